What follows belongs to an exercise in optimizing a design on an open flow for a short achievable clock period and few clock cycles per item; a production flow would make more cautious choices.
At most, simulation tests tie the RTL to the original design; equivalence was not proved.
Runs are listed by start time; runs that overlapped did not see each other's results, and the first one shown may already differ from the original design.
Some runs may be left out. An edit can pass the tests and still lose a function that they never use.
For runs 11 to 18, only the layout was checked, not whether the RTL still works.
In runs 4 to 18 the design's own scripts or RTL, not TritonCTS, make the clock network.
The clock input has no modelled driver; a real chip could not lean on it and would need a root buffer or a full tree.
Power is estimated from default activity; no workload was simulated.

[design/flow/run.sh]
#!/bin/bash
# synth_recipe.tcl (not shown) runs the flow's synth.tcl, then flattens the netlist and writes it again
# the make line also repeats each setting of config.mk as NAME=value (left out here)
make -C /OpenROAD-flow-scripts/flow DESIGN_CONFIG=/design/flow/config.mk WORK_HOME=/design/flow/orfs CLKGATE_MAP_FILE= SYNTH_SCRIPT=/design/flow/synth_recipe.tcl finish
[design/flow/config.mk]
export PLATFORM = sky130hd
export DESIGN_NAME = gfe
export DESIGN_NICKNAME = gfe
export VERILOG_FILES = /design/flow/design.v
export SDC_FILE = /design/flow/constraint.sdc
export NUM_CORES = 4
export LEC_CHECK = 0
export CAP_MARGIN = 20
export CORE_MARGIN = 2
export CORE_UTILIZATION = 40
export PLACE_DENSITY = 0.6
export SLEW_MARGIN = 20
[design/flow/constraint.sdc]
create_clock -name core_clock -period 5.5 [get_ports {clk}]
set_input_delay 1.1000 -clock core_clock [delete_from_list [all_inputs] [get_ports {clk}]]
set_output_delay 1.1000 -clock core_clock [all_outputs]
set_load 0.01 [all_outputs]
[design/flow/design.v]
module gfe (
    input  wire        clk,
    input  wire        rst,           
    input  wire        cfg_mode,      
    input  wire [3:0]  cfg_base_col,  
    input  wire        in_valid,
    output wire        in_ready,
    input  wire [7:0]  in_data,
    output wire        out_valid,
    input  wire        out_ready,
    output reg  [7:0]  out_data,
    input  wire        stat_rd,
    input  wire [7:0]  stat_addr,
    output reg         stat_rvalid,
    output reg  [31:0] stat_rdata
);
    localparam [2:0] S_LISTEN = 3'd0,
                     S_ACCUM  = 3'd1,
                     S_RENDER = 3'd2,
                     S_ACK    = 3'd3,
                     S_DIAG   = 3'd4,
                     S_FAULT  = 3'd5;
    localparam [3:0] C_EOF_AT_BOUNDARY = 4'd1,
                     C_EOF_MID_FRAME   = 4'd2,
                     C_RX_OVERRUN      = 4'd3,
                     C_NET_READ_ERROR  = 4'd4,
                     C_ACK_WRITE_ERROR = 4'd5,
                     C_DISPLAY_ERROR   = 4'd6,
                     C_PROTOCOL        = 4'd7;
    localparam [7:0] T_NET_ACCEPT   = 8'h10,
                     T_NET_READ     = 8'h11,
                     T_NET_WRITE    = 8'h12,
                     T_DISP_CLEAR   = 8'h20,
                     T_DISP_TEXT    = 8'h21,
                     T_DISP_LOAD    = 8'h22,
                     T_DISP_CURSOR  = 8'h23,
                     T_DISP_CHAR    = 8'h24;
    localparam [7:0] T_NET_ACCEPTED = 8'h18,
                     T_NET_DATA     = 8'h19,
                     T_NET_READ_ERR = 8'h1A,
                     T_NET_WR_DONE  = 8'h1B,
                     T_NET_WR_ERR   = 8'h1C,
                     T_DISP_OK      = 8'h28,
                     T_DISP_ERR     = 8'h29;
    localparam [7:0] ACK_CHAR = 8'h41;
    localparam [127:0] DIAG_TEXT = "DISPLAY I/O FAIL";
    reg  [2:0]  state;
    reg  [4:0]  step;
    reg  [1:0]  dstep;
    reg  [5:0]  offset;
    reg         fault;
    reg  [3:0]  cause;
    reg  [31:0] frames;
    reg  [7:0]  rxbuf [0:39];
    reg  [7:0]  tbuf  [0:7];
    reg         mode;
    reg  [3:0]  base_col;
    reg         req_pending;    
    reg  [4:0]  out_idx;        
    localparam [1:0] D_TAG = 2'd0, D_LEN = 2'd1, D_DATA = 2'd2;
    reg  [1:0]  dec_phase;
    reg  [7:0]  dec_left;       
    reg  [7:0]  dec_len;        
    reg         dec_keep;       
    reg  [5:0]  wr_ptr;         
    function [63:0] transpose;
        input [39:0] cm;    
        integer r, c;
        begin
            transpose = 64'd0;
            for (r = 0; r < 8; r = r + 1)
                for (c = 0; c < 5; c = c + 1)
                    transpose[8*r + (4 - c)] = cm[8*c + (7 - r)];
        end
    endfunction
    reg  [2:0]  tp_glyph;
    wire [39:0] tp_in = {rxbuf[5*tp_glyph + 4], rxbuf[5*tp_glyph + 3],
                         rxbuf[5*tp_glyph + 2], rxbuf[5*tp_glyph + 1],
                         rxbuf[5*tp_glyph + 0]};
    wire [63:0] tp_out = transpose(tp_in);
    wire [3:0] cell_k    = step[4:1] - 4'd4;         
    wire [3:0] cur_col = base_col + {2'b00, cell_k[1:0]};
    reg [4:0] req_len;
    always @(*) begin
        case (state)
            S_LISTEN: req_len = 5'd1;
            S_ACCUM:  req_len = 5'd2;
            S_RENDER: req_len = (step < 5'd8) ? 5'd10 : (step[0] ? 5'd2 : 5'd3);
            S_ACK:    req_len = 5'd2;
            S_DIAG:   req_len = (dstep == 2'd0) ? 5'd1 :
                                (dstep == 2'd1) ? 5'd3 : 5'd18;
            default:  req_len = 5'd1;
        endcase
    end
    always @(*) begin
        out_data = 8'h00;
        case (state)
            S_LISTEN: out_data = T_NET_ACCEPT;
            S_ACCUM:  out_data = (out_idx == 5'd0) ? T_NET_READ : (8'd40 - {2'b00, offset});
            S_RENDER:
                if (step < 5'd8) begin
                    if (out_idx == 5'd0)      out_data = T_DISP_LOAD;
                    else if (out_idx == 5'd1) out_data = {3'b000, step};
                    else                      out_data = tbuf[out_idx - 5'd2];
                end else if (!step[0]) begin
                    if (out_idx == 5'd0)      out_data = T_DISP_CURSOR;
                    else if (out_idx == 5'd1) out_data = {4'd0, cur_col};
                    else                      out_data = {7'd0, cell_k[2]};
                end else begin
                    if (out_idx == 5'd0)      out_data = T_DISP_CHAR;
                    else                      out_data = {5'd0, cell_k[2:0]};
                end
            S_ACK:    out_data = (out_idx == 5'd0) ? T_NET_WRITE : ACK_CHAR;
            S_DIAG:
                if (dstep == 2'd0) begin
                    out_data = T_DISP_CLEAR;
                end else if (dstep == 2'd1) begin
                    out_data = (out_idx == 5'd0) ? T_DISP_CURSOR : 8'h00;
                end else begin
                    if (out_idx == 5'd0)      out_data = T_DISP_TEXT;
                    else if (out_idx == 5'd1) out_data = 8'd16;
                    else                      out_data = DIAG_TEXT[8*(17 - out_idx) +: 8];
                end
            default:  out_data = 8'h00;
        endcase
    end
    assign out_valid = req_pending;
    wire   out_fire  = out_valid && out_ready;
    assign in_ready = !req_pending;
    wire   in_fire  = in_valid && in_ready;
    wire [31:0] status_word = {9'd0, dstep, step, 2'b00, offset, cause, fault, state};
    wire [31:0] config_word = {24'd0, base_col, 3'b000, mode};
    always @(posedge clk) begin
        if (rst) begin
            stat_rvalid <= 1'b0;
            stat_rdata  <= 32'd0;
        end else begin
            stat_rvalid <= stat_rd;
            if (stat_rd) begin
                case (stat_addr)
                    8'h00:   stat_rdata <= status_word;
                    8'h01:   stat_rdata <= frames;
                    8'h02:   stat_rdata <= config_word;
                    default: stat_rdata <= 32'd0;
                endcase
            end
        end
    end
    wire [6:0] need = 7'd40 - {1'b0, offset};
    always @(*) begin
        if (state == S_RENDER) tp_glyph = step[2:0] + 3'd1;
        else                   tp_glyph = 3'd0;
    end
    integer i;
    always @(posedge clk) begin
        if (rst) begin
            state       <= S_LISTEN;
            step        <= 5'd0;
            dstep       <= 2'd0;
            offset      <= 6'd0;
            fault       <= 1'b0;
            cause       <= 4'd0;
            frames      <= 32'd0;
            mode        <= cfg_mode;
            base_col    <= cfg_base_col;
            req_pending <= 1'b1;
            out_idx     <= 5'd0;
            dec_phase   <= D_TAG;
            dec_left    <= 8'd0;
            dec_len     <= 8'd0;
            dec_keep    <= 1'b0;
            wr_ptr      <= 6'd0;
        end else begin
            if (out_fire) begin
                if (out_idx == req_len - 5'd1) begin
                    req_pending <= 1'b0;
                    out_idx     <= 5'd0;
                end else begin
                    out_idx <= out_idx + 5'd1;
                end
            end
            if (in_fire) begin
                case (dec_phase)
                    D_TAG: begin
                        if (in_data == T_NET_DATA) begin
                            dec_phase <= D_LEN;
                        end else if (fault) begin
                            if (state == S_DIAG && in_data == T_DISP_OK) begin
                                dstep <= dstep + 2'd1;
                                if (dstep == 2'd2) state <= S_FAULT;
                                else               req_pending <= 1'b1;
                            end else if (state == S_DIAG && in_data == T_DISP_ERR) begin
                                state <= S_FAULT;
                            end
                        end else begin
                            case (state)
                                S_LISTEN:
                                    if (in_data == T_NET_ACCEPTED) begin
                                        state       <= S_ACCUM;
                                        offset      <= 6'd0;
                                        step        <= 5'd0;
                                        req_pending <= 1'b1;
                                    end else begin
                                        fault <= 1'b1; cause <= C_PROTOCOL; state <= S_FAULT;
                                    end
                                S_ACCUM:
                                    if (in_data == T_NET_READ_ERR) begin
                                        fault <= 1'b1; cause <= C_NET_READ_ERROR; state <= S_FAULT;
                                    end else begin
                                        fault <= 1'b1; cause <= C_PROTOCOL; state <= S_FAULT;
                                    end
                                S_RENDER:
                                    if (in_data == T_DISP_OK) begin
                                        if (step <= 5'd6)
                                            for (i = 0; i < 8; i = i + 1)
                                                tbuf[i] <= tp_out[8*i +: 8];
                                        if (step == 5'd23) begin
                                            frames <= frames + 32'd1;
                                            step   <= 5'd0;
                                            if (mode) begin
                                                state <= S_ACK;
                                            end else begin
                                                state  <= S_ACCUM;
                                                offset <= 6'd0;
                                            end
                                        end else begin
                                            step <= step + 5'd1;
                                        end
                                        req_pending <= 1'b1;
                                    end else if (in_data == T_DISP_ERR) begin
                                        fault       <= 1'b1;
                                        cause       <= C_DISPLAY_ERROR;
                                        state       <= S_DIAG;
                                        dstep       <= 2'd0;
                                        req_pending <= 1'b1;
                                    end else begin
                                        fault <= 1'b1; cause <= C_PROTOCOL; state <= S_FAULT;
                                    end
                                S_ACK:
                                    if (in_data == T_NET_WR_DONE) begin
                                        state       <= S_ACCUM;
                                        offset      <= 6'd0;
                                        step        <= 5'd0;
                                        req_pending <= 1'b1;
                                    end else if (in_data == T_NET_WR_ERR) begin
                                        fault <= 1'b1; cause <= C_ACK_WRITE_ERROR; state <= S_FAULT;
                                    end else begin
                                        fault <= 1'b1; cause <= C_PROTOCOL; state <= S_FAULT;
                                    end
                                default: ;
                            endcase
                        end
                    end
                    D_LEN: begin
                        dec_len  <= in_data;
                        dec_left <= in_data;
                        dec_keep <= 1'b0;
                        wr_ptr   <= offset;
                        if (in_data == 8'd0) begin
                            dec_phase <= D_TAG;
                        end else begin
                            dec_phase <= D_DATA;
                        end
                        if (!fault) begin
                            if (state != S_ACCUM) begin
                                fault <= 1'b1; cause <= C_PROTOCOL; state <= S_FAULT;
                            end else if (in_data == 8'd0) begin
                                fault <= 1'b1;
                                cause <= (offset == 6'd0) ? C_EOF_AT_BOUNDARY : C_EOF_MID_FRAME;
                                state <= S_FAULT;
                            end else if ({1'b0, in_data} > {2'b00, need}) begin
                                fault <= 1'b1; cause <= C_RX_OVERRUN; state <= S_FAULT;
                            end else begin
                                dec_keep <= 1'b1;
                            end
                        end
                    end
                    D_DATA: begin
                        if (dec_keep) begin
                            rxbuf[wr_ptr] <= in_data;
                            wr_ptr <= wr_ptr + 6'd1;
                        end
                        dec_left <= dec_left - 8'd1;
                        if (dec_left == 8'd1) begin
                            dec_phase <= D_TAG;
                            if (dec_keep) begin
                                if (offset + dec_len[5:0] == 6'd40) begin
                                    offset <= 6'd40;
                                    state  <= S_RENDER;
                                    step   <= 5'd0;
                                    for (i = 0; i < 8; i = i + 1)
                                        tbuf[i] <= tp_out[8*i +: 8];
                                end else begin
                                    offset <= offset + dec_len[5:0];
                                end
                                req_pending <= 1'b1;
                            end
                        end
                    end
                    default: dec_phase <= D_TAG;
                endcase
            end
        end
    end
endmodule
==> results of run 1 <==
## cells in the mapped netlist (8+ instances only)
cell type and number:
xnor2_1 24, a41oi_1 10, clkbuf_1 161, edfxtp_1 365
and3_1 92, nor4_1 11, nor2_1 197, o211ai_1 16
inv_1 35, a211o_1 9, a22oi_1 53, o31ai_1 9
nor3_1 28, or3_1 27, o221ai_1 8, nand2b_1 13
a21oi_1 107, ha_1 44, buf_2 44, a31oi_1 68
a22o_1 12, nand2_1 586, nor2b_1 57, o21ai_0 53
nand3_1 188, mux2i_1 174, a311oi_1 35, a211oi_1 73
a222oi_1 8, buf_1 39, xor2_1 40, mux2_2 37
a32oi_1 9, and2_1 12, nand4_1 27, mux4_2 154
dfxtp_1 114, o22ai_1 58
## kinds of logic (layout without fill, tap and decap cells)
| kind of cell | after synthesis | in the layout |
|---|---|---|
| DFF | 479 | 479 |
| buffers and inverters | 291 | 323 |
| adders and majority gates | 46 | 46 |
| other | 0 | 6 |
| AOI/OAI and AO/OA | 581 | 581 |
| and+or+nand+nor | 1285 | 1285 |
| xor gates and xnor gates | 65 | 65 |
| muxes | 366 | 366 |
## layer usage
metal	up-vias	wire length [um]	track usage, %
met5	-	28	0
met4	4	6370	13.8
met3	299	14000	6.99
met2	1747	52500	43.9
met1	13785	51100	42.6
li1	11800	-	-
## critical path, stage by stage, from the launching register on
cell	delay [ns]
dfxtp_1	0.70
inv_1	0.28
ha_1	0.61
nor2b_1	0.10
or4_1	0.49
o211ai_1	0.12
o211ai_1	0.13
a21oi_1	0.17
nor2_1	0.05
o211ai_1	0.26
clkdlybuf4s50_1	0.60
## state kept, by name (all words and copies together), names as in the netlist, 3 cells and up
name / flops
frames: 32
step: 5
base_col: 4
state: 3
stat_rdata: 32
dec_len: 6
out_idx: 5
wr_ptr: 6
rxbuf: 320
tbuf: 40
offset: 6
cause: 3
dec_left: 8
## report_power, final
| part | internal, uW | switching (uW) |
|---|---|---|
| Sequential | 3930 | 53.9 |
| Combinational | 906 | 1660 |
| Clock | 2180 | 1590 |
| Total | 7020 | 3300 |
## area by class of cell
class / count / share of cell area (%)
clock buffers: 70 / 4.33
clock inverters: 32 / 0.923
multi-input cells: 2343 / 48.2
flip-flops and latches: 479 / 37.9
inverters: 39 / 0.454
repair buffers: 182 / 4.45
diodes: 6 / 0.0429
well taps: 1040 / 3.72
## stage by stage
step                instances  worst slack [ns]  power [uW]  hold WS [ns]
floorplan                3113             0.754        5630         0.433
global placement         4083             0.940        6540         0.451
detailed placement       4083             0.894        6560         0.456
CTS                      4185             0.249       10300         0.464
global route             4186           0.00981       10700         0.487
finish                   4191             0.264       10300         0.458
## final timing paths
check                   end  slack (ns)  cells after the start
max             out_data[0]        0.26                     10
min          stat_rdata[24]        0.46                      2
max reg2reg      tbuf[0][2]        0.84                     13
min reg2reg  stat_rdata[24]        0.46                      2
==> results.sh, run 1 <==
export IMPL_clock_skew_ns=0.0367
export IMPL_die_area_mm2=0.0801
export IMPL_critical_path_class="register to output pin"
export IMPL_overflow=0
export IMPL_cellPowerDensity_mw_per_mm2=295
export IMPL_synthSimpleGateAreaFrac_pct=19.0
export IMPL_clock_fmax_mhz=191
export IMPL_vias_per_cell=6.59
export IMPL_vias=27635
export IMPL_synth_xor_area_share_pct=1.85
export IMPL_final_hold_viol_count=0
export IMPL_grt_pass1_wl_mm=180
export IMPL_coreArea_mm2=0.0772
export IMPL_place_gp_congestion=1.02
export IMPL_grt_pass1_vias=25683
export IMPL_synth_area_top_cells="edfxtp_1, mux4_2, dfxtp_1"
export IMPL_cp_startpoint="out_idx[1]"
export IMPL_period_minus_slack_ns=5.24
export IMPL_holdBufCountCts=0
export IMPL_initial_core_util_pct=40.3
export IMPL_outcome="timing/DRC/antenna clean"
export IMPL_synth_fa_ha_area_share_pct=1.90
export IMPL_htree_num_levels=2
export IMPL_critical_path_max_fanout=15
export IMPL_ff_latch_area_mm2=0.0132
export IMPL_yosysSeqAreaShare_pct=42.5
export IMPL_ctsResizeCount=0
export IMPL_post_route_drc_count=0
export IMPL_ys_types=83
export IMPL_arrival_ns=4.14
export IMPL_fin_setup_tns_ns=0
export IMPL_fill_cells=7181
export IMPL_ir_drop_mv=0.278
export IMPL_netlist_area_mm2=0.0311
export IMPL_port_buffers=68
export IMPL_synth_compound_area_share_pct=12.8
export IMPL_numCtsBuffers=56
export IMPL_dpl_cell_area_mm2=0.0331
export IMPL_postCtsSetupBuffers=0
export IMPL_hold_path_class="register to register"
export IMPL_cts_tree="built"
export IMPL_slew_limit_headroom_pct=19.7
export IMPL_grt_start_max_net_pins=119
export IMPL_num_rows=102
export IMPL_reg2reg_from="step[0]"
export IMPL_fp_dieH_um=283
export IMPL_critPathRequiredTime_ns=4.40
export IMPL_post_route_util_pct=45.3
export IMPL_setup_viol=0
export IMPL_ant_nets=0
export IMPL_synth_top_cell_by_area="edfxtp_1"
export IMPL_drtIter0Drc=4128
export IMPL_worst_pin_slew_ns=1.20
export IMPL_final_cell_mix="nand2_1, edfxtp_1, nor2_1"
export IMPL_period_share_pct=95.2
export IMPL_synthFlopType="edfxtp_1"
export IMPL_synthMuxAreaShare_pct=18.1
export IMPL_wire_per_inst_um=29.6
export IMPL_wl_mm=124
export IMPL_grt_util_all_layers_pct=30.2
export IMPL_stdcell_area_mm2=0.0350
export IMPL_multi_input_area_mm2=0.0169
export IMPL_die_width_um=283
export IMPL_drt_first_pass_iters=6
export IMPL_clk_latency_ns=0.64
export IMPL_cp_start_kind="register"
export IMPL_ys_async_sr_fraction_pct=0
export IMPL_clock_root_buffer="clkbuf_16"
export IMPL_synthCells=3113
export IMPL_antenna_found_initial=7
export IMPL_worstSetupEndpointType="output pin"
export IMPL_hp_start="stat_rdata[24]"
export IMPL_synth_edf_count=365
export IMPL_synth_comb_area_leader="simple AND/OR/NAND/NOR gates"
export IMPL_dp_hpwl_mm=86.9
export IMPL_layout_commonest_cell="nand2_1"
export IMPL_synth_top_cell_area_share_pct=35.2
export IMPL_ys_seq_elements=479
export IMPL_drv_cap=0
export IMPL_syn_num_nets=3185
export IMPL_io_pins=69
export IMPL_slew_violations=0
export IMPL_nets=3173
export IMPL_clock_path_buffers=3
export IMPL_drive_gt1_share_pct=13.9
export IMPL_area_delta_synth_final_pct=12.3
export IMPL_clkTransAtPathRegs_ns=0.06
export IMPL_yosys_warnings=2
export IMPL_avgSynthCellArea_um2=10.0
export IMPL_rsz0062_at_grt="no"
export IMPL_p_leak_uw=0.0117
export IMPL_numClockSinks=479
Testbench counts, summed over its fixed seeds: cycles 88,724, frames 384.
==> inputs of run 2 (changes only) <==
==> design/flow/design.v (replaced) <==
module gfe (
    input  wire        clk,
    input  wire        rst,           
    input  wire        cfg_mode,      
    input  wire [3:0]  cfg_base_col,  
    input  wire        in_valid,
    output wire        in_ready,
    input  wire [7:0]  in_data,
    output wire        out_valid,
    input  wire        out_ready,
    output wire [7:0]  out_data,
    input  wire        stat_rd,
    input  wire [7:0]  stat_addr,
    output reg         stat_rvalid,
    output reg  [31:0] stat_rdata
);
    localparam [2:0] S_LISTEN = 3'd0,
                     S_ACCUM  = 3'd1,
                     S_RENDER = 3'd2,
                     S_ACK    = 3'd3,
                     S_DIAG   = 3'd4,
                     S_FAULT  = 3'd5;
    localparam [3:0] C_EOF_AT_BOUNDARY = 4'd1,
                     C_EOF_MID_FRAME   = 4'd2,
                     C_RX_OVERRUN      = 4'd3,
                     C_NET_READ_ERROR  = 4'd4,
                     C_ACK_WRITE_ERROR = 4'd5,
                     C_DISPLAY_ERROR   = 4'd6,
                     C_PROTOCOL        = 4'd7;
    localparam [7:0] T_NET_ACCEPT   = 8'h10,
                     T_NET_READ     = 8'h11,
                     T_NET_WRITE    = 8'h12,
                     T_DISP_CLEAR   = 8'h20,
                     T_DISP_TEXT    = 8'h21,
                     T_DISP_LOAD    = 8'h22,
                     T_DISP_CURSOR  = 8'h23,
                     T_DISP_CHAR    = 8'h24;
    localparam [7:0] T_NET_ACCEPTED = 8'h18,
                     T_NET_DATA     = 8'h19,
                     T_NET_READ_ERR = 8'h1A,
                     T_NET_WR_DONE  = 8'h1B,
                     T_NET_WR_ERR   = 8'h1C,
                     T_DISP_OK      = 8'h28,
                     T_DISP_ERR     = 8'h29;
    localparam [7:0] ACK_CHAR = 8'h41;
    localparam [127:0] DIAG_TEXT = "DISPLAY I/O FAIL";
    reg  [2:0]  state;
    reg  [4:0]  step;
    reg  [1:0]  dstep;
    reg  [5:0]  offset;
    reg         fault;
    reg  [3:0]  cause;
    reg  [31:0] frames;
    reg  [7:0]  rxbuf [0:39];
    reg         mode;
    reg  [3:0]  base_col;
    reg  [5:0]  need;           
    wire st_listen = (state == S_LISTEN);
    wire st_accum  = (state == S_ACCUM);
    wire st_render = (state == S_RENDER);
    wire st_ack    = (state == S_ACK);
    wire st_diag   = (state == S_DIAG);
    reg         ph_tag, ph_len, ph_data;    
    reg  [7:0]  dec_left;       
    reg         dec_last;       
    reg  [7:0]  dec_len;        
    reg         dec_keep;       
    reg         f_q;
    reg  [7:0]  in_q;
    reg         tag_q, len_q, data_q, last_q;
    reg  [7:0]  oa;             
    reg         ov;             
    reg  [7:0]  sb [0:16];      
    reg  [16:0] sv;             
    reg         load_q;         
    reg         rdy;            
    reg  [5:0]  wr_ptr;         
    genvar g;
    integer n, i;
    function [63:0] transpose;
        input [39:0] cm;    
        integer r, c;
        begin
            transpose = 64'd0;
            for (r = 0; r < 8; r = r + 1)
                for (c = 0; c < 5; c = c + 1)
                    transpose[8*r + (4 - c)] = cm[8*c + (7 - r)];
        end
    endfunction
    wire [39:0] glyph [0:7];
    generate
        for (g = 0; g < 8; g = g + 1) begin : g_glyph
            assign glyph[g] = {rxbuf[5*g + 4], rxbuf[5*g + 3], rxbuf[5*g + 2],
                               rxbuf[5*g + 1], rxbuf[5*g + 0]};
        end
    endgenerate
    wire [2:0]  tp_glyph = st_render ? step[2:0] + 3'd1 : 3'd0;
    reg  [63:0] tnext;
    always @(posedge clk) tnext <= transpose(glyph[tp_glyph]);
    wire       dec_fill = (dec_len == {2'b00, need});    
    wire [5:0] need_after = need - dec_len[5:0];
    wire [4:0] nstep   = step + 5'd1;
    wire [3:0] cell_k  = nstep[4:1] - 4'd4;              
    wire [3:0] cur_col = base_col + {2'b00, cell_k[1:0]};
    reg [7:0] ok_tag;
    always @(*) begin
        case (state)
            S_LISTEN: ok_tag = T_NET_READ;
            S_ACCUM:  ok_tag = dec_fill ? T_DISP_LOAD : T_NET_READ;
            S_RENDER:
                if (step == 5'd23)     ok_tag = mode ? T_NET_WRITE : T_NET_READ;
                else if (step < 5'd7)  ok_tag = T_DISP_LOAD;
                else if (step[0])      ok_tag = T_DISP_CURSOR;
                else                   ok_tag = T_DISP_CHAR;
            S_ACK:    ok_tag = T_NET_READ;
            default:  ok_tag = (dstep == 2'd0) ? T_DISP_CURSOR : T_DISP_TEXT;
        endcase
    end
    reg [7:0]  nt [0:16];
    reg [16:0] nm;
    always @(*) begin
        for (n = 0; n < 17; n = n + 1) nt[n] = 8'h00;
        nm = 17'd0;
        case (state)
            S_LISTEN, S_ACK: begin
                nt[0] = 8'd40;
                nm    = 17'h00001;
            end
            S_ACCUM:
                if (dec_fill) begin
                    nt[0] = 8'd0;
                    for (n = 0; n < 8; n = n + 1) nt[n + 1] = tnext[8*n +: 8];
                    nm = 17'h001ff;
                end else begin
                    nt[0] = {2'b00, need_after};
                    nm    = 17'h00001;
                end
            S_RENDER:
                if (step == 5'd23) begin
                    nt[0] = mode ? ACK_CHAR : 8'd40;
                    nm    = 17'h00001;
                end else if (step < 5'd7) begin
                    nt[0] = {3'b000, nstep};
                    for (n = 0; n < 8; n = n + 1) nt[n + 1] = tnext[8*n +: 8];
                    nm = 17'h001ff;
                end else if (step[0]) begin
                    nt[0] = {4'd0, cur_col};
                    nt[1] = {7'd0, cell_k[2]};
                    nm    = 17'h00003;
                end else begin
                    nt[0] = {5'd0, cell_k[2:0]};
                    nm    = 17'h00001;
                end
            S_DIAG:
                if (dstep == 2'd0) begin
                    nm = 17'h00003;
                end else begin
                    nt[0] = 8'd16;
                    for (n = 0; n < 16; n = n + 1) nt[n + 1] = DIAG_TEXT[8*(15 - n) +: 8];
                    nm = 17'h1ffff;
                end
            default: ;
        endcase
    end
    assign out_valid = ov;
    assign out_data  = oa;
    assign in_ready  = rdy;
    wire out_fire = ov && out_ready;
    wire in_fire  = in_valid && rdy;
    wire i18 = (in_data == T_NET_ACCEPTED);
    wire i19 = (in_data == T_NET_DATA);
    wire i1b = (in_data == T_NET_WR_DONE);
    wire i28 = (in_data == T_DISP_OK);
    wire i29 = (in_data == T_DISP_ERR);
    wire i00 = (in_data == 8'd0);
    wire e_ok  = in_fire && ((ph_tag && ((i18 && st_listen) ||
                                         (i28 && (st_render || (st_diag && dstep != 2'd2))) ||
                                         (i1b && st_ack))) ||
                             (ph_data && dec_last && dec_keep));
    wire e_err = in_fire && ph_tag && i29 && st_render;
    wire e_end = in_fire && ((ph_tag && !i19) || (ph_len && i00) || (ph_data && dec_last));
    wire [7:0]  sx [0:16];
    wire [16:0] svx = load_q ? nm : sv;
    generate
        for (g = 0; g < 17; g = g + 1) begin : g_sx
            assign sx[g] = load_q ? nt[g] : sb[g];
        end
    endgenerate
    reg        rd_q;
    reg  [7:0] addr_q;
    reg        rd_qq;
    reg  [1:0] sel_qq;      
    wire [31:0] status_word = {9'd0, dstep, step, 2'b00, offset, cause, fault, state};
    wire [31:0] config_word = {24'd0, base_col, 3'b000, mode};
    always @(posedge clk) begin
        if (rst) begin
            rd_q        <= 1'b0;
            rd_qq       <= 1'b0;
            stat_rvalid <= 1'b0;
        end else begin
            rd_q        <= stat_rd;
            rd_qq       <= rd_q;
            stat_rvalid <= rd_qq;
        end
        addr_q <= stat_addr;
        if (addr_q[7:2] != 6'd0)      sel_qq <= 2'd3;
        else if (addr_q[1:0] == 2'd0) sel_qq <= 2'd0;
        else if (addr_q[1:0] == 2'd1) sel_qq <= 2'd1;
        else if (addr_q[1:0] == 2'd2) sel_qq <= 2'd2;
        else                          sel_qq <= 2'd3;
        case (sel_qq)
            2'd0:    stat_rdata <= status_word;
            2'd1:    stat_rdata <= frames;
            2'd2:    stat_rdata <= config_word;
            default: stat_rdata <= 32'd0;
        endcase
    end
    always @(posedge clk) begin
        in_q <= in_data;
        if (rst) begin
            oa       <= T_NET_ACCEPT;
            ov       <= 1'b1;
            sv       <= 17'd0;
            load_q   <= 1'b0;
            rdy      <= 1'b0;
            ph_tag   <= 1'b1;
            ph_len   <= 1'b0;
            ph_data  <= 1'b0;
            dec_left <= 8'd0;
            dec_last <= 1'b0;
            dec_len  <= 8'd0;
            f_q      <= 1'b0;
            tag_q    <= 1'b0;
            len_q    <= 1'b0;
            data_q   <= 1'b0;
            last_q   <= 1'b0;
        end else begin
            f_q    <= in_fire;
            tag_q  <= in_fire && ph_tag;
            len_q  <= in_fire && ph_len;
            data_q <= in_fire && ph_data;
            last_q <= dec_last;
            load_q <= e_ok;
            if (in_fire) begin
                if (ph_tag && i19) begin
                    ph_tag <= 1'b0;
                    ph_len <= 1'b1;
                end
                if (ph_len) begin
                    dec_len  <= in_data;
                    dec_left <= in_data;
                    dec_last <= (in_data == 8'd1);
                    ph_len   <= 1'b0;
                    if (i00) ph_tag  <= 1'b1;
                    else     ph_data <= 1'b1;
                end
                if (ph_data) begin
                    dec_left <= dec_left - 8'd1;
                    dec_last <= (dec_left == 8'd2);
                    if (dec_last) begin
                        ph_data <= 1'b0;
                        ph_tag  <= 1'b1;
                    end
                end
            end
            if (e_ok) begin
                oa <= ok_tag;
                ov <= 1'b1;
            end else if (e_err) begin
                oa <= T_DISP_CLEAR;
                ov <= 1'b1;
            end else if (out_fire) begin
                oa <= sx[0];
                ov <= svx[0];
            end
            if (out_fire) begin
                for (i = 0; i < 16; i = i + 1) begin
                    sb[i] <= sx[i + 1];
                    sv[i] <= svx[i + 1];
                end
                sv[16] <= 1'b0;
            end else begin
                for (i = 0; i < 17; i = i + 1)
                    sb[i] <= sx[i];
                sv <= svx;
            end
            rdy <= !e_end && (!ov || (out_ready && !svx[0]));
        end
    end
    always @(posedge clk) begin
        if (rst) begin
            state    <= S_LISTEN;
            step     <= 5'd0;
            dstep    <= 2'd0;
            offset   <= 6'd0;
            need     <= 6'd40;
            fault    <= 1'b0;
            cause    <= 4'd0;
            frames   <= 32'd0;
            mode     <= cfg_mode;
            base_col <= cfg_base_col;
            dec_keep <= 1'b0;
            wr_ptr   <= 6'd0;
        end else begin
            if (tag_q) begin
                if (in_q == T_NET_DATA) begin
                end else if (fault) begin
                    if (state == S_DIAG && in_q == T_DISP_OK) begin
                        dstep <= dstep + 2'd1;
                        if (dstep == 2'd2) state <= S_FAULT;
                    end else if (state == S_DIAG && in_q == T_DISP_ERR) begin
                        state <= S_FAULT;
                    end
                end else begin
                    case (state)
                        S_LISTEN:
                            if (in_q == T_NET_ACCEPTED) begin
                                state  <= S_ACCUM;
                                offset <= 6'd0;
                                need   <= 6'd40;
                                step   <= 5'd0;
                            end else begin
                                fault <= 1'b1; cause <= C_PROTOCOL; state <= S_FAULT;
                            end
                        S_ACCUM:
                            if (in_q == T_NET_READ_ERR) begin
                                fault <= 1'b1; cause <= C_NET_READ_ERROR; state <= S_FAULT;
                            end else begin
                                fault <= 1'b1; cause <= C_PROTOCOL; state <= S_FAULT;
                            end
                        S_RENDER:
                            if (in_q == T_DISP_OK) begin
                                if (step == 5'd23) begin
                                    frames <= frames + 32'd1;
                                    step   <= 5'd0;
                                    if (mode) begin
                                        state <= S_ACK;
                                    end else begin
                                        state  <= S_ACCUM;
                                        offset <= 6'd0;
                                        need   <= 6'd40;
                                    end
                                end else begin
                                    step <= nstep;
                                end
                            end else if (in_q == T_DISP_ERR) begin
                                fault <= 1'b1;
                                cause <= C_DISPLAY_ERROR;
                                state <= S_DIAG;
                                dstep <= 2'd0;
                            end else begin
                                fault <= 1'b1; cause <= C_PROTOCOL; state <= S_FAULT;
                            end
                        S_ACK:
                            if (in_q == T_NET_WR_DONE) begin
                                state  <= S_ACCUM;
                                offset <= 6'd0;
                                need   <= 6'd40;
                                step   <= 5'd0;
                            end else if (in_q == T_NET_WR_ERR) begin
                                fault <= 1'b1; cause <= C_ACK_WRITE_ERROR; state <= S_FAULT;
                            end else begin
                                fault <= 1'b1; cause <= C_PROTOCOL; state <= S_FAULT;
                            end
                        default: ;
                    endcase
                end
            end
            if (len_q) begin
                wr_ptr <= offset;
                if (!fault) begin
                    if (state != S_ACCUM) begin
                        fault <= 1'b1; cause <= C_PROTOCOL; state <= S_FAULT;
                    end else if (in_q == 8'd0) begin
                        fault <= 1'b1;
                        cause <= (offset == 6'd0) ? C_EOF_AT_BOUNDARY : C_EOF_MID_FRAME;
                        state <= S_FAULT;
                    end else if (in_q > {2'b00, need}) begin
                        fault    <= 1'b1; cause <= C_RX_OVERRUN; state <= S_FAULT;
                        dec_keep <= 1'b0;
                    end
                end
            end
            if (data_q && dec_keep) begin
                rxbuf[wr_ptr] <= in_q;
                wr_ptr <= wr_ptr + 6'd1;
                if (last_q) begin
                    if (dec_fill) begin
                        offset <= 6'd40;
                        need   <= 6'd0;
                        state  <= S_RENDER;
                        step   <= 5'd0;
                    end else begin
                        offset <= offset + dec_len[5:0];
                        need   <= need_after;
                    end
                end
            end
            if (in_fire && ph_len)
                dec_keep <= st_accum && (in_data != 8'd0);
        end
    end
endmodule
--- a/design/flow/config.mk
+++ b/design/flow/config.mk
@@ -10,3 +10,4 @@
 export CORE_UTILIZATION = 40
 export PLACE_DENSITY = 0.6
+export SETUP_SLACK_MARGIN = 3.5
 export SLEW_MARGIN = 20
==> run 2 against run 1 <==
Net effect: routed wire length is 23% lower; via count is 20% lower; count of clock-buffer cells in the layout is 28 higher; still clean; clock power is 27% higher.
==> results.sh, run 2 <==
export IMPL_outcome="timing/DRC/antenna clean"
export IMPL_fp_dieH_um=268
export IMPL_hp_start="addr_q[1]"
export IMPL_dpl_cell_area_mm2=0.0300
export IMPL_hold_path_class="register to register"
export IMPL_die_width_um=268
export IMPL_r2r_setup_slack_ns=3.12
export IMPL_crit_path_max_incr_delay_ns=0.36
export IMPL_clkTransAtPathRegs_ns=0.06
export IMPL_synth_area_top_cells="edfxtp_1, dfxtp_1, nand2_1"
export IMPL_path_cells="ha_4 > xor2_4 > buf_12 > buf_16 > ha_4 > a21oi_2 > or3_4 > a21oi_4 > o221ai_2 > a22oi_1"
export IMPL_ff_latch_area_mm2=0.0182
export IMPL_period_share_pct=43.2
export IMPL_cellPowerDensity_mw_per_mm2=284
export IMPL_slew_limit_headroom_pct=44.4
export IMPL_arrival_ns=2.84
export IMPL_synth_top_cell_by_area="edfxtp_1"
export IMPL_drive_gt1_share_pct=36.2
export IMPL_post_route_drc_count=0
export IMPL_numCtsBuffers=72
export IMPL_wire_per_inst_um=25.7
export IMPL_drv_cap=0
export IMPL_synth_common_cells="edfxtp_1, nand2_1, dfxtp_1"
export IMPL_slew_violations=0
export IMPL_cts_tree="built"
export IMPL_worst_pin_slew_ns=0.832
export IMPL_stdcell_area_mm2=0.0388
export IMPL_ys_seq_elements=672
export IMPL_critical_path_max_fanout=3
export IMPL_ant_nets=0
export IMPL_reg_largest_list="rxbuf x320, sb x136, tnext x40"
export IMPL_htree_num_levels=3
export IMPL_nets=2763
export IMPL_layout_commonest_cell="edfxtp_1"
export IMPL_synthCells=2369
export IMPL_synth_top_cell_area_share_pct=49.6
export IMPL_slowest_stage="dfxtp_4"
export IMPL_grt_start_max_net_pins=93
export IMPL_largest_reg_flops=320
export IMPL_yosysMostFrequentCell="edfxtp_1"
export IMPL_final_hold_viol_count=0
export IMPL_avgSynthCellArea_um2=11.8
export IMPL_die_area_mm2=0.0719
export IMPL_area_delta_synth_final_pct=39.0
export IMPL_vias=22117
export IMPL_ir_drop_mv=0.182
export IMPL_wl_mm=95.0
export IMPL_synthFlopType="edfxtp_1"
export IMPL_overflow=0
export IMPL_holdBufCountCts=0
export IMPL_grt_util_all_layers_pct=24.8
export IMPL_dp_hpwl_mm=46.1
export IMPL_reg2reg_from="step[0]"
export IMPL_coreArea_mm2=0.0688
export IMPL_clock_skew_ns=0.0289
export IMPL_ys_async_sr_fraction_pct=0
export IMPL_cp_startpoint="step[0]"
export IMPL_num_rows=96
export IMPL_port_buffers=68
export IMPL_clk_latency_ns=0.62
export IMPL_final_cell_mix="edfxtp_1, nand2_1, buf_4"
export IMPL_critical_path_class="register to register"
export IMPL_drt_first_pass_iters=8
export IMPL_grt_pass1_wl_mm=134
export IMPL_multi_input_area_mm2=0.0119
export IMPL_rsz0062_at_grt="yes"
export IMPL_io_pins=69
export IMPL_synth_edf_count=461
export IMPL_clock_path_buffers=3
export IMPL_top_register="rxbuf"
export IMPL_syn_num_nets=2423
export IMPL_drtIter0Drc=2390
export IMPL_grt_pass1_vias=20824
export IMPL_yosysSeqAreaShare_pct=64.7
export IMPL_ys_types=89
export IMPL_cp_start_kind="register"
export IMPL_numClockSinks=672
export IMPL_place_gp_congestion=0.878
export IMPL_setup_viol=0
export IMPL_worstSetupEndpointType="register"
export IMPL_initial_core_util_pct=40.6
export IMPL_cp_common_cell="ha_4"
export IMPL_fin_setup_tns_ns=0
export IMPL_critPathRequiredTime_ns=5.96
export IMPL_clock_root_buffer="clkbuf_16"
export IMPL_p_leak_uw=0.0139
export IMPL_netlist_area_mm2=0.0279
export IMPL_vias_per_cell=5.98
export IMPL_yosys_warnings=3
export IMPL_antenna_found_initial=4
export IMPL_clock_fmax_mhz=421
export IMPL_fill_cells=5279
export IMPL_period_minus_slack_ns=2.38
==> run 2: cell types whose count changed after synthesis, moves of 31 or more <==
cell and delta:
and3_1 -76, mux2i_1 -84, a211oi_1 -59, o22ai_1 -49, dfxtp_1 +97, nand2_1 -273
a311oi_1 -31, clkbuf_1 -55, a21oi_1 +71, mux4_2 -153, nand3_1 -103, xor2_1 -36
o21ai_0 +37, edfxtp_1 +96
==> run 2: metrics by stage <==
stage | setup WS [ns] | hold slack [ns] | utilization, % | cells | power, uW
after global routing | 3.06 | 0.438 | 56.4 | 3699 | 11300
after CTS | 3.17 | 0.429 | 53.6 | 3607 | 11000
after global placement | 1.79 | 0.400 | 43.6 | 3240 | 6130
after detailed placement | 1.74 | 0.406 | 43.6 | 3241 | 6150
after floorplan | 2.88 | 0.392 | - | 2369 | 6020
final | 3.12 | 0.414 | 56.4 | 3700 | 11000
==> run 2: area by class of cell <==
cell class,count,share of cell area [%]
antenna,1,0.00645
clock buffer,98,5.22
timing repair inverter,2,0.0645
sequential,672,47.0
clock inverter,35,0.680
tap,931,3.00
timing repair buffer,409,12.9
multi-input combinational,1511,30.6
inverter,41,0.526
==> run 2: routing by layer <==
| metal | global-route usage, % | vias up | part of all wire, % |
|---|---|---|---|
| met5 | 0 | - | 0 |
| met4 | 10.7 | 0 | 5.6 |
| met3 | 5.10 | 336 | 9.4 |
| met2 | 40.0 | 1213 | 46 |
| met1 | 32.4 | 10990 | 38 |
| li1 | - | 9578 | - |
==> run 2: worst max-delay path, delay by kind of cell (launching register included) <==
| family | cells | cell delay, ns |
|---|---|---|
| buf+inv | 2 | 0.28 |
| fa+ha+maj | 2 | 0.44 |
| xor+xnor | 1 | 0.15 |
| simple gates | 1 | 0.34 |
| compound gates | 4 | 0.65 |
| flops | 1 | 0.36 |
==> run 2: cell families after synthesis <==
logic type,share of synthesized area [%]
buffers and inverters,2.84
AND/OR/NAND/NOR,13.7
adder cells (fa/ha/maj),1.34
XOR/XNOR,1.07
flip-flops,64.7
multiplexers,3.63
AO/OA/AOI/OAI,12.7
==> run 2: what timing repair did <==
item / CTS / global route
cloned: 27 / 4
pin swaps: 179 / 125
endpoints found under the setup margin: 647 / 456
endpoints found under the hold margin: 0 / 0
setup buffers: 206 / 88
gates resized for setup: 713 / 212
==> run 2: final timing paths <==
kind | to | cells past startpoint
setup / recovery | sb[0][3] | 10
hold / removal | sel_qq[1] | 1
setup reg to reg | sb[0][3] | 10
hold reg to reg | sel_qq[1] | 1
==> run 2: power by group <==
group / switching [uW] / internal, uW / total (uW)
Combinational: 355 / 250 / 605
Clock: 2050 / 2730 / 4790
Sequential: 82.6 / 5530 / 5620
Total: 2490 / 8510 / 11000
Testbench counts for the RTL of run 2, summed over its fixed seeds: cycles 88,757, frames 384.
==> inputs of run 3 (changes only) <==
--- a/design/flow/design.v
+++ b/design/flow/design.v
@@ -51,5 +51,4 @@
     reg         fault;
     reg  [3:0]  cause;
-    reg  [31:0] frames;
     reg  [7:0]  rxbuf [0:39];
     reg         mode;
@@ -61,4 +60,5 @@
     wire st_ack    = (state == S_ACK);
     wire st_diag   = (state == S_DIAG);
+    wire [31:0] frames = {frames_hi, frames_lo};
     reg         ph_tag, ph_len, ph_data;    
     reg  [7:0]  dec_left;       
@@ -76,4 +76,7 @@
     reg         rdy;            
     reg  [5:0]  wr_ptr;         
+    reg         rst_q;          
+    reg  [15:0] frames_lo, frames_hi;
+    reg         frames_cy;      
     genvar g;
     integer n, i;
@@ -96,6 +99,16 @@
     endgenerate
     wire [2:0]  tp_glyph = st_render ? step[2:0] + 3'd1 : 3'd0;
+    reg  [7:0]  gsel;
+    reg  [39:0] gmux;
     reg  [63:0] tnext;
-    always @(posedge clk) tnext <= transpose(glyph[tp_glyph]);
+    always @(*) begin
+        gmux = 40'd0;
+        for (n = 0; n < 8; n = n + 1)
+            if (gsel[n]) gmux = gmux | glyph[n];
+    end
+    always @(posedge clk) begin
+        for (n = 0; n < 8; n = n + 1) gsel[n] <= (tp_glyph == n);
+        tnext <= transpose(gmux);
+    end
     wire       dec_fill = (dec_len == {2'b00, need});    
     wire [5:0] need_after = need - dec_len[5:0];
@@ -163,4 +176,10 @@
         endcase
     end
+    reg [7:0]  nt_q [0:16];
+    reg [16:0] nm_q;
+    always @(posedge clk) begin
+        for (n = 0; n < 17; n = n + 1) nt_q[n] <= nt[n];
+        nm_q <= nm;
+    end
     assign out_valid = ov;
     assign out_data  = oa;
@@ -174,6 +193,7 @@
     wire i29 = (in_data == T_DISP_ERR);
     wire i00 = (in_data == 8'd0);
+    wire st_diag_go = st_diag && (dstep != 2'd2);
     wire e_ok  = in_fire && ((ph_tag && ((i18 && st_listen) ||
-                                         (i28 && (st_render || (st_diag && dstep != 2'd2))) ||
+                                         (i28 && (st_render || st_diag_go)) ||
                                          (i1b && st_ack))) ||
                              (ph_data && dec_last && dec_keep));
@@ -181,8 +201,8 @@
     wire e_end = in_fire && ((ph_tag && !i19) || (ph_len && i00) || (ph_data && dec_last));
     wire [7:0]  sx [0:16];
-    wire [16:0] svx = load_q ? nm : sv;
+    wire [16:0] svx = load_q ? nm_q : sv;
     generate
         for (g = 0; g < 17; g = g + 1) begin : g_sx
-            assign sx[g] = load_q ? nt[g] : sb[g];
+            assign sx[g] = load_q ? nt_q[g] : sb[g];
         end
     endgenerate
@@ -217,5 +237,10 @@
     end
     always @(posedge clk) begin
-        in_q <= in_data;
+        in_q  <= in_data;
+        rst_q <= rst;
+        if (rst) begin
+            mode     <= cfg_mode;
+            base_col <= cfg_base_col;
+        end
         if (rst) begin
             oa       <= T_NET_ACCEPT;
@@ -229,5 +254,4 @@
             dec_left <= 8'd0;
             dec_last <= 1'b0;
-            dec_len  <= 8'd0;
             f_q      <= 1'b0;
             tag_q    <= 1'b0;
@@ -248,5 +272,4 @@
                 end
                 if (ph_len) begin
-                    dec_len  <= in_data;
                     dec_left <= in_data;
                     dec_last <= (in_data == 8'd1);
@@ -264,13 +287,12 @@
                 end
             end
-            if (e_ok) begin
-                oa <= ok_tag;
-                ov <= 1'b1;
-            end else if (e_err) begin
-                oa <= T_DISP_CLEAR;
-                ov <= 1'b1;
-            end else if (out_fire) begin
-                oa <= sx[0];
-                ov <= svx[0];
+            if (ov) begin
+                if (out_ready) begin
+                    oa <= sx[0];
+                    ov <= svx[0];
+                end
+            end else begin
+                oa <= (st_render && in_data[0]) ? T_DISP_CLEAR : ok_tag;
+                ov <= e_ok || e_err;
             end
             if (out_fire) begin
@@ -287,20 +309,23 @@
             rdy <= !e_end && (!ov || (out_ready && !svx[0]));
         end
+        if (in_fire && ph_len) dec_len <= in_data;
     end
     always @(posedge clk) begin
-        if (rst) begin
-            state    <= S_LISTEN;
-            step     <= 5'd0;
-            dstep    <= 2'd0;
-            offset   <= 6'd0;
-            need     <= 6'd40;
-            fault    <= 1'b0;
-            cause    <= 4'd0;
-            frames   <= 32'd0;
-            mode     <= cfg_mode;
-            base_col <= cfg_base_col;
-            dec_keep <= 1'b0;
-            wr_ptr   <= 6'd0;
+        if (rst_q) begin
+            state     <= S_LISTEN;
+            step      <= 5'd0;
+            dstep     <= 2'd0;
+            offset    <= 6'd0;
+            need      <= 6'd40;
+            fault     <= 1'b0;
+            cause     <= 4'd0;
+            frames_lo <= 16'd0;
+            frames_hi <= 16'd0;
+            frames_cy <= 1'b0;
+            dec_keep  <= 1'b0;
+            wr_ptr    <= 6'd0;
         end else begin
+            frames_cy <= 1'b0;
+            if (frames_cy) frames_hi <= frames_hi + 16'd1;
             if (tag_q) begin
                 if (in_q == T_NET_DATA) begin
@@ -332,6 +357,7 @@
                             if (in_q == T_DISP_OK) begin
                                 if (step == 5'd23) begin
-                                    frames <= frames + 32'd1;
-                                    step   <= 5'd0;
+                                    frames_lo <= frames_lo + 16'd1;
+                                    frames_cy <= (frames_lo == 16'hffff);
+                                    step      <= 5'd0;
                                     if (mode) begin
                                         state <= S_ACK;
==> run 3 against run 2 <==
Net effect: core utilization is 5.4 points lower; synthesized cell count shrank 6.5%; sequential power up 8.5%; global-route usage decreased by 3.7 points; critical path type unchanged; clock power rose by 8.6%; power rose by 7.5%; routed wire length decreased by 16%; via count shrank 11%; count of clock-buffer cells in the layout rose by 7; clock skew down 0.0094 ns; critical path depth decreased by 2; still clean; sequential cell count rose by 63; highest routed layer unchanged.
==> results.sh, run 3 <==
export IMPL_yosysSeqAreaShare_pct=67.4
export IMPL_numClockSinks=735
export IMPL_io_pins=69
export IMPL_wl_mm=80.1
export IMPL_period_share_pct=41.1
export IMPL_coreArea_mm2=0.0714
export IMPL_synthFlopType="edfxtp_1"
export IMPL_synth_edf_count=469
export IMPL_worstSetupEndpointType="register"
export IMPL_hp_start="addr_q[0]"
export IMPL_drive_gt1_share_pct=27.7
export IMPL_placed_cells=3130
export IMPL_clock_root_buffer="clkbuf_16"
export IMPL_clock_path_buffers=3
export IMPL_clk_latency_ns=0.62
export IMPL_outcome="timing/DRC/antenna clean"
export IMPL_avgSynthCellArea_um2=13.0
export IMPL_place_gp_congestion=0.846
export IMPL_grt_pass1_vias=19307
export IMPL_fin_setup_tns_ns=0
export IMPL_numCtsBuffers=76
export IMPL_stdcell_area_mm2=0.0364
export IMPL_clock_fmax_mhz=442
export IMPL_drtIter0Drc=1879
export IMPL_clkTransAtPathRegs_ns=0.06
export IMPL_slew_limit_headroom_pct=35.1
export IMPL_reg2reg_from="dec_len[0]"
export IMPL_grt_util_all_layers_pct=21.1
export IMPL_instances_no_fill=3434
export IMPL_vias=19642
export IMPL_yosysMostFrequentCell="edfxtp_1"
export IMPL_cp_startpoint="dec_len[0]"
export IMPL_final_cell_mix="edfxtp_1, dfxtp_1, nand2_1"
export IMPL_ys_seq_elements=735
export IMPL_grt_start_max_net_pins=66
export IMPL_ir_drop_mv=0.202
export IMPL_clockPowerShare_pct=43.9
export IMPL_area_delta_synth_final_pct=26.3
export IMPL_ant_nets=0
export IMPL_power_uw=11800
export IMPL_vias_per_cell=5.72
export IMPL_fp_dieH_um=272
export IMPL_die_width_um=272
export IMPL_antenna_cells=0
export IMPL_p_leak_uw=0.0126
export IMPL_arrival_ns=2.81
export IMPL_synth_common_cells="edfxtp_1, dfxtp_1, nand2_1"
export IMPL_yosys_warnings=4
export IMPL_hold_slack_ns=0.407
export IMPL_p_switching_uw=2510
export IMPL_synth_top_cell_area_share_pct=48.9
export IMPL_path_cells="ha_4 > nand4_1 > or4b_4 > nor2_4 > nand2_4 > a21oi_4 > buf_6 > and2_1"
export IMPL_netlist_area_mm2=0.0288
export IMPL_layout_commonest_cell="edfxtp_1"
export IMPL_initial_core_util_pct=40.3
export IMPL_top_register="rxbuf"
export IMPL_final_hold_viol_count=0
export IMPL_grt_pass1_wl_mm=119
export IMPL_ys_types=88
export IMPL_port_buffers=68
export IMPL_synth_area_top_cells="edfxtp_1, dfxtp_1, a22oi_1"
export IMPL_htree_num_levels=3
export IMPL_slew_violations=0
export IMPL_dpl_cell_area_mm2=0.0307
export IMPL_wire_per_inst_um=23.3
export IMPL_synthCells=2215
export IMPL_syn_num_nets=2270
export IMPL_critical_path_max_fanout=8
export IMPL_rsz0062_at_grt="yes"
export IMPL_setup_viol=0
export IMPL_overflow=0
export IMPL_reg_largest_list="rxbuf x320, sb x136, nt_q x49"
export IMPL_clock_skew_ns=0.0195
export IMPL_num_rows=98
export IMPL_period_minus_slack_ns=2.26
export IMPL_critPathRequiredTime_ns=6.05
export IMPL_p_int_uw=9320
export IMPL_worst_pin_slew_ns=0.970
export IMPL_die_area_mm2=0.0741
export IMPL_hold_path_class="register to register"
export IMPL_nets=2476
export IMPL_drt_first_pass_iters=5
export IMPL_critical_path_class="register to register"
export IMPL_cp_start_kind="register"
export IMPL_largest_reg_flops=320
export IMPL_combPwrFrac_pct=4.6
export IMPL_pwr_share_seq_pct=51.5
export IMPL_antenna_found_initial=5
export IMPL_drv_cap=0
export IMPL_cellPowerDensity_mw_per_mm2=325
export IMPL_synth_top_cell_by_area="edfxtp_1"
export IMPL_slowest_stage="or4b_4"
export IMPL_dp_hpwl_mm=43.3
export IMPL_switching_share_pct=21.2
export IMPL_ys_async_sr_fraction_pct=0
export IMPL_crit_path_max_incr_delay_ns=0.53
export IMPL_post_route_drc_count=0
export IMPL_cts_tree="built"
[run 3: cell count changes after synthesis, sizes merged, moves of 42 or more]
cell,previous run,this run
dfxtp,211,266
nand4,8,50
mux4,1,44
nand2,313,231
nand3,85,30
a22oi,72,161
a21oi,178,91
[run 3: cells by family after synthesis]
family | Yosys count | share of synthesized area [%]
DFF | 735 | 67.4
and+or+nand+nor | 675 | 11.3
AOI/OAI and AO/OA | 465 | 10.8
buffers and inverters | 162 | 2.20
muxes | 108 | 5.68
xor gates and xnor gates | 41 | 1.25
adders and majority gates | 29 | 1.34
[run 3: routing by layer]
layer | vias up | routed length [um] | global-route usage, %
met5 | - | 0 | 0
met1 | 9884 | 33700 | 28.4
met4 | 0 | 2640 | 7.92
met2 | 803 | 37800 | 33.9
met3 | 183 | 5890 | 3.84
li1 | 8772 | - | -
[run 3: timing repair]
item                       4_1_cts  5_1_grt
setup buffers                  112       44
gates cloned                     6        1
hold buffers                     0        0
hold endpoints to repair         0        0
setup endpoints to repair      776      440
pin swaps                       57       69
gates resized for setup        462      125
[run 3: area by class of cell]
class                   count  area [um^2]
fillers                  5949        35000
multi-input cells        1322        10100
flip-flops and latches    735        19500
repair buffers            251         2820
clock buffers             105         2140
inverters                  34          148
well taps                 950         1190
clock inverters            36          390
repair inverters            1         8.76
[run 3: power by group through the flow]
stage | logic (uW) | registers (uW) | clock network [uW]
CTS | 520 | 6090 | 5270
finish | 540 | 6100 | 5200
global route | 580 | 6110 | 5490
global placement | 361 | 6250 | 0
floorplan | 308 | 6190 | 0
detailed placement | 377 | 6250 | 0
[run 3: final timing paths]
kind | to | slack, ns | cells after the start
setup reg to reg | nt_q[1][3] | 3.24 | 8
setup / recovery | nt_q[1][3] | 3.24 | 8
hold reg to reg | sel_qq[0] | 0.41 | 1
hold / removal | sel_qq[0] | 0.41 | 1
[run 3: metrics by stage]
step	setup slack (ns)	util, %
6_report	3.24	50.9
3_5_place_dp	1.78	43.0
3_3_place_gp	1.82	43.0
2_1_floorplan	2.95	-
5_1_grt	3.17	50.9
4_1_cts	3.29	49.3
[run 3: worst max-delay path, delay by kind of cell (launching register included)]
family / cells / cell delay (ns)
compound gates: 1 / 0.21
fa+ha+maj: 1 / 0.32
buf+inv: 1 / 0.16
flops: 1 / 0.48
simple gates: 5 / 1.04
Testbench counts for the RTL of run 3, summed over its fixed seeds: cycles 88,757, frames 384.
==> inputs of run 4 (changes only) <==
==> design/flow/design.v (replaced) <==
module gfe (
    input  wire        clk,
    input  wire        rst,           
    input  wire        cfg_mode,      
    input  wire [3:0]  cfg_base_col,  
    input  wire        in_valid,
    output wire        in_ready,
    input  wire [7:0]  in_data,
    output wire        out_valid,
    input  wire        out_ready,
    output wire [7:0]  out_data,
    input  wire        stat_rd,
    input  wire [7:0]  stat_addr,
    output reg         stat_rvalid,
    output reg  [31:0] stat_rdata
);
    localparam [2:0] S_LISTEN = 3'd0,
                     S_ACCUM  = 3'd1,
                     S_RENDER = 3'd2,
                     S_ACK    = 3'd3,
                     S_DIAG   = 3'd4,
                     S_FAULT  = 3'd5;
    localparam [3:0] C_EOF_AT_BOUNDARY = 4'd1,
                     C_EOF_MID_FRAME   = 4'd2,
                     C_RX_OVERRUN      = 4'd3,
                     C_NET_READ_ERROR  = 4'd4,
                     C_ACK_WRITE_ERROR = 4'd5,
                     C_DISPLAY_ERROR   = 4'd6,
                     C_PROTOCOL        = 4'd7;
    localparam [7:0] T_NET_ACCEPT   = 8'h10,
                     T_NET_READ     = 8'h11,
                     T_NET_WRITE    = 8'h12,
                     T_DISP_CLEAR   = 8'h20,
                     T_DISP_TEXT    = 8'h21,
                     T_DISP_LOAD    = 8'h22,
                     T_DISP_CURSOR  = 8'h23,
                     T_DISP_CHAR    = 8'h24;
    localparam [7:0] T_NET_ACCEPTED = 8'h18,
                     T_NET_DATA     = 8'h19,
                     T_NET_READ_ERR = 8'h1A,
                     T_NET_WR_DONE  = 8'h1B,
                     T_NET_WR_ERR   = 8'h1C,
                     T_DISP_OK      = 8'h28,
                     T_DISP_ERR     = 8'h29;
    localparam [7:0] ACK_CHAR = 8'h41;
    localparam [127:0] DIAG_TEXT = "DISPLAY I/O FAIL";
    reg  [2:0]  state;
    reg  [4:0]  step;
    reg  [1:0]  dstep;
    reg  [5:0]  offset;
    reg         fault;
    reg  [3:0]  cause;
    reg  [15:0] frames_lo, frames_hi;
    reg         frames_cy;      
    reg  [7:0]  rxbuf [0:39];
    reg         mode;
    reg  [3:0]  base_col;
    reg  [5:0]  need;           
    reg         rst_q;          
    wire [31:0] frames = {frames_hi, frames_lo};
    wire st_listen = (state == S_LISTEN);
    wire st_accum  = (state == S_ACCUM);
    wire st_render = (state == S_RENDER);
    wire st_ack    = (state == S_ACK);
    wire st_diag   = (state == S_DIAG);
    wire step_last = (step == 5'd23);
    reg         f_q;            
    reg  [7:0]  b_q;            
    reg         b00, b01, b02;  
    reg         bkle, bfill;    
    reg         p_tag, p_len, p_data;    
    reg         l_q;            
    reg  [7:0]  k_cnt;          
    reg         kc1;            
    reg         keep_r;         
    reg         fill_r;         
    reg  [7:0]  len_r;          
    reg         b19;            
    wire nx_len  = p_tag && b19;
    wire nx_data = (p_len && !b00) || (p_data && !l_q);
    wire nx_tag  = !nx_len && !nx_data;
    wire [7:0] cnt_now  = p_len ? b_q : k_cnt;       
    wire       last_now = p_len ? b01 : kc1;
    wire [7:0] len_now  = p_len ? b_q : len_r;
    wire       keep_now = p_len ? (st_accum && !b00 && bkle) : keep_r;
    wire       fill_now = p_len ? bfill : fill_r;    
    reg  [5:0]  offset_after, need_after;
    reg         ev_accum0;      
    reg         ev_step;        
    reg         ev_derr;        
    reg         ev_dok;         
    reg         ev_dend;        
    reg         ev_data;        
    reg         ev_dlast;       
    reg         ev_len;         
    reg         ev_f4, ev_f5, ev_f7, ev_feof, ev_f3;    
    reg  [7:0]  oa;             
    reg         ov;             
    reg  [7:0]  sb [0:16];      
    reg  [16:0] sv;             
    reg         load_q;         
    reg         rdy;            
    reg  [39:0] wr_sel;         
    reg  [39:0] we_q;           
    reg  [7:0]  wd_q;           
    genvar g;
    integer n, i;
    function [63:0] transpose;
        input [39:0] cm;    
        integer r, c;
        begin
            transpose = 64'd0;
            for (r = 0; r < 8; r = r + 1)
                for (c = 0; c < 5; c = c + 1)
                    transpose[8*r + (4 - c)] = cm[8*c + (7 - r)];
        end
    endfunction
    wire [39:0] glyph [0:7];
    generate
        for (g = 0; g < 8; g = g + 1) begin : g_glyph
            assign glyph[g] = {rxbuf[5*g + 4], rxbuf[5*g + 3], rxbuf[5*g + 2],
                               rxbuf[5*g + 1], rxbuf[5*g + 0]};
        end
    endgenerate
    wire [2:0]  tp_glyph = st_render ? step[2:0] + 3'd1 : 3'd0;
    reg  [7:0]  gsel;
    reg  [39:0] gmux;
    reg  [63:0] tnext;
    always @(*) begin
        gmux = 40'd0;
        for (n = 0; n < 8; n = n + 1)
            if (gsel[n]) gmux = gmux | glyph[n];
    end
    always @(posedge clk) begin
        for (n = 0; n < 8; n = n + 1) gsel[n] <= (tp_glyph == n);
        tnext <= transpose(gmux);
    end
    wire [4:0] nstep   = step + 5'd1;
    wire [3:0] cell_k  = nstep[4:1] - 4'd4;              
    wire [3:0] cur_col = base_col + {2'b00, cell_k[1:0]};
    reg [7:0] ok_tag;
    always @(*) begin
        case (state)
            S_LISTEN: ok_tag = T_NET_READ;
            S_ACCUM:  ok_tag = fill_now ? T_DISP_LOAD : T_NET_READ;
            S_RENDER:
                if (step_last)         ok_tag = mode ? T_NET_WRITE : T_NET_READ;
                else if (step < 5'd7)  ok_tag = T_DISP_LOAD;
                else if (step[0])      ok_tag = T_DISP_CURSOR;
                else                   ok_tag = T_DISP_CHAR;
            S_ACK:    ok_tag = T_NET_READ;
            default:  ok_tag = (dstep == 2'd0) ? T_DISP_CURSOR : T_DISP_TEXT;
        endcase
    end
    reg [7:0]  nt [0:16];
    reg [16:0] nm;
    always @(*) begin
        for (n = 0; n < 17; n = n + 1) nt[n] = 8'h00;
        nm = 17'd0;
        case (state)
            S_LISTEN, S_ACK: begin
                nt[0] = 8'd40;
                nm    = 17'h00001;
            end
            S_ACCUM:
                if (fill_now) begin
                    nt[0] = 8'd0;
                    for (n = 0; n < 8; n = n + 1) nt[n + 1] = tnext[8*n +: 8];
                    nm = 17'h001ff;
                end else begin
                    nt[0] = {2'b00, need - len_now[5:0]};
                    nm    = 17'h00001;
                end
            S_RENDER:
                if (step_last) begin
                    nt[0] = mode ? ACK_CHAR : 8'd40;
                    nm    = 17'h00001;
                end else if (step < 5'd7) begin
                    nt[0] = {3'b000, nstep};
                    for (n = 0; n < 8; n = n + 1) nt[n + 1] = tnext[8*n +: 8];
                    nm = 17'h001ff;
                end else if (step[0]) begin
                    nt[0] = {4'd0, cur_col};
                    nt[1] = {7'd0, cell_k[2]};
                    nm    = 17'h00003;
                end else begin
                    nt[0] = {5'd0, cell_k[2:0]};
                    nm    = 17'h00001;
                end
            S_DIAG:
                if (dstep == 2'd0) begin
                    nm = 17'h00003;
                end else begin
                    nt[0] = 8'd16;
                    for (n = 0; n < 16; n = n + 1) nt[n + 1] = DIAG_TEXT[8*(15 - n) +: 8];
                    nm = 17'h1ffff;
                end
            default: ;
        endcase
    end
    reg [7:0]  nt_q [0:16];
    reg [16:0] nm_q;
    always @(posedge clk) begin
        for (n = 0; n < 17; n = n + 1) nt_q[n] <= nt[n];
        nm_q <= nm;
    end
    assign out_valid = ov;
    assign out_data  = oa;
    assign in_ready  = rdy;
    wire [7:0]  sx [0:16];
    wire [16:0] svx = load_q ? nm_q : sv;
    generate
        for (g = 0; g < 17; g = g + 1) begin : g_sx
            assign sx[g] = load_q ? nt_q[g] : sb[g];
        end
    endgenerate
    wire in_fire, ov_d, rdy_d, load_d;
    wire i19, i00, i01, i02, kle, keq;
    wire [11:0] ev_d;
    gfe_fast u_fast (
        .in_valid (in_valid),
        .in_data  (in_data),
        .out_ready(out_ready),
        .rdy      (rdy),
        .ov       (ov),
        .more     (svx[0]),
        .nx_tag   (nx_tag),
        .nx_len   (nx_len),
        .nx_data  (nx_data),
        .last_now (last_now),
        .keep_now (keep_now),
        .fault    (fault),
        .s_listen (st_listen),
        .s_accum  (st_accum),
        .s_render (st_render),
        .s_ack    (st_ack),
        .s_diag   (st_diag),
        .diag_go  (dstep != 2'd2),
        .need     (need),
        .fire     (in_fire),
        .ov_d     (ov_d),
        .rdy_d    (rdy_d),
        .load_d   (load_d),
        .i19      (i19),
        .i00      (i00),
        .i01      (i01),
        .i02      (i02),
        .kle      (kle),
        .keq      (keq),
        .ev       (ev_d)
    );
    reg        rd_q;
    reg  [7:0] addr_q;
    reg        rd_qq;
    reg  [1:0] sel_qq;      
    wire [31:0] status_word = {9'd0, dstep, step, 2'b00, offset, cause, fault, state};
    wire [31:0] config_word = {24'd0, base_col, 3'b000, mode};
    always @(posedge clk) begin
        if (rst) begin
            rd_q        <= 1'b0;
            rd_qq       <= 1'b0;
            stat_rvalid <= 1'b0;
        end else begin
            rd_q        <= stat_rd;
            rd_qq       <= rd_q;
            stat_rvalid <= rd_qq;
        end
        addr_q <= stat_addr;
        if (addr_q[7:2] != 6'd0)      sel_qq <= 2'd3;
        else if (addr_q[1:0] == 2'd0) sel_qq <= 2'd0;
        else if (addr_q[1:0] == 2'd1) sel_qq <= 2'd1;
        else if (addr_q[1:0] == 2'd2) sel_qq <= 2'd2;
        else                          sel_qq <= 2'd3;
        case (sel_qq)
            2'd0:    stat_rdata <= status_word;
            2'd1:    stat_rdata <= frames;
            2'd2:    stat_rdata <= config_word;
            default: stat_rdata <= 32'd0;
        endcase
    end
    always @(posedge clk) begin
        rst_q <= rst;
        if (rst) begin
            mode     <= cfg_mode;
            base_col <= cfg_base_col;
        end
        len_r  <= len_now;
        keep_r <= keep_now;
        fill_r <= fill_now;
        offset_after <= offset + len_now[5:0];
        need_after   <= need - len_now[5:0];
        if (rst) begin
            oa     <= T_NET_ACCEPT;
            ov     <= 1'b1;
            sv     <= 17'd0;
            load_q <= 1'b0;
            rdy    <= 1'b0;
            f_q    <= 1'b0;
            p_tag  <= 1'b0;
            p_len  <= 1'b0;
            p_data <= 1'b0;
            b_q    <= 8'd0;
            b19    <= 1'b0;
            b00    <= 1'b0;
            b01    <= 1'b0;
            b02    <= 1'b0;
            bkle   <= 1'b0;
            bfill  <= 1'b0;
            l_q    <= 1'b0;
            kc1    <= 1'b0;
            {ev_accum0, ev_step, ev_derr, ev_dok, ev_dend, ev_data, ev_dlast, ev_len,
             ev_f4, ev_f5, ev_f7, ev_feof, ev_f3} <= 13'd0;
        end else begin
            f_q    <= in_fire;
            load_q <= load_d;
            if (in_fire) begin
                p_tag  <= nx_tag;
                p_len  <= nx_len;
                p_data <= nx_data;
                b_q    <= in_data;
                b19    <= i19;
                b00    <= i00;
                b01    <= i01;
                b02    <= i02;
                bkle   <= kle;
                bfill  <= keq;
                l_q    <= last_now;
                k_cnt  <= cnt_now - 8'd1;
                kc1    <= p_len ? b02 : (k_cnt == 8'd2);
            end
            {ev_accum0, ev_step, ev_derr, ev_dok, ev_dend, ev_dlast, ev_len,
             ev_f4, ev_f5, ev_f7, ev_feof, ev_f3} <= in_fire ? ev_d : 12'd0;
            ev_data <= in_fire && nx_data && keep_now;
            if (ov) begin
                if (out_ready) oa <= sx[0];
            end else begin
                oa <= (st_render && in_data[0]) ? T_DISP_CLEAR : ok_tag;
            end
            ov <= ov_d;
            if (ov && out_ready) begin
                for (i = 0; i < 16; i = i + 1) begin
                    sb[i] <= sx[i + 1];
                    sv[i] <= svx[i + 1];
                end
                sv[16] <= 1'b0;
            end else begin
                for (i = 0; i < 17; i = i + 1)
                    sb[i] <= sx[i];
                sv <= svx;
            end
            rdy <= rdy_d;
        end
    end
    always @(posedge clk) begin
        for (n = 0; n < 40; n = n + 1) begin
            we_q[n] <= ev_data && wr_sel[n];
            if (we_q[n]) rxbuf[n] <= wd_q;
        end
        wd_q <= b_q;
    end
    always @(posedge clk) begin
        if (rst_q) begin
            state     <= S_LISTEN;
            step      <= 5'd0;
            dstep     <= 2'd0;
            offset    <= 6'd0;
            need      <= 6'd40;
            fault     <= 1'b0;
            cause     <= 4'd0;
            frames_lo <= 16'd0;
            frames_hi <= 16'd0;
            frames_cy <= 1'b0;
            wr_sel    <= 40'd0;
        end else begin
            frames_cy <= 1'b0;
            if (frames_cy) frames_hi <= frames_hi + 16'd1;
            if (ev_accum0) begin
                state  <= S_ACCUM;
                offset <= 6'd0;
                need   <= 6'd40;
                step   <= 5'd0;
            end
            if (ev_step) begin
                if (step_last) begin
                    frames_lo <= frames_lo + 16'd1;
                    frames_cy <= (frames_lo == 16'hffff);
                    step      <= 5'd0;
                    if (mode) begin
                        state <= S_ACK;
                    end else begin
                        state  <= S_ACCUM;
                        offset <= 6'd0;
                        need   <= 6'd40;
                    end
                end else begin
                    step <= nstep;
                end
            end
            if (ev_derr) begin
                fault <= 1'b1;
                cause <= C_DISPLAY_ERROR;
                state <= S_DIAG;
                dstep <= 2'd0;
            end
            if (ev_dok) begin
                dstep <= dstep + 2'd1;
                if (dstep == 2'd2) state <= S_FAULT;
            end
            if (ev_dend) state <= S_FAULT;
            if (ev_f4)   begin fault <= 1'b1; cause <= C_NET_READ_ERROR;  state <= S_FAULT; end
            if (ev_f5)   begin fault <= 1'b1; cause <= C_ACK_WRITE_ERROR; state <= S_FAULT; end
            if (ev_f7)   begin fault <= 1'b1; cause <= C_PROTOCOL;        state <= S_FAULT; end
            if (ev_f3)   begin fault <= 1'b1; cause <= C_RX_OVERRUN;      state <= S_FAULT; end
            if (ev_feof) begin
                fault <= 1'b1;
                cause <= (offset == 6'd0) ? C_EOF_AT_BOUNDARY : C_EOF_MID_FRAME;
                state <= S_FAULT;
            end
            if (ev_len)
                for (n = 0; n < 40; n = n + 1) wr_sel[n] <= (offset == n);
            if (ev_data)
                wr_sel <= {wr_sel[38:0], 1'b0};
            if (ev_dlast) begin
                if (fill_r) begin
                    offset <= 6'd40;
                    need   <= 6'd0;
                    state  <= S_RENDER;
                    step   <= 5'd0;
                end else begin
                    offset <= offset_after;
                    need   <= need_after;
                end
            end
        end
    end
endmodule
module gfe_fast (
    input  wire        in_valid,
    input  wire [7:0]  in_data,
    input  wire        out_ready,
    input  wire        rdy,         
    input  wire        ov,          
    input  wire        more,        
    input  wire        nx_tag,      
    input  wire        nx_len,      
    input  wire        nx_data,     
    input  wire        last_now,    
    input  wire        keep_now,    
    input  wire        fault,
    input  wire        s_listen, s_accum, s_render, s_ack, s_diag,
    input  wire        diag_go,     
    input  wire [5:0]  need,
    output wire        fire,        
    output wire        ov_d,        
    output wire        rdy_d,       
    output wire        load_d,      
    output wire        i19, i00, i01, i02,
    output wire        kle,         
    output wire        keq,         
    output wire [11:0] ev           
);
    wire i18   = (in_data == 8'h18);
    wire i1a   = (in_data == 8'h1A);
    wire i1b   = (in_data == 8'h1B);
    wire i1c   = (in_data == 8'h1C);
    wire i2829 = (in_data[7:1] == 7'h14);
    wire i28   = i2829 && !in_data[0];
    wire i29   = i2829 && in_data[0];
    assign i19 = (in_data == 8'h19);
    assign i00 = (in_data == 8'h00);
    assign i01 = (in_data == 8'h01);
    assign i02 = (in_data == 8'h02);
    assign kle = (in_data <= {2'b00, need});
    assign keq = (in_data == {2'b00, need});
    assign fire = in_valid && rdy;
    wire t_listen = nx_tag && s_listen;
    wire t_accum  = nx_tag && s_accum;
    wire t_render = nx_tag && s_render;
    wire t_ack    = nx_tag && s_ack;
    wire t_diag   = nx_tag && s_diag;
    wire d_go     = nx_data && last_now && keep_now;
    wire m_ok  = (i18 && t_listen) || (i28 && (t_render || (t_diag && diag_go))) ||
                 (i1b && t_ack) || d_go;
    wire m_go  = m_ok || (i29 && t_render);
    wire m_end = (nx_tag && !i19) || (nx_len && i00) || (nx_data && last_now);
    wire done  = out_ready && !more;    
    assign load_d = fire && m_ok;
    assign ov_d   = ov ? !done : (fire && m_go);
    assign rdy_d  = !(fire && m_end) && (!ov || done);
    wire e_accum0 = (t_listen && i18) || (t_ack && i1b);
    wire e_step   = t_render && i28;
    wire e_derr   = t_render && i29;
    wire e_dok    = t_diag && i28;
    wire e_dend   = t_diag && i29;
    wire e_f4     = t_accum && i1a;
    wire e_f5     = t_ack && i1c;
    wire e_f7     = (!i19 && ((t_listen && !i18) || (t_accum && !i1a) ||
                              (t_render && !i2829) || (t_ack && !i1b && !i1c))) ||
                    (nx_len && !fault && !s_accum);
    wire e_len    = nx_len;
    wire e_feof   = nx_len && s_accum && i00;
    wire e_f3     = nx_len && s_accum && !i00 && !kle;
    assign ev = {e_accum0, e_step, e_derr, e_dok, e_dend, d_go, e_len, e_f4, e_f5, e_f7, e_feof, e_f3};
endmodule
==> design/flow/flow/run.sh (new file) <==
#!/bin/bash
# The standard layout (standard.sh: ORFS from synthesis to the final
# layout), except that the clock tree is built by flow/cts_tree.tcl: four
# root buffers fed by the clock port, each driving leaf buffers that each
# drive a group of nearby flip-flops (two buffer levels on every clock path).
# The make output goes to flow_make.log here; ORFS keeps each step's log
# under orfs/logs/.
set -euo pipefail
export PRE_CTS_TCL="$PWD/flow/cts_tree.tcl"
export TREE_PER_LEAF=32
bash standard.sh > flow_make.log 2>&1
==> design/flow/flow/cts_tree.tcl (new file) <==
# Two-level clock tree. The clock sinks are split by placement into four
# quadrants of equal count; each quadrant gets a root buffer fed straight
# from the clock port, driving one leaf buffer per group of at most
# TREE_PER_LEAF sinks (a grid of equal-count groups within the quadrant).
# Replaces clock_tree_synthesis in ORFS's cts.tcl (sourced as PRE_CTS_TCL).

rename clock_tree_synthesis orfs_clock_tree_synthesis

# split a list of {iterm x y} into n groups of near-equal count along index idx
proc tree_split {items idx n} {
  set sorted [lsort -integer -index $idx $items]
  set len [llength $sorted]
  set out {}
  for {set g 0} {$g < $n} {incr g} {
    set a [expr {($g * $len) / $n}]
    set b [expr {(($g + 1) * $len) / $n - 1}]
    set part [lrange $sorted $a $b]
    if { [llength $part] > 0 } { lappend out $part }
  }
  return $out
}

proc tree_centroid {items} {
  set cx 0
  set cy 0
  foreach s $items {
    set cx [expr {$cx + [lindex $s 1]}]
    set cy [expr {$cy + [lindex $s 2]}]
  }
  set n [llength $items]
  return [list [expr {$cx / $n}] [expr {$cy / $n}]]
}

proc tree_buffer {block master name in_net out_net x y} {
  set buf [odb::dbInst_create $block $master $name]
  [$buf findITerm A] connect $in_net
  [$buf findITerm X] connect $out_net
  $buf setLocation $x $y
  $buf setPlacementStatus PLACED
  return $buf
}

proc clock_tree_synthesis {args} {
  set per_leaf 40
  if { [info exists ::env(TREE_PER_LEAF)] } { set per_leaf $::env(TREE_PER_LEAF) }
  set db [ord::get_db]
  set block [ord::get_db_block]
  set clk_net [$block findNet clk]
  set master [$db findMaster sky130_fd_sc_hd__clkbuf_16]
  $clk_net setSigType CLOCK

  set sinks {}
  foreach it [$clk_net getITerms] {
    set xy [$it getAvgXY]
    lappend sinks [list $it [lindex $xy 1] [lindex $xy 2]]
  }
  puts "clock tree: [llength $sinks] sinks"

  set q 0
  set l 0
  foreach half [tree_split $sinks 1 2] {
    foreach quad [tree_split $half 2 2] {
      set root_net [odb::dbNet_create $block clktree_root_net_$q]
      $root_net setSigType CLOCK
      # leaf groups: columns by x, then rows by y
      set k [expr {int(ceil(double([llength $quad]) / $per_leaf))}]
      set cols [expr {int(ceil(sqrt($k)))}]
      set leaves {}
      foreach col [tree_split $quad 1 $cols] {
        set rows [expr {int(ceil(double([llength $col]) / $per_leaf))}]
        foreach grp [tree_split $col 2 $rows] {
          set net [odb::dbNet_create $block clktree_leaf_net_$l]
          $net setSigType CLOCK
          foreach s $grp {
            set it [lindex $s 0]
            $it disconnect
            $it connect $net
          }
          set c [tree_centroid $grp]
          tree_buffer $block $master clktree_leaf_$l $root_net $net [lindex $c 0] [lindex $c 1]
          lappend leaves [list {} [lindex $c 0] [lindex $c 1]]
          incr l
        }
      }
      set c [tree_centroid $leaves]
      tree_buffer $block $master clktree_root_$q $clk_net $root_net [lindex $c 0] [lindex $c 1]
      incr q
    }
  }
  puts "clock tree: $q root buffers, $l leaf buffers"

  global_connect
  set_propagated_clock [all_clocks]
}
==> design/flow/standard.sh (new file) <==
#!/bin/bash
# synth_recipe.tcl (not shown) runs the flow's synth.tcl, then flattens the netlist and writes it again
# the make line also repeats each setting of config.mk as NAME=value (left out here)
make -C /OpenROAD-flow-scripts/flow DESIGN_CONFIG=/design/flow/config.mk WORK_HOME=/design/flow/orfs CLKGATE_MAP_FILE= SYNTH_SCRIPT=/design/flow/synth_recipe.tcl "${@:-finish}"
--- a/design/flow/config.mk
+++ b/design/flow/config.mk
@@ -12,2 +12,3 @@
 export SETUP_SLACK_MARGIN = 3.5
 export SLEW_MARGIN = 20
+export SYNTH_HIERARCHICAL = 1
removed: design/flow/run.sh
==> run 4 against run 3 <==
Net effect: still clean; sequential power up 13%; final cell count grew 2.9%; critical path type unchanged; combinational power shrank 11%; die area is 10% higher; routed wire length fell by 4.5%; register-to-register slack gained 0.16 ns; synthesized cell count up 9.2%; final area fell by 1.8%; core utilization is 5.6 points lower; first-iteration DRC count shrank 17%; largest power group unchanged.
==> results.sh, run 4 <==
export IMPL_ant_nets=0
export IMPL_setup_viol=0
export IMPL_dp_hpwl_mm=46.1
export IMPL_synth_area_top_cells="edfxtp_1, dfxtp_1, a22oi_1"
export IMPL_synthMuxAreaShare_pct=6.20
export IMPL_yosysSeqAreaShare_pct=68.0
export IMPL_synth_xor_area_share_pct=1.02
export IMPL_path_cells="buf_4 > mux2i_4 > ha_1 > nor2b_1 > o31a_1 > o21a_1 > o211ai_1"
export IMPL_initial_core_util_pct=40.3
export IMPL_drv_cap=0
export IMPL_clock_skew_ns=0.0163
export IMPL_critical_path_class="register to register"
export IMPL_synth_edf_count=469
export IMPL_fp_dieH_um=286
export IMPL_synth_common_cells="edfxtp_1, dfxtp_1, nand2_1"
export IMPL_stdcell_area_mm2=0.0357
export IMPL_reg_largest_list="rxbuf x320, sb x136, nt_q x49"
export IMPL_grt_pass1_vias=19146
export IMPL_arrival_ns=2.38
export IMPL_ir_drop_mv=0.177
export IMPL_crit_path_max_incr_delay_ns=0.41
export IMPL_die_width_um=286
export IMPL_cp_start_kind="register"
export IMPL_drt_first_pass_iters=5
export IMPL_overflow=0
export IMPL_grt_util_all_layers_pct=18.1
export IMPL_clk_latency_ns=0.40
export IMPL_yosysMostFrequentCell="edfxtp_1"
export IMPL_port_buffers=68
export IMPL_rsz0062_at_grt="yes"
export IMPL_synth_top_cell_by_area="edfxtp_1"
export IMPL_coreArea_mm2=0.0787
export IMPL_netlist_area_mm2=0.0317
export IMPL_synth_fa_ha_area_share_pct=1.14
export IMPL_post_route_drc_count=0
export IMPL_antenna_found_initial=4
export IMPL_io_pins=69
export IMPL_critPathRequiredTime_ns=5.78
export IMPL_antenna_cells=0
export IMPL_worst_pin_slew_ns=0.974
export IMPL_slowest_stage="dfxtp_4"
export IMPL_synthSimpleGateAreaFrac_pct=10.7
export IMPL_critical_path_top_delay_family="compound AO/OA/AOI/OAI gates"
export IMPL_vias_per_cell=5.55
export IMPL_cellPowerDensity_mw_per_mm2=292
export IMPL_hold_slack_ns=0.417
export IMPL_ys_types=82
export IMPL_final_hold_viol_count=0
export IMPL_syn_num_nets=2472
export IMPL_clock_fmax_mhz=477
export IMPL_ys_async_sr_fraction_pct=0
export IMPL_vias=19600
export IMPL_yosys_warnings=11
export IMPL_outcome="timing/DRC/antenna clean"
export IMPL_area_delta_synth_final_pct=12.6
export IMPL_clkTransAtPathRegs_ns=0.09
export IMPL_wire_per_inst_um=21.6
export IMPL_nets=2538
export IMPL_p_leak_uw=0.0122
export IMPL_num_rows=103
export IMPL_fin_setup_tns_ns=0
export IMPL_grt_pass1_wl_mm=117
export IMPL_fill_cells=6907
export IMPL_synthCells=2419
export IMPL_period_minus_slack_ns=2.10
export IMPL_synth_comb_area_leader="simple AND/OR/NAND/NOR gates"
export IMPL_ys_seq_elements=843
export IMPL_layout_commonest_cell="edfxtp_1"
export IMPL_slew_violations=0
export IMPL_synthFlopType="edfxtp_1"
export IMPL_ff_latch_area_mm2=0.0217
export IMPL_synth_compound_area_share_pct=10.2
export IMPL_largest_reg_flops=320
export IMPL_grt_start_max_net_pins=91
export IMPL_final_cell_mix="edfxtp_1, dfxtp_1, nand2_1"
export IMPL_top_register="rxbuf"
export IMPL_drive_gt1_share_pct=16.9
export IMPL_dpl_cell_area_mm2=0.0336
export IMPL_wl_mm=76.5
export IMPL_place_gp_congestion=0.774
export IMPL_synth_top_cell_area_share_pct=44.4
export IMPL_multi_input_area_mm2=0.00989
export IMPL_critical_path_max_fanout=6
export IMPL_period_share_pct=38.2
export IMPL_slew_limit_headroom_pct=34.9
export IMPL_hold_path_class="register to register"
export IMPL_drtIter0Drc=1558
export IMPL_avgSynthCellArea_um2=13.1
export IMPL_worstSetupEndpointType="register"
export IMPL_cp_num_buf_inv=1
export IMPL_die_area_mm2=0.0815
[run 4: where the power goes]
part	total, uW	internal (uW)	switching (uW)
clock network	3100	1310	1790
registers	6870	6780	90.1
logic	478	220	258
total	10400	8300	2140
[run 4: logic make-up after synthesis]
logic type,count (synthesis)
AOI/OAI and AO/OA,484
buffers and inverters,206
adders and majority gates,27
DFF,843
muxes,139
xor gates and xnor gates,37
and+or+nand+nor,683
[run 4: Yosys stat by module (local to each module, per instance)]
module / area, um^2 / cells inside / flip-flops and latches / copies in the design
gfe: 31100 / 2324 / 843 / 1
gfe_fast: 621 / 95 / 0 / 1
[run 4: worst paths after layout]
check,from,end,slack (ns),cells after the start
setup / recovery,p_len,nt_q[0][5],3.40,7
hold reg to reg,addr_q[1],sel_qq[1],0.42,1
hold / removal,addr_q[1],sel_qq[1],0.42,1
setup reg to reg,p_len,nt_q[0][5],3.40,7
[run 4: layout make-up]
| class | count | share of cell area (%) |
|---|---|---|
| inverter | 52 | 0.557 |
| timing repair inverter | 2 | 0.0350 |
| timing repair buffer | 173 | 4.57 |
| sequential | 843 | 60.6 |
| buffer | 40 | 2.80 |
| tap | 1050 | 3.68 |
| multi-input combinational | 1373 | 27.7 |
[run 4: timing repair]
action	4_1_cts	5_1_grt
cloned	8	4
pin swaps	23	18
hold buffers	0	0
resized for setup	323	63
setup buffers	51	15
endpoints found under the hold margin	0	0
endpoints found under the setup margin	480	190
[run 4: stage by stage]
step	setup slack [ns]	utilization [%]	power, uW	instances
after floorplan	1.87	-	7290	2419
after global placement	1.79	42.6	7410	3415
after detailed placement	1.75	42.6	7430	3415
after CTS	3.40	44.8	10500	3514
after global routing	3.36	45.4	10800	3533
final	3.40	45.4	10400	3533
[run 4: per-layer routing]
layer	track usage, %	vias up	wire length (um)
li1	-	9047	-
met1	26.6	9885	34500
met2	29.5	573	36100
met3	1.53	95	4080
met4	3.52	0	1730
met5	0	-	0
Testbench counts for the RTL of run 4, summed over its fixed seeds: cycles 88,757, frames 384.
==> inputs of run 5 (changes only) <==
==> design/flow/design.v (replaced) <==
module gfe (
    input  wire        clk,
    input  wire        rst,           
    input  wire        cfg_mode,      
    input  wire [3:0]  cfg_base_col,  
    input  wire        in_valid,
    output wire        in_ready,
    input  wire [7:0]  in_data,
    output wire        out_valid,
    input  wire        out_ready,
    output wire [7:0]  out_data,
    input  wire        stat_rd,
    input  wire [7:0]  stat_addr,
    output reg         stat_rvalid,
    output reg  [31:0] stat_rdata
);
    localparam [2:0] S_LISTEN = 3'd0,
                     S_ACCUM  = 3'd1,
                     S_RENDER = 3'd2,
                     S_ACK    = 3'd3,
                     S_DIAG   = 3'd4,
                     S_FAULT  = 3'd5;
    localparam [3:0] C_EOF_AT_BOUNDARY = 4'd1,
                     C_EOF_MID_FRAME   = 4'd2,
                     C_RX_OVERRUN      = 4'd3,
                     C_NET_READ_ERROR  = 4'd4,
                     C_ACK_WRITE_ERROR = 4'd5,
                     C_DISPLAY_ERROR   = 4'd6,
                     C_PROTOCOL        = 4'd7;
    localparam [7:0] T_NET_ACCEPT   = 8'h10,
                     T_NET_READ     = 8'h11,
                     T_NET_WRITE    = 8'h12,
                     T_DISP_CLEAR   = 8'h20,
                     T_DISP_TEXT    = 8'h21,
                     T_DISP_LOAD    = 8'h22,
                     T_DISP_CURSOR  = 8'h23,
                     T_DISP_CHAR    = 8'h24;
    localparam [7:0] T_NET_ACCEPTED = 8'h18,
                     T_NET_DATA     = 8'h19,
                     T_NET_READ_ERR = 8'h1A,
                     T_NET_WR_DONE  = 8'h1B,
                     T_NET_WR_ERR   = 8'h1C,
                     T_DISP_OK      = 8'h28,
                     T_DISP_ERR     = 8'h29;
    localparam [7:0] ACK_CHAR = 8'h41;
    localparam [127:0] DIAG_TEXT = "DISPLAY I/O FAIL";
    reg  [2:0]  state;
    reg  [4:0]  step;
    reg  [1:0]  dstep;
    reg  [5:0]  offset;
    reg         fault;
    reg  [3:0]  cause;
    reg  [15:0] frames_lo, frames_hi;
    reg         frames_cy;      
    reg  [7:0]  rxbuf [0:39];
    reg         mode;
    reg  [3:0]  base_col;
    reg         s_listen, s_accum, s_render, s_ack, s_diag;    
    reg         diag_go;        
    reg  [4:0]  nstep;          
    reg         step_last;      
    reg  [5:0]  need;           
    reg  [3:0]  bcol [0:3];     
    reg         rst_q;          
    wire [31:0] frames = {frames_hi, frames_lo};
    reg         f_q;            
    reg  [7:0]  b_q;            
    reg         b18, b19, b1a, b1b, b1c, b28, b29;    
    reg         b00, b01, b02;  
    reg         bkle, bfill;    
    reg  [5:0]  bsub;           
    reg         p_tag, p_len, p_data;    
    reg         l_q;            
    reg  [7:0]  k_cnt;          
    reg         kc1;            
    reg         keep_r;         
    reg         fill_r;         
    reg  [7:0]  len_r;          
    wire nx_len  = p_tag && b19;
    wire nx_data = (p_len && !b00) || (p_data && !l_q);
    wire nx_tag  = !nx_len && !nx_data;
    wire [7:0] cnt_now  = p_len ? b_q : k_cnt;       
    wire       last_now = p_len ? b01 : kc1;
    wire [7:0] len_now  = p_len ? b_q : len_r;
    wire       keep_now = p_len ? (s_accum && !b00 && bkle) : keep_r;
    wire       fill_now = p_len ? bfill : fill_r;    
    reg  [5:0]  offset_after, need_after;
    reg  [7:0]  oa;             
    reg         ov;             
    reg  [7:0]  sb [0:16];      
    reg  [16:0] sv;             
    reg         load_q;         
    reg         rdy;            
    reg  [39:0] wr_sel;         
    reg  [39:0] we_q;           
    reg  [7:0]  wd_q;           
    genvar g;
    integer n, i;
    function [63:0] transpose;
        input [39:0] cm;    
        integer r, c;
        begin
            transpose = 64'd0;
            for (r = 0; r < 8; r = r + 1)
                for (c = 0; c < 5; c = c + 1)
                    transpose[8*r + (4 - c)] = cm[8*c + (7 - r)];
        end
    endfunction
    wire [39:0] glyph [0:7];
    generate
        for (g = 0; g < 8; g = g + 1) begin : g_glyph
            assign glyph[g] = {rxbuf[5*g + 4], rxbuf[5*g + 3], rxbuf[5*g + 2],
                               rxbuf[5*g + 1], rxbuf[5*g + 0]};
        end
    endgenerate
    wire [2:0]  tp_glyph = s_render ? nstep[2:0] : 3'd0;
    reg  [7:0]  gsel;
    reg  [39:0] gmux;
    reg  [63:0] tnext;
    always @(*) begin
        gmux = 40'd0;
        for (n = 0; n < 8; n = n + 1)
            if (gsel[n]) gmux = gmux | glyph[n];
    end
    always @(posedge clk) begin
        for (n = 0; n < 8; n = n + 1) gsel[n] <= (tp_glyph == n);
        tnext <= transpose(gmux);
        for (n = 0; n < 4; n = n + 1) bcol[n] <= base_col + n;
    end
    wire [2:0] cell_k  = {nstep[4], nstep[2:1]};
    wire [3:0] cur_col = bcol[nstep[2:1]];                
    wire       step_lt7 = !nstep[4] && !nstep[3];         
    reg [7:0] ok_tag;
    always @(*) begin
        ok_tag = T_NET_READ;
        if (s_accum && fill_now)            ok_tag = T_DISP_LOAD;
        if (s_render) begin
            if (step_last)                  ok_tag = mode ? T_NET_WRITE : T_NET_READ;
            else if (step_lt7)              ok_tag = T_DISP_LOAD;
            else if (!nstep[0])             ok_tag = T_DISP_CURSOR;
            else                            ok_tag = T_DISP_CHAR;
        end
        if (s_diag)                         ok_tag = (dstep == 2'd0) ? T_DISP_CURSOR : T_DISP_TEXT;
    end
    reg [7:0]  nt [0:16];
    reg [16:0] nm;
    always @(*) begin
        for (n = 0; n < 17; n = n + 1) nt[n] = 8'h00;
        nm = 17'd0;
        if (s_listen || s_ack) begin
            nt[0] = 8'd40;
            nm    = 17'h00001;
        end
        if (s_accum) begin
            if (fill_now) begin
                nt[0] = 8'd0;
                for (n = 0; n < 8; n = n + 1) nt[n + 1] = tnext[8*n +: 8];
                nm = 17'h001ff;
            end else begin
                nt[0] = {2'b00, p_len ? bsub : need_after};
                nm    = 17'h00001;
            end
        end
        if (s_render) begin
            if (step_last) begin
                nt[0] = mode ? ACK_CHAR : 8'd40;
                nm    = 17'h00001;
            end else if (step_lt7) begin
                nt[0] = {3'b000, nstep};
                for (n = 0; n < 8; n = n + 1) nt[n + 1] = tnext[8*n +: 8];
                nm = 17'h001ff;
            end else if (!nstep[0]) begin
                nt[0] = {4'd0, cur_col};
                nt[1] = {7'd0, cell_k[2]};
                nm    = 17'h00003;
            end else begin
                nt[0] = {5'd0, cell_k};
                nm    = 17'h00001;
            end
        end
        if (s_diag) begin
            if (dstep == 2'd0) begin
                nm = 17'h00003;
            end else begin
                nt[0] = 8'd16;
                for (n = 0; n < 16; n = n + 1) nt[n + 1] = DIAG_TEXT[8*(15 - n) +: 8];
                nm = 17'h1ffff;
            end
        end
    end
    reg [7:0]  nt_q [0:16];
    reg [16:0] nm_q;
    always @(posedge clk) begin
        for (n = 0; n < 17; n = n + 1) nt_q[n] <= nt[n];
        nm_q <= nm;
    end
    assign out_valid = ov;
    assign out_data  = oa;
    assign in_ready  = rdy;
    wire [7:0]  sx [0:16];
    wire [16:0] svx = load_q ? nm_q : sv;
    generate
        for (g = 0; g < 17; g = g + 1) begin : g_sx
            assign sx[g] = load_q ? nt_q[g] : sb[g];
        end
    endgenerate
    wire in_fire, ov_d, rdy_d, load_d;
    wire i18, i19, i1a, i1b, i1c, i28, i29, i00, i01, i02;
    wire kle, keq;
    wire [5:0] ksub;
    gfe_hs u_hs (
        .in_valid (in_valid),
        .in_data  (in_data),
        .out_ready(out_ready),
        .rdy      (rdy),
        .ov       (ov),
        .more     (svx[0]),
        .t_listen (nx_tag && s_listen),
        .t_render (nx_tag && s_render),
        .t_diag_go(nx_tag && s_diag && diag_go),
        .t_ack    (nx_tag && s_ack),
        .nx_tag   (nx_tag),
        .nx_len   (nx_len),
        .d_end    (nx_data && last_now),
        .d_go     (nx_data && last_now && keep_now),
        .fire     (in_fire),
        .ov_d     (ov_d),
        .rdy_d    (rdy_d),
        .load_d   (load_d)
    );
    gfe_dec u_dec (
        .in_data  (in_data),
        .i18      (i18),
        .i19      (i19),
        .i1a      (i1a),
        .i1b      (i1b),
        .i1c      (i1c),
        .i28      (i28),
        .i29      (i29),
        .i00      (i00),
        .i01      (i01),
        .i02      (i02)
    );
    gfe_cmp u_cmp (
        .in_data  (in_data),
        .need     (need),
        .kle      (kle),
        .keq      (keq),
        .ksub     (ksub)
    );
    reg        rd_q;
    reg  [7:0] addr_q;
    reg        rd_qq;
    reg  [1:0] sel_qq;      
    wire [31:0] status_word = {9'd0, dstep, step, 2'b00, offset, cause, fault, state};
    wire [31:0] config_word = {24'd0, base_col, 3'b000, mode};
    always @(posedge clk) begin
        if (rst) begin
            rd_q        <= 1'b0;
            rd_qq       <= 1'b0;
            stat_rvalid <= 1'b0;
        end else begin
            rd_q        <= stat_rd;
            rd_qq       <= rd_q;
            stat_rvalid <= rd_qq;
        end
        addr_q <= stat_addr;
        if (addr_q[7:2] != 6'd0)      sel_qq <= 2'd3;
        else if (addr_q[1:0] == 2'd0) sel_qq <= 2'd0;
        else if (addr_q[1:0] == 2'd1) sel_qq <= 2'd1;
        else if (addr_q[1:0] == 2'd2) sel_qq <= 2'd2;
        else                          sel_qq <= 2'd3;
        case (sel_qq)
            2'd0:    stat_rdata <= status_word;
            2'd1:    stat_rdata <= frames;
            2'd2:    stat_rdata <= config_word;
            default: stat_rdata <= 32'd0;
        endcase
    end
    always @(posedge clk) begin
        rst_q <= rst;
        if (rst) begin
            mode     <= cfg_mode;
            base_col <= cfg_base_col;
        end
        len_r  <= len_now;
        keep_r <= keep_now;
        fill_r <= fill_now;
        offset_after <= offset + len_now[5:0];
        need_after   <= need - len_now[5:0];
        if (rst) begin
            oa     <= T_NET_ACCEPT;
            ov     <= 1'b1;
            sv     <= 17'd0;
            load_q <= 1'b0;
            rdy    <= 1'b0;
            f_q    <= 1'b0;
            p_tag  <= 1'b0;
            p_len  <= 1'b0;
            p_data <= 1'b0;
            b_q    <= 8'd0;
            {b18, b19, b1a, b1b, b1c, b28, b29, b00, b01, b02, bkle, bfill} <= 12'd0;
            l_q    <= 1'b0;
            kc1    <= 1'b0;
        end else begin
            f_q    <= in_fire;
            load_q <= load_d;
            if (in_fire) begin
                p_tag  <= nx_tag;
                p_len  <= nx_len;
                p_data <= nx_data;
                b_q    <= in_data;
                {b18, b19, b1a, b1b, b1c, b28, b29, b00, b01, b02, bkle, bfill} <=
                    {i18, i19, i1a, i1b, i1c, i28, i29, i00, i01, i02, kle, keq};
                l_q    <= last_now;
                k_cnt  <= cnt_now - 8'd1;
                kc1    <= p_len ? b02 : (k_cnt == 8'd2);
            end
            if (in_fire) bsub <= ksub;
            if (ov) begin
                if (out_ready) oa <= sx[0];
            end else begin
                oa <= (s_render && in_data[0]) ? T_DISP_CLEAR : ok_tag;
            end
            ov <= ov_d;
            if (ov && out_ready) begin
                for (i = 0; i < 16; i = i + 1) begin
                    sb[i] <= sx[i + 1];
                    sv[i] <= svx[i + 1];
                end
                sv[16] <= 1'b0;
            end else begin
                for (i = 0; i < 17; i = i + 1)
                    sb[i] <= sx[i];
                sv <= svx;
            end
            rdy <= rdy_d;
        end
    end
    wire tag_q  = f_q && p_tag;
    wire len_q  = f_q && p_len;
    wire data_q = f_q && p_data;
    wire ev_accum0 = tag_q && ((s_listen && b18) || (s_ack && b1b));
    wire ev_step   = tag_q && s_render && b28;
    wire ev_derr   = tag_q && s_render && b29;
    wire ev_dok    = tag_q && s_diag && b28;
    wire ev_dend   = tag_q && s_diag && b29;
    wire ev_f4     = tag_q && s_accum && b1a;
    wire ev_f5     = tag_q && s_ack && b1c;
    wire ev_f7     = (tag_q && !b19 && ((s_listen && !b18) || (s_accum && !b1a) ||
                                        (s_render && !b28 && !b29) || (s_ack && !b1b && !b1c))) ||
                     (len_q && !fault && !s_accum);
    wire ev_feof   = len_q && s_accum && b00;
    wire ev_f3     = len_q && s_accum && !b00 && !bkle;
    wire ev_data   = data_q && keep_r;
    wire ev_dlast  = ev_data && l_q;
    wire ev_fault  = ev_f4 || ev_f5 || ev_f7 || ev_feof || ev_f3;
    reg [2:0] nstate;
    always @(*) begin
        nstate = state;
        if (ev_accum0)                    nstate = S_ACCUM;
        if (ev_step && step_last)         nstate = mode ? S_ACK : S_ACCUM;
        if (ev_derr)                      nstate = S_DIAG;
        if ((ev_dok && !diag_go) || ev_dend || ev_fault) nstate = S_FAULT;
        if (ev_dlast && fill_r)           nstate = S_RENDER;
    end
    always @(posedge clk) begin
        for (n = 0; n < 40; n = n + 1) begin
            we_q[n] <= ev_data && wr_sel[n];
            if (we_q[n]) rxbuf[n] <= wd_q;
        end
        wd_q <= b_q;
    end
    always @(posedge clk) begin
        if (rst_q) begin
            state     <= S_LISTEN;
            s_listen  <= 1'b1;
            s_accum   <= 1'b0;
            s_render  <= 1'b0;
            s_ack     <= 1'b0;
            s_diag    <= 1'b0;
            step      <= 5'd0;
            nstep     <= 5'd1;
            step_last <= 1'b0;
            dstep     <= 2'd0;
            diag_go   <= 1'b1;
            offset    <= 6'd0;
            need      <= 6'd40;
            fault     <= 1'b0;
            cause     <= 4'd0;
            frames_lo <= 16'd0;
            frames_hi <= 16'd0;
            frames_cy <= 1'b0;
            wr_sel    <= 40'd0;
        end else begin
            state    <= nstate;
            s_listen <= (nstate == S_LISTEN);
            s_accum  <= (nstate == S_ACCUM);
            s_render <= (nstate == S_RENDER);
            s_ack    <= (nstate == S_ACK);
            s_diag   <= (nstate == S_DIAG);
            frames_cy <= 1'b0;
            if (frames_cy) frames_hi <= frames_hi + 16'd1;
            if (ev_accum0 || (ev_step && step_last) || (ev_dlast && fill_r)) begin
                step      <= 5'd0;
                nstep     <= 5'd1;
                step_last <= 1'b0;
            end else if (ev_step) begin
                step      <= nstep;
                nstep     <= nstep + 5'd1;
                step_last <= (nstep == 5'd23);
            end
            if (ev_accum0 || (ev_step && step_last && !mode)) begin
                offset <= 6'd0;
                need   <= 6'd40;
            end
            if (ev_step && step_last) begin
                frames_lo <= frames_lo + 16'd1;
                frames_cy <= (frames_lo == 16'hffff);
            end
            if (ev_derr) begin
                fault   <= 1'b1;
                cause   <= C_DISPLAY_ERROR;
                dstep   <= 2'd0;
                diag_go <= 1'b1;
            end
            if (ev_dok) begin
                dstep   <= dstep + 2'd1;
                diag_go <= (dstep == 2'd0);
            end
            if (ev_fault) fault <= 1'b1;
            if (ev_f4)   cause <= C_NET_READ_ERROR;
            if (ev_f5)   cause <= C_ACK_WRITE_ERROR;
            if (ev_f7)   cause <= C_PROTOCOL;
            if (ev_f3)   cause <= C_RX_OVERRUN;
            if (ev_feof) cause <= (offset == 6'd0) ? C_EOF_AT_BOUNDARY : C_EOF_MID_FRAME;
            if (len_q)
                for (n = 0; n < 40; n = n + 1) wr_sel[n] <= (offset == n);
            if (ev_data)
                wr_sel <= {wr_sel[38:0], 1'b0};
            if (ev_dlast) begin
                if (fill_r) begin
                    offset <= 6'd40;
                    need   <= 6'd0;
                end else begin
                    offset <= offset_after;
                    need   <= need_after;
                end
            end
        end
    end
endmodule
module gfe_hs (
    input  wire        in_valid,
    input  wire [7:0]  in_data,
    input  wire        out_ready,
    input  wire        rdy,         
    input  wire        ov,          
    input  wire        more,        
    input  wire        t_listen,    
    input  wire        t_render,    
    input  wire        t_diag_go,   
    input  wire        t_ack,       
    input  wire        nx_tag,      
    input  wire        nx_len,      
    input  wire        d_end,       
    input  wire        d_go,        
    output wire        fire,        
    output wire        ov_d,        
    output wire        rdy_d,       
    output wire        load_d       
);
    wire i18   = (in_data == 8'h18);
    wire i19   = (in_data == 8'h19);
    wire i1b   = (in_data == 8'h1B);
    wire i2829 = (in_data[7:1] == 7'h14);
    wire i28   = i2829 && !in_data[0];
    wire i00   = (in_data == 8'h00);
    assign fire = in_valid && rdy;
    wire m_ok  = (i18 && t_listen) || (i28 && (t_render || t_diag_go)) || (i1b && t_ack) || d_go;
    wire m_go  = m_ok || (i2829 && t_render);
    wire m_end = (nx_tag && !i19) || (nx_len && i00) || d_end;
    wire done  = out_ready && !more;    
    assign load_d = fire && m_ok;
    assign ov_d   = ov ? !done : (fire && m_go);
    assign rdy_d  = !(fire && m_end) && (!ov || done);
endmodule
module gfe_dec (
    input  wire [7:0]  in_data,
    output wire        i18, i19, i1a, i1b, i1c, i28, i29, i00, i01, i02
);
    assign i18 = (in_data == 8'h18);
    assign i19 = (in_data == 8'h19);
    assign i1a = (in_data == 8'h1A);
    assign i1b = (in_data == 8'h1B);
    assign i1c = (in_data == 8'h1C);
    assign i28 = (in_data == 8'h28);
    assign i29 = (in_data == 8'h29);
    assign i00 = (in_data == 8'h00);
    assign i01 = (in_data == 8'h01);
    assign i02 = (in_data == 8'h02);
endmodule
module gfe_cmp (
    input  wire [7:0]  in_data,
    input  wire [5:0]  need,
    output wire        kle,         
    output wire        keq,         
    output wire [5:0]  ksub         
);
    assign kle  = (in_data <= {2'b00, need});
    assign keq  = (in_data == {2'b00, need});
    assign ksub = need - in_data[5:0];
endmodule
==> run 5 against run 4 <==
Net effect: sequential power is 3% higher; critical path type is now input pin to register; global-route usage is 0.27 points higher; clock skew is 0.0062 ns higher; power is 2.7% higher; critical path depth is 1 lower; synthesized cell count is 4.3% higher; via count is 3.5% higher; core utilization is 0.17 points lower; first-iteration DRC count is 3.5% higher; die area is 3.0% higher.
==> results.sh, run 5 <==
export IMPL_outcome="timing/DRC/antenna clean"
export IMPL_cellPowerDensity_mw_per_mm2=294
export IMPL_ys_types=88
export IMPL_fp_dieH_um=290
export IMPL_clk_latency_ns=0.41
export IMPL_ys_async_sr_fraction_pct=0
export IMPL_cp_startpoint="in_data[5]"
export IMPL_hold_path_class="register to register"
export IMPL_vias_per_cell=5.59
export IMPL_p_leak_uw=0.0123
export IMPL_slowest_stage="ha_4"
export IMPL_die_width_um=290
export IMPL_crit_path_max_incr_delay_ns=0.29
export IMPL_reg2reg_from="p_len"
export IMPL_critical_path_max_fanout=8
export IMPL_dr_wl_met2_mm=38.0
export IMPL_worstRegToRegCells=8
export IMPL_final_hold_viol_count=0
export IMPL_clkTransAtPathRegs_ns=0.10
export IMPL_largest_reg_flops=320
export IMPL_routed_top_layer="met5"
export IMPL_worstSetupEndpointType="register"
export IMPL_synthFlopType="edfxtp_1"
export IMPL_grt_util_all_layers_pct=18.3
export IMPL_synth_top_cell_by_area="edfxtp_1"
export IMPL_ant_nets=0
export IMPL_die_area_mm2=0.0840
export IMPL_r2r_end="need_after[4]"
export IMPL_vias=20277
export IMPL_slew_limit_headroom_pct=31.8
export IMPL_critical_path_top_delay_family="compound AO/OA/AOI/OAI gates"
export IMPL_wl_mm=79.2
export IMPL_drv_cap=0
export IMPL_overflow=0
export IMPL_yosys_warnings=12
export IMPL_period_minus_slack_ns=2.06
export IMPL_crit_end="bsub[5]"
export IMPL_path_cells="buf_4 > ha_4 > inv_4 > and3_4 > a211o_1 > a311o_1"
export IMPL_nets=2627
export IMPL_r2r_setup_slack_ns=3.57
export IMPL_cp_start_kind="input pin"
export IMPL_path_depth=6
export IMPL_dr_wl_met3_mm=3.81
export IMPL_clock_fmax_mhz=486
export IMPL_stdcell_area_mm2=0.0365
export IMPL_arrival_ns=2.22
export IMPL_ys_seq_elements=868
export IMPL_drt_first_pass_iters=5
export IMPL_antenna_cells=0
export IMPL_slew_violations=0
export IMPL_fin_setup_tns_ns=0
export IMPL_multi_input_area_mm2=0.0102
export IMPL_placed_cells=3538
export IMPL_grt_pass1_wl_mm=121
export IMPL_top_register="rxbuf"
export IMPL_rsz0062_at_grt="yes"
export IMPL_cp_num_buf_inv=2
export IMPL_instances_no_fill=3626
export IMPL_grt_start_max_net_pins=92
export IMPL_clock_skew_ns=0.0225
export IMPL_dp_hpwl_mm=47.5
export IMPL_avgSynthCellArea_um2=12.9
export IMPL_antenna_found_initial=3
export IMPL_initial_core_util_pct=40.5
export IMPL_num_rows=104
export IMPL_synth_edf_count=475
export IMPL_area_delta_synth_final_pct=11.6
export IMPL_fill_cells=7214
export IMPL_final_cell_mix="edfxtp_1, dfxtp_1, nand2_1"
export IMPL_met1_length_mm=35.9
export IMPL_synthCells=2523
export IMPL_synth_common_cells="edfxtp_1, dfxtp_1, nand2_1"
export IMPL_wire_per_inst_um=21.9
export IMPL_port_buffers=68
export IMPL_yosysMostFrequentCell="edfxtp_1"
export IMPL_layout_commonest_cell="edfxtp_1"
export IMPL_ff_latch_area_mm2=0.0222
export IMPL_reg_largest_list="rxbuf x320, sb x136, nt_q x48"
export IMPL_io_pins=69
export IMPL_critPathRequiredTime_ns=5.67
export IMPL_ir_drop_mv=0.253
export IMPL_drtIter0Drc=1613
export IMPL_worst_pin_slew_ns=1.02
export IMPL_netlist_area_mm2=0.0327
export IMPL_place_gp_congestion=0.800
export IMPL_synth_area_top_cells="edfxtp_1, dfxtp_1, a22oi_1"
export IMPL_post_route_drc_count=0
export IMPL_coreArea_mm2=0.0807
export IMPL_dpl_cell_area_mm2=0.0346
export IMPL_critical_path_class="input pin to register"
export IMPL_drive_gt1_share_pct=14.3
export IMPL_syn_num_nets=2582
export IMPL_yosysSeqAreaShare_pct=67.7
export IMPL_period_share_pct=37.4
export IMPL_synth_top_cell_area_share_pct=43.7
export IMPL_setup_viol=0
export IMPL_grt_pass1_vias=19951
[run 5: cell types whose count changed after synthesis, moves of 14 or more]
cell      change
dfxtp_1      +19
a221oi_1     -14
and2_1       -43
nor2_1       -14
buf_2        +15
buf_4        -14
a21oi_1      +28
nand2_1      +66
and3_1       +25
[run 5: modules after synthesis (local to each module, per instance)]
module	copies in the design	cells	cell area, um^2	flops+latches
gfe_dec	1	20	129	0
gfe_hs	1	24	155	0
gfe_cmp	1	51	380	0
gfe	1	2428	32000	868
[run 5: worst min path at each step]
| stage | end | depth (start not counted) | from |
|---|---|---|---|
| 2_1_floorplan | wd_q[7] | 0 | b_q[7] |
| 3_3_place_gp | sel_qq[0] | 1 | addr_q[0] |
| 3_5_place_dp | sel_qq[1] | 1 | addr_q[1] |
| 4_1_cts | sel_qq[1] | 1 | addr_q[1] |
| 5_1_grt | wd_q[6] | 0 | b_q[6] |
| 6_report | sel_qq[1] | 1 | addr_q[1] |
[run 5: kinds of logic after synthesis]
group	after synthesis	share of synthesized area (%)
AO/OA/AOI/OAI	491	9.81
XOR/XNOR	50	1.34
adder cells (fa/ha/maj)	33	1.33
buffers and inverters	213	2.68
flip-flops	868	67.7
multiplexers	147	6.33
AND/OR/NAND/NOR	721	10.8
[run 5: metrics by stage]
stage	total power, uW	hold slack (ns)	util, %	setup slack, ns
after floorplan	7510	0.350	-	1.88
after global placement	7630	0.396	42.8	1.73
after detailed placement	7650	0.402	42.9	1.61
after CTS	10800	0.423	44.7	3.46
after global routing	11100	0.437	45.2	3.43
final	10700	0.424	45.2	3.44
[run 5: final cells by class]
type                       count  area share, %
buffer                        40           2.75
inverter                      67          0.793
multi-input combinational   1445           27.9
sequential                   868           60.9
tap                         1060           3.64
timing repair buffer         145           4.08
timing repair inverter         1         0.0206
[run 5: routing by layer]
layer,up-vias,global-route usage (%)
met1,10303,26.4
met5,-,0
met4,2,2.96
met3,83,1.44
met2,561,30.9
li1,9328,-
[run 5: where the power goes]
group	switching (uW)	leakage [uW]	internal (uW)
registers	87.3	0.00734	6980
logic	270	0.00452	220
clock network	1860	0.000493	1310
[run 5: repair_timing]
action / in CTS / in global routing
setup endpoints to repair: 494 / 133
hold endpoints to repair: 0 / 0
cloned: 8 / 2
resized for setup: 326 / 64
hold buffers: 0 / 0
setup buffers: 26 / 12
pin swaps: 14 / 14
Testbench counts for the RTL of run 5, summed over its fixed seeds: cycles 88,757, frames 384.
==> inputs of run 6 (changes only) <==
--- a/design/flow/config.mk
+++ b/design/flow/config.mk
@@ -8,6 +8,6 @@
 export CAP_MARGIN = 20
 export CORE_MARGIN = 2
-export CORE_UTILIZATION = 40
-export PLACE_DENSITY = 0.6
+export CORE_UTILIZATION = 55
+export PLACE_DENSITY = 0.75
 export SETUP_SLACK_MARGIN = 3.5
 export SLEW_MARGIN = 20
==> run 6 against run 5 <==
Net effect: final area shrank 1.5%; routed wire length shrank 6.5%; clock skew grew 0.0019 ns; clock power shrank 2%; final cell count shrank 8.0%; critical path type unchanged; largest cell class unchanged.
==> results.sh, run 6 <==
export IMPL_critical_path_class="input pin to register"
export IMPL_rsz0062_at_grt="yes"
export IMPL_holdBufCountCts=0
export IMPL_ys_async_sr_fraction_pct=0
export IMPL_setup_viol=0
export IMPL_synth_area_top_cells="edfxtp_1, dfxtp_1, a22oi_1"
export IMPL_num_rows=89
export IMPL_post_route_drc_count=0
export IMPL_period_minus_slack_ns=2.03
export IMPL_largest_reg_flops=320
export IMPL_slew_violations=0
export IMPL_arrival_ns=2.19
export IMPL_clkTransAtPathRegs_ns=0.10
export IMPL_outcome="timing/DRC/antenna clean"
export IMPL_stdcell_area_mm2=0.0359
export IMPL_initial_core_util_pct=55.5
export IMPL_layout_commonest_cell="edfxtp_1"
export IMPL_ir_drop_mv=0.276
export IMPL_grt_pass1_wl_mm=114
export IMPL_drv_cap=0
export IMPL_synth_top_cell_area_share_pct=43.7
export IMPL_ys_seq_elements=868
export IMPL_top_register="rxbuf"
export IMPL_yosysMostFrequentCell="edfxtp_1"
export IMPL_port_buffers=68
export IMPL_io_pins=69
export IMPL_cp_start_kind="input pin"
export IMPL_die_width_um=248
export IMPL_clock_fmax_mhz=492
export IMPL_drtIter0Drc=2110
export IMPL_wl_mm=74.1
export IMPL_avgSynthCellArea_um2=12.9
export IMPL_synthFlopType="edfxtp_1"
export IMPL_grt_start_max_net_pins=92
export IMPL_synth_top_cell_by_area="edfxtp_1"
export IMPL_wire_per_inst_um=22.2
export IMPL_vias_per_cell=6.15
export IMPL_worstSetupEndpointType="register"
export IMPL_reg_largest_list="rxbuf x320, sb x136, nt_q x48"
export IMPL_drt_first_pass_iters=6
export IMPL_yosys_warnings=12
export IMPL_holdPathStages=1
export IMPL_dp_hpwl_mm=45.4
export IMPL_coreArea_mm2=0.0589
export IMPL_antenna_found_initial=1
export IMPL_hold_slack_ns=0.427
export IMPL_overflow=0
export IMPL_critical_path_max_fanout=3
export IMPL_worstRegToRegCells=6
export IMPL_yosysSeqAreaShare_pct=67.7
export IMPL_drive_gt1_share_pct=13.7
export IMPL_nets=2623
export IMPL_hold_path_class="register to register"
export IMPL_cellPowerDensity_mw_per_mm2=297
export IMPL_fp_dieH_um=248
export IMPL_critPathRequiredTime_ns=5.66
export IMPL_period_share_pct=36.9
export IMPL_ys_types=88
export IMPL_placed_cells=3249
export IMPL_instances_no_fill=3335
export IMPL_grt_pass1_vias=19733
export IMPL_netlist_area_mm2=0.0327
export IMPL_dpl_cell_area_mm2=0.0342
export IMPL_clock_skew_ns=0.0244
export IMPL_fill_cells=4324
export IMPL_final_hold_viol_count=0
export IMPL_die_area_mm2=0.0614
export IMPL_grt_util_all_layers_pct=23.8
export IMPL_p_leak_uw=0.0123
export IMPL_antenna_cells=0
export IMPL_clk_latency_ns=0.40
export IMPL_synth_edf_count=475
export IMPL_synth_common_cells="edfxtp_1, dfxtp_1, nand2_1"
export IMPL_vias=20522
export IMPL_final_cell_mix="edfxtp_1, dfxtp_1, nand2_1"
export IMPL_synthCells=2523
export IMPL_syn_num_nets=2582
export IMPL_area_delta_synth_final_pct=9.95
export IMPL_worst_pin_slew_ns=0.987
export IMPL_fin_setup_tns_ns=0
export IMPL_ant_nets=0
export IMPL_slew_limit_headroom_pct=34.2
export IMPL_place_gp_congestion=0.831
[run 6: per-stage QoR]
step | setup WS [ns] | util, % | power (uW)
finish | 3.47 | 61.0 | 10700
global route | 3.45 | 61.0 | 11000
CTS | 3.48 | 60.6 | 10700
detailed placement | 1.78 | 58.1 | 7640
global placement | 1.90 | 58.1 | 7610
floorplan | 1.88 | - | 7510
[run 6: cells by family after synthesis]
family,count (synthesis),share of synthesized area [%]
adders and majority gates,33,1.33
AOI/OAI and AO/OA,491,9.81
xor gates and xnor gates,50,1.34
buffers and inverters,213,2.68
and+or+nand+nor,721,10.8
DFF,868,67.7
muxes,147,6.33
[run 6: per-module statistics from Yosys (local to each module, per instance)]
module,flip-flops and latches,cells,times used,cell area [um^2]
gfe_dec,0,20,1,129
gfe_hs,0,24,1,155
gfe_cmp,0,51,1,380
gfe,868,2428,1,32000
[run 6: cell type report]
class                           instances  area [um^2]  area share, %
Buffer                                 40         1000           2.79
Inverter                               67          289          0.805
Multi-Input combinational cell       1444        10100           28.0
Sequential cell                       868        22200           61.8
Tap cell                              773          967           2.69
Timing Repair Buffer                  142         1390           3.87
Timing Repair inverter                  1         7.51         0.0209
[run 6: repair_timing]
action,CTS,global route
setup buffers,27,11
pin swaps,9,4
gates resized for setup,317,34
gates cloned,7,1
setup endpoints to repair,420,135
[run 6: routing by layer]
layer  track usage [%]  share of wire, %
met3              1.72               6.2
met1              33.9                42
met5                 0                 0
met4              5.79               2.8
met2              40.0                49
[run 6: final timing paths]
path	from	to	slack, ns
worst max register to register	p_len	kc1	3.53
worst min register to register	addr_q[0]	sel_qq[0]	0.43
worst max-delay path	in_data[1]	bsub[5]	3.47
worst min-delay path	addr_q[0]	sel_qq[0]	0.43
[run 6: worst max-delay path: stages]
cell     delay, ns
buf_12        0.09
inv_4         0.03
ha_4          0.26
nor2b_4       0.13
o31a_1        0.17
nor4_1        0.06
a311o_1       0.32
[run 6: power breakdown]
part	total [uW]	internal (uW)	switching (uW)
Clock	3110	1310	1800
Combinational	469	217	251
Sequential	7080	6980	98.9
Total	10700	8500	2150
==> inputs of run 7 (changes only) <==
--- a/design/flow/design.v
+++ b/design/flow/design.v
@@ -68,6 +68,5 @@
     reg         b18, b19, b1a, b1b, b1c, b28, b29;    
     reg         b00, b01, b02;  
-    reg         bkle, bfill;    
-    reg  [5:0]  bsub;           
+    reg         bfill;          
     reg         p_tag, p_len, p_data;    
     reg         l_q;            
@@ -83,4 +82,5 @@
     wire       last_now = p_len ? b01 : kc1;
     wire [7:0] len_now  = p_len ? b_q : len_r;
+    wire       bkle     = (b_q <= {2'b00, need});    
     wire       keep_now = p_len ? (s_accum && !b00 && bkle) : keep_r;
     wire       fill_now = p_len ? bfill : fill_r;    
@@ -92,4 +92,5 @@
     reg         load_q;         
     reg         rdy;            
+    reg         idle;           
     reg  [39:0] wr_sel;         
     reg  [39:0] we_q;           
@@ -158,5 +159,5 @@
                 nm = 17'h001ff;
             end else begin
-                nt[0] = {2'b00, p_len ? bsub : need_after};
+                nt[0] = {2'b00, p_len ? need - b_q[5:0] : need_after};
                 nm    = 17'h00001;
             end
@@ -207,6 +208,5 @@
     wire in_fire, ov_d, rdy_d, load_d;
     wire i18, i19, i1a, i1b, i1c, i28, i29, i00, i01, i02;
-    wire kle, keq;
-    wire [5:0] ksub;
+    wire keq, idle_d;
     gfe_hs u_hs (
         .in_valid (in_valid),
@@ -227,5 +227,6 @@
         .ov_d     (ov_d),
         .rdy_d    (rdy_d),
-        .load_d   (load_d)
+        .load_d   (load_d),
+        .idle_d   (idle_d)
     );
     gfe_dec u_dec (
@@ -245,7 +246,5 @@
         .in_data  (in_data),
         .need     (need),
-        .kle      (kle),
-        .keq      (keq),
-        .ksub     (ksub)
+        .keq      (keq)
     );
     reg        rd_q;
@@ -300,5 +299,6 @@
             p_data <= 1'b0;
             b_q    <= 8'd0;
-            {b18, b19, b1a, b1b, b1c, b28, b29, b00, b01, b02, bkle, bfill} <= 12'd0;
+            {b18, b19, b1a, b1b, b1c, b28, b29, b00, b01, b02, bfill} <= 11'd0;
+            idle   <= 1'b0;
             l_q    <= 1'b0;
             kc1    <= 1'b0;
@@ -311,18 +311,18 @@
                 p_data <= nx_data;
                 b_q    <= in_data;
-                {b18, b19, b1a, b1b, b1c, b28, b29, b00, b01, b02, bkle, bfill} <=
-                    {i18, i19, i1a, i1b, i1c, i28, i29, i00, i01, i02, kle, keq};
+                {b18, b19, b1a, b1b, b1c, b28, b29, b00, b01, b02, bfill} <=
+                    {i18, i19, i1a, i1b, i1c, i28, i29, i00, i01, i02, keq};
                 l_q    <= last_now;
                 k_cnt  <= cnt_now - 8'd1;
                 kc1    <= p_len ? b02 : (k_cnt == 8'd2);
             end
-            if (in_fire) bsub <= ksub;
-            if (ov) begin
-                if (out_ready) oa <= sx[0];
-            end else begin
+            if (idle) begin
                 oa <= (s_render && in_data[0]) ? T_DISP_CLEAR : ok_tag;
+            end else if (out_ready) begin
+                oa <= sx[0];
             end
-            ov <= ov_d;
-            if (ov && out_ready) begin
+            ov   <= ov_d;
+            idle <= idle_d;
+            if (out_ready) begin
                 for (i = 0; i < 16; i = i + 1) begin
                     sb[i] <= sx[i + 1];
@@ -469,5 +469,6 @@
     output wire        ov_d,        
     output wire        rdy_d,       
-    output wire        load_d       
+    output wire        load_d,      
+    output wire        idle_d       
 );
     wire i18   = (in_data == 8'h18);
@@ -485,4 +486,5 @@
     assign ov_d   = ov ? !done : (fire && m_go);
     assign rdy_d  = !(fire && m_end) && (!ov || done);
+    assign idle_d = !ov_d && rdy_d;
 endmodule
 module gfe_dec (
@@ -504,10 +506,6 @@
     input  wire [7:0]  in_data,
     input  wire [5:0]  need,
-    output wire        kle,         
-    output wire        keq,         
-    output wire [5:0]  ksub         
+    output wire        keq          
 );
-    assign kle  = (in_data <= {2'b00, need});
     assign keq  = (in_data == {2'b00, need});
-    assign ksub = need - in_data[5:0];
 endmodule
--- a/design/flow/flow/cts_tree.tcl
+++ b/design/flow/flow/cts_tree.tcl
@@ -47,5 +47,8 @@
   set block [ord::get_db_block]
   set clk_net [$block findNet clk]
+  set leaf_cell sky130_fd_sc_hd__clkbuf_16
+  if { [info exists ::env(TREE_LEAF_CELL)] } { set leaf_cell $::env(TREE_LEAF_CELL) }
   set master [$db findMaster sky130_fd_sc_hd__clkbuf_16]
+  set leaf_master [$db findMaster $leaf_cell]
   $clk_net setSigType CLOCK
 
@@ -78,5 +81,5 @@
           }
           set c [tree_centroid $grp]
-          tree_buffer $block $master clktree_leaf_$l $root_net $net [lindex $c 0] [lindex $c 1]
+          tree_buffer $block $leaf_master clktree_leaf_$l $root_net $net [lindex $c 0] [lindex $c 1]
           lappend leaves [list {} [lindex $c 0] [lindex $c 1]]
           incr l
--- a/design/flow/config.mk
+++ b/design/flow/config.mk
@@ -8,6 +8,6 @@
 export CAP_MARGIN = 20
 export CORE_MARGIN = 2
-export CORE_UTILIZATION = 55
-export PLACE_DENSITY = 0.75
+export CORE_UTILIZATION = 40
+export PLACE_DENSITY = 0.6
 export SETUP_SLACK_MARGIN = 3.5
 export SLEW_MARGIN = 20
==> run 7 against run 6 <==
Net effect: sequential share of layout area down 1.7 points; fmax down 16%; largest power group unchanged; core utilization down 16 points; worst hold slack worse by 0.0023 ns; still clean on timing, DRC and antenna; critical endpoint is now ov; power down 1.5%; final area up 2.1%.
==> results.sh, run 7 <==
export IMPL_synth_edf_count=469
export IMPL_r2r_end="ov"
export IMPL_final_cell_mix="edfxtp_1, dfxtp_1, nor2_1"
export IMPL_final_hold_viol_count=0
export IMPL_synthFlopType="edfxtp_1"
export IMPL_synth_area_top_cells="edfxtp_1, dfxtp_1, mux2i_1"
export IMPL_worstSetupEndpointType="register"
export IMPL_r2r_setup_slack_ns=3.08
export IMPL_reg2reg_from="need[1]"
export IMPL_period_share_pct=44.0
export IMPL_die_area_mm2=0.0840
export IMPL_switching_share_pct=20.1
export IMPL_period_minus_slack_ns=2.42
export IMPL_slew_violations=0
export IMPL_avgSynthCellArea_um2=13.4
export IMPL_slowest_stage="dfxtp_4"
export IMPL_ys_types=84
export IMPL_hp_start="addr_q[1]"
export IMPL_clkTransAtPathRegs_ns=0.09
export IMPL_grt_pass1_wl_mm=117
export IMPL_reg_largest_list="rxbuf x320, sb x136, nt_q x48"
export IMPL_critical_path_class="register to register"
export IMPL_ff_latch_area_mm2=0.0220
export IMPL_setup_viol=0
export IMPL_p_switching_uw=2110
export IMPL_ir_drop_mv=0.235
export IMPL_drtIter0Drc=1647
export IMPL_fp_dieH_um=290
export IMPL_clock_skew_ns=0.0264
export IMPL_p_int_uw=8390
export IMPL_clk_latency_ns=0.41
export IMPL_combPwrFrac_pct=3.8
export IMPL_synth_common_cells="edfxtp_1, dfxtp_1, nor2_1"
export IMPL_power_uw=10500
export IMPL_overflow=0
export IMPL_p_leak_uw=0.0132
export IMPL_ys_async_sr_fraction_pct=0
export IMPL_largest_reg_flops=320
export IMPL_layout_commonest_cell="edfxtp_1"
export IMPL_holdPathStages=1
export IMPL_vias=19597
export IMPL_initial_core_util_pct=40.5
export IMPL_syn_num_nets=2497
export IMPL_grt_pass1_vias=19287
export IMPL_clockPowerShare_pct=29.8
export IMPL_drive_gt1_share_pct=17.2
export IMPL_synth_top_cell_area_share_pct=43.1
export IMPL_rsz0062_at_grt="yes"
export IMPL_antenna_found_initial=0
export IMPL_top_register="rxbuf"
export IMPL_grt_start_max_net_pins=131
export IMPL_synth_top_cell_by_area="edfxtp_1"
export IMPL_vias_per_cell=5.51
export IMPL_cp_start_kind="register"
export IMPL_area_delta_synth_final_pct=12.2
export IMPL_cellPowerDensity_mw_per_mm2=286
export IMPL_yosys_warnings=12
export IMPL_fin_setup_tns_ns=0
export IMPL_clock_fmax_mhz=413
export IMPL_hold_path_class="register to register"
export IMPL_grt_util_all_layers_pct=17.7
export IMPL_worstRegToRegCells=11
export IMPL_num_rows=104
export IMPL_yosysMostFrequentCell="edfxtp_1"
export IMPL_worst_pin_slew_ns=0.806
export IMPL_wl_mm=76.8
export IMPL_yosysSeqAreaShare_pct=67.2
export IMPL_critical_path_max_fanout=2
export IMPL_nets=2558
export IMPL_io_pins=69
export IMPL_pwr_share_seq_pct=66.4
export IMPL_coreArea_mm2=0.0807
export IMPL_holdBufCountCts=0
export IMPL_arrival_ns=2.71
export IMPL_ant_nets=0
export IMPL_path_cells="inv_6 > ha_4 > nor2b_4 > o211ai_1 > nand3_1 > nand3_2 > a32o_2 > and2_4 > o31a_4 > or2_4 > or2_4"
export IMPL_ys_seq_elements=862
export IMPL_drv_cap=0
export IMPL_critPathRequiredTime_ns=5.79
export IMPL_crit_path_max_incr_delay_ns=0.38
export IMPL_slew_limit_headroom_pct=46.2
export IMPL_outcome="timing/DRC/antenna clean"
export IMPL_dp_hpwl_mm=46.7
export IMPL_multi_input_area_mm2=0.0106
export IMPL_min_to="sel_qq[1]"
export IMPL_cp_common_cell="or2_4"
export IMPL_die_width_um=290
export IMPL_post_route_drc_count=0
export IMPL_place_gp_congestion=0.857
export IMPL_drt_first_pass_iters=5
export IMPL_antenna_cells=0
export IMPL_wire_per_inst_um=21.6
export IMPL_netlist_area_mm2=0.0327
export IMPL_fill_cells=7138
export IMPL_synthCells=2438
export IMPL_port_buffers=68
run 7: repair_timing:
| action | CTS | global route |
|---|---|---|
| setup buffers | 30 | 19 |
| endpoints found under the setup margin | 499 | 276 |
| pin swaps | 20 | 30 |
| gates cloned | 3 | 1 |
| resized for setup | 300 | 94 |
run 7: worst max path at each step:
stage	slack [ns]	end	startpoint	cells past startpoint
finish	3.08	ov	need[1]	11
global route	3.03	ov	need[1]	11
CTS	3.10	ov	need[1]	11
detailed placement	2.32	sb[8][2]	out_ready	5
global placement	2.38	ov	in_data[0]	6
floorplan	1.99	sb[0][0]	rst	2
run 7: layout make-up:
type	instances	area share, %
Sequential cell	862	60.1
Multi-Input combinational cell	1375	28.8
Timing Repair Buffer	155	3.99
Tap cell	1060	3.62
Buffer	40	2.73
Inverter	65	0.710
run 7: per-module statistics from Yosys (local to each module, per instance):
| module | cell area (um^2) | times used | cells | flip-flops and latches |
|---|---|---|---|---|
| gfe_hs | 188 | 1 | 28 | 0 |
| gfe | 32300 | 1 | 2381 | 862 |
| gfe_cmp | 75.1 | 1 | 9 | 0 |
| gfe_dec | 129 | 1 | 20 | 0 |
run 7: power by group through the flow:
stage / sequential, uW / combinational, uW / clock (uW)
6_report: 6970 / 399 / 3120
5_1_grt: 6990 / 438 / 3430
4_1_cts: 6970 / 389 / 3210
3_5_place_dp: 7120 / 371 / 0
3_3_place_gp: 7120 / 355 / 0
2_1_floorplan: 7110 / 265 / 0
run 7: cell families (layout without fill, tap and decap cells):
family                   Yosys count  after routing  synth area share, %
AO/OA/AOI/OAI                    422            422                 9.05
XOR/XNOR                          60             60                 1.61
adder cells (fa/ha/maj)           33             33                 1.33
buffers and inverters            201            260                 2.57
flip-flops                       862            862                 67.2
multiplexers                     200            200                 8.00
AND/OR/NAND/NOR                  660            660                 10.2
run 7: through the flow:
| step | hold WS, ns | util, % | instances | setup WS (ns) | cell area, um^2 |
|---|---|---|---|---|---|
| 3_3_place_gp | 0.403 | 42.9 | 3463 | 2.38 | 34600 |
| 6_report | 0.424 | 45.4 | 3557 | 3.08 | 36700 |
| 3_5_place_dp | 0.405 | 43.0 | 3464 | 2.32 | 34700 |
| 2_1_floorplan | 0.389 | - | 2438 | 1.99 | 33100 |
| 4_1_cts | 0.426 | 44.7 | 3537 | 3.10 | 36100 |
| 5_1_grt | 0.450 | 45.4 | 3557 | 3.03 | 36700 |
run 7: critical path, delay by kind of cell, from the launching register on:
kind | cells | cell delay, ns
AO/OA/AOI/OAI | 3 | 0.66
AND/OR/NAND/NOR | 6 | 0.97
buffers and inverters | 1 | 0.04
flip-flops | 1 | 0.38
adder cells (fa/ha/maj) | 1 | 0.25
run 7: routing by layer:
layer  GRT usage [%]  share of wire [%]
met1            25.5                 45
met4            2.99                2.1
met5               0                  0
met3            1.81                5.1
met2            29.6                 48
Testbench counts for the RTL of run 7, summed over its fixed seeds: cycles 88,757, frames 384.
==> inputs of run 8 (changes only) <==
--- a/design/flow/design.v
+++ b/design/flow/design.v
@@ -68,5 +68,5 @@
     reg         b18, b19, b1a, b1b, b1c, b28, b29;    
     reg         b00, b01, b02;  
-    reg         bfill;          
+    reg         bkle, bfill;    
     reg         p_tag, p_len, p_data;    
     reg         l_q;            
@@ -82,5 +82,4 @@
     wire       last_now = p_len ? b01 : kc1;
     wire [7:0] len_now  = p_len ? b_q : len_r;
-    wire       bkle     = (b_q <= {2'b00, need});    
     wire       keep_now = p_len ? (s_accum && !b00 && bkle) : keep_r;
     wire       fill_now = p_len ? bfill : fill_r;    
@@ -92,5 +91,4 @@
     reg         load_q;         
     reg         rdy;            
-    reg         idle;           
     reg  [39:0] wr_sel;         
     reg  [39:0] we_q;           
@@ -208,5 +206,5 @@
     wire in_fire, ov_d, rdy_d, load_d;
     wire i18, i19, i1a, i1b, i1c, i28, i29, i00, i01, i02;
-    wire keq, idle_d;
+    wire kle, keq;
     gfe_hs u_hs (
         .in_valid (in_valid),
@@ -227,6 +225,5 @@
         .ov_d     (ov_d),
         .rdy_d    (rdy_d),
-        .load_d   (load_d),
-        .idle_d   (idle_d)
+        .load_d   (load_d)
     );
     gfe_dec u_dec (
@@ -246,4 +243,5 @@
         .in_data  (in_data),
         .need     (need),
+        .kle      (kle),
         .keq      (keq)
     );
@@ -299,6 +297,5 @@
             p_data <= 1'b0;
             b_q    <= 8'd0;
-            {b18, b19, b1a, b1b, b1c, b28, b29, b00, b01, b02, bfill} <= 11'd0;
-            idle   <= 1'b0;
+            {b18, b19, b1a, b1b, b1c, b28, b29, b00, b01, b02, bkle, bfill} <= 12'd0;
             l_q    <= 1'b0;
             kc1    <= 1'b0;
@@ -311,17 +308,16 @@
                 p_data <= nx_data;
                 b_q    <= in_data;
-                {b18, b19, b1a, b1b, b1c, b28, b29, b00, b01, b02, bfill} <=
-                    {i18, i19, i1a, i1b, i1c, i28, i29, i00, i01, i02, keq};
+                {b18, b19, b1a, b1b, b1c, b28, b29, b00, b01, b02, bkle, bfill} <=
+                    {i18, i19, i1a, i1b, i1c, i28, i29, i00, i01, i02, kle, keq};
                 l_q    <= last_now;
                 k_cnt  <= cnt_now - 8'd1;
                 kc1    <= p_len ? b02 : (k_cnt == 8'd2);
             end
-            if (idle) begin
+            if (ov) begin
+                if (out_ready) oa <= sx[0];
+            end else begin
                 oa <= (s_render && in_data[0]) ? T_DISP_CLEAR : ok_tag;
-            end else if (out_ready) begin
-                oa <= sx[0];
             end
-            ov   <= ov_d;
-            idle <= idle_d;
+            ov <= ov_d;
             if (out_ready) begin
                 for (i = 0; i < 16; i = i + 1) begin
@@ -469,6 +465,5 @@
     output wire        ov_d,        
     output wire        rdy_d,       
-    output wire        load_d,      
-    output wire        idle_d       
+    output wire        load_d       
 );
     wire i18   = (in_data == 8'h18);
@@ -486,5 +481,4 @@
     assign ov_d   = ov ? !done : (fire && m_go);
     assign rdy_d  = !(fire && m_end) && (!ov || done);
-    assign idle_d = !ov_d && rdy_d;
 endmodule
 module gfe_dec (
@@ -506,6 +500,8 @@
     input  wire [7:0]  in_data,
     input  wire [5:0]  need,
+    output wire        kle,         
     output wire        keq          
 );
+    assign kle  = (in_data <= {2'b00, need});
     assign keq  = (in_data == {2'b00, need});
 endmodule
--- a/design/flow/flow/cts_tree.tcl
+++ b/design/flow/flow/cts_tree.tcl
@@ -47,8 +47,5 @@
   set block [ord::get_db_block]
   set clk_net [$block findNet clk]
-  set leaf_cell sky130_fd_sc_hd__clkbuf_16
-  if { [info exists ::env(TREE_LEAF_CELL)] } { set leaf_cell $::env(TREE_LEAF_CELL) }
   set master [$db findMaster sky130_fd_sc_hd__clkbuf_16]
-  set leaf_master [$db findMaster $leaf_cell]
   $clk_net setSigType CLOCK
 
@@ -81,5 +78,5 @@
           }
           set c [tree_centroid $grp]
-          tree_buffer $block $leaf_master clktree_leaf_$l $root_net $net [lindex $c 0] [lindex $c 1]
+          tree_buffer $block $master clktree_leaf_$l $root_net $net [lindex $c 0] [lindex $c 1]
           lappend leaves [list {} [lindex $c 0] [lindex $c 1]]
           incr l
--- a/design/flow/config.mk
+++ b/design/flow/config.mk
@@ -8,6 +8,6 @@
 export CAP_MARGIN = 20
 export CORE_MARGIN = 2
-export CORE_UTILIZATION = 40
-export PLACE_DENSITY = 0.6
+export CORE_UTILIZATION = 55
+export PLACE_DENSITY = 0.75
 export SETUP_SLACK_MARGIN = 3.5
 export SLEW_MARGIN = 20
==> run 8 against run 7 <==
Net effect: still clean; sequential share of layout area is 1.7 points higher; sequential cell count stayed put; fmax grew 20%; via count increased by 1.6%; critical path type is now register to output pin; highest routed layer unchanged; register-to-register slack improved by 0.48 ns.
==> results.sh, run 8 <==
export IMPL_cellPowerDensity_mw_per_mm2=294
export IMPL_arrival_ns=0.91
export IMPL_grt_start_max_net_pins=74
export IMPL_top_register="rxbuf"
export IMPL_die_area_mm2=0.0612
export IMPL_place_gp_congestion=0.884
export IMPL_vias=19908
export IMPL_netlist_area_mm2=0.0326
export IMPL_outcome="timing/DRC/antenna clean"
export IMPL_synth_xor_area_share_pct=1.26
export IMPL_layout_commonest_cell="edfxtp_1"
export IMPL_critical_path_top_delay_family="flip-flops"
export IMPL_synth_comb_area_leader="simple AND/OR/NAND/NOR gates"
export IMPL_area_delta_synth_final_pct=9.21
export IMPL_avgSynthCellArea_um2=13.3
export IMPL_grt_pass1_vias=19468
export IMPL_syn_num_nets=2513
export IMPL_synth_area_top_cells="edfxtp_1, dfxtp_1, a22oi_1"
export IMPL_wl_mm=72.9
export IMPL_synthCells=2454
export IMPL_clk_latency_ns=0.40
export IMPL_ir_drop_mv=0.270
export IMPL_holdBufCountCts=0
export IMPL_post_route_util_pct=60.6
export IMPL_clock_skew_ns=0.0182
export IMPL_fp_dieH_um=247
export IMPL_ys_async_sr_fraction_pct=0
export IMPL_placed_cells=3180
export IMPL_fin_ws_ns=3.49
export IMPL_worstSetupEndpointType="output pin"
export IMPL_drv_cap=0
export IMPL_period_share_pct=36.5
export IMPL_slew_limit_headroom_pct=20.9
export IMPL_slowest_stage="dfxtp_4"
export IMPL_crit_path_max_incr_delay_ns=0.35
export IMPL_post_route_drc_count=0
export IMPL_initial_core_util_pct=55.4
export IMPL_ys_seq_elements=862
export IMPL_synth_top_cell_area_share_pct=43.2
export IMPL_grt_util_all_layers_pct=23.3
export IMPL_critPathRequiredTime_ns=4.40
export IMPL_antenna_found_initial=0
export IMPL_critical_path_max_fanout=2
export IMPL_path_cells="dlymetal6s2s_1"
export IMPL_final_cell_mix="edfxtp_1, dfxtp_1, nor2_1"
export IMPL_dp_slack_ns=2.28
export IMPL_final_hold_viol_count=0
export IMPL_dp_hpwl_mm=45.2
export IMPL_fill_cells=4433
export IMPL_synthMuxAreaShare_pct=7.95
export IMPL_yosysSeqAreaShare_pct=67.3
export IMPL_synth_fa_ha_area_share_pct=1.34
export IMPL_clkTransAtPathRegs_ns=0.09
export IMPL_cp_start_kind="register"
export IMPL_nets=2536
export IMPL_instances_no_fill=3248
export IMPL_critical_path_class="register to output pin"
export IMPL_ant_nets=0
export IMPL_yosysMostFrequentCell="edfxtp_1"
export IMPL_rsz0062_at_grt="yes"
export IMPL_synthSimpleGateAreaFrac_pct=10.2
export IMPL_grt_pass1_wl_mm=111
export IMPL_drt_first_pass_iters=5
export IMPL_p_leak_uw=0.0130
export IMPL_io_pins=69
export IMPL_coreArea_mm2=0.0588
export IMPL_wire_per_inst_um=22.4
export IMPL_largest_reg_flops=320
export IMPL_antenna_cells=0
export IMPL_synth_edf_count=469
export IMPL_cp_num_buf_inv=1
export IMPL_num_rows=89
export IMPL_setup_viol=0
export IMPL_port_buffers=68
export IMPL_worst_pin_slew_ns=1.19
export IMPL_die_width_um=247
export IMPL_synthFlopType="edfxtp_1"
export IMPL_synth_top_cell_by_area="edfxtp_1"
export IMPL_ys_types=77
export IMPL_synth_common_cells="edfxtp_1, dfxtp_1, nor2_1"
export IMPL_period_minus_slack_ns=2.01
export IMPL_overflow=0
export IMPL_synth_compound_area_share_pct=9.51
export IMPL_slew_violations=0
export IMPL_drive_gt1_share_pct=13.7
export IMPL_fin_setup_tns_ns=0
export IMPL_drtIter0Drc=1787
export IMPL_hold_path_class="register to register"
export IMPL_yosys_warnings=12
export IMPL_vias_per_cell=6.13
export IMPL_clock_fmax_mhz=498
export IMPL_reg_largest_list="rxbuf x320, sb x136, nt_q x48"
-- run 8: changes by cell type in the layout (fill, tap and decap cells not counted), sizes merged, moves of 8 or more --
cell and delta:
buf -38, nor2 -18, a221oi -10, or3 +8, nand2 +9, a21oi +31, o21ai +11, xnor2 -10
and3 +27, and2 -35
-- run 8: logic make-up (layout without fill, tap and decap cells) --
group | after synthesis | count (layout)
adders and majority gates | 33 | 33
DFF | 862 | 862
xor gates and xnor gates | 47 | 47
AOI/OAI and AO/OA | 458 | 458
muxes | 198 | 198
buffers and inverters | 202 | 223
and+or+nand+nor | 654 | 654
-- run 8: timing repair --
action / CTS / global route
setup endpoints to repair: 478 / 180
hold endpoints to repair: 0 / 0
setup buffers: 14 / 9
pin swaps: 6 / 7
resized for setup: 270 / 53
gates cloned: 4 / 1
-- run 8: Yosys stat by module, one instance, submodules excluded --
module	area, um^2	cells inside	copies in the design	flip-flops and latches
gfe_cmp	161	23	1	0
gfe_hs	155	24	1	0
gfe_dec	129	20	1	0
gfe	32200	2387	1	862
-- run 8: layer usage --
| metal | up-vias | global-route usage (%) | wire, um |
|---|---|---|---|
| met1 | 9929 | 32.8 | 30400 |
| met3 | 117 | 2.24 | 5020 |
| met2 | 754 | 39.1 | 35500 |
| li1 | 9108 | - | - |
| met5 | - | 0 | 0 |
| met4 | 0 | 5.79 | 2030 |
-- run 8: layout make-up --
class	count	area, um^2	area share, %
plain buffers	40	1000	2.81
inverters	63	253	0.710
multi-input cells	1390	10300	28.8
flip-flops and latches	862	22000	61.9
well taps	773	967	2.72
repair buffers	117	1070	3.00
repair inverters	3	21.3	0.0597
-- run 8: worst register-to-register path: cells and delay by family (launching register included) --
family             cells  cell delay, ns
AOI/OAI and AO/OA      2            0.32
DFF                    1            0.40
and+or+nand+nor        6            1.12
-- run 8: worst paths after layout --
| path | cells after the start | startpoint | endpoint | slack, ns |
|---|---|---|---|---|
| worst min register to register | 1 | addr_q[0] | sel_qq[0] | 0.42 |
| worst min-delay path | 1 | addr_q[0] | sel_qq[0] | 0.42 |
| worst max-delay path | 1 | ov | out_valid | 3.49 |
| worst max register to register | 8 | p_len | ov | 3.56 |
-- run 8: power breakdown --
part / internal (uW) / switching [uW] / leakage (uW)
logic: 172 / 203 / 0.00448
clock network: 1310 / 1790 / 0.000493
registers: 6900 / 86.4 / 0.00802
-- run 8: through the flow --
step	power, uW	instance area [um^2]	hold WS (ns)
after detailed placement	7490	34100	0.401
final	10500	35600	0.421
after global placement	7470	34100	0.398
after floorplan	7370	33100	0.350
after CTS	10500	35300	0.423
after global routing	10700	35600	0.429
Testbench counts for the RTL of run 8, summed over its fixed seeds: cycles 88,757, frames 384.
==> inputs of run 9 (changes only) <==
--- a/design/flow/config.mk
+++ b/design/flow/config.mk
@@ -8,6 +8,6 @@
 export CAP_MARGIN = 20
 export CORE_MARGIN = 2
-export CORE_UTILIZATION = 55
-export PLACE_DENSITY = 0.75
+export CORE_UTILIZATION = 40
+export PLACE_DENSITY = 0.6
 export SETUP_SLACK_MARGIN = 3.5
 export SLEW_MARGIN = 20
==> run 9 against run 8 <==
Net effect: first-iteration DRC count decreased by 24%; clock skew increased by 0.0055 ns; via count decreased by 0.69%; sequential share of layout area decreased by 0.66 points; combinational power about the same; clock power increased by 1%; die area increased by 37%; final area increased by 1.1%; global-route usage decreased by 5.3 points; worst setup slack improved by 0.031 ns; critical endpoint is now out_data[0]; largest power group unchanged.
==> results.sh, run 9 <==
export IMPL_synth_area_top_cells="edfxtp_1, dfxtp_1, a22oi_1"
export IMPL_synth_common_cells="edfxtp_1, dfxtp_1, nor2_1"
export IMPL_clock_fmax_mhz=506
export IMPL_coreArea_mm2=0.0805
export IMPL_clock_skew_ns=0.0238
export IMPL_critical_path_class="register to output pin"
export IMPL_synth_edf_count=469
export IMPL_yosys_warnings=12
export IMPL_post_route_drc_count=0
export IMPL_grt_pass1_wl_mm=118
export IMPL_netlist_area_mm2=0.0326
export IMPL_drtIter0Drc=1354
export IMPL_drive_gt1_share_pct=14.6
export IMPL_final_cell_mix="edfxtp_1, dfxtp_1, nor2_1"
export IMPL_dp_hpwl_mm=47.2
export IMPL_drv_cap=0
export IMPL_layout_commonest_cell="edfxtp_1"
export IMPL_ys_seq_elements=862
export IMPL_arrival_ns=0.88
export IMPL_drt_first_pass_iters=5
export IMPL_critical_path_top_delay_family="flip-flops"
export IMPL_met1_usage_pct=25.7
export IMPL_area_delta_synth_final_pct=10.4
export IMPL_path_cells="buf_6"
export IMPL_setup_viol=0
export IMPL_cellPowerDensity_mw_per_mm2=292
export IMPL_crit_path_max_incr_delay_ns=0.37
export IMPL_slowest_stage="dfxtp_2"
export IMPL_use_met2_pct=29.8
export IMPL_rsz0062_at_grt="yes"
export IMPL_hold_path_class="register to register"
export IMPL_synth_top_cell_area_share_pct=43.2
export IMPL_ys_types=77
export IMPL_period_share_pct=36.0
export IMPL_worst_pin_slew_ns=0.759
export IMPL_vias_per_cell=5.58
export IMPL_critical_path_max_fanout=2
export IMPL_fin_setup_tns_ns=0
export IMPL_multi_input_area_mm2=0.0102
export IMPL_p_leak_uw=0.0130
export IMPL_port_buffers=68
export IMPL_ff_latch_area_mm2=0.0220
export IMPL_instances_no_fill=3546
export IMPL_grt_util_all_layers_pct=18.0
export IMPL_placed_cells=3472
export IMPL_syn_num_nets=2513
export IMPL_clk_latency_ns=0.41
export IMPL_die_width_um=289
export IMPL_reg_largest_list="rxbuf x320, sb x136, nt_q x48"
export IMPL_avgSynthCellArea_um2=13.3
export IMPL_synthFlopType="edfxtp_1"
export IMPL_grt_start_max_net_pins=62
export IMPL_num_rows=104
export IMPL_dp_slack_ns=2.29
export IMPL_cp_num_buf_inv=1
export IMPL_fp_dieH_um=289
export IMPL_place_gp_congestion=0.826
export IMPL_worstSetupEndpointType="output pin"
export IMPL_top_register="rxbuf"
export IMPL_ys_async_sr_fraction_pct=0
export IMPL_antenna_found_initial=2
export IMPL_grt_pass1_vias=19651
export IMPL_die_area_mm2=0.0838
export IMPL_synthCells=2454
export IMPL_io_pins=69
export IMPL_nets=2546
export IMPL_synth_top_cell_by_area="edfxtp_1"
export IMPL_yosysSeqAreaShare_pct=67.3
export IMPL_fin_ws_ns=3.52
export IMPL_yosysMostFrequentCell="edfxtp_1"
export IMPL_ant_nets=0
export IMPL_cp_start_kind="register"
export IMPL_ir_drop_mv=0.277
export IMPL_slew_violations=0
export IMPL_critPathRequiredTime_ns=4.40
export IMPL_fill_cells=7173
export IMPL_hold_slack_ns=0.421
export IMPL_wire_per_inst_um=21.8
export IMPL_vias=19771
export IMPL_initial_core_util_pct=40.5
export IMPL_globalRouteMet3Util_pct=1.73
export IMPL_overflow=0
export IMPL_period_minus_slack_ns=1.98
export IMPL_slew_limit_headroom_pct=49.3
export IMPL_outcome="timing/DRC/antenna clean"
export IMPL_final_hold_viol_count=0
export IMPL_wl_mm=77.3
export IMPL_largest_reg_flops=320
export IMPL_gr_max_usage_layer="met2"
export IMPL_clkTransAtPathRegs_ns=0.10
[run 9: metrics by stage]
step / instance area, um^2 / util, % / total power, uW
3_5_place_dp: 34500 / 42.8 / 7490
5_1_grt: 36000 / 44.7 / 10800
4_1_cts: 35800 / 44.4 / 10600
3_3_place_gp: 34500 / 42.8 / 7470
6_report: 36000 / 44.7 / 10500
2_1_floorplan: 33100 / - / 7370
[run 9: Yosys stat by module (local to each module, per instance)]
module | copies in the design | cells
gfe_cmp | 1 | 23
gfe | 1 | 2387
gfe_dec | 1 | 20
gfe_hs | 1 | 24
[run 9: where the power goes]
part           switching, uW  leakage [uW]  internal (uW)
Clock                   1830      0.000493           1310
Combinational            203       0.00450            173
Sequential              81.7       0.00803           6900
[run 9: per-layer routing]
metal	wire length, um	share of wire, %
met3	3970	5.1
met4	2050	2.6
met2	36800	48
met1	34500	45
met5	0	0
[run 9: kinds of logic after synthesis]
kind of cell / count (synthesis) / share of synthesized area [%]
mux: 198 / 7.95
buf+inv: 202 / 2.45
compound gates: 458 / 9.51
fa+ha+maj: 33 / 1.34
flops: 862 / 67.3
simple gates: 654 / 10.2
xor+xnor: 47 / 1.26
[run 9: repair_timing]
action,CTS,global route
pin swaps,6,6
hold buffers,0,0
hold endpoints to repair,0,0
resized for setup,285,56
setup buffers,23,5
setup endpoints to repair,486,208
cloned,4,1
[run 9: worst paths after layout]
check	slack, ns	from	cells after the start	to
max reg2reg	3.56	p_len	8	offset_after[4]
max	3.52	oa[0]	1	out_data[0]
min	0.42	tnext[16]	2	nt_q[3][0]
min reg2reg	0.42	tnext[16]	2	nt_q[3][0]
[run 9: layout make-up]
| cell class | count | area share, % |
|---|---|---|
| sequential | 862 | 61.2 |
| multi-input combinational | 1390 | 28.4 |
| tap | 1060 | 3.68 |
| timing repair buffer | 127 | 3.14 |
| buffer | 40 | 2.78 |
| inverter | 63 | 0.706 |
| timing repair inverter | 3 | 0.0591 |
| antenna | 1 | 0.00695 |
==> inputs of run 10 (changes only) <==
--- a/design/flow/config.mk
+++ b/design/flow/config.mk
@@ -10,5 +10,5 @@
 export CORE_UTILIZATION = 40
 export PLACE_DENSITY = 0.6
-export SETUP_SLACK_MARGIN = 3.5
+export SETUP_SLACK_MARGIN = 3.8
 export SLEW_MARGIN = 20
 export SYNTH_HIERARCHICAL = 1
==> run 10 against run 9 <==
Net effect: sequential cell count did not move; still clean; core utilization rose by 3.9 points; largest cell class unchanged; fmax fell by 1.9%; power rose by 1.0%.
==> results.sh, run 10 <==
export IMPL_wl_mm=84.2
export IMPL_ir_drop_mv=0.184
export IMPL_die_width_um=289
export IMPL_synth_top_cell_area_share_pct=43.2
export IMPL_initial_core_util_pct=40.5
export IMPL_syn_num_nets=2513
export IMPL_crit_path_max_incr_delay_ns=0.38
export IMPL_clock_skew_ns=0.0339
export IMPL_grt_pass1_wl_mm=125
export IMPL_final_hold_viol_count=0
export IMPL_port_buffers=68
export IMPL_worst_pin_slew_ns=0.683
export IMPL_antenna_cells=0
export IMPL_overflow=0
export IMPL_ys_types=77
export IMPL_slew_violations=0
export IMPL_clk_latency_ns=0.41
export IMPL_drt_first_pass_iters=5
export IMPL_synthCells=2454
export IMPL_worstSetupEndpointType="output pin"
export IMPL_hold_path_class="register to register"
export IMPL_yosysMostFrequentCell="edfxtp_1"
export IMPL_synth_top_cell_by_area="edfxtp_1"
export IMPL_coreArea_mm2=0.0805
export IMPL_multi_input_area_mm2=0.0114
export IMPL_final_cell_mix="edfxtp_1, dfxtp_1, nor2_1"
export IMPL_synth_common_cells="edfxtp_1, dfxtp_1, nor2_1"
export IMPL_yosysSeqAreaShare_pct=67.3
export IMPL_post_route_drc_count=0
export IMPL_period_share_pct=36.7
export IMPL_ys_seq_elements=862
export IMPL_critPathRequiredTime_ns=4.40
export IMPL_antenna_found_initial=3
export IMPL_grt_pass1_vias=20364
export IMPL_slowest_stage="dfxtp_4"
export IMPL_fp_dieH_um=289
export IMPL_largest_reg_flops=320
export IMPL_reg_largest_list="rxbuf x320, sb x136, nt_q x48"
export IMPL_rsz0062_at_grt="yes"
export IMPL_avgSynthCellArea_um2=13.3
export IMPL_ant_nets=0
export IMPL_outcome="timing/DRC/antenna clean"
export IMPL_p_leak_uw=0.0143
export IMPL_num_rows=104
export IMPL_grt_start_max_net_pins=75
export IMPL_wire_per_inst_um=23.0
export IMPL_synthFlopType="edfxtp_1"
export IMPL_io_pins=69
export IMPL_die_area_mm2=0.0838
export IMPL_dp_hpwl_mm=46.9
export IMPL_cellPowerDensity_mw_per_mm2=271
export IMPL_top_register="rxbuf"
export IMPL_cp_num_buf_inv=1
export IMPL_nets=2664
export IMPL_synth_edf_count=469
export IMPL_critical_path_top_delay_family="flip-flops"
export IMPL_cp_start_kind="register"
export IMPL_vias_per_cell=5.60
export IMPL_slew_limit_headroom_pct=54.5
export IMPL_ff_latch_area_mm2=0.0221
export IMPL_setup_viol=0
export IMPL_clock_fmax_mhz=496
export IMPL_drive_gt1_share_pct=25.2
export IMPL_vias=20520
export IMPL_place_gp_congestion=0.829
export IMPL_post_route_util_pct=48.6
export IMPL_power_uw=10600
export IMPL_fin_setup_tns_ns=0
export IMPL_area_delta_synth_final_pct=20.0
export IMPL_drv_cap=0
export IMPL_fill_cells=6776
export IMPL_path_cells="buf_6"
export IMPL_critical_path_max_fanout=2
export IMPL_layout_commonest_cell="edfxtp_1"
export IMPL_netlist_area_mm2=0.0326
export IMPL_arrival_ns=0.92
export IMPL_yosys_warnings=12
export IMPL_grt_util_all_layers_pct=19.3
export IMPL_period_minus_slack_ns=2.02
export IMPL_synth_area_top_cells="edfxtp_1, dfxtp_1, a22oi_1"
export IMPL_ys_async_sr_fraction_pct=0
export IMPL_holdBufCountCts=0
export IMPL_critical_path_class="register to output pin"
export IMPL_drtIter0Drc=1664
export IMPL_clkTransAtPathRegs_ns=0.11
-- run 10: final timing paths --
kind	start	endpoint	slack, ns	depth (start not counted)
max	rdy	in_ready	3.48	1
min	addr_q[1]	sel_qq[1]	0.42	1
max reg2reg	p_len	nt_q[0][4]	3.56	7
min reg2reg	addr_q[1]	sel_qq[1]	0.42	1
-- run 10: per-layer routing --
metal	vias up	global-route usage (%)	wire length, um	part of all wire (%)
li1	9397	-	-	-
met1	10469	26.8	36600	43
met2	540	32.6	41100	49
met3	112	1.69	4090	4.9
met4	2	4.79	2410	2.9
met5	-	0	13	0.015
-- run 10: timing repair --
item / CTS / global route
endpoints found under the setup margin: 554 / 303
setup buffers: 72 / 46
resized for setup: 500 / 163
cloned: 28 / 7
pin swaps: 60 / 86
-- run 10: Yosys stat by module (local to each module, per instance) --
module	area [um^2]	flops+latches	times used
gfe	32200	862	1
gfe_cmp	161	0	1
gfe_dec	129	0	1
gfe_hs	155	0	1
-- run 10: where the power goes --
group / switching [uW] / internal (uW) / total, uW
Combinational: 238 / 239 / 477
Sequential: 81.0 / 6890 / 6970
Clock: 1850 / 1310 / 3150
-- run 10: layout make-up --
class	count	share of cell area (%)
well taps	1060	3.39
multi-input cells	1396	29.2
repair inverters	1	0.0224
inverters	63	0.716
repair buffers	241	7.67
flip-flops and latches	862	56.5
plain buffers	40	2.56
-- run 10: cell families after synthesis --
group / Yosys count / share of synthesized area [%]
flip-flops: 862 / 67.3
AND/OR/NAND/NOR: 654 / 10.2
AO/OA/AOI/OAI: 458 / 9.51
buffers and inverters: 202 / 2.45
multiplexers: 198 / 7.95
XOR/XNOR: 47 / 1.26
adder cells (fa/ha/maj): 33 / 1.34
-- run 10: per-stage QoR --
stage	instance area (um^2)	hold WS (ns)	worst slack, ns	cells
after floorplan	33500	0.350	1.99	2454
after global placement	34700	0.400	2.31	3470
after detailed placement	34700	0.400	2.25	3470
after CTS	37900	0.422	3.47	3610
after global routing	39100	0.432	3.46	3663
final	39100	0.418	3.48	3663
==> inputs of run 11 (changes only) <==
--- a/design/flow/design.v
+++ b/design/flow/design.v
@@ -84,5 +84,4 @@
     wire       keep_now = p_len ? (s_accum && !b00 && bkle) : keep_r;
     wire       fill_now = p_len ? bfill : fill_r;    
-    reg  [5:0]  offset_after, need_after;
     reg  [7:0]  oa;             
     reg         ov;             
@@ -157,5 +156,5 @@
                 nm = 17'h001ff;
             end else begin
-                nt[0] = {2'b00, p_len ? need - b_q[5:0] : need_after};
+                nt[0] = {2'b00, need - len_now[5:0]};
                 nm    = 17'h00001;
             end
@@ -284,6 +283,9 @@
         keep_r <= keep_now;
         fill_r <= fill_now;
-        offset_after <= offset + len_now[5:0];
-        need_after   <= need - len_now[5:0];
+        if (in_fire) begin
+            b_q <= in_data;
+            {b18, b19, b1a, b1b, b1c, b28, b29, b00, b01, b02, bkle, bfill} <=
+                {i18, i19, i1a, i1b, i1c, i28, i29, i00, i01, i02, kle, keq};
+        end
         if (rst) begin
             oa     <= T_NET_ACCEPT;
@@ -296,6 +298,4 @@
             p_len  <= 1'b0;
             p_data <= 1'b0;
-            b_q    <= 8'd0;
-            {b18, b19, b1a, b1b, b1c, b28, b29, b00, b01, b02, bkle, bfill} <= 12'd0;
             l_q    <= 1'b0;
             kc1    <= 1'b0;
@@ -307,7 +307,4 @@
                 p_len  <= nx_len;
                 p_data <= nx_data;
-                b_q    <= in_data;
-                {b18, b19, b1a, b1b, b1c, b28, b29, b00, b01, b02, bkle, bfill} <=
-                    {i18, i19, i1a, i1b, i1c, i28, i29, i00, i01, i02, kle, keq};
                 l_q    <= last_now;
                 k_cnt  <= cnt_now - 8'd1;
@@ -440,6 +437,6 @@
                     need   <= 6'd0;
                 end else begin
-                    offset <= offset_after;
-                    need   <= need_after;
+                    offset <= offset + len_r[5:0];
+                    need   <= need - len_r[5:0];
                 end
             end
==> design/flow/flow/run.sh (replaced) <==
#!/bin/bash
# The standard layout (standard.sh: ORFS from synthesis to the final
# layout), except that the clock tree is built by flow/cts_tree.tcl: four
# clkinv_16 fed by the clock port, each driving clkinv_8 that each drive a
# group of nearby flip-flops (two inverting stages on every clock path, so
# the flip-flops see the clock's own polarity).
# The make output goes to flow_make.log here; ORFS keeps each step's log
# under orfs/logs/.
set -euo pipefail
export PRE_CTS_TCL="$PWD/flow/cts_tree.tcl"
export TREE_PER_LEAF=24
export TREE_ROOT_CELL=sky130_fd_sc_hd__clkinv_16
export TREE_LEAF_CELL=sky130_fd_sc_hd__clkinv_8
bash standard.sh > flow_make.log 2>&1
--- a/design/flow/flow/cts_tree.tcl
+++ b/design/flow/flow/cts_tree.tcl
@@ -35,5 +35,7 @@
   set buf [odb::dbInst_create $block $master $name]
   [$buf findITerm A] connect $in_net
-  [$buf findITerm X] connect $out_net
+  set out [$buf findITerm X]
+  if { $out == "NULL" || $out == "" } { set out [$buf findITerm Y] }
+  $out connect $out_net
   $buf setLocation $x $y
   $buf setPlacementStatus PLACED
@@ -47,5 +49,10 @@
   set block [ord::get_db_block]
   set clk_net [$block findNet clk]
-  set master [$db findMaster sky130_fd_sc_hd__clkbuf_16]
+  set leaf_cell sky130_fd_sc_hd__clkbuf_16
+  if { [info exists ::env(TREE_LEAF_CELL)] } { set leaf_cell $::env(TREE_LEAF_CELL) }
+  set root_cell sky130_fd_sc_hd__clkbuf_16
+  if { [info exists ::env(TREE_ROOT_CELL)] } { set root_cell $::env(TREE_ROOT_CELL) }
+  set master [$db findMaster $root_cell]
+  set leaf_master [$db findMaster $leaf_cell]
   $clk_net setSigType CLOCK
 
@@ -78,5 +85,5 @@
           }
           set c [tree_centroid $grp]
-          tree_buffer $block $master clktree_leaf_$l $root_net $net [lindex $c 0] [lindex $c 1]
+          tree_buffer $block $leaf_master clktree_leaf_$l $root_net $net [lindex $c 0] [lindex $c 1]
           lappend leaves [list {} [lindex $c 0] [lindex $c 1]]
           incr l
--- a/design/flow/config.mk
+++ b/design/flow/config.mk
@@ -10,5 +10,5 @@
 export CORE_UTILIZATION = 40
 export PLACE_DENSITY = 0.6
-export SETUP_SLACK_MARGIN = 3.8
+export SETUP_SLACK_MARGIN = 4.0
 export SLEW_MARGIN = 20
 export SYNTH_HIERARCHICAL = 1
==> run 11 against run 10 <==
Net effect: clock power decreased by 24%; power is 1.9% lower; largest cell class unchanged; global-route usage rose by 0.96 points; area after synthesis shrank 1.1%; die area down 1.1%.
==> results.sh, run 11 <==
export IMPL_outcome="timing/DRC/antenna clean"
export IMPL_synth_top_cell_area_share_pct=45.5
export IMPL_dp_hpwl_mm=47.0
export IMPL_period_minus_slack_ns=1.99
export IMPL_grt_pass1_vias=20997
export IMPL_synth_edf_count=489
export IMPL_synth_area_top_cells="edfxtp_1, dfxtp_1, a22oi_1"
export IMPL_num_rows=104
export IMPL_ys_types=80
export IMPL_slowest_stage="and4b_1"
export IMPL_vias_per_cell=5.68
export IMPL_reg_largest_list="rxbuf x320, sb x136, nt_q x48"
export IMPL_netlist_area_mm2=0.0322
export IMPL_drive_gt1_share_pct=33.2
export IMPL_drtIter0Drc=1791
export IMPL_layout_commonest_cell="edfxtp_1"
export IMPL_clock_fmax_mhz=503
export IMPL_wire_per_inst_um=23.7
export IMPL_port_buffers=68
export IMPL_critical_path_class="input pin to register"
export IMPL_coreArea_mm2=0.0802
export IMPL_ant_nets=0
export IMPL_top_register="rxbuf"
export IMPL_worstSetupEndpointType="register"
export IMPL_die_area_mm2=0.0829
export IMPL_period_share_pct=36.1
export IMPL_place_gp_congestion=0.856
export IMPL_grt_pass1_wl_mm=129
export IMPL_cp_start_kind="input pin"
export IMPL_worst_pin_slew_ns=0.874
export IMPL_rsz0062_at_grt="yes"
export IMPL_dpl_cell_area_mm2=0.0345
export IMPL_final_hold_viol_count=0
export IMPL_wl_mm=87.6
export IMPL_io_pins=69
export IMPL_drv_cap=0
export IMPL_cellPowerDensity_mw_per_mm2=253
export IMPL_antenna_found_initial=1
export IMPL_initial_core_util_pct=40.2
export IMPL_slew_violations=0
export IMPL_drt_first_pass_iters=5
export IMPL_arrival_ns=2.21
export IMPL_power_uw=10400
export IMPL_crit_path_max_incr_delay_ns=0.30
export IMPL_hold_path_class="register to register"
export IMPL_syn_num_nets=2455
export IMPL_die_width_um=288
export IMPL_clkTransAtPathRegs_ns=0.10
export IMPL_clk_latency_ns=0.27
export IMPL_dp_slack_ns=1.92
export IMPL_holdPathStages=1
export IMPL_r2r_setup_slack_ns=3.60
export IMPL_hold_slack_ns=0.424
export IMPL_avgSynthCellArea_um2=13.5
export IMPL_area_delta_synth_final_pct=27.5
export IMPL_synth_common_cells="edfxtp_1, dfxtp_1, a22oi_1"
export IMPL_synthCells=2396
export IMPL_yosysMostFrequentCell="edfxtp_1"
export IMPL_yosys_warnings=12
export IMPL_fin_setup_tns_ns=0
export IMPL_synth_top_cell_by_area="edfxtp_1"
export IMPL_stdcell_area_mm2=0.0411
export IMPL_slew_limit_headroom_pct=41.7
export IMPL_synthFlopType="edfxtp_1"
export IMPL_grt_util_all_layers_pct=20.2
export IMPL_grt_start_max_net_pins=85
export IMPL_fin_ws_ns=3.51
export IMPL_ys_async_sr_fraction_pct=0
export IMPL_worstRegToRegCells=8
export IMPL_p_leak_uw=0.0144
export IMPL_ir_drop_mv=0.251
export IMPL_setup_viol=0
export IMPL_path_cells="buf_12 > nor3_4 > and4b_1 > a21oi_2 > o311ai_2 > or2_2"
export IMPL_post_route_drc_count=0
export IMPL_ys_seq_elements=850
export IMPL_yosysSeqAreaShare_pct=67.9
export IMPL_clock_skew_ns=0.0207
export IMPL_fp_dieH_um=288
export IMPL_largest_reg_flops=320
export IMPL_final_cell_mix="edfxtp_1, dfxtp_1, a22oi_1"
export IMPL_overflow=0
export IMPL_critPathRequiredTime_ns=5.72
export IMPL_critical_path_max_fanout=5
export IMPL_nets=2700
export IMPL_vias=21023
-- run 11: changes by cell type in the layout (fill, tap and decap cells not counted), moves of 16 or more --
| cell | change |
|---|---|
| clkinv_8 | +36 |
| a21oi_1 | -24 |
| buf_16 | +23 |
| clkbuf_16 | -31 |
| buf_6 | +33 |
| nor2_1 | -22 |
| dfxtp_1 | -50 |
| buf_12 | +17 |
| o21ai_0 | -16 |
| mux2i_1 | -30 |
| edfxtp_1 | +20 |
-- run 11: logic make-up after synthesis --
| logic type | after synthesis | synth area share, % |
|---|---|---|
| AOI/OAI and AO/OA | 445 | 9.41 |
| xor gates and xnor gates | 51 | 1.39 |
| adders and majority gates | 33 | 1.35 |
| buffers and inverters | 193 | 2.41 |
| DFF | 850 | 67.9 |
| muxes | 172 | 7.27 |
| and+or+nand+nor | 652 | 10.2 |
-- run 11: per-stage QoR --
| stage | utilization [%] | instances |
|---|---|---|
| 2_1_floorplan | - | 2396 |
| 3_3_place_gp | 43.1 | 3407 |
| 3_5_place_dp | 43.1 | 3407 |
| 4_1_cts | 49.5 | 3652 |
| 5_1_grt | 51.3 | 3700 |
| 6_report | 51.3 | 3702 |
-- run 11: timing repair --
item | 4_1_cts | 5_1_grt
setup endpoints to repair | 652 | 530
setup buffers | 135 | 40
gates cloned | 70 | 7
hold buffers | 0 | 0
pin swaps | 107 | 113
gates resized for setup | 677 | 224
-- run 11: critical path: cells and delay by family --
| kind | cells | cell delay [ns] |
|---|---|---|
| AOI/OAI and AO/OA | 2 | 0.28 |
| buffers and inverters | 1 | 0.11 |
| and+or+nand+nor | 3 | 0.72 |
-- run 11: cell type report --
type / instances / area, um^2
antenna: 3 / 7.51
fill: 6586 / 39000
inverter: 96 / 941
multi-input combinational: 1359 / 11900
sequential: 850 / 22100
tap: 1060 / 1330
timing repair buffer: 329 / 4760
timing repair inverter: 5 / 37.5
-- run 11: power breakdown --
group	leakage (uW)	total (uW)	switching [uW]	internal, uW
combinational	0.00664	1000	449	551
clock	0.000294	2400	2080	320
sequential	0.00748	7000	140	6860
total	0.0144	10400	2670	7730
-- run 11: path summary, 6_finish.rpt --
kind / end / from
max: ov / in_data[2]
max reg2reg: nt_q[0][4] / p_len
min: sel_qq[1] / addr_q[1]
min reg2reg: sel_qq[1] / addr_q[1]
-- run 11: per-module statistics from Yosys, one instance, submodules excluded --
module / flip-flops and latches / cell area [um^2]
gfe_cmp: 0 / 161
gfe_hs: 0 / 155
gfe: 850 / 31800
gfe_dec: 0 / 129
-- run 11: layer usage --
layer	GRT usage, %	vias to the layer above	share of wire (%)
met3	1.86	96	5.3
met4	4.75	0	2.2
met1	28.3	10830	43
li1	-	9450	-
met5	0	-	0
met2	34.2	647	49
==> inputs of run 12 (changes only) <==
--- a/design/flow/design.v
+++ b/design/flow/design.v
@@ -464,17 +464,21 @@
     output wire        load_d       
 );
-    wire i18   = (in_data == 8'h18);
-    wire i19   = (in_data == 8'h19);
-    wire i1b   = (in_data == 8'h1B);
-    wire i2829 = (in_data[7:1] == 7'h14);
-    wire i28   = i2829 && !in_data[0];
-    wire i00   = (in_data == 8'h00);
+    wire h0 = (in_data[7:4] == 4'h0);
+    wire h1 = (in_data[7:4] == 4'h1);
+    wire h2 = (in_data[7:4] == 4'h2);
+    wire l0 = (in_data[3:0] == 4'h0);
+    wire l8 = (in_data[3:0] == 4'h8);
+    wire l9 = (in_data[3:0] == 4'h9);
+    wire lb = (in_data[3:0] == 4'hB);
+    wire l89 = (in_data[3:1] == 3'b100);
     assign fire = in_valid && rdy;
-    wire m_ok  = (i18 && t_listen) || (i28 && (t_render || t_diag_go)) || (i1b && t_ack) || d_go;
-    wire m_go  = m_ok || (i2829 && t_render);
-    wire m_end = (nx_tag && !i19) || (nx_len && i00) || d_end;
+    wire m_ok  = (l8 && ((h1 && t_listen) || (h2 && (t_render || t_diag_go)))) ||
+                 (lb && h1 && t_ack) || d_go;
+    wire m_go  = (l8 && ((h1 && t_listen) || (h2 && t_diag_go))) || (l89 && h2 && t_render) ||
+                 (lb && h1 && t_ack) || d_go;
+    wire m_end = (nx_tag && !(h1 && l9)) || (nx_len && h0 && l0) || d_end;
     wire done  = out_ready && !more;    
     assign load_d = fire && m_ok;
-    assign ov_d   = ov ? !done : (fire && m_go);
+    assign ov_d   = (ov && !done) || (fire && m_go);    
     assign rdy_d  = !(fire && m_end) && (!ov || done);
 endmodule
==> run 12 against run 11 <==
Net effect: sequential share of layout area shrank 0.67 points; worst setup slack lost 0.13 ns; first-iteration DRC count grew 18%; sequential cell count is the same; global-route usage grew 0.70 points; still clean; final area grew 1.1%; register-to-register slack lost 0.18 ns; largest power group unchanged; routed wire length grew 3.9%; synthesized cell count shrank 0.17%; combinational power shrank 7%; clock skew grew 0.0057 ns.
==> results.sh, run 12 <==
export IMPL_outcome="timing/DRC/antenna clean"
export IMPL_reg_largest_list="rxbuf x320, sb x136, nt_q x48"
export IMPL_pwr_share_seq_pct=67.5
export IMPL_grt_pass1_wl_mm=133
export IMPL_area_delta_synth_final_pct=28.8
export IMPL_drt_first_pass_iters=6
export IMPL_post_route_drc_count=0
export IMPL_synth_xor_area_share_pct=1.38
export IMPL_period_share_pct=38.5
export IMPL_placed_cells=3409
export IMPL_slew_limit_headroom_pct=38.9
export IMPL_critPathRequiredTime_ns=5.68
export IMPL_combPwrFrac_pct=9.0
export IMPL_wire_per_inst_um=24.3
export IMPL_holdBufCountCts=0
export IMPL_critical_path_top_delay_family="simple AND/OR/NAND/NOR gates"
export IMPL_synthSimpleGateAreaFrac_pct=10.3
export IMPL_crit_path_max_incr_delay_ns=0.31
export IMPL_wl_mm=91.0
export IMPL_arrival_ns=2.30
export IMPL_path_cells="buf_6 > buf_8 > and4bb_1 > o311ai_2 > nand2_1 > a21o_1 > or2_4"
export IMPL_cp_startpoint="in_data[0]"
export IMPL_synthCells=2392
export IMPL_hp_start="b_q[7]"
export IMPL_layout_commonest_cell="edfxtp_1"
export IMPL_synth_top_cell_by_area="edfxtp_1"
export IMPL_synth_comb_area_leader="simple AND/OR/NAND/NOR gates"
export IMPL_ys_async_sr_fraction_pct=0
export IMPL_nets=2743
export IMPL_synthMuxAreaShare_pct=7.27
export IMPL_hold_path_class="register to register"
export IMPL_vias=21460
export IMPL_critical_path_max_fanout=7
export IMPL_fill_cells=6558
export IMPL_instances_no_fill=3742
export IMPL_ir_drop_mv=0.322
export IMPL_hold_slack_ns=0.413
export IMPL_final_hold_viol_count=0
export IMPL_synth_common_cells="edfxtp_1, dfxtp_1, a22oi_1"
export IMPL_slew_violations=0
export IMPL_vias_per_cell=5.73
export IMPL_drive_gt1_share_pct=34.7
export IMPL_die_width_um=288
export IMPL_dp_hpwl_mm=47.0
export IMPL_clockPowerShare_pct=23.5
export IMPL_switching_share_pct=25.8
export IMPL_worst_pin_slew_ns=0.916
export IMPL_setup_viol=0
export IMPL_drv_cap=0
export IMPL_drtIter0Drc=2119
export IMPL_yosys_warnings=12
export IMPL_synth_area_top_cells="edfxtp_1, dfxtp_1, a22oi_1"
export IMPL_period_minus_slack_ns=2.12
export IMPL_io_pins=69
export IMPL_synth_top_cell_area_share_pct=45.5
export IMPL_synth_compound_area_share_pct=9.38
export IMPL_top_register="rxbuf"
export IMPL_cellPowerDensity_mw_per_mm2=249
export IMPL_cp_start_kind="input pin"
export IMPL_grt_start_max_net_pins=53
export IMPL_syn_num_nets=2451
export IMPL_stdcell_area_mm2=0.0416
export IMPL_final_cell_mix="edfxtp_1, dfxtp_1, a22oi_1, nor2_1, buf_6"
export IMPL_num_rows=104
export IMPL_yosysMostFrequentCell="edfxtp_1"
export IMPL_dpl_cell_area_mm2=0.0345
export IMPL_yosysSeqAreaShare_pct=67.9
export IMPL_dr_wl_met3_mm=5.48
export IMPL_initial_core_util_pct=40.3
export IMPL_overflow=0
export IMPL_critical_path_class="input pin to register"
export IMPL_clock_skew_ns=0.0264
export IMPL_synthFlopType="edfxtp_1"
export IMPL_die_area_mm2=0.0829
export IMPL_met1_length_mm=38.6
export IMPL_p_leak_uw=0.0148
export IMPL_fp_dieH_um=288
export IMPL_p_int_uw=7680
export IMPL_rsz0062_at_grt="yes"
export IMPL_antenna_found_initial=0
export IMPL_slowest_stage="o311ai_2"
export IMPL_clock_fmax_mhz=473
export IMPL_ant_nets=0
export IMPL_synth_fa_ha_area_share_pct=1.35
export IMPL_avgSynthCellArea_um2=13.5
export IMPL_largest_reg_flops=320
export IMPL_clkTransAtPathRegs_ns=0.10
export IMPL_coreArea_mm2=0.0802
export IMPL_place_gp_congestion=0.839
export IMPL_dr_wl_met2_mm=45.0
export IMPL_port_buffers=68
export IMPL_synth_edf_count=489
export IMPL_antenna_cells=0
export IMPL_multi_input_area_mm2=0.0121
export IMPL_fin_setup_tns_ns=0
export IMPL_p_switching_uw=2660
export IMPL_clk_latency_ns=0.28
export IMPL_grt_util_all_layers_pct=20.9
export IMPL_worstSetupEndpointType="register"
export IMPL_ys_seq_elements=850
export IMPL_netlist_area_mm2=0.0323
export IMPL_routed_top_layer="met4"
export IMPL_grt_pass1_vias=21315
export IMPL_ff_latch_area_mm2=0.0221
export IMPL_cp_num_buf_inv=2
export IMPL_reg2reg_from="p_data"
export IMPL_ys_types=85
-- run 12: final timing paths --
check	to	depth (start not counted)	slack, ns
setup / recovery	ov	7	3.38
hold reg to reg	wd_q[7]	0	0.41
setup reg to reg	ov	8	3.42
hold / removal	wd_q[7]	0	0.41
-- run 12: final cells by class --
| cell class | instances | share of cell area (%) |
|---|---|---|
| inverters | 95 | 2.25 |
| repair buffers | 372 | 12.5 |
| flip-flops and latches | 850 | 53.1 |
| multi-input cells | 1365 | 29.0 |
| well taps | 1060 | 3.19 |
-- run 12: power groups by stage --
stage / Clock [uW] / Sequential [uW] / Combinational, uW
6_report: 2430 / 6990 / 931
5_1_grt: 2690 / 7000 / 988
4_1_cts: 2480 / 6980 / 826
3_5_place_dp: 0 / 7110 / 565
3_3_place_gp: 0 / 7110 / 541
2_1_floorplan: 0 / 7070 / 439
-- run 12: per-module statistics from Yosys (local to each module, per instance) --
module   times used  cells  flops+latches  cell area (um^2)
gfe_hs            1     20              0               173
gfe_dec           1     20              0               129
gfe_cmp           1     23              0               161
gfe               1   2329            850             31800
-- run 12: logic make-up after synthesis --
group                    count (synthesis)
multiplexers                           172
AND/OR/NAND/NOR                        652
adder cells (fa/ha/maj)                 33
flip-flops                             850
AO/OA/AOI/OAI                          442
buffers and inverters                  192
XOR/XNOR                                51
-- run 12: routing by layer --
| layer | vias to the layer above | global-route usage (%) |
|---|---|---|
| met5 | - | 0 |
| met4 | 0 | 4.03 |
| met3 | 123 | 1.66 |
| met2 | 776 | 35.9 |
| met1 | 11030 | 29.3 |
| li1 | 9531 | - |
-- run 12: stage by stage --
step           util (%)  worst slack, ns  total power (uW)
2_1_floorplan         -             2.14              7510
3_3_place_gp       43.1             2.48              7650
3_5_place_dp       43.1             2.43              7680
4_1_cts            49.6             3.46             10300
5_1_grt            51.9             3.34             10700
6_report           51.9             3.38             10300
-- run 12: what timing repair did --
action / CTS / global route
endpoints found under the setup margin: 645 / 531
resized for setup: 669 / 277
endpoints found under the hold margin: 0 / 0
pin swaps: 90 / 150
gates cloned: 71 / 6
setup buffers: 154 / 62
==> inputs of run 13 (changes only) <==
--- a/design/flow/config.mk
+++ b/design/flow/config.mk
@@ -10,5 +10,5 @@
 export CORE_UTILIZATION = 40
 export PLACE_DENSITY = 0.6
-export SETUP_SLACK_MARGIN = 4.0
+export SETUP_SLACK_MARGIN = 3.65
 export SLEW_MARGIN = 20
 export SYNTH_HIERARCHICAL = 1
==> run 13 against run 12 <==
Net effect: still clean on timing, DRC and antenna; critical path depth rose by 2; clock power barely moved; worst hold slack improved by 0.0083 ns; sequential power barely moved; register-to-register slack barely moved; sequential share of layout area rose by 6.4 points; area after synthesis did not move; core utilization fell by 5.6 points; critical path type is now register to register.
==> results.sh, run 13 <==
export IMPL_outcome="timing/DRC/antenna clean"
export IMPL_netlist_area_mm2=0.0323
export IMPL_largest_reg_flops=320
export IMPL_hold_slack_ns=0.421
export IMPL_reg_largest_list="rxbuf x320, sb x136, nt_q x48"
export IMPL_top_register="rxbuf"
export IMPL_cp_start_kind="register"
export IMPL_worstSetupEndpointType="register"
export IMPL_synth_top_cell_area_share_pct=45.5
export IMPL_p_leak_uw=0.0130
export IMPL_wl_mm=80.0
export IMPL_reg2reg_from="p_len"
export IMPL_wire_per_inst_um=22.6
export IMPL_drive_gt1_share_pct=20.3
export IMPL_setup_viol=0
export IMPL_slew_violations=0
export IMPL_clk_latency_ns=0.28
export IMPL_critical_path_class="register to register"
export IMPL_cellPowerDensity_mw_per_mm2=272
export IMPL_synth_area_top_cells="edfxtp_1, dfxtp_1, a22oi_1"
export IMPL_critPathRequiredTime_ns=5.68
export IMPL_synth_top_cell_by_area="edfxtp_1"
export IMPL_grt_pass1_vias=19722
export IMPL_r2r_setup_slack_ns=3.42
export IMPL_die_width_um=288
export IMPL_coreArea_mm2=0.0802
export IMPL_ir_drop_mv=0.263
export IMPL_ant_nets=0
export IMPL_min_to="nt_q[2][3]"
export IMPL_fin_setup_tns_ns=0
export IMPL_area_delta_synth_final_pct=14.9
export IMPL_avgSynthCellArea_um2=13.5
export IMPL_antenna_cells=0
export IMPL_power_uw=10100
export IMPL_layout_commonest_cell="edfxtp_1"
export IMPL_hp_start="tnext[11]"
export IMPL_ys_async_sr_fraction_pct=0
export IMPL_initial_core_util_pct=40.3
export IMPL_r2r_end="ov"
export IMPL_crit_path_max_incr_delay_ns=0.39
export IMPL_clock_fmax_mhz=482
export IMPL_syn_num_nets=2451
export IMPL_slew_limit_headroom_pct=37.9
export IMPL_worst_pin_slew_ns=0.932
export IMPL_drv_cap=0
export IMPL_nets=2550
export IMPL_critical_path_max_fanout=4
export IMPL_vias=19998
export IMPL_port_buffers=68
export IMPL_period_minus_slack_ns=2.08
export IMPL_cp_num_buf_inv=2
export IMPL_synthFlopType="edfxtp_1"
export IMPL_rsz0062_at_grt="yes"
export IMPL_die_area_mm2=0.0829
export IMPL_grt_start_max_net_pins=67
export IMPL_post_route_drc_count=0
export IMPL_clkTransAtPathRegs_ns=0.10
export IMPL_vias_per_cell=5.63
export IMPL_holdPathStages=2
export IMPL_ys_types=85
export IMPL_fin_ws_ns=3.42
export IMPL_critical_path_top_delay_family="compound AO/OA/AOI/OAI gates"
export IMPL_dp_hpwl_mm=46.6
export IMPL_grt_util_all_layers_pct=18.4
export IMPL_drt_first_pass_iters=5
export IMPL_period_share_pct=37.8
export IMPL_ys_seq_elements=850
export IMPL_num_rows=104
export IMPL_synth_edf_count=489
export IMPL_path_cells="buf_6 > buf_4 > mux2i_1 > o21ai_0 > and2_1 > a41oi_2 > nand2_1 > a21o_1 > or2_4"
export IMPL_final_hold_viol_count=0
export IMPL_arrival_ns=2.26
export IMPL_grt_pass1_wl_mm=119
export IMPL_io_pins=69
export IMPL_antenna_found_initial=1
export IMPL_yosysMostFrequentCell="edfxtp_1"
export IMPL_hold_path_class="register to register"
export IMPL_clock_skew_ns=0.0211
export IMPL_dp_slack_ns=2.36
export IMPL_slowest_stage="dfxtp_4"
export IMPL_overflow=0
export IMPL_worstRegToRegCells=9
export IMPL_synthCells=2392
export IMPL_synth_common_cells="edfxtp_1, dfxtp_1, a22oi_1"
export IMPL_drtIter0Drc=1677
export IMPL_place_gp_congestion=0.864
export IMPL_yosysSeqAreaShare_pct=67.9
export IMPL_final_cell_mix="edfxtp_1, dfxtp_1, a22oi_1"
export IMPL_yosys_warnings=12
export IMPL_fp_dieH_um=288
## run 13: cell counts after synthesis
No cell type changed its count.
## run 13: cells by family after synthesis
group                      count (synthesis)  share of synthesized area (%)
muxes                                    172                           7.27
and+or+nand+nor                          652                           10.3
xor gates and xnor gates                  51                           1.38
DFF                                      850                           67.9
adders and majority gates                 33                           1.35
AOI/OAI and AO/OA                        442                           9.38
buffers and inverters                    192                           2.39
## run 13: layout make-up
| class | instances | area (um^2) |
|---|---|---|
| repair buffers | 193 | 2270 |
| fillers | 7149 | 43100 |
| multi-input cells | 1351 | 10500 |
| well taps | 1060 | 1330 |
| flip-flops and latches | 850 | 22000 |
| inverters | 95 | 922 |
## run 13: worst min-delay path: stages, from the launching register on
cell	delay, ns
dfxtp_1	0.31
nand2_1	0.05
nand2_1	0.04
## run 13: Yosys stat by module (local to each module, per instance)
module | area, um^2 | cells
gfe | 31800 | 2329
gfe_hs | 173 | 20
gfe_cmp | 161 | 23
gfe_dec | 129 | 20
## run 13: repair_timing
item | in CTS | in global routing
setup endpoints to repair | 539 | 146
hold buffers | 0 | 0
setup buffers | 47 | 32
gates resized for setup | 399 | 119
gates cloned | 15 | 5
pin swaps | 24 | 42
## run 13: metrics by stage
stage	util, %	std cells	instance area [um^2]
2_1_floorplan	-	2392	32900
3_3_place_gp	42.7	3410	34200
3_5_place_dp	42.7	3410	34200
4_1_cts	45.1	3512	36200
5_1_grt	46.2	3549	37100
6_report	46.2	3549	37100
## run 13: power breakdown
part	switching (uW)	internal (uW)	total (uW)
Combinational	334	327	661
Clock	2120	319	2440
Sequential	112	6850	6960
Total	2570	7500	10100
## run 13: how the worst max path moves through the flow
stage	cells after the start	end	slack, ns	from
6_report	9	ov	3.42	p_len
5_1_grt	9	ov	3.38	b00
4_1_cts	6	ov	3.48	in_data[0]
3_5_place_dp	6	ov	2.36	in_data[0]
3_3_place_gp	6	ov	2.37	in_data[0]
2_1_floorplan	1	sb[0][0]	2.14	rst
## run 13: per-layer routing
| layer | up-vias | wire length [um] | track usage (%) |
|---|---|---|---|
| met5 | - | 13 | 0 |
| met4 | 2 | 1480 | 3.03 |
| met3 | 97 | 4210 | 1.78 |
| met2 | 582 | 39000 | 31.2 |
| met1 | 10233 | 35300 | 26.1 |
| li1 | 9084 | - | - |
==> inputs of run 14 (changes only) <==
--- a/design/flow/design.v
+++ b/design/flow/design.v
@@ -90,4 +90,8 @@
     reg         load_q;         
     reg         rdy;            
+    reg         r_listen, r_render, r_diag_go, r_ack;    
+    reg         r_tag, r_len;   
+    reg         r_end;          
+    reg         r_go;           
     reg  [39:0] wr_sel;         
     reg  [39:0] we_q;           
@@ -213,12 +217,12 @@
         .ov       (ov),
         .more     (svx[0]),
-        .t_listen (nx_tag && s_listen),
-        .t_render (nx_tag && s_render),
-        .t_diag_go(nx_tag && s_diag && diag_go),
-        .t_ack    (nx_tag && s_ack),
-        .nx_tag   (nx_tag),
-        .nx_len   (nx_len),
-        .d_end    (nx_data && last_now),
-        .d_go     (nx_data && last_now && keep_now),
+        .t_listen (r_listen),
+        .t_render (r_render),
+        .t_diag_go(r_diag_go),
+        .t_ack    (r_ack),
+        .nx_tag   (r_tag),
+        .nx_len   (r_len),
+        .d_end    (r_end),
+        .d_go     (r_go),
         .fire     (in_fire),
         .ov_d     (ov_d),
@@ -358,4 +362,43 @@
         if (ev_dlast && fill_r)           nstate = S_RENDER;
     end
+    wire ndiag_go = ev_derr ? 1'b1 : ev_dok ? (dstep == 2'd0) : diag_go;
+    always @(posedge clk) begin
+        if (rst || rst_q) begin
+            r_listen  <= 1'b1;
+            r_render  <= 1'b0;
+            r_diag_go <= 1'b0;
+            r_ack     <= 1'b0;
+            r_tag     <= 1'b1;
+            r_len     <= 1'b0;
+            r_end     <= 1'b0;
+            r_go      <= 1'b0;
+        end else if (in_fire) begin
+            r_listen  <= 1'b0;
+            r_render  <= 1'b0;
+            r_diag_go <= 1'b0;
+            r_ack     <= 1'b0;
+            r_tag     <= 1'b0;
+            r_len     <= nx_tag && i19;
+            if (nx_len) begin
+                r_end <= i01;
+                r_go  <= i01 && s_accum;           
+            end else if (nx_data && !last_now) begin
+                r_end <= p_len ? b02 : (k_cnt == 8'd2);
+                r_go  <= (p_len ? b02 : (k_cnt == 8'd2)) && keep_now;
+            end else begin
+                r_end <= 1'b0;
+                r_go  <= 1'b0;
+            end
+        end else begin
+            r_listen  <= nx_tag && (nstate == S_LISTEN);
+            r_render  <= nx_tag && (nstate == S_RENDER);
+            r_diag_go <= nx_tag && (nstate == S_DIAG) && ndiag_go;
+            r_ack     <= nx_tag && (nstate == S_ACK);
+            r_tag     <= nx_tag;
+            r_len     <= nx_len;
+            r_end     <= nx_data && last_now;
+            r_go      <= nx_data && last_now && keep_now;
+        end
+    end
     always @(posedge clk) begin
         for (n = 0; n < 40; n = n + 1) begin
@@ -464,21 +507,17 @@
     output wire        load_d       
 );
-    wire h0 = (in_data[7:4] == 4'h0);
-    wire h1 = (in_data[7:4] == 4'h1);
-    wire h2 = (in_data[7:4] == 4'h2);
-    wire l0 = (in_data[3:0] == 4'h0);
-    wire l8 = (in_data[3:0] == 4'h8);
-    wire l9 = (in_data[3:0] == 4'h9);
-    wire lb = (in_data[3:0] == 4'hB);
-    wire l89 = (in_data[3:1] == 3'b100);
+    wire i18   = (in_data == 8'h18);
+    wire i19   = (in_data == 8'h19);
+    wire i1b   = (in_data == 8'h1B);
+    wire i2829 = (in_data[7:1] == 7'h14);
+    wire i28   = i2829 && !in_data[0];
+    wire i00   = (in_data == 8'h00);
     assign fire = in_valid && rdy;
-    wire m_ok  = (l8 && ((h1 && t_listen) || (h2 && (t_render || t_diag_go)))) ||
-                 (lb && h1 && t_ack) || d_go;
-    wire m_go  = (l8 && ((h1 && t_listen) || (h2 && t_diag_go))) || (l89 && h2 && t_render) ||
-                 (lb && h1 && t_ack) || d_go;
-    wire m_end = (nx_tag && !(h1 && l9)) || (nx_len && h0 && l0) || d_end;
+    wire m_ok  = (i18 && t_listen) || (i28 && (t_render || t_diag_go)) || (i1b && t_ack) || d_go;
+    wire m_go  = m_ok || (i2829 && t_render);
+    wire m_end = (nx_tag && !i19) || (nx_len && i00) || d_end;
     wire done  = out_ready && !more;    
     assign load_d = fire && m_ok;
-    assign ov_d   = (ov && !done) || (fire && m_go);    
+    assign ov_d   = ov ? !done : (fire && m_go);
     assign rdy_d  = !(fire && m_end) && (!ov || done);
 endmodule
==> design/flow/flow/run.sh (replaced) <==
#!/bin/bash
# The standard layout (standard.sh: ORFS from synthesis to the final
# layout), except that the clock tree is built by flow/cts_tree.tcl: four
# root buffers fed by the clock port, each driving leaf buffers that each
# drive a group of nearby flip-flops (two buffer levels on every clock path).
# The make output goes to flow_make.log here; ORFS keeps each step's log
# under orfs/logs/.
set -euo pipefail
export PRE_CTS_TCL="$PWD/flow/cts_tree.tcl"
export TREE_PER_LEAF=32
bash standard.sh > flow_make.log 2>&1
--- a/design/flow/flow/cts_tree.tcl
+++ b/design/flow/flow/cts_tree.tcl
@@ -35,7 +35,5 @@
   set buf [odb::dbInst_create $block $master $name]
   [$buf findITerm A] connect $in_net
-  set out [$buf findITerm X]
-  if { $out == "NULL" || $out == "" } { set out [$buf findITerm Y] }
-  $out connect $out_net
+  [$buf findITerm X] connect $out_net
   $buf setLocation $x $y
   $buf setPlacementStatus PLACED
@@ -49,10 +47,5 @@
   set block [ord::get_db_block]
   set clk_net [$block findNet clk]
-  set leaf_cell sky130_fd_sc_hd__clkbuf_16
-  if { [info exists ::env(TREE_LEAF_CELL)] } { set leaf_cell $::env(TREE_LEAF_CELL) }
-  set root_cell sky130_fd_sc_hd__clkbuf_16
-  if { [info exists ::env(TREE_ROOT_CELL)] } { set root_cell $::env(TREE_ROOT_CELL) }
-  set master [$db findMaster $root_cell]
-  set leaf_master [$db findMaster $leaf_cell]
+  set master [$db findMaster sky130_fd_sc_hd__clkbuf_16]
   $clk_net setSigType CLOCK
 
@@ -85,5 +78,5 @@
           }
           set c [tree_centroid $grp]
-          tree_buffer $block $leaf_master clktree_leaf_$l $root_net $net [lindex $c 0] [lindex $c 1]
+          tree_buffer $block $master clktree_leaf_$l $root_net $net [lindex $c 0] [lindex $c 1]
           lappend leaves [list {} [lindex $c 0] [lindex $c 1]]
           incr l
--- a/design/flow/config.mk
+++ b/design/flow/config.mk
@@ -10,5 +10,5 @@
 export CORE_UTILIZATION = 40
 export PLACE_DENSITY = 0.6
-export SETUP_SLACK_MARGIN = 3.65
+export SETUP_SLACK_MARGIN = 3.5
 export SLEW_MARGIN = 20
 export SYNTH_HIERARCHICAL = 1
==> run 14 against run 13 <==
Net effect: final cell count decreased by 0.73%; critical path type unchanged; core utilization decreased by 1.5 points; combinational power decreased by 15%; power increased by 6.3%.
==> results.sh, run 14 <==
export IMPL_outcome="timing/DRC/antenna clean"
export IMPL_rsz0062_at_grt="yes"
export IMPL_port_buffers=68
export IMPL_drtIter0Drc=1615
export IMPL_final_hold_viol_count=0
export IMPL_fp_dieH_um=290
export IMPL_wl_mm=76.9
export IMPL_slowest_stage="dfxtp_4"
export IMPL_holdPathStages=1
export IMPL_largest_reg_flops=320
export IMPL_slew_limit_headroom_pct=41.7
export IMPL_die_width_um=290
export IMPL_critPathRequiredTime_ns=5.77
export IMPL_synth_area_top_cells="edfxtp_1, dfxtp_1, a22oi_1"
export IMPL_slew_violations=0
export IMPL_fin_ws_ns=3.42
export IMPL_drive_gt1_share_pct=15.8
export IMPL_grt_pass1_wl_mm=117
export IMPL_clk_latency_ns=0.40
export IMPL_synth_top_cell_area_share_pct=45.0
export IMPL_synth_common_cells="edfxtp_1, dfxtp_1, nor2_1"
export IMPL_vias_per_cell=5.61
export IMPL_drt_first_pass_iters=7
export IMPL_dpl_cell_area_mm2=0.0345
export IMPL_min_to="sel_qq[0]"
export IMPL_place_gp_congestion=0.852
export IMPL_r2r_setup_slack_ns=3.42
export IMPL_critical_path_top_delay_family="compound AO/OA/AOI/OAI gates"
export IMPL_synthCells=2420
export IMPL_fin_setup_tns_ns=0
export IMPL_ys_types=94
export IMPL_arrival_ns=2.35
export IMPL_dp_hpwl_mm=47.6
export IMPL_clkTransAtPathRegs_ns=0.10
export IMPL_period_share_pct=37.8
export IMPL_yosys_warnings=12
export IMPL_cp_num_buf_inv=1
export IMPL_path_cells="buf_12 > mux2_4 > ha_4 > nand2b_4 > a21oi_4 > o21ai_2 > a2111o_1 > o211ai_1"
export IMPL_yosysSeqAreaShare_pct=67.7
export IMPL_critical_path_class="register to register"
export IMPL_antenna_found_initial=3
export IMPL_io_pins=69
export IMPL_ant_nets=0
export IMPL_r2r_end="nt_q[0][5]"
export IMPL_synth_edf_count=489
export IMPL_cellPowerDensity_mw_per_mm2=297
export IMPL_num_rows=104
export IMPL_ys_seq_elements=858
export IMPL_worst_pin_slew_ns=0.873
export IMPL_worstSetupEndpointType="register"
export IMPL_stdcell_area_mm2=0.0361
export IMPL_nets=2523
export IMPL_worstRegToRegCells=8
export IMPL_top_register="rxbuf"
export IMPL_ys_async_sr_fraction_pct=0
export IMPL_p_leak_uw=0.0127
export IMPL_die_area_mm2=0.0839
export IMPL_vias=19774
export IMPL_yosysMostFrequentCell="edfxtp_1"
export IMPL_avgSynthCellArea_um2=13.5
export IMPL_drv_cap=0
export IMPL_clock_skew_ns=0.0259
export IMPL_hold_path_class="register to register"
export IMPL_synthFlopType="edfxtp_1"
export IMPL_area_delta_synth_final_pct=10.6
export IMPL_critical_path_max_fanout=6
export IMPL_netlist_area_mm2=0.0326
export IMPL_crit_path_max_incr_delay_ns=0.44
export IMPL_coreArea_mm2=0.0807
export IMPL_post_route_util_pct=44.7
export IMPL_overflow=0
export IMPL_layout_commonest_cell="edfxtp_1"
export IMPL_dp_slack_ns=2.11
export IMPL_clock_fmax_mhz=481
export IMPL_initial_core_util_pct=40.4
export IMPL_hp_start="addr_q[0]"
export IMPL_reg2reg_from="p_len"
export IMPL_holdBufCountCts=0
export IMPL_grt_util_all_layers_pct=17.9
export IMPL_grt_pass1_vias=19561
export IMPL_grt_start_max_net_pins=74
export IMPL_post_route_drc_count=0
export IMPL_reg_largest_list="rxbuf x320, sb x136, nt_q x48"
export IMPL_period_minus_slack_ns=2.08
export IMPL_final_cell_mix="edfxtp_1, dfxtp_1, nor2_1"
export IMPL_cp_start_kind="register"
export IMPL_wire_per_inst_um=21.8
export IMPL_synth_top_cell_by_area="edfxtp_1"
export IMPL_ir_drop_mv=0.235
export IMPL_setup_viol=0
export IMPL_syn_num_nets=2479
## run 14: cell types whose count changed in the layout (fill, tap and decap cells not counted), moves of 23 or more
cell	before	now
buf_4	84	53
clkbuf_16	6	42
clkinv_8	36	0
dfxtp_1	301	324
o21ai_0	19	48
o21ai_1	34	6
## run 14: timing repair
item                                    in CTS  in global routing
cloned                                       3                  1
setup buffers                               24                 12
endpoints found under the setup margin     470                133
pin swaps                                   11                 18
gates resized for setup                    283                 67
## run 14: cell families after synthesis
group,synth area share (%)
AO/OA/AOI/OAI,9.65
XOR/XNOR,1.40
adder cells (fa/ha/maj),1.33
buffers and inverters,2.37
flip-flops,67.7
multiplexers,7.16
AND/OR/NAND/NOR,10.4
## run 14: through the flow
step                instances  hold WS, ns  power, uW
floorplan                2420        0.348       7520
global placement         3442        0.398       7650
finish                   3523        0.418      10700
CTS                      3509        0.421      10800
global route             3522        0.449      11100
detailed placement       3442        0.400       7670
## run 14: how the worst max path moves through the flow
| stage | slack [ns] | cells after the start | end | start |
|---|---|---|---|---|
| 2_1_floorplan | 2.13 | 1 | sb[0][0] | rst |
| 3_3_place_gp | 2.18 | 3 | sb[11][6] | rst |
| 3_5_place_dp | 2.11 | 5 | oa[6] | rst |
| 4_1_cts | 3.46 | 7 | nt_q[0][3] | p_len |
| 5_1_grt | 3.39 | 8 | nt_q[0][5] | p_len |
| 6_report | 3.42 | 8 | nt_q[0][5] | p_len |
## run 14: layout make-up
class	instances	area (um^2)
Timing Repair inverter	2	15.0
Tap cell	1060	1330
Buffer	40	1000
Timing Repair Buffer	136	1150
Fill cell	7226	44600
Antenna cell	1	2.50
Multi-Input combinational cell	1371	10200
Inverter	55	223
Sequential cell	858	22200
## run 14: power breakdown
group          internal [uW]  switching [uW]
clock network           1310            1830
registers               6910             107
logic                    268             292
## run 14: per-module statistics from Yosys (local to each module, per instance)
module,flops+latches,cells inside
gfe_cmp,0,23
gfe_dec,0,20
gfe_hs,0,24
gfe,858,2353
## run 14: layer usage
metal  global-route usage (%)  share of wire (%)  up-vias
met5                        0                  0        -
met4                     4.15                2.6        0
met3                     1.74                5.8       96
met2                     29.8                 48      597
met1                     25.4                 44    10024
li1                         -                  -     9057
==> inputs of run 15 (changes only) <==
==> design/flow/flow/run.sh (replaced) <==
#!/bin/bash
# The standard layout (standard.sh: ORFS from synthesis to the final
# layout), except that the clock tree is built by flow/cts_tree.tcl: four
# clkinv_16 fed by the clock port, each driving clkinv_8 that each drive a
# group of nearby flip-flops (two inverting stages on every clock path, so
# the flip-flops see the clock's own polarity).
# The make output goes to flow_make.log here; ORFS keeps each step's log
# under orfs/logs/.
set -euo pipefail
export PRE_CTS_TCL="$PWD/flow/cts_tree.tcl"
export TREE_PER_LEAF=24
export TREE_ROOT_CELL=sky130_fd_sc_hd__clkinv_16
export TREE_LEAF_CELL=sky130_fd_sc_hd__clkinv_8
bash standard.sh > flow_make.log 2>&1
--- a/design/flow/flow/cts_tree.tcl
+++ b/design/flow/flow/cts_tree.tcl
@@ -35,5 +35,7 @@
   set buf [odb::dbInst_create $block $master $name]
   [$buf findITerm A] connect $in_net
-  [$buf findITerm X] connect $out_net
+  set out [$buf findITerm X]
+  if { $out == "NULL" || $out == "" } { set out [$buf findITerm Y] }
+  $out connect $out_net
   $buf setLocation $x $y
   $buf setPlacementStatus PLACED
@@ -47,5 +49,10 @@
   set block [ord::get_db_block]
   set clk_net [$block findNet clk]
-  set master [$db findMaster sky130_fd_sc_hd__clkbuf_16]
+  set leaf_cell sky130_fd_sc_hd__clkbuf_16
+  if { [info exists ::env(TREE_LEAF_CELL)] } { set leaf_cell $::env(TREE_LEAF_CELL) }
+  set root_cell sky130_fd_sc_hd__clkbuf_16
+  if { [info exists ::env(TREE_ROOT_CELL)] } { set root_cell $::env(TREE_ROOT_CELL) }
+  set master [$db findMaster $root_cell]
+  set leaf_master [$db findMaster $leaf_cell]
   $clk_net setSigType CLOCK
 
@@ -78,5 +85,5 @@
           }
           set c [tree_centroid $grp]
-          tree_buffer $block $master clktree_leaf_$l $root_net $net [lindex $c 0] [lindex $c 1]
+          tree_buffer $block $leaf_master clktree_leaf_$l $root_net $net [lindex $c 0] [lindex $c 1]
           lappend leaves [list {} [lindex $c 0] [lindex $c 1]]
           incr l
--- a/design/flow/config.mk
+++ b/design/flow/config.mk
@@ -10,5 +10,5 @@
 export CORE_UTILIZATION = 40
 export PLACE_DENSITY = 0.6
-export SETUP_SLACK_MARGIN = 3.5
+export SETUP_SLACK_MARGIN = 4.0
 export SLEW_MARGIN = 20
 export SYNTH_HIERARCHICAL = 1
==> run 15 against run 14 <==
Net effect: largest power group unchanged; register-to-register slack improved by 0.04 ns; core utilization up 6.7 points; critical path depth fell by 3; still clean on timing, DRC and antenna; global-route usage up 2.2 points; combinational power is 57% higher; via count grew 7.7%; highest routed layer unchanged; final area grew 15%.
==> results.sh, run 15 <==
export IMPL_vias=21300
export IMPL_synth_xor_area_share_pct=1.40
export IMPL_path_cells="buf_12 > or4_4 > nor3_4 > buf_4 > buf_6"
export IMPL_cp_num_buf_inv=3
export IMPL_antenna_found_initial=1
export IMPL_grt_pass1_vias=20951
export IMPL_synthMuxAreaShare_pct=7.16
export IMPL_reg_largest_list="rxbuf x320, sb x136, nt_q x48"
export IMPL_slew_limit_headroom_pct=53.8
export IMPL_ir_drop_mv=0.286
export IMPL_slowest_stage="or4_4"
export IMPL_vias_per_cell=5.68
export IMPL_ys_async_sr_fraction_pct=0
export IMPL_cp_start_kind="input pin"
export IMPL_die_area_mm2=0.0839
export IMPL_drive_gt1_share_pct=34.6
export IMPL_period_minus_slack_ns=2.06
export IMPL_period_share_pct=37.5
export IMPL_multi_input_area_mm2=0.0122
export IMPL_critical_path_max_fanout=4
export IMPL_drtIter0Drc=1697
export IMPL_wl_mm=88.7
export IMPL_critPathRequiredTime_ns=5.67
export IMPL_dp_hpwl_mm=47.6
export IMPL_synthCells=2420
export IMPL_syn_num_nets=2479
export IMPL_place_gp_congestion=0.839
export IMPL_p_leak_uw=0.0147
export IMPL_critical_path_top_delay_family="simple AND/OR/NAND/NOR gates"
export IMPL_synth_common_cells="edfxtp_1, dfxtp_1, nor2_1"
export IMPL_wire_per_inst_um=23.7
export IMPL_fin_setup_tns_ns=0
export IMPL_yosys_warnings=12
export IMPL_ys_seq_elements=858
export IMPL_ys_types=94
export IMPL_clk_latency_ns=0.28
export IMPL_synthFlopType="edfxtp_1"
export IMPL_final_cell_mix="edfxtp_1, dfxtp_1, nor2_1"
export IMPL_crit_path_max_incr_delay_ns=0.56
export IMPL_fp_dieH_um=290
export IMPL_yosysMostFrequentCell="edfxtp_1"
export IMPL_rsz0062_at_grt="yes"
export IMPL_cellPowerDensity_mw_per_mm2=249
export IMPL_port_buffers=68
export IMPL_antenna_cells=0
export IMPL_setup_viol=0
export IMPL_io_pins=69
export IMPL_drv_cap=0
export IMPL_largest_reg_flops=320
export IMPL_synth_top_cell_area_share_pct=45.0
export IMPL_layout_commonest_cell="edfxtp_1"
export IMPL_initial_core_util_pct=40.4
export IMPL_clock_skew_ns=0.0221
export IMPL_top_register="rxbuf"
export IMPL_worstSetupEndpointType="register"
export IMPL_grt_start_max_net_pins=93
export IMPL_grt_pass1_wl_mm=130
export IMPL_synth_fa_ha_area_share_pct=1.33
export IMPL_clkTransAtPathRegs_ns=0.11
export IMPL_synth_area_top_cells="edfxtp_1, dfxtp_1, a22oi_1"
export IMPL_yosysSeqAreaShare_pct=67.7
export IMPL_arrival_ns=2.23
export IMPL_fill_cells=6581
export IMPL_area_delta_synth_final_pct=27.2
export IMPL_synthSimpleGateAreaFrac_pct=10.4
export IMPL_synth_compound_area_share_pct=9.65
export IMPL_nets=2748
export IMPL_synth_top_cell_by_area="edfxtp_1"
export IMPL_power_uw=10300
export IMPL_grt_util_all_layers_pct=20.1
export IMPL_final_hold_viol_count=0
export IMPL_hold_path_class="register to register"
export IMPL_synth_comb_area_leader="simple AND/OR/NAND/NOR gates"
export IMPL_drt_first_pass_iters=5
export IMPL_die_width_um=290
export IMPL_coreArea_mm2=0.0807
export IMPL_overflow=0
export IMPL_post_route_drc_count=0
export IMPL_slew_violations=0
export IMPL_synth_edf_count=489
export IMPL_critical_path_class="input pin to register"
export IMPL_worst_pin_slew_ns=0.691
export IMPL_ant_nets=0
export IMPL_clock_fmax_mhz=484
export IMPL_avgSynthCellArea_um2=13.5
export IMPL_outcome="timing/DRC/antenna clean"
export IMPL_netlist_area_mm2=0.0326
export IMPL_num_rows=104
export IMPL_ff_latch_area_mm2=0.0222
[run 15: per-layer routing]
metal / vias up / global-route usage [%] / wire length [um]
met5: - / 0 / 0
met4: 0 / 3.17 / 1830
met3: 127 / 1.77 / 5530
met2: 772 / 34.3 / 43700
met1: 10845 / 28.5 / 37700
li1: 9556 / - / -
[run 15: final cells by class]
class,count,share of cell area (%)
flip-flops and latches,858,53.5
multi-input cells,1383,29.5
repair buffers,349,11.5
well taps,1060,3.20
inverters,95,2.28
repair inverters,2,0.0362
[run 15: final timing paths]
kind / start / end / slack, ns / cells past startpoint
setup / recovery: in_data[3] / b01 / 3.44 / 5
hold / removal: addr_q[0] / sel_qq[0] / 0.42 / 1
setup reg to reg: p_len / nt_q[0][5] / 3.46 / 9
hold reg to reg: addr_q[0] / sel_qq[0] / 0.42 / 1
[run 15: kinds of logic after synthesis]
logic type / after synthesis
AOI/OAI and AO/OA: 455
adders and majority gates: 33
buffers and inverters: 191
xor gates and xnor gates: 52
muxes: 171
DFF: 858
and+or+nand+nor: 660
[run 15: what timing repair did]
action,4_1_cts,5_1_grt
endpoints found under the setup margin,639,541
setup buffers,128,64
cloned,54,14
resized for setup,676,271
hold buffers,0,0
pin swaps,89,145
[run 15: metrics by stage]
stage	instances	hold slack (ns)	worst slack (ns)	util [%]	cell area, um^2
final	3747	0.419	3.44	51.4	41500
after global routing	3747	0.436	3.41	51.4	41500
after CTS	3669	0.420	3.45	49.0	39500
after detailed placement	3447	0.398	1.83	43.3	34900
after global placement	3447	0.396	1.89	43.3	34900
after floorplan	2420	0.348	2.13	-	33500
[run 15: power breakdown]
part           internal, uW  total [uW]  leakage (uW)  switching (uW)
sequential             6910        7020       0.00754             117
combinational           475         878       0.00687             403
clock                   320        2440      0.000294            2120
total                  7700       10300        0.0147            2640
[run 15: modules after synthesis (local to each module, per instance)]
module,area [um^2],times used,flops+latches
gfe_cmp,161,1,0
gfe,32200,1,858
gfe_hs,155,1,0
gfe_dec,129,1,0
==> inputs of run 16 (changes only) <==
--- a/design/flow/design.v
+++ b/design/flow/design.v
@@ -84,4 +84,5 @@
     wire       keep_now = p_len ? (s_accum && !b00 && bkle) : keep_r;
     wire       fill_now = p_len ? bfill : fill_r;    
+    reg  [5:0]  need_after;     
     reg  [7:0]  oa;             
     reg         ov;             
@@ -160,5 +161,5 @@
                 nm = 17'h001ff;
             end else begin
-                nt[0] = {2'b00, need - len_now[5:0]};
+                nt[0] = {2'b00, p_len ? need - b_q[5:0] : need_after};
                 nm    = 17'h00001;
             end
@@ -287,4 +288,5 @@
         keep_r <= keep_now;
         fill_r <= fill_now;
+        need_after <= need - len_now[5:0];
         if (in_fire) begin
             b_q <= in_data;
==> run 16 against run 15 <==
Net effect: still clean; final area rose by 1.2%; final cell count rose by 0.45%; clock power barely moved; sequential power rose by 0.9%; routed wire length rose by 2.0%; fmax rose by 0.87%; power rose by 1.1%; combinational power rose by 4.9%; synthesized cell count fell by 0.12%; via count rose by 0.84%; first-iteration DRC count fell by 4.5%; area after synthesis barely moved.
==> results.sh, run 16 <==
export IMPL_outcome="timing/DRC/antenna clean"
export IMPL_syn_num_nets=2482
export IMPL_post_route_drc_count=0
export IMPL_yosys_warnings=12
export IMPL_fp_dieH_um=290
export IMPL_dp_hpwl_mm=48.2
export IMPL_clock_skew_ns=0.0307
export IMPL_wl_mm=90.5
export IMPL_die_area_mm2=0.0839
export IMPL_holdBufCountCts=0
export IMPL_final_hold_viol_count=0
export IMPL_layout_commonest_cell="edfxtp_1"
export IMPL_worst_pin_slew_ns=0.693
export IMPL_yosysMostFrequentCell="edfxtp_1"
export IMPL_synthCells=2417
export IMPL_rsz0062_at_grt="yes"
export IMPL_largest_reg_flops=320
export IMPL_avgSynthCellArea_um2=13.5
export IMPL_ys_types=74
export IMPL_synth_area_top_cells="edfxtp_1, dfxtp_1, a22oi_1"
export IMPL_fin_setup_tns_ns=0
export IMPL_clk_latency_ns=0.29
export IMPL_netlist_area_mm2=0.0326
export IMPL_arrival_ns=2.24
export IMPL_drt_first_pass_iters=5
export IMPL_slew_violations=0
export IMPL_post_route_util_pct=52.0
export IMPL_p_leak_uw=0.0148
export IMPL_clkTransAtPathRegs_ns=0.11
export IMPL_num_rows=104
export IMPL_vias=21479
export IMPL_reg_largest_list="rxbuf x320, sb x136, nt_q x48"
export IMPL_grt_pass1_wl_mm=132
export IMPL_ys_async_sr_fraction_pct=0
export IMPL_place_gp_congestion=0.838
export IMPL_io_pins=69
export IMPL_clock_fmax_mhz=489
export IMPL_slew_limit_headroom_pct=53.7
export IMPL_critPathRequiredTime_ns=5.69
export IMPL_die_width_um=290
export IMPL_worstSetupEndpointType="register"
export IMPL_final_cell_mix="edfxtp_1, dfxtp_1, nor2_1"
export IMPL_drtIter0Drc=1621
export IMPL_antenna_cells=0
export IMPL_nets=2771
export IMPL_setup_viol=0
export IMPL_area_delta_synth_final_pct=28.7
export IMPL_drv_cap=0
export IMPL_period_minus_slack_ns=2.05
export IMPL_cellPowerDensity_mw_per_mm2=249
export IMPL_synth_top_cell_area_share_pct=45.0
export IMPL_synth_top_cell_by_area="edfxtp_1"
export IMPL_synth_common_cells="edfxtp_1, dfxtp_1, nor2_1"
export IMPL_coreArea_mm2=0.0807
export IMPL_hold_path_class="register to register"
export IMPL_overflow=0
export IMPL_cp_start_kind="register"
export IMPL_antenna_found_initial=5
export IMPL_vias_per_cell=5.71
export IMPL_initial_core_util_pct=40.4
export IMPL_critical_path_max_fanout=4
export IMPL_synth_edf_count=489
export IMPL_grt_util_all_layers_pct=20.6
export IMPL_period_share_pct=37.2
export IMPL_drive_gt1_share_pct=34.4
export IMPL_wire_per_inst_um=24.0
export IMPL_top_register="rxbuf"
export IMPL_grt_start_max_net_pins=58
export IMPL_port_buffers=68
export IMPL_fill_cells=6515
export IMPL_synthFlopType="edfxtp_1"
export IMPL_critical_path_class="register to register"
export IMPL_ys_seq_elements=864
export IMPL_grt_pass1_vias=21203
export IMPL_ir_drop_mv=0.265
export IMPL_yosysSeqAreaShare_pct=68.0
export IMPL_ant_nets=0
==> run 16: cell type report <==
class	count	area (um^2)	area share, %
inverter	95	947	2.26
multi-input combinational	1376	12200	29.1
sequential	864	22300	53.2
tap	1060	1330	3.16
timing repair buffer	367	5150	12.3
timing repair inverter	2	15.0	0.0358
==> run 16: final timing paths <==
path                   endpoint  cells past startpoint  slack, ns  startpoint
setup / recovery  need_after[4]                     10       3.45       p_len
hold / removal        sel_qq[0]                      1       0.43   addr_q[0]
setup reg to reg  need_after[4]                     10       3.45       p_len
hold reg to reg       sel_qq[0]                      1       0.43   addr_q[0]
==> run 16: kinds of logic after synthesis <==
kind of cell / count (synthesis) / synth area share [%]
AOI/OAI and AO/OA: 442 / 9.44
xor gates and xnor gates: 53 / 1.47
adders and majority gates: 39 / 1.59
buffers and inverters: 185 / 2.17
DFF: 864 / 68.0
muxes: 175 / 7.24
and+or+nand+nor: 659 / 10.1
==> run 16: power breakdown <==
part | internal [uW] | total [uW] | switching [uW]
logic | 493 | 921 | 428
clock network | 320 | 2450 | 2130
registers | 6970 | 7080 | 112
total | 7780 | 10500 | 2670
==> run 16: per-layer routing <==
layer	wire, um	vias to the layer above	track usage (%)
li1	-	9579	-
met1	38400	11016	28.9
met2	44500	741	34.8
met3	5240	141	1.77
met4	2360	2	4.46
met5	12	-	0
==> run 16: worst max-delay path: stages (launching register included) <==
cell     delay (ns)
dfxtp_4        0.37
buf_6          0.12
buf_12         0.13
buf_12         0.12
mux2_4         0.31
ha_4           0.17
fa_2           0.37
inv_2          0.06
a21o_1         0.13
a21oi_2        0.06
xnor2_1        0.12
==> run 16: repair_timing <==
item	CTS	global route
gates resized for setup	707	279
pin swaps	120	112
setup buffers	165	50
setup endpoints to repair	625	591
gates cloned	61	7
endpoints found under the hold margin	0	0
==> run 16: per-stage QoR <==
stage / setup slack (ns) / instances / power [uW] / cell area (um^2) / hold WS [ns]
floorplan: 2.13 / 2417 / 7620 / 33700 / 0.348
global placement: 2.32 / 3441 / 7760 / 34900 / 0.403
detailed placement: 2.17 / 3441 / 7790 / 34900 / 0.402
CTS: 3.42 / 3707 / 10400 / 40200 / 0.432
global route: 3.39 / 3764 / 10800 / 42000 / 0.441
finish: 3.45 / 3764 / 10500 / 42000 / 0.430
==> run 16: per-module statistics from Yosys (local to each module, per instance) <==
module   cell area [um^2]  copies in the design
gfe                 32200                     1
gfe_cmp               161                     1
gfe_dec               129                     1
gfe_hs                155                     1
==> inputs of run 17 (changes only) <==
==> design/flow/flow/run.sh (replaced) <==
#!/bin/bash
# The standard layout (standard.sh: ORFS from synthesis to the final
# layout), except that the clock tree is built by flow/cts_tree.tcl: four
# root buffers fed by the clock port, each driving leaf buffers that each
# drive a group of nearby flip-flops (two buffer levels on every clock path).
# The make output goes to flow_make.log here; ORFS keeps each step's log
# under orfs/logs/.
set -euo pipefail
export PRE_CTS_TCL="$PWD/flow/cts_tree.tcl"
export TREE_PER_LEAF=32
bash standard.sh > flow_make.log 2>&1
--- a/design/flow/flow/cts_tree.tcl
+++ b/design/flow/flow/cts_tree.tcl
@@ -35,7 +35,5 @@
   set buf [odb::dbInst_create $block $master $name]
   [$buf findITerm A] connect $in_net
-  set out [$buf findITerm X]
-  if { $out == "NULL" || $out == "" } { set out [$buf findITerm Y] }
-  $out connect $out_net
+  [$buf findITerm X] connect $out_net
   $buf setLocation $x $y
   $buf setPlacementStatus PLACED
@@ -49,10 +47,5 @@
   set block [ord::get_db_block]
   set clk_net [$block findNet clk]
-  set leaf_cell sky130_fd_sc_hd__clkbuf_16
-  if { [info exists ::env(TREE_LEAF_CELL)] } { set leaf_cell $::env(TREE_LEAF_CELL) }
-  set root_cell sky130_fd_sc_hd__clkbuf_16
-  if { [info exists ::env(TREE_ROOT_CELL)] } { set root_cell $::env(TREE_ROOT_CELL) }
-  set master [$db findMaster $root_cell]
-  set leaf_master [$db findMaster $leaf_cell]
+  set master [$db findMaster sky130_fd_sc_hd__clkbuf_16]
   $clk_net setSigType CLOCK
 
@@ -85,5 +78,5 @@
           }
           set c [tree_centroid $grp]
-          tree_buffer $block $leaf_master clktree_leaf_$l $root_net $net [lindex $c 0] [lindex $c 1]
+          tree_buffer $block $master clktree_leaf_$l $root_net $net [lindex $c 0] [lindex $c 1]
           lappend leaves [list {} [lindex $c 0] [lindex $c 1]]
           incr l
--- a/design/flow/config.mk
+++ b/design/flow/config.mk
@@ -10,5 +10,5 @@
 export CORE_UTILIZATION = 40
 export PLACE_DENSITY = 0.6
-export SETUP_SLACK_MARGIN = 4.0
+export SETUP_SLACK_MARGIN = 3.5
 export SLEW_MARGIN = 20
 export SYNTH_HIERARCHICAL = 1
==> run 17 against run 16 <==
Net effect: sequential power barely moved; sequential cell count unchanged; global-route usage decreased by 2.7 points; sequential share of layout area is 8.2 points higher; clock power up 29%; critical endpoint is now r_listen.
==> results.sh, run 17 <==
export IMPL_worst_pin_slew_ns=0.812
export IMPL_synthFlopType="edfxtp_1"
export IMPL_wire_per_inst_um=22.0
export IMPL_final_cell_mix="edfxtp_1, dfxtp_1, nor2_1"
export IMPL_synth_comb_area_leader="simple AND/OR/NAND/NOR gates"
export IMPL_period_share_pct=37.4
export IMPL_fp_dieH_um=290
export IMPL_nets=2537
export IMPL_area_delta_synth_final_pct=11.2
export IMPL_num_rows=104
export IMPL_ant_nets=0
export IMPL_synthSimpleGateAreaFrac_pct=10.1
export IMPL_drt_first_pass_iters=7
export IMPL_yosysMostFrequentCell="edfxtp_1"
export IMPL_synth_area_top_cells="edfxtp_1, dfxtp_1, a22oi_1"
export IMPL_ir_drop_mv=0.311
export IMPL_vias=19642
export IMPL_period_minus_slack_ns=2.06
export IMPL_port_buffers=68
export IMPL_cellPowerDensity_mw_per_mm2=298
export IMPL_ys_types=74
export IMPL_drv_cap=0
export IMPL_p_leak_uw=0.0127
export IMPL_wl_mm=77.5
export IMPL_grt_start_max_net_pins=88
export IMPL_grt_pass1_wl_mm=117
export IMPL_worstSetupEndpointType="register"
export IMPL_vias_per_cell=5.56
export IMPL_clock_fmax_mhz=486
export IMPL_synth_fa_ha_area_share_pct=1.59
export IMPL_critical_path_max_fanout=6
export IMPL_drtIter0Drc=1595
export IMPL_min_to="sel_qq[1]"
export IMPL_synthMuxAreaShare_pct=7.24
export IMPL_antenna_found_initial=1
export IMPL_antenna_cells=0
export IMPL_largest_reg_flops=320
export IMPL_overflow=0
export IMPL_ys_seq_elements=864
export IMPL_clk_latency_ns=0.41
export IMPL_power_uw=10800
export IMPL_post_route_util_pct=45.0
export IMPL_setup_viol=0
export IMPL_layout_commonest_cell="edfxtp_1"
export IMPL_die_width_um=290
export IMPL_initial_core_util_pct=40.4
export IMPL_final_hold_viol_count=0
export IMPL_outcome="timing/DRC/antenna clean"
export IMPL_reg2reg_from="f_q"
export IMPL_fin_ws_ns=3.44
export IMPL_io_pins=69
export IMPL_clock_skew_ns=0.0231
export IMPL_r2r_setup_slack_ns=3.44
export IMPL_worstRegToRegCells=6
export IMPL_slew_limit_headroom_pct=45.4
export IMPL_top_register="rxbuf"
export IMPL_synthCells=2417
export IMPL_synth_common_cells="edfxtp_1, dfxtp_1, nor2_1"
export IMPL_syn_num_nets=2482
export IMPL_synth_xor_area_share_pct=1.47
export IMPL_netlist_area_mm2=0.0326
export IMPL_place_gp_congestion=0.883
export IMPL_grt_util_all_layers_pct=17.9
export IMPL_avgSynthCellArea_um2=13.5
export IMPL_dp_slack_ns=2.20
export IMPL_fill_cells=7249
export IMPL_cp_start_kind="register"
export IMPL_drive_gt1_share_pct=15.1
export IMPL_critPathRequiredTime_ns=5.83
export IMPL_grt_pass1_vias=19231
export IMPL_slew_violations=0
export IMPL_fin_setup_tns_ns=0
export IMPL_synth_compound_area_share_pct=9.44
export IMPL_critical_path_class="register to register"
export IMPL_rsz0062_at_grt="yes"
export IMPL_reg_largest_list="rxbuf x320, sb x136, nt_q x48"
export IMPL_hold_path_class="register to register"
export IMPL_die_area_mm2=0.0839
export IMPL_ys_async_sr_fraction_pct=0
export IMPL_hp_start="addr_q[1]"
export IMPL_synth_top_cell_area_share_pct=45.0
export IMPL_holdPathStages=1
export IMPL_arrival_ns=2.38
export IMPL_coreArea_mm2=0.0807
export IMPL_synth_top_cell_by_area="edfxtp_1"
export IMPL_synth_edf_count=489
export IMPL_post_route_drc_count=0
export IMPL_dp_hpwl_mm=46.6
export IMPL_r2r_end="r_listen"
export IMPL_clkTransAtPathRegs_ns=0.10
export IMPL_yosys_warnings=12
export IMPL_yosysSeqAreaShare_pct=68.0
run 17: kinds of logic (layout without fill, tap and decap cells):
kind of cell / Yosys count / after routing
flops: 864 / 864
simple gates: 659 / 659
compound gates: 442 / 442
buf+inv: 185 / 238
mux: 175 / 175
xor+xnor: 53 / 53
fa+ha+maj: 39 / 39
run 17: metal layers:
layer,track usage (%),up-vias,part of all wire [%]
met4,2.82,0,1.9
met2,29.9,532,48
met3,1.39,69,5.1
li1,-,9049,-
met1,26.1,9992,45
met5,0,-,0
run 17: through the flow:
step	cells	instance area [um^2]	hold slack [ns]
detailed placement	3445	34600	0.413
floorplan	2417	33000	0.348
global route	3530	36300	0.445
global placement	3445	34600	0.403
CTS	3504	35800	0.429
finish	3530	36300	0.431
run 17: area by class of cell:
| cell class | instances | area (um^2) | area share (%) |
|---|---|---|---|
| repair inverters | 1 | 7.51 | 0.0207 |
| multi-input cells | 1368 | 10200 | 28.0 |
| flip-flops and latches | 864 | 22300 | 61.4 |
| repair buffers | 142 | 1270 | 3.49 |
| inverters | 55 | 223 | 0.614 |
| well taps | 1060 | 1330 | 3.66 |
| plain buffers | 40 | 1000 | 2.76 |
run 17: how the worst max path moves through the flow:
stage             start           to  slack (ns)
2_1_floorplan       rst     sb[0][0]        2.13
3_3_place_gp   in_valid     r_listen        2.26
3_5_place_dp   in_valid     r_listen        2.20
4_1_cts           oa[3]  out_data[3]        3.38
5_1_grt             f_q       s_diag        3.39
6_report            f_q     r_listen        3.44
run 17: power by group:
part | switching, uW | internal, uW | total, uW | leakage (uW)
Clock | 1840 | 1310 | 3150 | 0.000493
Sequential | 98.5 | 6970 | 7070 | 0.00758
Combinational | 316 | 267 | 583 | 0.00461
run 17: repair_timing:
item / 4_1_cts / 5_1_grt
pin swaps: 9 / 16
gates resized for setup: 306 / 66
hold endpoints to repair: 0 / 0
setup endpoints to repair: 368 / 146
hold buffers: 0 / 0
gates cloned: 4 / 3
setup buffers: 15 / 23
run 17: Yosys stat by module (local to each module, per instance):
module   area, um^2  flops+latches  cells  copies in the design
gfe_cmp         161              0     23                     1
gfe           32200            864   2350                     1
gfe_hs          155              0     24                     1
gfe_dec         129              0     20                     1
run 17: critical path: stages, from the launching register on:
cell and delay, ns:
dfxtp_4 0.37, and2_4 0.17, nor3b_4 0.15, or4b_4 0.59, a211oi_4 0.34, nand2_2 0.15
o31ai_1 0.21
==> inputs of run 18 (changes only) <==
--- a/design/flow/design.v
+++ b/design/flow/design.v
@@ -366,14 +366,5 @@
     wire ndiag_go = ev_derr ? 1'b1 : ev_dok ? (dstep == 2'd0) : diag_go;
     always @(posedge clk) begin
-        if (rst || rst_q) begin
-            r_listen  <= 1'b1;
-            r_render  <= 1'b0;
-            r_diag_go <= 1'b0;
-            r_ack     <= 1'b0;
-            r_tag     <= 1'b1;
-            r_len     <= 1'b0;
-            r_end     <= 1'b0;
-            r_go      <= 1'b0;
-        end else if (in_fire) begin
+        if (in_fire) begin
             r_listen  <= 1'b0;
             r_render  <= 1'b0;
@@ -393,8 +384,8 @@
             end
         end else begin
-            r_listen  <= nx_tag && (nstate == S_LISTEN);
-            r_render  <= nx_tag && (nstate == S_RENDER);
-            r_diag_go <= nx_tag && (nstate == S_DIAG) && ndiag_go;
-            r_ack     <= nx_tag && (nstate == S_ACK);
+            r_listen  <= nx_tag && (rst_q || nstate == S_LISTEN);
+            r_render  <= nx_tag && !rst_q && (nstate == S_RENDER);
+            r_diag_go <= nx_tag && !rst_q && (nstate == S_DIAG) && ndiag_go;
+            r_ack     <= nx_tag && !rst_q && (nstate == S_ACK);
             r_tag     <= nx_tag;
             r_len     <= nx_len;
==> design/flow/flow/run.sh (replaced) <==
#!/bin/bash
# The standard layout (standard.sh: ORFS from synthesis to the final
# layout), except that the clock tree is built by flow/cts_tree.tcl: four
# clkinv_16 fed by the clock port, each driving clkinv_8 that each drive a
# group of nearby flip-flops (two inverting stages on every clock path, so
# the flip-flops see the clock's own polarity).
# The make output goes to flow_make.log here; ORFS keeps each step's log
# under orfs/logs/.
set -euo pipefail
export PRE_CTS_TCL="$PWD/flow/cts_tree.tcl"
export TREE_PER_LEAF=30
export TREE_ROOT_CELL=sky130_fd_sc_hd__clkinv_16
export TREE_LEAF_CELL=sky130_fd_sc_hd__clkinv_8
bash standard.sh > flow_make.log 2>&1
--- a/design/flow/flow/cts_tree.tcl
+++ b/design/flow/flow/cts_tree.tcl
@@ -35,5 +35,7 @@
   set buf [odb::dbInst_create $block $master $name]
   [$buf findITerm A] connect $in_net
-  [$buf findITerm X] connect $out_net
+  set out [$buf findITerm X]
+  if { $out == "NULL" || $out == "" } { set out [$buf findITerm Y] }
+  $out connect $out_net
   $buf setLocation $x $y
   $buf setPlacementStatus PLACED
@@ -47,5 +49,10 @@
   set block [ord::get_db_block]
   set clk_net [$block findNet clk]
-  set master [$db findMaster sky130_fd_sc_hd__clkbuf_16]
+  set leaf_cell sky130_fd_sc_hd__clkbuf_16
+  if { [info exists ::env(TREE_LEAF_CELL)] } { set leaf_cell $::env(TREE_LEAF_CELL) }
+  set root_cell sky130_fd_sc_hd__clkbuf_16
+  if { [info exists ::env(TREE_ROOT_CELL)] } { set root_cell $::env(TREE_ROOT_CELL) }
+  set master [$db findMaster $root_cell]
+  set leaf_master [$db findMaster $leaf_cell]
   $clk_net setSigType CLOCK
 
@@ -78,5 +85,5 @@
           }
           set c [tree_centroid $grp]
-          tree_buffer $block $master clktree_leaf_$l $root_net $net [lindex $c 0] [lindex $c 1]
+          tree_buffer $block $leaf_master clktree_leaf_$l $root_net $net [lindex $c 0] [lindex $c 1]
           lappend leaves [list {} [lindex $c 0] [lindex $c 1]]
           incr l
--- a/design/flow/config.mk
+++ b/design/flow/config.mk
@@ -10,5 +10,5 @@
 export CORE_UTILIZATION = 40
 export PLACE_DENSITY = 0.6
-export SETUP_SLACK_MARGIN = 3.5
+export SETUP_SLACK_MARGIN = 4.0
 export SLEW_MARGIN = 20
 export SYNTH_HIERARCHICAL = 1
==> run 18 against run 17 <==
Net effect: routed wire length up 14%; fmax is 3.7% higher; critical path type unchanged; worst hold slack worse by 0.0067 ns; sequential share of layout area is 7.8 points lower; area after synthesis up 0.59%; still clean.
==> results.sh, run 18 <==
export IMPL_outcome="timing/DRC/antenna clean"
export IMPL_ys_async_sr_fraction_pct=0
export IMPL_fill_cells=6573
export IMPL_cellPowerDensity_mw_per_mm2=247
export IMPL_grt_pass1_wl_mm=129
export IMPL_hold_slack_ns=0.424
export IMPL_p_leak_uw=0.0149
export IMPL_num_rows=105
export IMPL_instances_no_fill=3781
export IMPL_wl_mm=88.0
export IMPL_fin_setup_tns_ns=0
export IMPL_synth_top_cell_by_area="edfxtp_1"
export IMPL_clk_latency_ns=0.30
export IMPL_synthFlopType="edfxtp_1"
export IMPL_synth_edf_count=489
export IMPL_drv_cap=0
export IMPL_met1_length_mm=37.6
export IMPL_grt_util_all_layers_pct=19.6
export IMPL_vias_per_cell=5.62
export IMPL_critical_path_max_fanout=5
export IMPL_critical_path_class="register to register"
export IMPL_fp_dieH_um=290
export IMPL_period_minus_slack_ns=1.98
export IMPL_die_area_mm2=0.0843
export IMPL_synth_top_cell_area_share_pct=44.7
export IMPL_post_route_drc_count=0
export IMPL_dp_hpwl_mm=47.8
export IMPL_r2r_setup_slack_ns=3.52
export IMPL_syn_num_nets=2508
export IMPL_clkTransAtPathRegs_ns=0.11
export IMPL_slew_violations=0
export IMPL_dp_slack_ns=2.13
export IMPL_setup_viol=0
export IMPL_drt_first_pass_iters=7
export IMPL_cp_start_kind="register"
export IMPL_grt_pass1_vias=21114
export IMPL_arrival_ns=2.17
export IMPL_reg_largest_list="rxbuf x320, sb x136, nt_q x48"
export IMPL_synthCells=2443
export IMPL_layout_commonest_cell="edfxtp_1"
export IMPL_synth_fa_ha_area_share_pct=1.58
export IMPL_clock_skew_ns=0.0289
export IMPL_ir_drop_mv=0.326
export IMPL_yosysMostFrequentCell="edfxtp_1"
export IMPL_port_buffers=68
export IMPL_largest_reg_flops=320
export IMPL_overflow=0
export IMPL_nets=2777
export IMPL_rsz0062_at_grt="yes"
export IMPL_synth_area_top_cells="edfxtp_1, dfxtp_1, a22oi_1"
export IMPL_vias=21237
export IMPL_drive_gt1_share_pct=33.0
export IMPL_coreArea_mm2=0.0816
export IMPL_initial_core_util_pct=40.2
export IMPL_critPathRequiredTime_ns=5.69
export IMPL_drtIter0Drc=1516
export IMPL_synthMuxAreaShare_pct=7.35
export IMPL_synthSimpleGateAreaFrac_pct=10.0
export IMPL_grt_start_max_net_pins=56
export IMPL_holdBufCountCts=0
export IMPL_routed_top_layer="met4"
export IMPL_place_gp_congestion=0.849
export IMPL_avgSynthCellArea_um2=13.4
export IMPL_slew_limit_headroom_pct=42.0
export IMPL_ant_nets=0
export IMPL_ys_seq_elements=864
export IMPL_worstSetupEndpointType="register"
export IMPL_synth_common_cells="edfxtp_1, dfxtp_1, nor2_1"
export IMPL_yosys_warnings=12
export IMPL_die_width_um=290
export IMPL_io_pins=69
export IMPL_final_hold_viol_count=0
export IMPL_synth_compound_area_share_pct=9.43
export IMPL_antenna_found_initial=0
export IMPL_multi_input_area_mm2=0.0121
export IMPL_dr_wl_met3_mm=4.51
export IMPL_clock_fmax_mhz=504
export IMPL_ys_types=83
export IMPL_yosysSeqAreaShare_pct=67.6
export IMPL_fin_ws_ns=3.52
export IMPL_wire_per_inst_um=23.3
export IMPL_netlist_area_mm2=0.0328
export IMPL_hold_path_class="register to register"
export IMPL_dr_wl_met2_mm=43.3
export IMPL_placed_cells=3474
export IMPL_final_cell_mix="edfxtp_1, dfxtp_1, a22oi_1"
export IMPL_period_share_pct=36.1
export IMPL_ff_latch_area_mm2=0.0223
export IMPL_synth_comb_area_leader="simple AND/OR/NAND/NOR gates"
export IMPL_worst_pin_slew_ns=0.870
export IMPL_synth_xor_area_share_pct=1.51
export IMPL_top_register="rxbuf"
export IMPL_area_delta_synth_final_pct=27.0
[run 18: cell count changes after synthesis, sizes merged, moves of 8 or more]
cell	delta
a21boi	-8
a21oi	+29
a221oi	-27
a22oi	+15
and2	-13
buf	+14
clkbuf	-12
inv	+17
nand2	+24
nor2	-27
nor3	-9
[run 18: timing repair]
item,4_1_cts,5_1_grt
endpoints found under the setup margin,635,520
gates resized for setup,634,272
endpoints found under the hold margin,0,0
setup buffers,138,59
pin swaps,94,127
gates cloned,60,9
[run 18: per-module statistics from Yosys (local to each module, per instance)]
module	flops+latches	cells	area (um^2)	copies in the design
gfe	864	2376	32400	1
gfe_cmp	0	23	161	1
gfe_dec	0	20	129	1
gfe_hs	0	24	155	1
[run 18: stage by stage]
stage          cell area [um^2]  power (uW)  util [%]
5_1_grt                   41700       10600      51.1
3_5_place_dp              35200        7660      43.1
3_3_place_gp              35200        7640      43.1
6_report                  41700       10300      51.1
4_1_cts                   39800       10300      48.8
2_1_floorplan             33900        7520         -
[run 18: worst max-delay path, cell delays in order (launching register included)]
cell,delay [ns]
edfxtp_1,0.53
nand2_1,0.12
o21a_1,0.14
ha_1,0.23
nor2b_4,0.13
o21ai_1,0.12
nand2b_1,0.10
a21o_1,0.17
a21oi_2,0.12
xor3_1,0.23
[run 18: layer usage]
| metal | up-vias | GRT usage [%] |
|---|---|---|
| met5 | - | 0 |
| met4 | 0 | 5.42 |
| met3 | 132 | 1.81 |
| met2 | 650 | 33.3 |
| met1 | 10844 | 26.9 |
| li1 | 9611 | - |
[run 18: area by class of cell]
| class | instances | area share [%] |
|---|---|---|
| sequential | 864 | 53.6 |
| multi-input combinational | 1379 | 29.0 |
| timing repair buffer | 353 | 11.8 |
| tap | 1070 | 3.21 |
| inverter | 112 | 2.41 |
| timing repair inverter | 2 | 0.0360 |
| antenna | 1 | 0.00600 |
[run 18: final timing paths]
path | end | startpoint | cells past startpoint
worst max-delay path | need_after[5] | b_q[1] | 9
worst min-delay path | sel_qq[0] | addr_q[0] | 1
worst max register to register | need_after[5] | b_q[1] | 9
worst min register to register | sel_qq[0] | addr_q[0] | 1
[run 18: report_power, final]
part           leakage [uW]  switching, uW  total (uW)  internal (uW)
combinational       0.00702            338         761            423
sequential          0.00761            113        7070           6950
clock              0.000294           2140        2460            319
[run 18: logic make-up (layout without fill, tap and decap cells)]
group                      Yosys count  after routing
AOI/OAI and AO/OA                  453            454
xor gates and xnor gates            55             55
adders and majority gates           39             39
buffers and inverters              204            467
DFF                                864            864
muxes                              180            180
other                                0              1
and+or+nand+nor                    648            651

-- port drivers added, routing unchanged --
The results above use ideal ports. As a check the final layouts listed here were re-extracted and re-timed, cells and wires unchanged.
Step 1: set_driving_cell puts a clkbuf_16 on clk and a buf_2 on each other input, an assumption about the parent block.
Step 2 adds t to the input delays and takes it off the output delays; t is the mean of the earliest and latest rising clock arrival at the registers after step 1. Input paths then give back, and output paths get back, about the clock's delay inside the block.
Three values: ideal, step 1, step 2; two values: the first two.
| run | t, ns | setup WS [ns] | hold WS [ns] | worst data-port slew with drivers (ns) | pins driven straight from the clock port |
|---|---|---|---|---|---|
| run 1 | 0.687 | 0.264 / 0.196 / 0.844 | 0.458 / 0.458 / 0.458 | 0.23 | 1 |
| run 2 | 0.665 | 3.122 / 3.122 / 2.681 | 0.414 / 0.414 / 0.414 | 0.06 | 1 |
| run 3 | 0.671 | 3.237 / 3.237 / 2.692 | 0.407 / 0.407 / 0.407 | 0.07 | 1 |
| run 4 | 0.530 | 3.402 / 3.364 / 3.002 | 0.417 / 0.417 / 0.417 | 0.06 | 4 |
| run 5 | 0.534 | 3.442 / 3.363 / 2.997 | 0.424 / 0.424 / 0.424 | 0.09 | 4 |
| run 6 | 0.515 | 3.469 / 3.357 / 3.014 | 0.427 / 0.427 / 0.427 | 0.07 | 4 |
| run 7 | 0.525 | 3.080 / 3.080 / 2.921 | 0.424 / 0.424 / 0.424 | 0.12 | 4 |
| run 8 | 0.515 | 3.492 / 3.364 / 3.061 | 0.421 / 0.421 / 0.421 | 0.12 | 4 |
| run 9 | 0.528 | 3.522 / 3.389 / 3.055 | 0.421 / 0.421 / 0.421 | 0.12 | 4 |
| run 10 | 0.528 | 3.484 / 3.353 / 3.173 | 0.418 / 0.418 / 0.418 | 0.20 | 4 |
| run 11 | 0.533 | 3.512 / 3.283 / 2.750 | 0.424 / 0.425 / 0.425 | 0.72 | 4 |
| run 12 | 0.534 | 3.385 / 3.174 / 2.640 | 0.412 / 0.413 / 0.413 | 0.79 | 4 |
| run 13 | 0.538 | 3.424 / 3.333 / 3.118 | 0.421 / 0.421 / 0.421 | 0.23 | 4 |
| run 14 | 0.526 | 3.422 / 3.382 / 3.058 | 0.418 / 0.418 / 0.418 | 0.12 | 4 |
| run 15 | 0.528 | 3.436 / 3.279 / 2.751 | 0.419 / 0.420 / 0.420 | 0.75 | 4 |
| run 16 | 0.537 | 3.453 / 3.281 / 2.864 | 0.430 / 0.431 / 0.431 | 0.50 | 4 |
| run 17 | 0.530 | 3.443 / 3.345 / 3.037 | 0.431 / 0.431 / 0.431 | 0.05 | 4 |
| run 18 | 0.551 | 3.516 / 3.221 / 2.670 | 0.424 / 0.425 / 0.425 | 0.93 | 4 |
After both steps setup and hold are still met in every run listed. For run 18, which loses most, drivers alone change the setup slack by -0.295 ns; drivers and shift together by -0.846 ns.
